From an optimization exercise on the open Yosys and OpenROAD flow, aimed at small area, a short achievable clock period and few clock cycles per item; shortcuts taken in it are not production practice. At most, simulation tests tie the RTL to the original design; equivalence was not proved. The runs stand in the order in which they began. Some may have run side by side, so a run need not build on the results above it, and the first need not be the original design. The series may have gaps, and a smaller design here may also do less where the tests do not look. The RTL of runs 3 to 10, 15, 16 and 18 was laid out without a check of its function. Power is estimated from default activity; no workload was simulated.

[design/flow/constraint.sdc]
create_clock -name core_clock -period 8.0 [get_ports {clk}]
set_input_delay 1.6000 -clock core_clock [delete_from_list [all_inputs] [get_ports {clk}]]
set_output_delay 1.6000 -clock core_clock [all_outputs]
set_load 0.01 [all_outputs]
[design/flow/design.v]
module nmea_core (
    input  wire       clk,
    input  wire       rst,
    input  wire       in_valid,
    output wire       in_ready,
    input  wire [9:0] in_beat,
    output reg        out_valid,
    input  wire       out_ready,
    output reg  [9:0] out_beat
);
    localparam [7:0] CAP    = 8'd79;
    localparam [7:0] MINLEN = 8'd7;
    localparam [7:0] CH_LF  = 8'h0A;
    localparam [7:0] CH_CR  = 8'h0D;
    localparam [7:0] CH_DOL = 8'h24;
    localparam [7:0] CH_STR = 8'h2A;
    localparam [7:0] CH_COM = 8'h2C;
    localparam [2:0] S_IN     = 3'd0,   
                     S_END    = 3'd1,   
                     S_SCAN   = 3'd2,   
                     S_CHECK  = 3'd3,   
                     S_HDR    = 3'd4,   
                     S_FIELDS = 3'd5,   
                     S_EOS    = 3'd6;   
    reg [7:0] buf_mem [0:2*CAP-1];
    reg [2:0] state;
    reg [6:0] index;        
    reg [3:0] enabled;
    reg [7:0] slen;         
    reg [7:0] sfirst;       
    reg [7:0] slast;        
    reg       eos_after;    
    reg [7:0]  line_start;
    reg [7:0]  line_len;
    reg [7:0]  pos;
    reg [23:0] code;
    reg [7:0]  xr;           
    reg [7:0]  xr_star;      
    reg        star_found;
    reg [7:0]  star_pos;     
    reg        comma_found;
    reg [7:0]  comma_pos;    
    reg [1:0]  cf_cnt;       
    reg [7:0]  cf_hi, cf_lo;
    reg [1:0]  tag;
    reg [7:0]  fend;         
    assign in_ready = (state == S_IN);
    wire       beat_fire = in_valid && in_ready;
    wire [1:0] bclass    = in_beat[9:8];
    wire [7:0] bbyte     = in_beat[7:0];
    wire [8:0] waddr     = {2'b00, index} + {1'b0, slen};
    wire       wr_ok     = (waddr < 9'd158);
    wire [7:0] raddr     = line_start + pos;
    wire [7:0] rbyte     = buf_mem[raddr];
    wire       fast      = (slen != 8'd0) && (sfirst == CH_DOL) && (slast == CH_CR);
    wire [8:0] new_index = {2'b00, index} + {1'b0, slen};
    function [4:0] hexval;   
        input [7:0] b;
        begin
            if (b >= 8'h30 && b <= 8'h39)      hexval = {1'b1, b[3:0]};
            else if (b >= 8'h41 && b <= 8'h46) hexval = {1'b1, b[3:0] + 4'd9};
            else if (b >= 8'h61 && b <= 8'h66) hexval = {1'b1, b[3:0] + 4'd9};
            else                               hexval = 5'd0;
        end
    endfunction
    function [2:0] lookup;   
        input [23:0] c;
        begin
            case (c)
                24'h474741: lookup = 3'b100;   
                24'h474E53: lookup = 3'b101;   
                24'h475341: lookup = 3'b110;   
                24'h524D43: lookup = 3'b111;   
                default:    lookup = 3'b000;
            endcase
        end
    endfunction
    wire [4:0] hx_hi   = hexval(cf_hi);
    wire [4:0] hx_lo   = hexval(cf_lo);
    wire [7:0] ck      = (star_found && cf_cnt == 2'd2 && hx_hi[4] && hx_lo[4])
                         ? {hx_hi[3:0], hx_lo[3:0]} : 8'h00;
    wire [7:0] pl_xor  = star_found ? xr_star : xr;
    wire [2:0] fmt     = lookup(code);
    wire       comma_ok = comma_found && (!star_found || comma_pos < star_pos)
                          && (comma_pos >= 8'd6);
    wire       emit_ok  = fmt[2] && enabled[fmt[1:0]] && (pl_xor == ck) && comma_ok;
    always @(posedge clk) begin
        if (beat_fire && bclass[1] == 1'b0 && bbyte != CH_LF && wr_ok)
            buf_mem[waddr[7:0]] <= bbyte;
    end
    always @(posedge clk) begin
        if (rst) begin
            state     <= S_IN;
            index     <= 7'd0;
            enabled   <= 4'b1111;
            slen      <= 8'd0;
            eos_after <= 1'b0;
            out_valid <= 1'b0;
            out_beat  <= 10'd0;
        end else begin
            case (state)
                S_IN: begin
                    if (beat_fire) begin
                        if (bclass[1] == 1'b0) begin
                            if (bbyte == CH_LF) begin
                                state     <= S_END;
                                eos_after <= bclass[0];
                            end else begin
                                if (slen == 8'd0) sfirst <= bbyte;
                                slast <= bbyte;
                                if (slen != 8'hFF) slen <= slen + 8'd1;
                                if (bclass[0]) begin
                                    state     <= S_END;
                                    eos_after <= 1'b1;
                                end
                            end
                        end else if (bclass == 2'b10) begin
                            case (bbyte[7:4])
                                4'h1: begin index <= 7'd0; enabled <= 4'b1111; end
                                4'h2: begin index <= 7'd0; enabled <= bbyte[3:0]; end
                                4'h3: begin
                                    state     <= S_EOS;
                                    out_valid <= 1'b1;
                                    out_beat  <= 10'h300;
                                end
                                default: ;
                            endcase
                        end
                    end
                end
                S_END: begin
                    slen <= 8'd0;
                    pos  <= 8'd0;
                    xr          <= 8'h00;
                    xr_star     <= 8'h00;
                    star_found  <= 1'b0;
                    comma_found <= 1'b0;
                    cf_cnt      <= 2'd0;
                    state <= eos_after ? S_EOS : S_IN;
                    if (eos_after) begin
                        out_valid <= 1'b1;
                        out_beat  <= 10'h300;
                    end
                    if (fast) begin
                        if (slen <= CAP && slen >= MINLEN) begin
                            line_start <= {1'b0, index};
                            line_len   <= slen;
                            state      <= S_SCAN;
                            out_valid  <= 1'b0;
                        end
                    end else if (new_index > {1'b0, CAP}) begin
                        index <= 7'd0;                       
                    end else if (slen != 8'd0 && slast == CH_CR) begin
                        index <= 7'd0;                       
                        if (new_index[7:0] >= MINLEN) begin
                            line_start <= 8'd0;
                            line_len   <= new_index[7:0];
                            state      <= S_SCAN;
                            out_valid  <= 1'b0;
                        end
                    end else begin
                        index <= new_index[6:0];             
                    end
                end
                S_SCAN: begin
                    pos <= pos + 8'd1;
                    if (pos >= 8'd3 && pos <= 8'd5)
                        code <= {code[15:0], rbyte};
                    if (pos != 8'd0 && pos != line_len - 8'd1) begin
                        xr <= xr ^ rbyte;
                        if (rbyte == CH_STR) begin
                            star_found <= 1'b1;
                            star_pos   <= pos;
                            xr_star    <= xr;
                            cf_cnt     <= 2'd0;
                        end else if (cf_cnt != 2'd3) begin
                            cf_cnt <= cf_cnt + 2'd1;
                        end
                        cf_hi <= cf_lo;
                        cf_lo <= rbyte;
                        if (rbyte == CH_COM && !comma_found) begin
                            comma_found <= 1'b1;
                            comma_pos   <= pos;
                        end
                    end
                    if (pos == line_len - 8'd1)
                        state <= S_CHECK;
                end
                S_CHECK: begin
                    tag  <= fmt[1:0];
                    fend <= star_found ? star_pos : line_len - 8'd1;
                    pos  <= comma_pos + 8'd1;
                    if (emit_ok) begin
                        state     <= S_HDR;
                        out_valid <= 1'b1;
                        out_beat  <= {2'b10, 6'd0, fmt[1:0]};
                    end else if (eos_after) begin
                        state     <= S_EOS;
                        out_valid <= 1'b1;
                        out_beat  <= 10'h300;
                    end else begin
                        state <= S_IN;
                    end
                end
                S_HDR: begin
                    if (out_ready) begin
                        out_valid <= 1'b0;
                        state     <= S_FIELDS;
                    end
                end
                S_FIELDS: begin
                    if (!out_valid || out_ready) begin
                        if (pos == fend) begin
                            if (eos_after) begin
                                state     <= S_EOS;
                                out_valid <= 1'b1;
                                out_beat  <= 10'h300;
                            end else begin
                                state     <= S_IN;
                                out_valid <= 1'b0;
                            end
                        end else begin
                            out_valid <= 1'b1;
                            out_beat  <= {2'b00, rbyte};
                            pos       <= pos + 8'd1;
                        end
                    end
                end
                S_EOS: begin
                    if (out_ready) begin
                        out_valid <= 1'b0;
                        state     <= S_IN;
                    end
                end
                default: state <= S_IN;
            endcase
        end
    end
endmodule
[design/flow/config.mk]
export PLATFORM = sky130hd
export DESIGN_NAME = nmea_core
export DESIGN_NICKNAME = nmea_core
export VERILOG_FILES = /design/flow/design.v
export SDC_FILE = /design/flow/constraint.sdc
export NUM_CORES = 4
export LEC_CHECK = 0
export CAP_MARGIN = 20
export CORE_MARGIN = 2
export CORE_UTILIZATION = 40
export PLACE_DENSITY = 0.6
export SLEW_MARGIN = 20
[design/flow/run.sh]
#!/bin/bash
# synth_recipe.tcl (not shown) runs the flow's synth.tcl, then flattens the netlist and writes it again
# the make line also repeats each setting of config.mk as NAME=value (left out here)
make -C /OpenROAD-flow-scripts/flow DESIGN_CONFIG=/design/flow/config.mk WORK_HOME=/design/flow/orfs CLKGATE_MAP_FILE= SYNTH_SCRIPT=/design/flow/synth_recipe.tcl finish
==> reports/results.ini, run 1 <==
[outcome]
status=no timing/DRC/antenna violations

[floorplanning]
die_w_um=385
floorplan.initialDensity=0.403
dieHeight_um=385
rows=139
core_area_um2=144000
fp.dieArea_um2=148000
io_pins=26

[synth]
synth.net_count=3125
synth-main-ff-cell=edfxtp_1
ys_seq_elements=1421
yosys_warnings=1
syn_avg_cell_area_um2=18.9
synth_area_um2=58000
synth_cells=3076
yosysUniqueCellTypes=95
synth_edf_count=1387
seq_area_frac_synth=0.730
async_flop_share=0

[layout]
post-route-util=0.455
largest_reg_flops=1264
diodes=0
post_route_cells_drive_above_1_share=0.216
nets=3211
area_growth_syn_to_layout_pct=12.7
mostFrequentLayoutCells=edfxtp_1, mux4_2, nor2_1, clkbuf_16, nand2_1
mostFrequentLayoutCell=edfxtp_1
fin_area_um2=65400

[sta]
slew_viol_final=0
post-route-min-period_ns=6.15
fin_setup_tns_ns=0
tightest_slew_ns=1.19
final.period_utilization=0.768
holdWs_ns=0.446
skew_ns=0.0356
slew_headroom=0.205
hold_viol_final=0
rsz0062_at_grt=false
setup_violations=0
fmax_mhz=163

[critical_path]
cp-end-kind=flip-flop
worstRegToRegCells=13
rrSetupSlack_ns=1.85
path_max_fanout=41
critical_path_class=flip-flop to flip-flop
rr_endpoint=xr_star[0]
r2r_start=pos[0]
start_kind=flip-flop
cp.required_ns=8.40
critical_path_arrival_ns=6.54

[global_route]
grt_util_all_layers=0.199
grt_max_degree=110
grt_pass1_vias=30100
grt_pass1_wl_um=214000
grt_overflow=0
antenna_found_initial=2

[power_and_ir_drop]
p_int_uw=14300
p_comb_frac=0.249
seq_power_share=0.414
powerDensity_nw_per_um2=313
vdd_drop_max_v=0.000188
power.switching_uw=6130
p_leak_uw=0.0205
pwr-share-clk=0.337
swShare=0.300
p_total_uw=20400

[worst_hold_path]
min_path_type=flip-flop to flip-flop
hold_depth=0
whs_endpoint=code[23]
min_from=code[15]

[cts]
clkTransAtPathRegs_ns=0.06
post_cts_buffers=0
numClockSinks=1421
cts_buffers=149
holdBufCountCts=0
tritoncts=built
clock_path_buffers=3
clockRootBuffer=clkbuf_16
clock_latency_ns=0.78
cts_max_level=4
cts_resized=0

[routing]
drtAntennaViolNets=0
drc_errors=0
vias=30000
post_drt_wl_per_cell_um=28.2
wl_um=146000
drtIter0Drc=3344
routed_via_density=5.78
first_pass_iters=5

[run]
max-cap-violations=0

[placed_design]
globalplace.congestion=0.849
hpwlAfterDp_um=91400
dpl-instance-area_um2=60500
portBuffers=25

-- stage by stage --
| stage | setup slack (ns) | cells |
|---|---|---|
| after detailed placement | 1.82 | 4913 |
| after global routing | 1.64 | 5190 |
| after CTS | 1.82 | 5189 |
| after global placement | 1.91 | 4913 |
| final | 1.85 | 5190 |
| after floorplan | 3.41 | 3076 |
-- how the worst max path moves through the flow --
stage	startpoint	endpoint	cells after the start
floorplan	pos[0]	star_found	15
global placement	pos[0]	xr_star[4]	12
detailed placement	pos[0]	xr_star[7]	12
CTS	pos[0]	xr_star[0]	12
global route	pos[0]	xr_star[0]	12
finish	pos[0]	xr_star[0]	13
-- cell families after synthesis --
family	after synthesis	share of synthesized area
AOI/OAI and AO/OA	277	0.0330
xor gates and xnor gates	68	0.0104
adders and majority gates	35	0.00781
buffers and inverters	191	0.0174
DFF	1421	0.730
muxes	420	0.147
and+or+nand+nor	664	0.0545
-- critical path, stage by stage, from the launching register on --
cell,delay (ns)
edfxtp_1,0.55
ha_4,0.25
fa_4,1.29
buf_12,0.36
mux4_2,0.40
mux2_2,0.29
o22ai_1,0.20
o21ai_0,0.16
a211oi_1,0.59
nor3_1,0.26
buf_4,0.23
and2b_1,0.23
nand4_4,0.13
a21oi_1,0.76
-- per-layer routing --
| layer | global-route usage | share of wire |
|---|---|---|
| met5 | 0 | 0 |
| met2 | 0.307 | 0.47 |
| met3 | 0.0372 | 0.073 |
| met4 | 0.0623 | 0.028 |
| met1 | 0.287 | 0.43 |
-- cell type report --
cell class / count / area [um^2]
Clock buffer: 187 / 4020
Clock inverter: 89 / 835
Fill cell: 12100 / 78500
Inverter: 38 / 143
Multi-Input combinational cell: 1464 / 14800
Sequential cell: 1421 / 42300
Tap cell: 1903 / 2380
Timing Repair Buffer: 88 / 907
-- power by group through the flow --
| stage | Sequential, uW | Combinational, uW | Clock (uW) |
|---|---|---|---|
| after global routing | 8480 | 5350 | 7270 |
| final | 8470 | 5090 | 6880 |
| after floorplan | 8550 | 3280 | 0 |
| after CTS | 8470 | 5100 | 6990 |
| after global placement | 8620 | 5070 | 0 |
| after detailed placement | 8620 | 5080 | 0 |
-- synth_stat cells, types with 34 or more instances --
cell type,number,area share
a21oi_1,57,0.0049
and3_1,39,0.0042
buf_2,40,0.0035
clkbuf_1,68,0.0044
dfxtp_1,34,0.012
edfxtp_1,1387,0.72
inv_1,38,0.0025
mux2_2,57,0.011
mux4_2,326,0.13
nand2_1,150,0.0097
nand3_1,68,0.0059
nor2_1,254,0.016
o21ai_0,38,0.0033
xnor2_1,40,0.0060
Testbench counts, summed over its fixed seeds: cycles 402,603, bytes 145,071.
==> inputs of run 2 (changes only) <==
==> design/flow/design.v (replaced) <==
module nmea_core (
    input  wire       clk,
    input  wire       rst,
    input  wire       in_valid,
    output reg        in_ready,
    input  wire [9:0] in_beat,
    output reg        out_valid,
    input  wire       out_ready,
    output reg  [9:0] out_beat
);
    localparam integer N  = 160;   
    localparam integer D  = 86;    
    localparam integer Q  = 4;     
    localparam [7:0] CAP = 8'd79;
    localparam [7:0] CH_LF  = 8'h0A;
    localparam [7:0] CH_CR  = 8'h0D;
    localparam [7:0] CH_DOL = 8'h24;
    localparam [7:0] CH_STR = 8'h2A;
    localparam [7:0] CH_COM = 8'h2C;
    function [7:0] inc;   
        input [7:0] a;
        inc = (a == N - 1) ? 8'd0 : a + 8'd1;
    endfunction
    function [4:0] hexval;   
        input [7:0] b;
        begin
            if (b >= 8'h30 && b <= 8'h39)      hexval = {1'b1, b[3:0]};
            else if (b >= 8'h41 && b <= 8'h46) hexval = {1'b1, b[3:0] + 4'd9};
            else if (b >= 8'h61 && b <= 8'h66) hexval = {1'b1, b[3:0] + 4'd9};
            else                               hexval = 5'd0;
        end
    endfunction
    function in_range;
        input [7:0] x, lo, hi;
        in_range = (lo <= hi) ? (x >= lo && x < hi) : (x >= lo || x < hi);
    endfunction
    reg  [8*N-1:0] ring;
    reg  [7:0] W;             
    reg  [7:0] R;             
    wire [7:0] ring_w = ring[8*N-1 -: 8];
    wire [7:0] ring_r = ring[8*D+7 -: 8];
    reg        wr_en;
    reg  [7:0] wr_byte;
    always @(posedge clk)
        ring <= {ring[8*(N-1)-1:0], wr_en ? wr_byte : ring_w};
    reg  [9:0] iq0, iq1;
    reg  [1:0] occ;
    wire       acc  = in_valid && in_ready;
    reg        cons;              
    wire [9:0] hb   = iq0;
    wire       hv   = (occ != 2'd0);
    reg  [6:0] len;           
    reg  [6:0] sl;            
    reg  [6:0] hlen;          
    reg        sdollar;       
    reg        lastcr;        
    reg        hpend;         
    reg  [7:0] lstart;        
    reg  [7:0] wp;            
    reg  [3:0] enabled;
    reg  [7:0] xr, xs;
    reg        star, cs, fc, fcok;
    reg  [7:0] star_a, fc_a;
    reg  [1:0] ac;
    reg  [4:0] hx1, hx2;
    reg  [3:0] m;             
    reg        c_ok;
    reg  [1:0] c_t;
    reg  [7:0] c_f0, c_f1;
    reg        e_job, e_eos;
    localparam [2:0] RS_IDLE = 3'd0, RS_WS = 3'd1, RS_SS = 3'd2,
                     RS_JOB = 3'd3, RS_WH = 3'd4, RS_SH = 3'd5;
    reg  [2:0] rs;
    reg  [7:0] rs_a;
    reg  [6:0] rs_n;
    reg        rs_eos;
    reg  [1:0] q_t  [0:Q-1];
    reg  [7:0] q_f0 [0:Q-1];
    reg  [7:0] q_f1 [0:Q-1];
    reg  [3:0] q_e  [0:Q-1];
    reg  [1:0] qh, qtl;
    reg  [2:0] qc;
    reg  [7:0] tail_f1;
    reg  [3:0] eos_tail;
    reg  [3:0] rd_e;
    reg        rd_m;
    reg  [7:0] ra;
    reg  [7:0] vb, va;
    reg        v_go;           
    wire [6:0] vi = len;
    wire [4:0] hxb = hexval(vb);
    wire       is_str = (vb == CH_STR);
    wire       is_com = (vb == CH_COM);
    wire [7:0] ckval   = (ac == 2'd2 && hx1[4] && hx2[4]) ? {hx2[3:0], hx1[3:0]} : 8'h00;
    wire       ck_ok   = star ? (xs == ckval) : (xr == 8'h00);
    wire       cm_ok   = fcok && (!star || cs);
    wire       ty_ok   = |(m & enabled);
    wire       cand_ok = (vb == CH_CR) && (vi >= 7'd6) && (vi <= 7'd78) && ty_ok && ck_ok && cm_ok;
    wire [1:0] cand_t  = {m[3] | m[2], m[3] | m[1]};
    wire [7:0] cand_f0 = inc(fc_a);
    wire [7:0] cand_f1 = star ? star_a : va;
    wire       h_data = hv && !hb[9];
    wire       h_last = hb[8];
    wire [7:0] h_b    = hb[7:0];
    wire       h_lf   = (h_b == CH_LF);
    wire       h_cmd  = hv && (hb[9:8] == 2'b10);
    wire [6:0] len1 = (len == 7'd80) ? 7'd80 : len + 7'd1;
    wire [6:0] sl1  = (sl == 7'd80) ? 7'd80 : sl + 7'd1;
    wire       sd1  = (sl == 7'd0) ? (h_b == CH_DOL) : sdollar;
    wire       useful = (len1 <= 7'd79) || (sd1 && sl1 <= 7'd79);
    wire [1:0] hd_t  = q_t[qh];
    wire [7:0] hd_f0 = q_f0[qh];
    wire [7:0] hd_f1 = q_f1[qh];
    wire [3:0] hd_e  = q_e[qh];
    wire [7:0] hull_lo = rd_m ? ra : hd_f0;
    wire       w_free  = (qc == 3'd0) || !in_range(W, hull_lo, tail_f1);
    wire       aligned = (len == 7'd0) || (W == wp);
    wire       q_room   = (qc + {2'b00, e_job}) < Q;
    wire       eos_room = (eos_tail <= 4'd13);
    wire [8:0] s0_sum = {1'b0, lstart} + {2'b00, hlen};
    wire [7:0] s0     = (s0_sum >= N) ? s0_sum - N : s0_sum[7:0];
    wire       can_out = !out_valid || out_ready;
    integer k;
    always @(posedge clk) begin
        W <= inc(W);
        R <= inc(R);
        if (rst) begin
            W <= 8'd0;
            R <= N - 1 - D;
        end
    end
    reg        s1_end, s1_job, s1_rare, s1_eos, s1_store;
    reg        deq, enq;
    reg        rd_tail_dec;
    reg  [9:0] emit_beat;
    reg        emit;
    always @* begin
        cons     = 1'b0;
        s1_end   = 1'b0;
        s1_job   = 1'b0;
        s1_rare  = 1'b0;
        s1_eos   = 1'b0;
        s1_store = 1'b0;
        v_go     = 1'b0;
        vb       = h_b;
        va       = W;
        wr_en    = 1'b0;
        wr_byte  = h_b;
        if (rs == RS_IDLE && hv) begin
            if (h_data && !h_lf) begin
                if (h_last) begin
                    s1_end = 1'b1;
                    s1_eos = 1'b1;
                    s1_job = (h_b == CH_CR);
                    s1_rare = hpend && sd1 && (h_b == CH_CR);
                end
                if ((!s1_end || (eos_room && (!s1_job || q_room))) &&
                    (!useful || (aligned && w_free))) begin
                    cons     = 1'b1;
                    v_go     = 1'b1;
                    s1_store = useful;
                    wr_en    = useful;
                end
            end else if (h_data) begin
                s1_end  = 1'b1;
                s1_eos  = h_last;
                s1_job  = (sl != 7'd0) && lastcr;
                s1_rare = (sl != 7'd0) && hpend && sdollar && lastcr;
                if ((!s1_eos || eos_room) && (!s1_job || q_room))
                    cons = 1'b1;
            end else if (h_cmd) begin
                s1_eos = (h_b[7:4] == 4'h3);
                if (!s1_eos || eos_room)
                    cons = 1'b1;
            end else begin
                cons = 1'b1;   
            end
        end else if (rs == RS_WS || rs == RS_SS || rs == RS_WH || rs == RS_SH) begin
            v_go = (W == rs_a);
            vb   = ring_w;
        end
    end
    always @* begin
        emit        = 1'b0;
        emit_beat   = 10'h300;
        deq         = 1'b0;
        rd_tail_dec = 1'b0;
        if (qc != 3'd0) begin
            if (rd_e != hd_e) begin
                emit = can_out;
            end else if (!rd_m) begin
                emit      = can_out;
                emit_beat = {2'b10, 6'd0, hd_t};
            end else if (ra == hd_f1) begin
                deq = 1'b1;
            end else if (R == ra && can_out) begin
                emit      = 1'b1;
                emit_beat = {2'b00, ring_r};
            end
        end else if (eos_tail != 4'd0 && can_out) begin
            emit        = 1'b1;
            rd_tail_dec = 1'b1;
        end
    end
    wire       st2_job = e_job && c_ok;
    wire [3:0] eos_tail_dec = eos_tail - {3'd0, rd_tail_dec};
    always @(posedge clk) begin
        if (rst) begin
            occ      <= 2'd0;
            in_ready <= 1'b1;
        end else begin
            case ({acc, cons})
                2'b10: begin
                    if (occ == 2'd0) iq0 <= in_beat; else iq1 <= in_beat;
                    occ      <= occ + 2'd1;
                    in_ready <= (occ == 2'd0);
                end
                2'b01: begin
                    iq0      <= iq1;
                    occ      <= occ - 2'd1;
                    in_ready <= 1'b1;
                end
                2'b11: begin
                    if (occ == 2'd1) iq0 <= in_beat;
                    else begin iq0 <= iq1; iq1 <= in_beat; end
                end
                default: ;
            endcase
        end
        if (v_go) begin
            if (vi == 7'd0) begin
                xr <= 8'h00;
                star <= 1'b0; cs <= 1'b0; fc <= 1'b0; fcok <= 1'b0;
                ac <= 2'd3;
            end else begin
                xr <= xr ^ vb;
                if (is_str) begin
                    star   <= 1'b1;
                    xs     <= xr;
                    star_a <= va;
                    cs     <= fc;
                    ac     <= 2'd0;
                end else if (ac != 2'd3) begin
                    ac <= ac + 2'd1;
                end
                if (is_com && !fc) begin
                    fc   <= 1'b1;
                    fcok <= (vi >= 7'd6);
                    fc_a <= va;
                end
            end
            hx2 <= hx1;
            hx1 <= hxb;
            case (vi)
                7'd3: m <= {vb == "R", vb == "G", vb == "G", vb == "G"};
                7'd4: m <= m & {vb == "M", vb == "S", vb == "N", vb == "G"};
                7'd5: m <= m & {vb == "C", vb == "A", vb == "S", vb == "A"};
                default: ;
            endcase
            c_ok <= cand_ok;
            c_t  <= cand_t;
            c_f0 <= cand_f0;
            c_f1 <= cand_f1;
            wp   <= inc(va);
        end
        e_job <= 1'b0;
        e_eos <= 1'b0;
        if (rst) begin
            len     <= 7'd0;
            sl      <= 7'd0;
            hlen    <= 7'd0;
            hpend   <= 1'b0;
            enabled <= 4'b1111;
            rs      <= RS_IDLE;
        end else begin
            case (rs)
                RS_IDLE: if (cons) begin
                    if (h_data && !h_lf) begin
                        if (len == 7'd0) lstart <= W;
                        sdollar <= sd1;
                        lastcr  <= (h_b == CH_CR);
                        if (!h_last) begin
                            len <= len1;
                            sl  <= sl1;
                        end else begin
                            sl <= 7'd0;
                            if (s1_rare) begin
                                len    <= 7'd0;
                                rs     <= (sl1 <= 7'd79) ? RS_WS : RS_JOB;
                                rs_a   <= s0;
                                rs_n   <= sl1;
                                rs_eos <= 1'b1;
                                c_ok   <= 1'b0;
                            end else begin
                                e_job <= s1_job;
                                e_eos <= 1'b1;
                                if (h_b == CH_CR || len1 > CAP[6:0]) begin
                                    len <= 7'd0; hpend <= 1'b0; hlen <= 7'd0;
                                end else begin
                                    len <= len1; hpend <= 1'b1; hlen <= len1;
                                end
                            end
                        end
                    end else if (h_data) begin
                        sl <= 7'd0;
                        if (s1_rare) begin
                            len    <= 7'd0;
                            rs     <= (sl <= 7'd79) ? RS_WS : RS_JOB;
                            rs_a   <= s0;
                            rs_n   <= sl;
                            rs_eos <= h_last;
                            c_ok   <= 1'b0;
                        end else begin
                            e_job <= s1_job;
                            e_eos <= h_last;
                            if (sl != 7'd0) begin
                                if (lastcr || len > CAP[6:0]) begin
                                    len <= 7'd0; hpend <= 1'b0; hlen <= 7'd0;
                                end else begin
                                    hpend <= 1'b1; hlen <= len;
                                end
                            end
                        end
                    end else if (h_cmd) begin
                        case (h_b[7:4])
                            4'h1: begin len <= 7'd0; hpend <= 1'b0; hlen <= 7'd0; sl <= 7'd0; enabled <= 4'b1111; end
                            4'h2: begin len <= 7'd0; hpend <= 1'b0; hlen <= 7'd0; sl <= 7'd0; enabled <= h_b[3:0]; end
                            4'h3: e_eos <= 1'b1;
                            default: ;
                        endcase
                    end
                end
                RS_WS: begin
                    len <= 7'd0;
                    if (W == rs_a) begin
                        rs   <= RS_SS;
                        len  <= 7'd1;
                        rs_a <= inc(rs_a);
                        rs_n <= rs_n - 7'd1;
                        if (rs_n == 7'd1) rs <= RS_JOB;
                    end
                end
                RS_SS: begin
                    len  <= len1;
                    rs_a <= inc(rs_a);
                    rs_n <= rs_n - 7'd1;
                    if (rs_n == 7'd1) rs <= RS_JOB;
                end
                RS_JOB: begin
                    e_job <= 1'b1;
                    e_eos <= rs_eos;
                    rs    <= RS_WH;
                    rs_a  <= lstart;
                    rs_n  <= hlen;
                    len   <= 7'd0;
                end
                RS_WH: begin
                    if (W == rs_a) begin
                        len  <= 7'd1;
                        rs_a <= inc(rs_a);
                        rs_n <= rs_n - 7'd1;
                        rs   <= (rs_n == 7'd1) ? RS_IDLE : RS_SH;
                    end
                end
                RS_SH: begin
                    len  <= len1;
                    rs_a <= inc(rs_a);
                    rs_n <= rs_n - 7'd1;
                    if (rs_n == 7'd1) rs <= RS_IDLE;
                end
                default: rs <= RS_IDLE;
            endcase
        end
        if (rst) begin
            qh <= 2'd0; qtl <= 2'd0; qc <= 3'd0;
            eos_tail <= 4'd0;
            rd_e <= 4'd0; rd_m <= 1'b0;
            out_valid <= 1'b0;
            out_beat  <= 10'd0;
        end else begin
            if (st2_job) begin
                q_t[qtl]  <= c_t;
                q_f0[qtl] <= c_f0;
                q_f1[qtl] <= c_f1;
                q_e[qtl]  <= eos_tail_dec;
                tail_f1   <= c_f1;
                qtl       <= qtl + 2'd1;
                eos_tail  <= {3'd0, e_eos};
            end else begin
                eos_tail <= eos_tail_dec + {3'd0, e_eos};
            end
            qc <= qc + {2'd0, st2_job} - {2'd0, deq};
            if (deq) begin
                qh   <= qh + 2'd1;
                rd_e <= 4'd0;
                rd_m <= 1'b0;
            end else if (qc != 3'd0 && can_out) begin
                if (rd_e != hd_e) rd_e <= rd_e + 4'd1;
                else if (!rd_m) begin rd_m <= 1'b1; ra <= hd_f0; end
                else if (R == ra) ra <= inc(ra);
            end
            if (emit) begin
                out_valid <= 1'b1;
                out_beat  <= emit_beat;
            end else if (out_ready) begin
                out_valid <= 1'b0;
            end
        end
    end
endmodule
==> run 2 against run 1 <==
  * Global-route usage decreased by 7.5 points
  * Non-clock buffer count decreased by 47
  * Routed wire length decreased by 56%
  * Via count decreased by 36%
  * Sequential share of layout area increased by 5.8 points
  * Register-to-register slack improved by 0.90 ns
  * Combinational power decreased by 82%
  * Clock-buffer cell count increased by 23
  * Synthesized cell count decreased by 13%
  * Cell count decreased by 17%
  * Critical path type unchanged
  * Critical endpoint is now hx1[4]
==> reports/results.ini, run 2 <==
[critical_path]
path_max_fanout=23  ; was 41
cp_top_family=buffers and inverters  ; was compound AO/OA/AOI/OAI gates
slowest_stage=inv_1  ; was fa_4
max_stage_delay_ns=0.65  ; was 1.29 ns
crit_chain=buf_4 -> mux4_2 -> nand2_1 -> and2_1 -> inv_1 -> ha_1 -> nand4_1 -> or2_2 -> a311o_1 -> a221o_1 -> o31ai_1 -> a32oi_1 -> buf_4 -> inv_1 -> buf_4  ; was ha_4 -> fa_4 -> buf_12 -> mux4_2 -> mux2_2 -> o22ai_1 -> o21ai_0 -> a211oi_1 -> nor3_1 -> buf_4 -> and2b_1 -> nand4_4 -> a21oi_1
start_kind=flip-flop  ; unchanged
critical_path_arrival_ns=5.65  ; was 6.54 ns
critical_path_class=flip-flop to flip-flop  ; unchanged
cp-end-kind=flip-flop  ; unchanged
cpMostUsedCell=buf_4
cp_num_buf_inv=5  ; was 2
cp.required_ns=8.41  ; was 8.40 ns

[power_and_ir_drop]
p_int_uw=13400  ; was 14,300 uW
p_leak_uw=0.0184  ; was 0.0205 uW
pwr-share-clk=0.413  ; was 0.337
power.switching_uw=3790  ; was 6130 uW
vdd_drop_max_v=0.000213  ; was 0.000188 V
p_comb_frac=0.053  ; was 0.249
seq_power_share=0.534  ; was 0.414
swShare=0.220  ; was 0.300
powerDensity_nw_per_um2=356  ; was 313 nW/um^2

[global_route]
grt_max_degree=35  ; was 110
grt_overflow=0  ; unchanged
grt_pass1_vias=19500  ; was 30,100
grt_util_all_layers=0.124  ; was 0.199
antenna_found_initial=0  ; was 2
grt_pass1_wl_um=105000  ; was 214,000 um

[routing]
post_drt_wl_per_cell_um=15.1  ; was 28.2 um
drtIter0Drc=1220  ; was 3,344
drc_errors=0  ; unchanged
first_pass_iters=5  ; unchanged
wl_um=65000  ; was 146,000 um
vias=19200  ; was 30,000
drtAntennaViolNets=0  ; unchanged
routed_via_density=4.48  ; was 5.78

[synth]
synth_top_area_frac=0.659  ; was 0.718
yosysUniqueCellTypes=79  ; was 95
synth.net_count=2770  ; was 3,125
async_flop_share=0  ; unchanged
yosysMostFrequentCell=dfxtp_1  ; was edfxtp_1
synth_top_area_cell=dfxtp_1  ; was edfxtp_1
ys_seq_elements=1588  ; was 1,421
syn_avg_cell_area_um2=15.4  ; was 18.9 um^2
synth-main-ff-cell=dfxtp_1  ; was edfxtp_1
yosys-top-cells-count=dfxtp_1, edfxtp_1, nand2_1, nor2_1, inv_1  ; was edfxtp_1, mux4_2, nor2_1
yosys_warnings=1  ; unchanged
synth_cells=2684  ; was 3,076
synthTopCellsByArea=dfxtp_1, edfxtp_1, ha_1, xnor2_1, mux4_2  ; was edfxtp_1, mux4_2, nor2_1, dfxtp_1, mux2_2
synth_area_um2=41300  ; was 58,000 um^2
synth_edf_count=228  ; was 1,387
seq_area_frac_synth=0.825  ; was 0.730

[layout]
nets=2897  ; was 3,211
fin_area_um2=48300  ; was 65,400 um^2
largest_reg_flops=1280  ; was 1,264
post-route-util=0.473  ; was 0.455
fin_cells=4297  ; was 5,190
area_growth_syn_to_layout_pct=16.9  ; was 12.7%
mostFrequentLayoutCell=dfxtp_1  ; was edfxtp_1
post_route_cells_drive_above_1_share=0.109  ; was 0.216
diodes=0  ; unchanged
mostFrequentLayoutCells=dfxtp_1, edfxtp_1, clkbuf_16, nor2_1, nand2_1  ; was edfxtp_1, mux4_2, nor2_1, clkbuf_16, nand2_1

[floorplanning]
io_pins=26  ; unchanged
floorplan.initialDensity=0.404  ; was 0.403
rows=117  ; was 139
core_area_um2=102000  ; was 144,000 um^2
die_w_um=325  ; was 385 um
dieHeight_um=325  ; was 385 um
fp.dieArea_um2=106000  ; was 148,000 um^2

[outcome]
status=no timing/DRC/antenna violations  ; unchanged

[sta]
post-route-min-period_ns=5.25  ; was 6.15 ns
setup_violations=0  ; unchanged
fmax_mhz=191  ; was 163 MHz
skew_ns=0.0389  ; was 0.0356 ns
hold_viol_final=0  ; unchanged
rsz0062_at_grt=false  ; unchanged
final.period_utilization=0.656  ; was 0.768
slew_headroom=0.290  ; was 0.205
fin_setup_tns_ns=0  ; unchanged
fin_ws_ns=2.75  ; was 1.85 ns
tightest_slew_ns=1.06  ; was 1.19 ns
slew_viol_final=0  ; unchanged

[cts]
clock_latency_ns=0.74  ; was 0.78 ns
clock_path_buffers=3  ; unchanged
cts_buffers=147  ; was 149
tritoncts=built  ; unchanged
clockRootBuffer=clkbuf_16  ; unchanged
cts_max_level=4  ; unchanged
cts_resized=0  ; unchanged
numClockSinks=1588  ; was 1,421
holdBufCountCts=0  ; unchanged
clkTransAtPathRegs_ns=0.06  ; about the same
post_cts_buffers=0  ; unchanged

[run]
max-cap-violations=0  ; unchanged

[placed_design]
portBuffers=25  ; unchanged
place_inst=4029  ; was 4,913
globalplace.congestion=0.793  ; was 0.849
hpwlAfterDp_um=39300  ; was 91,400 um
dpl-instance-area_um2=43200  ; was 60,500 um^2
dp_slack_ns=2.49  ; was 1.82 ns

[worst_hold_path]
min_path_type=flip-flop to flip-flop  ; unchanged

## run 2: cell types whose count changed in the layout (fill, tap and decap cells not counted), sizes merged, moves of 47 or more
| cell | delta |
|---|---|
| mux4 | -315 |
| nor2 | -129 |
| inv | +47 |
| mux2 | -47 |
| dfxtp | +1326 |
| edfxtp | -1159 |
| buf | -54 |
## run 2: final timing paths
path          endpoint  slack, ns       from  cells past startpoint
max             hx1[4]       2.75  flip-flop                     15
min          ring[272]       0.29  ring[264]                      0
max reg2reg     hx1[4]       2.75  flip-flop                     15
min reg2reg  ring[272]       0.29  ring[264]                      0
## run 2: logic make-up after synthesis
group / synth area share
DFF: 0.825
and+or+nand+nor: 0.0557
AOI/OAI and AO/OA: 0.0428
buffers and inverters: 0.0134
xor gates and xnor gates: 0.0225
adders and majority gates: 0.0222
muxes: 0.0187
## run 2: per-layer routing
| layer | track usage | part of all wire | vias to the layer above |
|---|---|---|---|
| li1 | - | - | 9404 |
| met1 | 0.163 | 0.47 | 9297 |
| met2 | 0.192 | 0.45 | 403 |
| met3 | 0.0343 | 0.056 | 144 |
| met4 | 0.0531 | 0.029 | 0 |
| met5 | 0 | 0 | - |
## run 2: worst register-to-register path: cells and delay by family, from the launching register on
kind | cells | cell delay (ns)
compound gates | 4 | 1.09
mux | 1 | 0.56
simple gates | 4 | 0.84
buf+inv | 5 | 1.79
fa+ha+maj | 1 | 0.29
flops | 1 | 0.31
## run 2: metrics by stage
stage | power (uW) | hold slack, ns
after CTS | 17400 | 0.292
after detailed placement | 10300 | 0.312
final | 17200 | 0.290
after global placement | 10200 | 0.310
after global routing | 17900 | 0.298
after floorplan | 9880 | 0.310
## run 2: layout make-up
cell class,instances,area [um^2]
Fill cell,8760,53900
Tap cell,1368,1710
Inverter,78,293
Multi-Input combinational cell,955,6730
Timing Repair Buffer,41,369
Clock buffer,210,4300
Clock inverter,57,843
Sequential cell,1588,34100
## run 2: power by group through the flow
stage | registers [uW] | logic [uW] | clock network [uW]
global placement | 9350 | 874 | 0
CTS | 9200 | 918 | 7320
floorplan | 9200 | 680 | 0
global route | 9260 | 1020 | 7650
detailed placement | 9360 | 911 | 0
finish | 9180 | 918 | 7110
Testbench counts for the RTL of run 2, summed over its fixed seeds: cycles 146,101, bytes 145,071.
==> inputs of run 3 (changes only) <==
==> design/flow/design.v (replaced) <==
module nmea_core (
    input  wire       clk,
    input  wire       rst,
    input  wire       in_valid,
    output reg        in_ready,
    input  wire [9:0] in_beat,
    output reg        out_valid,
    input  wire       out_ready,
    output reg  [9:0] out_beat
);
    localparam integer N  = 160;   
    localparam integer D  = 86;    
    localparam integer Q  = 4;     
    localparam [7:0] CH_LF  = 8'h0A;
    localparam [7:0] CH_CR  = 8'h0D;
    localparam [7:0] CH_DOL = 8'h24;
    localparam [7:0] CH_STR = 8'h2A;
    localparam [7:0] CH_COM = 8'h2C;
    function [7:0] inc;   
        input [7:0] a;
        inc = (a == N - 1) ? 8'd0 : a + 8'd1;
    endfunction
    function [4:0] hexval;   
        input [7:0] b;
        begin
            if (b >= 8'h30 && b <= 8'h39)      hexval = {1'b1, b[3:0]};
            else if (b >= 8'h41 && b <= 8'h46) hexval = {1'b1, b[3:0] + 4'd9};
            else if (b >= 8'h61 && b <= 8'h66) hexval = {1'b1, b[3:0] + 4'd9};
            else                               hexval = 5'd0;
        end
    endfunction
    function in_range;
        input [7:0] x, lo, hi;
        in_range = (lo <= hi) ? (x >= lo && x < hi) : (x >= lo || x < hi);
    endfunction
    function [4:0] bclass;
        input [7:0] b;
        bclass = {b == CH_LF, b == CH_CR, b == CH_DOL, b == CH_STR, b == CH_COM};
    endfunction
    reg  [8*N-1:0] ring;
    reg  [7:0] W;             
    reg  [7:0] R;             
    wire [7:0] ring_w = ring[8*N-1 -: 8];
    wire [7:0] ring_r = ring[8*D+7 -: 8];
    reg        wr_en;
    reg  [9:0] iq0, iq1;
    reg  [4:0] ic0, ic1;
    reg  [1:0] occ;
    wire       acc  = in_valid && in_ready;
    reg        cons;              
    wire       hv   = (occ != 2'd0);
    always @(posedge clk)
        ring <= {ring[8*(N-1)-1:0], wr_en ? iq0[7:0] : ring_w};
    reg  [6:0] len;           
    reg  [6:0] sl;            
    reg        sdollar;       
    reg        lastcr;        
    reg        hpend;         
    reg  [7:0] lstart;        
    reg  [7:0] s0;            
    reg  [7:0] wp;            
    reg  [3:0] enabled;
    reg  [7:0] xr, xs;        
    reg        star, cs, fc, fcok;
    reg  [7:0] star_a;        
    reg  [7:0] fc_a;          
    reg  [1:0] ac;            
    reg        d1v, d1e, d2v, d2e;   
    reg  [3:0] m;             
    reg        c_ok;          
    reg        e_job, e_eos;
    localparam [2:0] RS_IDLE = 3'd0, RS_WS = 3'd1, RS_SS = 3'd2,
                     RS_JOB = 3'd3, RS_WH = 3'd4, RS_SH = 3'd5;
    reg  [2:0] rs;
    reg  [7:0] rs_a;
    reg  [6:0] rs_n;
    reg        rs_eos;
    reg  [1:0] q_t  [0:Q-1];
    reg  [7:0] q_f0 [0:Q-1];    
    reg  [7:0] q_f1 [0:Q-1];    
    reg  [3:0] q_e  [0:Q-1];    
    reg        q_m;             
    reg  [2:0] qc;
    reg  [7:0] tail_f1;
    reg  [3:0] eos_tail;
    reg        w_free;          
    reg  [7:0] vb, va;
    reg  [4:0] vc;
    reg        v_go;
    wire [6:0] vi = len;
    wire [4:0] hxb = hexval(vb);
    wire       ck_ok   = star ? ((ac == 2'd2 && d1v && d2v) ? (d1e && d2e) : (xs == 8'h00))
                              : (xr == 8'h00);
    wire       cm_ok   = fcok && (!star || cs);
    wire       ty_ok   = |(m & enabled);
    wire       cand_ok = vc[3] && (vi >= 7'd6) && (vi <= 7'd78) && ty_ok && ck_ok && cm_ok;
    wire       h_data = hv && !iq0[9];
    wire       h_last = iq0[8];
    wire [7:0] h_b    = iq0[7:0];
    wire       h_lf   = ic0[4];
    wire       h_cr   = ic0[3];
    wire       h_cmd  = hv && (iq0[9:8] == 2'b10);
    wire [6:0] len1 = (len == 7'd80) ? 7'd80 : len + 7'd1;
    wire [6:0] sl1  = (sl == 7'd80) ? 7'd80 : sl + 7'd1;
    wire       sd1  = (sl == 7'd0) ? ic0[2] : sdollar;
    wire       useful = (len <= 7'd78) || (sd1 && sl <= 7'd78);
    wire       aligned = (len == 7'd0) || (W == wp);
    wire       q_room   = (qc + {2'b00, e_job}) < Q;
    wire       eos_room = (eos_tail <= 4'd13);
    reg        s1_job, s1_rare, s1_eos;
    always @* begin
        cons    = 1'b0;
        s1_job  = 1'b0;
        s1_rare = 1'b0;
        s1_eos  = 1'b0;
        v_go    = 1'b0;
        vb      = h_b;
        vc      = ic0;
        va      = W;
        wr_en   = 1'b0;
        if (rs == RS_IDLE) begin
            if (h_data && !h_lf) begin
                s1_eos  = h_last;
                s1_job  = h_last && h_cr;
                s1_rare = h_last && h_cr && hpend && sd1;
                if ((!h_last || (eos_room && (!h_cr || q_room))) &&
                    (!useful || (aligned && w_free))) begin
                    cons  = 1'b1;
                    v_go  = 1'b1;
                    wr_en = useful;
                end
            end else if (h_data) begin
                s1_eos  = h_last;
                s1_job  = (sl != 7'd0) && lastcr;
                s1_rare = (sl != 7'd0) && lastcr && hpend && sdollar;
                cons    = (!h_last || eos_room) && (!s1_job || q_room);
            end else if (h_cmd) begin
                s1_eos = (h_b[7:4] == 4'h3);
                cons   = !s1_eos || eos_room;
            end else begin
                cons = hv;   
            end
        end else if (rs != RS_JOB) begin
            v_go = (W == rs_a);
            vb   = ring_w;
            vc   = bclass(ring_w);
        end
    end
    wire       can_out = !out_valid || out_ready;
    wire       q_any   = (qc != 3'd0);
    wire       hd_eos  = q_any && (q_e[0] != 4'd0);
    wire       hd_msg  = q_any && !hd_eos && !q_m;
    wire       hd_done = q_any && !hd_eos && q_m && (q_f0[0] == q_f1[0]);
    wire       hd_fld  = q_any && !hd_eos && q_m && !hd_done && (R == q_f0[0]);
    wire       tl_eos  = !q_any && (eos_tail != 4'd0);
    wire       deq     = hd_done;
    wire       emit    = can_out && (hd_eos || hd_msg || hd_fld || tl_eos);
    wire       tail_dec = can_out && tl_eos;
    wire       st2_job = e_job && c_ok;
    wire [3:0] eos_tail_dec = eos_tail - {3'd0, tail_dec};
    wire [2:0] q_wi = qc - {2'd0, deq};    
    integer k;
    always @(posedge clk) begin
        W <= inc(W);
        R <= inc(R);
        if (rst) begin
            W <= 8'd0;
            R <= N - 1 - D;
        end
        if (rst) begin
            occ      <= 2'd0;
            in_ready <= 1'b1;
        end else begin
            case ({acc, cons})
                2'b10: begin
                    if (occ == 2'd0) begin iq0 <= in_beat; ic0 <= bclass(in_beat[7:0]); end
                    else             begin iq1 <= in_beat; ic1 <= bclass(in_beat[7:0]); end
                    occ      <= occ + 2'd1;
                    in_ready <= (occ == 2'd0);
                end
                2'b01: begin
                    iq0      <= iq1;
                    ic0      <= ic1;
                    occ      <= occ - 2'd1;
                    in_ready <= 1'b1;
                end
                2'b11: begin
                    if (occ == 2'd1) begin
                        iq0 <= in_beat; ic0 <= bclass(in_beat[7:0]);
                    end else begin
                        iq0 <= iq1; ic0 <= ic1;
                        iq1 <= in_beat; ic1 <= bclass(in_beat[7:0]);
                    end
                end
                default: ;
            endcase
        end
        if (v_go) begin
            if (vi == 7'd0) begin
                xr <= 8'h00;
                star <= 1'b0; cs <= 1'b0; fc <= 1'b0; fcok <= 1'b0;
                ac <= 2'd3;
            end else begin
                xr <= xr ^ vb;
                if (vc[1]) begin
                    star   <= 1'b1;
                    xs     <= xr;
                    star_a <= va;
                    cs     <= fc;
                    ac     <= 2'd0;
                end else begin
                    if (ac != 2'd3) ac <= ac + 2'd1;
                    if (vc[3] && !star) star_a <= va;
                end
                if (ac == 2'd0) begin
                    d1v <= hxb[4];
                    d1e <= (hxb[3:0] == xs[7:4]);
                end
                if (ac == 2'd1) begin
                    d2v <= hxb[4];
                    d2e <= (hxb[3:0] == xs[3:0]);
                end
                if (vc[0] && !fc) begin
                    fc   <= 1'b1;
                    fcok <= (vi >= 7'd6);
                    fc_a <= va;
                end
            end
            case (vi)
                7'd3: m <= {vb == "R", vb == "G", vb == "G", vb == "G"};
                7'd4: m <= m & {vb == "M", vb == "S", vb == "N", vb == "G"};
                7'd5: m <= m & {vb == "C", vb == "A", vb == "S", vb == "A"};
                default: ;
            endcase
            c_ok <= cand_ok;
            wp   <= inc(va);
        end
        e_job <= 1'b0;
        e_eos <= 1'b0;
        if (rst) begin
            len     <= 7'd0;
            sl      <= 7'd0;
            hpend   <= 1'b0;
            enabled <= 4'b1111;
            rs      <= RS_IDLE;
        end else begin
            case (rs)
                RS_IDLE: if (cons) begin
                    if (h_data && !h_lf) begin
                        if (len == 7'd0) lstart <= W;
                        if (sl == 7'd0) s0 <= W;
                        sdollar <= sd1;
                        lastcr  <= h_cr;
                        if (!h_last) begin
                            len <= len1;
                            sl  <= sl1;
                        end else begin
                            sl <= 7'd0;
                            if (s1_rare) begin
                                len    <= 7'd0;
                                rs     <= (sl <= 7'd78) ? RS_WS : RS_JOB;
                                rs_a   <= (sl == 7'd0) ? W : s0;
                                rs_n   <= sl1;
                                rs_eos <= 1'b1;
                                c_ok   <= 1'b0;
                            end else begin
                                e_job <= s1_job;
                                e_eos <= 1'b1;
                                if (h_cr || len >= 7'd79) begin
                                    len <= 7'd0; hpend <= 1'b0;
                                end else begin
                                    len <= len1; hpend <= 1'b1;
                                end
                            end
                        end
                    end else if (h_data) begin
                        sl <= 7'd0;
                        if (s1_rare) begin
                            len    <= 7'd0;
                            rs     <= (sl <= 7'd79) ? RS_WS : RS_JOB;
                            rs_a   <= s0;
                            rs_n   <= sl;
                            rs_eos <= h_last;
                            c_ok   <= 1'b0;
                        end else begin
                            e_job <= s1_job;
                            e_eos <= h_last;
                            if (sl != 7'd0) begin
                                if (lastcr || len > 7'd79) begin
                                    len <= 7'd0; hpend <= 1'b0;
                                end else begin
                                    hpend <= 1'b1;
                                end
                            end
                        end
                    end else if (h_cmd) begin
                        case (h_b[7:4])
                            4'h1: begin len <= 7'd0; hpend <= 1'b0; sl <= 7'd0; enabled <= 4'b1111; end
                            4'h2: begin len <= 7'd0; hpend <= 1'b0; sl <= 7'd0; enabled <= h_b[3:0]; end
                            4'h3: e_eos <= 1'b1;
                            default: ;
                        endcase
                    end
                end
                RS_WS, RS_SS: begin
                    if (v_go) begin
                        len  <= len1;
                        rs   <= RS_SS;
                        rs_a <= inc(rs_a);
                        rs_n <= rs_n - 7'd1;
                        if (rs_n == 7'd1) rs <= RS_JOB;
                    end
                end
                RS_JOB: begin
                    e_job <= 1'b1;
                    e_eos <= rs_eos;
                    rs    <= RS_WH;
                    rs_a  <= lstart;
                    len   <= 7'd0;
                end
                RS_WH, RS_SH: begin
                    if (v_go) begin
                        len  <= len1;
                        rs   <= RS_SH;
                        rs_a <= inc(rs_a);
                        if (inc(rs_a) == s0) rs <= RS_IDLE;
                    end
                end
                default: rs <= RS_IDLE;
            endcase
        end
        if (rst) begin
            qc        <= 3'd0;
            q_m       <= 1'b0;
            eos_tail  <= 4'd0;
            out_valid <= 1'b0;
            out_beat  <= 10'd0;
            w_free    <= 1'b1;
        end else begin
            if (can_out && hd_eos) q_e[0] <= q_e[0] - 4'd1;
            if (can_out && hd_msg) q_m <= 1'b1;
            if (can_out && hd_fld) q_f0[0] <= inc(q_f0[0]);
            if (deq) begin
                q_m <= 1'b0;
                for (k = 0; k < Q - 1; k = k + 1) begin
                    q_t[k]  <= q_t[k+1];
                    q_f0[k] <= q_f0[k+1];
                    q_f1[k] <= q_f1[k+1];
                    q_e[k]  <= q_e[k+1];
                end
            end
            if (st2_job) begin
                for (k = 0; k < Q; k = k + 1)
                    if (q_wi == k) begin
                        q_t[k]  <= {m[3] | m[2], m[3] | m[1]};
                        q_f0[k] <= inc(fc_a);
                        q_f1[k] <= star_a;
                        q_e[k]  <= eos_tail_dec;
                    end
                tail_f1  <= star_a;
                eos_tail <= {3'd0, e_eos};
            end else begin
                eos_tail <= eos_tail_dec + {3'd0, e_eos};
            end
            qc <= q_wi + {2'd0, st2_job};
            w_free <= !q_any || !in_range(inc(W), q_f0[0], tail_f1);
            if (emit) begin
                out_valid <= 1'b1;
                out_beat  <= hd_msg ? {2'b10, 6'd0, q_t[0]} :
                             hd_fld ? {2'b00, ring_r} : 10'h300;
            end else if (out_ready) begin
                out_valid <= 1'b0;
            end
        end
    end
endmodule
==> run 3 against run 2 <==
  * Via count rose by 3.6%
  * Combinational power rose by 55%
  * Critical path depth fell by 1
  * Die area barely moved
  * Still clean on timing, DRC and antenna
  * First-iteration DRC count rose by 11%
  * Largest cell class unchanged
  * Sequential power fell by 4.0%
  * Clock power fell by 4.1%
  * Largest power group unchanged
==> reports/results.ini, run 3 <==
[outcome]
status=no timing/DRC/antenna violations  ; unchanged

[critical_path]
cp.required_ns=8.55  ; was 8.41 ns
start_kind=flip-flop  ; unchanged
path_max_fanout=25  ; was 23
cp-end-kind=flip-flop  ; unchanged
r2r_start=rs[1]
critical_path_arrival_ns=5.28  ; was 5.65 ns
critical_path_class=flip-flop to flip-flop  ; unchanged
crit_start=rs[1]

[global_route]
grt_overflow=0  ; unchanged
grt_util_all_layers=0.127  ; was 0.124
grt_pass1_wl_um=107000  ; was 105,000 um
grt_max_degree=63  ; was 35
grt_pass1_vias=19500  ; about the same
antenna_found_initial=0  ; unchanged

[synth]
yosysMostFrequentCell=dfxtp_1  ; unchanged
async_flop_share=0  ; unchanged
synth.net_count=2898  ; was 2,770
synth_top_area_frac=0.652  ; was 0.659
synth_cells=2824  ; was 2,684
syn_avg_cell_area_um2=14.6  ; was 15.4 um^2
synthTopCellsByArea=dfxtp_1, edfxtp_1, ha_1, mux2i_1, nand2_1  ; was dfxtp_1, edfxtp_1, ha_1, xnor2_1, mux4_2
synth-main-ff-cell=dfxtp_1  ; unchanged
synth_area_um2=41300  ; about the same
yosys-top-cells-count=dfxtp_1, edfxtp_1, nand2_1  ; was dfxtp_1, edfxtp_1, nand2_1, nor2_1, inv_1
yosys_warnings=5  ; was 1
seq_area_frac_synth=0.807  ; was 0.825
yosysUniqueCellTypes=85  ; was 79
ys_seq_elements=1558  ; was 1,588
synth_top_area_cell=dfxtp_1  ; unchanged
synth_edf_count=214  ; was 228

[cts]
clockRootBuffer=clkbuf_16  ; unchanged
clkTransAtPathRegs_ns=0.07  ; was 0.06 ns
clock_latency_ns=0.75  ; was 0.74 ns
tritoncts=built  ; unchanged
cts_resized=0  ; unchanged
numClockSinks=1558  ; was 1,588
holdBufCountCts=0  ; unchanged
clock_path_buffers=3  ; unchanged
cts_buffers=144  ; was 147
post_cts_buffers=0  ; unchanged
cts_max_level=4  ; unchanged

[worst_hold_path]
min_path_type=flip-flop to flip-flop  ; unchanged
min_from=ring[783]  ; was ring[264]

[routing]
drc_errors=0  ; unchanged
dr_wl_met2_um=27200  ; was 29,100 um
post_drt_wl_per_cell_um=15.1  ; about the same
top_layer=met4  ; unchanged
vias=19900  ; was 19,200
drtIter0Drc=1358  ; was 1,220
wl_met3_um=3660  ; was 3630 um
drt-met1-wl_um=33300  ; was 30,400 um
drtAntennaViolNets=0  ; unchanged
routed_via_density=4.52  ; was 4.48
wl_um=66400  ; was 65,000 um
first_pass_iters=5  ; unchanged

[layout]
post-route-util=0.470  ; was 0.473
diodes=0  ; unchanged
fillers=8817  ; was 8,760
largest_reg_flops=1280  ; unchanged
post_route_cells_drive_above_1_share=0.0938  ; was 0.109
multi_input_area_um2=7400  ; was 6730 um^2
nets=3002  ; was 2,897
regArea_um2=33300  ; was 34,100 um^2
mostFrequentLayoutCell=dfxtp_1  ; unchanged
area_growth_syn_to_layout_pct=16.2  ; was 16.9%
mostFrequentLayoutCells=dfxtp_1, edfxtp_1, clkbuf_16, nand2_1, nor2_1  ; was dfxtp_1, edfxtp_1, clkbuf_16, nor2_1, nand2_1

[sta]
fmax_mhz=211  ; was 191 MHz
tightest_slew_ns=1.07  ; was 1.06 ns
hold_viol_final=0  ; unchanged
fin_setup_tns_ns=0  ; unchanged
rsz0062_at_grt=false  ; unchanged
slew_headroom=0.287  ; was 0.290
setup_violations=0  ; unchanged
final.period_utilization=0.591  ; was 0.656
post-route-min-period_ns=4.73  ; was 5.25 ns
skew_ns=0.0370  ; was 0.0389 ns
slew_viol_final=0  ; unchanged

[power_and_ir_drop]
p_leak_uw=0.0184  ; about the same
powerDensity_nw_per_um2=355  ; was 356 nW/um^2
vdd_drop_max_v=0.000232  ; was 0.000213 V

[run]
max-cap-violations=0  ; unchanged

[floorplanning]
rows=117  ; unchanged
fp.dieArea_um2=106000  ; about the same
floorplan.initialDensity=0.405  ; was 0.404
io_pins=26  ; unchanged
die_w_um=325  ; about the same
dieHeight_um=325  ; about the same
core_area_um2=102000  ; about the same

[placed_design]
portBuffers=25  ; unchanged
hpwlAfterDp_um=40100  ; was 39,300 um
globalplace.congestion=0.854  ; was 0.793

[run 3: metal layers]
| layer | GRT usage | vias to the layer above |
|---|---|---|
| met4 | 0.0587 | 0 |
| li1 | - | 9882 |
| met2 | 0.178 | 460 |
| met3 | 0.0335 | 151 |
| met5 | 0 | - |
| met1 | 0.181 | 9440 |
[run 3: metrics by stage]
step	worst slack [ns]	power [uW]	std cells	cell area [um^2]	hold WS, ns
after floorplan	3.64	9920	2824	41300	0.310
after global placement	3.40	10400	4150	43000	0.310
after detailed placement	3.39	10400	4150	43000	0.312
after CTS	3.35	17300	4408	48000	0.294
after global routing	2.64	17800	4408	48000	0.308
final	3.27	17000	4408	48000	0.299
[run 3: final cells by class]
cell class	instances	share of cell area
inverters	73	0.00571
repair buffers	38	0.00714
multi-input cells	1113	0.154
clock inverters	51	0.0160
flip-flops and latches	1558	0.694
well taps	1368	0.0357
clock buffers	207	0.0869
[run 3: kinds of logic after synthesis]
kind of cell               synth area share
AOI/OAI and AO/OA                    0.0530
xor gates and xnor gates             0.0191
adders and majority gates            0.0187
buffers and inverters                0.0153
DFF                                   0.807
muxes                                0.0186
and+or+nand+nor                      0.0681
[run 3: final timing paths]
check	slack, ns	cells after the start	to
max	3.27	14	d2e
min reg2reg	0.30	0	ring[791]
min	0.30	0	ring[791]
max reg2reg	3.27	14	d2e
[run 3: worst max-delay path: stages, from the launching register on]
cell	delay (ns)
dfxtp_1	0.87
nor3_1	0.11
buf_4	0.22
nor2_1	0.76
nor2_1	0.08
a21oi_1	0.27
inv_1	0.15
ha_1	0.26
or3b_2	0.47
a32oi_1	0.29
o21ai_0	0.15
and4_1	0.28
nand3b_1	0.10
o311ai_0	0.15
nor4_1	0.34
[run 3: where the power goes]
part	switching, uW	leakage [uW]	total (uW)	internal (uW)
logic	904	0.00314	1420	517
registers	245	0.0129	8810	8560
clock network	2890	0.00238	6820	3930
total	4040	0.0184	17000	13000
==> inputs of run 4 (changes only) <==
--- a/design/flow/design.v
+++ b/design/flow/design.v
@@ -10,5 +10,5 @@
 );
-    localparam integer N  = 160;   
+    localparam integer N  = 158;   
     localparam integer D  = 86;    
-    localparam integer Q  = 4;     
+    localparam integer Q  = 3;     
     localparam [7:0] CH_LF  = 8'h0A;
@@ -74,4 +74,2 @@
     reg  [2:0] rs;
-    reg  [7:0] rs_a;
-    reg  [6:0] rs_n;
     reg        rs_eos;
@@ -143,3 +141,3 @@
         end else if (rs != RS_JOB) begin
-            v_go = (W == rs_a);
+            v_go = (W == wp);
             vb   = ring_w;
@@ -261,4 +259,4 @@
                                 rs     <= (sl <= 7'd78) ? RS_WS : RS_JOB;
-                                rs_a   <= (sl == 7'd0) ? W : s0;
-                                rs_n   <= sl1;
+                                wp     <= (sl == 7'd0) ? W : s0;
+                                sl     <= (sl <= 7'd78) ? sl1 : 7'd0;
                                 rs_eos <= 1'b1;
@@ -280,4 +278,4 @@
                             rs     <= (sl <= 7'd79) ? RS_WS : RS_JOB;
-                            rs_a   <= s0;
-                            rs_n   <= sl;
+                            wp     <= s0;
+                            sl     <= (sl <= 7'd79) ? sl : 7'd0;
                             rs_eos <= h_last;
@@ -308,5 +306,4 @@
                         rs   <= RS_SS;
-                        rs_a <= inc(rs_a);
-                        rs_n <= rs_n - 7'd1;
-                        if (rs_n == 7'd1) rs <= RS_JOB;
+                        sl   <= sl - 7'd1;
+                        if (sl == 7'd1) rs <= RS_JOB;
                     end
@@ -317,3 +314,3 @@
                     rs    <= RS_WH;
-                    rs_a  <= lstart;
+                    wp    <= lstart;
                     len   <= 7'd0;
@@ -324,4 +321,3 @@
                         rs   <= RS_SH;
-                        rs_a <= inc(rs_a);
-                        if (inc(rs_a) == s0) rs <= RS_IDLE;
+                        if (inc(wp) == s0) rs <= RS_IDLE;
                     end
@@ -365,3 +361,5 @@
             qc <= q_wi + {2'd0, st2_job};
-            w_free <= !q_any || !in_range(inc(W), q_f0[0], tail_f1);
+            w_free <= (!q_any || !in_range(inc(W), q_f0[0], tail_f1)) &&
+                      !(c_ok && (e_job || (rs == RS_IDLE && h_data && h_lf && lastcr)) &&
+                        in_range(inc(W), fc_a, star_a));
             if (emit) begin
--- a/design/flow/config.mk
+++ b/design/flow/config.mk
@@ -10,2 +10,5 @@
 export CORE_UTILIZATION = 40
+export CTS_BUF_LIST = sky130_fd_sc_hd__clkbuf_8
+export CTS_CLUSTER_DIAMETER = 50
+export CTS_CLUSTER_SIZE = 16
 export PLACE_DENSITY = 0.6
==> run 4 against run 3 <==
  * Register-to-register slack worse by 0.12 ns
  * Area after synthesis decreased by 5.2%
  * Die area is 5.2% lower
  * Sequential power down 5.0%
  * Clock-buffer cell count fell by 88
  * First-iteration DRC count is 19% lower
  * Final area down 10%
  * Clock skew down 0.0052 ns
  * Hold slack improved by 0.010 ns
  * Highest routed layer unchanged
  * Sequential cell count decreased by 53
  * Largest power group unchanged
==> reports/results.ini, run 4 <==
[critical_path]
critical_path_class=flip-flop to flip-flop  ; unchanged
cp-end-kind=flip-flop  ; unchanged
start_kind=flip-flop  ; unchanged
crit_chain=inv_1 -> ha_1 -> or3b_1 -> nor2_1 -> a211oi_1 -> nor2_1 -> o21ai_0 -> nor3_2 -> nand2_1 -> nor3_1  ; was nor3_1 -> buf_4 -> nor2_1 -> nor2_1 -> a21oi_1 -> inv_1 -> ha_1 -> or3b_2 -> a32oi_1 -> o21ai_0 -> and4_1 -> nand3b_1 -> o311ai_0 -> nor4_1
slowest_stage=nor3_1  ; was dfxtp_1
critical_path_arrival_ns=5.24  ; was 5.28 ns
cp.required_ns=8.39  ; was 8.55 ns
cp_top_family=simple AND/OR/NAND/NOR gates  ; unchanged
path_max_fanout=13  ; was 25
cp_num_buf_inv=1  ; was 2
cpMostUsedCell=nor2_1  ; unchanged
max_stage_delay_ns=0.99  ; was 0.87 ns

[routing]
drtAntennaViolNets=0  ; unchanged
post_drt_wl_per_cell_um=15.4  ; was 15.1 um
drc_errors=0  ; unchanged
first_pass_iters=5  ; unchanged
vias=18500  ; was 19,900
drtIter0Drc=1104  ; was 1,358
routed_via_density=4.54  ; was 4.52
wl_um=62800  ; was 66,400 um

[synth]
synth_cells=2658  ; was 2,824
synth.net_count=2761  ; was 2,898
yosys_warnings=5  ; unchanged
yosys-top-cells-count=dfxtp_1, edfxtp_1, nand2_1  ; unchanged
seq_area_frac_synth=0.813  ; was 0.807
yosysMostFrequentCell=dfxtp_1  ; unchanged
synth-main-ff-cell=dfxtp_1  ; unchanged
ys_seq_elements=1505  ; was 1,558
async_flop_share=0  ; unchanged
synth_top_area_cell=dfxtp_1  ; unchanged
yosys.area_share.simple=0.0602  ; was 0.0681
synth_area_um2=39100  ; was 41,300 um^2
synth_edf_count=169  ; was 214
yosysUniqueCellTypes=75  ; was 85
synth_top_area_frac=0.683  ; was 0.652
synth_xor_area_frac=0.0190  ; was 0.0191
syn_avg_cell_area_um2=14.7  ; was 14.6 um^2
yosys.area_share.adder=0.0292  ; was 0.0187
synthTopCellsByArea=dfxtp_1, edfxtp_1, ha_1, xnor2_1, nand2_1  ; was dfxtp_1, edfxtp_1, ha_1, mux2i_1, nand2_1
synth_compound_area_frac=0.0513  ; was 0.0530
synth_comb_area_leader=simple AND/OR/NAND/NOR gates  ; unchanged
muxShareOfSynthArea=0.0138  ; was 0.0186

[layout]
post_route_cells_drive_above_1_share=0.0740  ; was 0.0938
nets=2862  ; was 3,002
fin_cells=4076  ; was 4,408
fillers=8478  ; was 8,817
area_growth_syn_to_layout_pct=9.85  ; was 16.2%
mostFrequentLayoutCells=dfxtp_1, edfxtp_1, nand2_1, nor2_1, clkbuf_8  ; was dfxtp_1, edfxtp_1, clkbuf_16, nand2_1, nor2_1
largest_reg_flops=1264  ; was 1,280
fin_area_um2=43000  ; was 48,000 um^2
mostFrequentLayoutCell=dfxtp_1  ; unchanged
multi_input_area_um2=6830  ; was 7400 um^2
regArea_um2=31800  ; was 33,300 um^2

[power_and_ir_drop]
powerDensity_nw_per_um2=304  ; was 355 nW/um^2
p_leak_uw=0.0166  ; was 0.0184 uW
vdd_drop_max_v=0.000206  ; was 0.000232 V
p_total_uw=13100  ; was 17,000 uW

[floorplanning]
dieHeight_um=317  ; was 325 um
fp.dieArea_um2=100000  ; was 106,000 um^2
rows=114  ; was 117
die_w_um=317  ; was 325 um
core_area_um2=96900  ; was 102,000 um^2
io_pins=26  ; unchanged
floorplan.initialDensity=0.404  ; was 0.405

[cts]
clock_latency_ns=0.77  ; was 0.75 ns
holdBufCountCts=0  ; unchanged
clockRootBuffer=clkbuf_8  ; was clkbuf_16
numClockSinks=1505  ; was 1,558
cts_buffers=117  ; was 144
clock_path_buffers=3  ; unchanged
cts_max_level=3  ; was 4
tritoncts=built  ; unchanged
clkTransAtPathRegs_ns=0.09  ; was 0.07 ns
cts_resized=0  ; unchanged
post_cts_buffers=0  ; unchanged

[sta]
post-route-min-period_ns=4.85  ; was 4.73 ns
fmax_mhz=206  ; was 211 MHz
rsz0062_at_grt=false  ; unchanged
setup_violations=0  ; unchanged
hold_viol_final=0  ; unchanged
final.period_utilization=0.606  ; was 0.591
tightest_slew_ns=1.11  ; was 1.07 ns
skew_ns=0.0318  ; was 0.0370 ns
slew_headroom=0.255  ; was 0.287
slew_viol_final=0  ; unchanged
fin_setup_tns_ns=0  ; unchanged
holdWs_ns=0.309  ; was 0.299 ns

[global_route]
grt_overflow=0  ; unchanged
grt_pass1_vias=18700  ; was 19,500
grt_util_all_layers=0.127  ; about the same
antenna_found_initial=2  ; was 0
grt_max_degree=60  ; was 63
grt_pass1_wl_um=102000  ; was 107,000 um

[placed_design]
portBuffers=25  ; unchanged
place_inst=3916  ; was 4,150
globalplace.congestion=0.860  ; was 0.854
hpwlAfterDp_um=39200  ; was 40,100 um
dpl-instance-area_um2=40900  ; was 43,000 um^2

[run]
max-cap-violations=0  ; unchanged

[worst_hold_path]
min_path_type=flip-flop to flip-flop  ; unchanged

[outcome]
status=no timing/DRC/antenna violations  ; unchanged

-- run 4: changes by cell type after synthesis, sizes merged, moves of 16 or more --
cell / previous run / this run
a21oi: 61 / 88
a22oi: 9 / 27
a31oi: 26 / 8
edfxtp: 214 / 169
ha: 60 / 89
mux2i: 60 / 44
o21ai: 101 / 78
-- run 4: logic make-up after synthesis --
kind of cell             count (synthesis)
AO/OA/AOI/OAI                          307
XOR/XNOR                                85
adder cells (fa/ha/maj)                 92
buffers and inverters                  135
flip-flops                            1505
multiplexers                            53
AND/OR/NAND/NOR                        481
-- run 4: worst paths after layout --
check	from	endpoint	slack (ns)	cells past startpoint
worst min-delay path	ring[1198]	ring[1206]	0.31	0
worst max register to register	sl[0]	lstart[2]	3.15	10
worst min register to register	ring[1198]	ring[1206]	0.31	0
worst max-delay path	sl[0]	lstart[2]	3.15	10
-- run 4: cell type report --
type | count | area share
inverter | 78 | 0.00687
multi-input combinational | 1018 | 0.159
sequential | 1505 | 0.740
clock inverter | 38 | 0.0104
clock buffer | 119 | 0.0381
antenna | 3 | 0.000175
timing repair buffer | 39 | 0.00815
tap | 1276 | 0.0371
-- run 4: worst register-to-register path: cells and delay by family (launching register included) --
family | cells | cell delay (ns)
flops | 1 | 0.40
compound gates | 2 | 0.36
simple gates | 6 | 3.34
fa+ha+maj | 1 | 0.21
buf+inv | 1 | 0.15
-- run 4: through the flow --
step / utilization / worst slack [ns]
6_report: 0.444 / 3.15
5_1_grt: 0.444 / 2.80
4_1_cts: 0.444 / 3.19
3_5_place_dp: 0.422 / 3.24
3_3_place_gp: 0.422 / 3.39
2_1_floorplan: - / 3.38
-- run 4: metal layers --
metal / track usage / part of all wire / vias up
met4: 0.0430 / 0.026 / 0
li1: - / - / 9143
met5: 0 / 0 / -
met3: 0.0269 / 0.042 / 133
met1: 0.181 / 0.50 / 8862
met2: 0.192 / 0.43 / 374
-- run 4: report_power, final --
| part | internal (uW) | switching, uW | total (uW) |
|---|---|---|---|
| Sequential | 8160 | 215 | 8370 |
| Combinational | 312 | 539 | 852 |
| Clock | 1490 | 2340 | 3830 |
| Total | 9960 | 3100 | 13100 |
==> inputs of run 5 (changes only) <==
--- a/design/flow/config.mk
+++ b/design/flow/config.mk
@@ -10,5 +10,5 @@
 export CORE_UTILIZATION = 40
-export CTS_BUF_LIST = sky130_fd_sc_hd__clkbuf_8
-export CTS_CLUSTER_DIAMETER = 50
-export CTS_CLUSTER_SIZE = 16
+export CTS_BUF_LIST = sky130_fd_sc_hd__clkbuf_16
+export CTS_CLUSTER_DIAMETER = 80
+export CTS_CLUSTER_SIZE = 30
 export PLACE_DENSITY = 0.6
==> run 5 against run 4 <==
  * Fmax shrank 0.93%
  * First-iteration DRC count grew 4.5%
  * Global-route usage fell by 0.31 points
  * Clock skew increased by 0.017 ns
  * Final area fell by 0.64%
  * Area after synthesis is the same
  * Largest cell class unchanged
  * Routed wire length shrank 1.7%
  * Combinational power is essentially flat
==> reports/results.ini, run 5 <==
[layout]
diodes=0  ; was 3
area_growth_syn_to_layout_pct=9.15  ; was 9.85%
post-route-util=0.441  ; was 0.444
mostFrequentLayoutCells=dfxtp_1, edfxtp_1, nand2_1, nor2_1, ha_1  ; was dfxtp_1, edfxtp_1, nand2_1, nor2_1, clkbuf_8
nets=2806  ; was 2,862
largest_reg_flops=1264  ; unchanged
mostFrequentLayoutCell=dfxtp_1  ; unchanged
post_route_cells_drive_above_1_share=0.0489  ; was 0.0740
fillers=8493  ; was 8,478
fin_cells=3997  ; was 4,076

[sta]
fmax_mhz=204  ; was 206 MHz
rsz0062_at_grt=false  ; unchanged
setup_violations=0  ; unchanged
slew_headroom=0.279  ; was 0.255
final.period_utilization=0.612  ; was 0.606
hold_viol_final=0  ; unchanged
skew_ns=0.0485  ; was 0.0318 ns
fin_setup_tns_ns=0  ; unchanged
tightest_slew_ns=1.07  ; was 1.11 ns
fin_ws_ns=3.10  ; was 3.15 ns
slew_viol_final=0  ; unchanged
post-route-min-period_ns=4.90  ; was 4.85 ns

[synth]
synth_cells=2658  ; unchanged
synth-main-ff-cell=dfxtp_1  ; unchanged
synth_top_area_frac=0.683  ; unchanged
synth_area_um2=39100  ; unchanged
yosysUniqueCellTypes=75  ; unchanged
yosys_warnings=5  ; unchanged
synthTopCellsByArea=dfxtp_1, edfxtp_1, ha_1, xnor2_1, nand2_1  ; unchanged
yosys-top-cells-count=dfxtp_1, edfxtp_1, nand2_1  ; unchanged
synth_edf_count=169  ; unchanged
synth_top_area_cell=dfxtp_1  ; unchanged
ys_seq_elements=1505  ; unchanged
async_flop_share=0  ; unchanged
syn_avg_cell_area_um2=14.7  ; unchanged
yosysMostFrequentCell=dfxtp_1  ; unchanged
synth.net_count=2761  ; unchanged
seq_area_frac_synth=0.813  ; unchanged

[critical_path]
start_kind=flip-flop  ; unchanged
cp.required_ns=8.30  ; was 8.39 ns
cp-end-kind=flip-flop  ; unchanged
rrSetupSlack_ns=3.10  ; was 3.15 ns
path_max_fanout=13  ; unchanged
critical_path_class=flip-flop to flip-flop  ; unchanged
critical_path_arrival_ns=5.20  ; was 5.24 ns

[routing]
post_drt_wl_per_cell_um=15.5  ; was 15.4 um
drc_errors=0  ; unchanged
routed_via_density=4.54  ; about the same
drtAntennaViolNets=0  ; unchanged
first_pass_iters=5  ; unchanged
drtIter0Drc=1154  ; was 1,104
wl_um=61800  ; was 62,800 um
vias=18200  ; was 18,500

[global_route]
grt_util_all_layers=0.124  ; was 0.127
grt_pass1_vias=18200  ; was 18,700
grt_overflow=0  ; unchanged
grt_pass1_wl_um=99900  ; was 102,000 um
grt_max_degree=60  ; unchanged
antenna_found_initial=0  ; was 2

[cts]
holdBufCountCts=0  ; unchanged
cts_max_level=2  ; was 3
cts_resized=0  ; unchanged
clock_path_buffers=3  ; unchanged
clock_latency_ns=0.68  ; was 0.77 ns
cts_buffers=61  ; was 117
clockRootBuffer=clkbuf_16  ; was clkbuf_8
numClockSinks=1505  ; unchanged
tritoncts=built  ; unchanged
clkTransAtPathRegs_ns=0.10  ; was 0.09 ns
post_cts_buffers=0  ; unchanged

[power_and_ir_drop]
pwr-share-clk=0.284  ; was 0.293
swShare=0.229  ; was 0.237
powerDensity_nw_per_um2=302  ; was 304 nW/um^2
seq_power_share=0.650  ; was 0.642
p_int_uw=9940  ; was 9960 uW
p_comb_frac=0.066  ; was 0.065
p_leak_uw=0.0164  ; was 0.0166 uW
vdd_drop_max_v=0.000203  ; was 0.000206 V
power.switching_uw=2960  ; was 3100 uW

[placed_design]
place_inst=3916  ; unchanged
hpwlAfterDp_um=39200  ; unchanged
portBuffers=25  ; unchanged
dp_slack_ns=3.24  ; unchanged
globalplace.congestion=0.860  ; unchanged

[floorplanning]
floorplan.initialDensity=0.404  ; unchanged
dieHeight_um=317  ; unchanged
rows=114  ; unchanged
io_pins=26  ; unchanged
core_area_um2=96900  ; unchanged
die_w_um=317  ; unchanged
fp.dieArea_um2=100000  ; unchanged

[outcome]
status=no timing/DRC/antenna violations  ; unchanged

[worst_hold_path]
min_path_type=flip-flop to flip-flop  ; unchanged

[run]
max-cap-violations=0  ; unchanged

[run 5: area by class of cell]
cell class | instances | area, um^2 | area share
repair buffers | 39 | 350 | 0.00820
flip-flops and latches | 1505 | 31800 | 0.745
well taps | 1276 | 1600 | 0.0374
inverters | 78 | 295 | 0.00691
multi-input cells | 1018 | 6830 | 0.160
clock inverters | 20 | 289 | 0.00677
clock buffers | 61 | 1530 | 0.0357
[run 5: cell families (layout without fill, tap and decap cells)]
family,count (synthesis),after routing,share of synthesized area
compound gates,307,307,0.0513
xor+xnor,85,85,0.0190
fa+ha+maj,92,92,0.0292
buf+inv,135,198,0.0133
flops,1505,1505,0.813
mux,53,53,0.0138
simple gates,481,481,0.0602
[run 5: path summary, 6_finish.rpt]
| kind | startpoint | to | cells after the start |
|---|---|---|---|
| setup / recovery | sl[0] | lstart[3] | 10 |
| hold reg to reg | ring[253] | ring[261] | 0 |
| setup reg to reg | sl[0] | lstart[3] | 10 |
| hold / removal | ring[253] | ring[261] | 0 |
[run 5: worst max-delay path, cell delays in order (launching register included)]
cell      delay (ns)
dfxtp_1         0.41
inv_1           0.15
ha_1            0.22
or3b_1          0.44
nor2_1          0.69
a211oi_1        0.12
nor2_1          0.12
o21ai_0         0.25
nor3_2          0.62
nand2_1         0.54
nor3_1          0.97
[run 5: layer usage]
metal,global-route usage,routed length (um)
met3,0.0179,2200
met4,0.0373,1400
met1,0.181,31300
met5,0,0
met2,0.190,26900
[run 5: power groups by stage]
stage               registers [uW]  logic [uW]  clock network, uW
floorplan                     8450         624                  0
global placement              8540         823                  0
detailed placement            8550         840                  0
CTS                           8390         847               3800
global route                  8440         945               4080
finish                        8380         850               3670
[run 5: through the flow]
| stage | total power (uW) | hold slack [ns] | cell area (um^2) |
|---|---|---|---|
| 6_report | 12900 | 0.323 | 42700 |
| 5_1_grt | 13500 | 0.322 | 42700 |
| 4_1_cts | 13000 | 0.323 | 42700 |
| 3_5_place_dp | 9390 | 0.312 | 40900 |
| 3_3_place_gp | 9370 | 0.310 | 40900 |
| 2_1_floorplan | 9080 | 0.310 | 39100 |
==> inputs of run 6 (changes only) <==
--- a/design/flow/design.v
+++ b/design/flow/design.v
@@ -11,3 +11,3 @@
     localparam integer N  = 158;   
-    localparam integer D  = 86;    
+    localparam integer D  = 76;    
     localparam integer Q  = 3;     
@@ -71,2 +71,3 @@
     reg        e_job, e_eos;
+    reg        pend_end;      
     localparam [2:0] RS_IDLE = 3'd0, RS_WS = 3'd1, RS_SS = 3'd2,
@@ -118,3 +119,4 @@
         wr_en   = 1'b0;
-        if (rs == RS_IDLE) begin
+        if (pend_end) begin
+        end else if (rs == RS_IDLE) begin
             if (h_data && !h_lf) begin
@@ -123,3 +125,3 @@
                 s1_rare = h_last && h_cr && hpend && sd1;
-                if ((!h_last || (eos_room && (!h_cr || q_room))) &&
+                if ((!h_last || (eos_room && (!s1_rare || q_room))) &&
                     (!useful || (aligned && w_free))) begin
@@ -237,3 +239,9 @@
         e_eos <= 1'b0;
+        if (pend_end && q_room) begin
+            pend_end <= 1'b0;
+            e_job    <= 1'b1;
+            e_eos    <= 1'b1;
+        end
         if (rst) begin
+            pend_end <= 1'b0;
             len     <= 7'd0;
@@ -264,4 +272,5 @@
                             end else begin
-                                e_job <= s1_job;
-                                e_eos <= 1'b1;
+                                e_job    <= s1_job && q_room;
+                                e_eos    <= !s1_job || q_room;
+                                pend_end <= s1_job && !q_room;
                                 if (h_cr || len >= 7'd79) begin
--- a/design/flow/config.mk
+++ b/design/flow/config.mk
@@ -14,2 +14,3 @@
 export PLACE_DENSITY = 0.6
+export SETUP_SLACK_MARGIN = 4.5
 export SLEW_MARGIN = 20
==> run 6 against run 5 <==
  * Global-route usage down 0.26 points
  * Sequential cell count up 1
  * Hold slack worse by 0.0068 ns
  * Clock-buffer cell count up 7
  * Die area up 0.73%
  * Setup slack better by 1.5 ns
  * Register-to-register slack better by 1.5 ns
  * Non-clock buffer count up 16
  * Total power up 1.8%
  * Sequential share of layout area down 1.3 points
  * Cell count up 1.4%
  * Critical path type unchanged
  * Largest power group unchanged
==> reports/results.ini, run 6 <==
[layout]
regArea_um2=31800  ; about the same
largest_reg_flops=1264  ; unchanged
post_route_cells_drive_above_1_share=0.0705  ; was 0.0489
diodes=0  ; unchanged
multi_input_area_um2=7260  ; was 6830 um^2
fillers=8514  ; was 8,493
mostFrequentLayoutCells=dfxtp_1, edfxtp_1, nor2_1, nand2_1, a21oi_1  ; was dfxtp_1, edfxtp_1, nand2_1, nor2_1, ha_1
post-route-util=0.444  ; was 0.441
mostFrequentLayoutCell=dfxtp_1  ; unchanged
nets=2848  ; was 2,806
area_growth_syn_to_layout_pct=10.4  ; was 9.15%

[critical_path]
cp.required_ns=8.35  ; was 8.30 ns
max_stage_delay_ns=0.39  ; was 0.97 ns
critical_path_class=flip-flop to flip-flop  ; unchanged
path_max_fanout=15  ; was 13
cpMostUsedCell=ha_1  ; was nor2_1
r2r_start=sl[1]  ; was sl[0]
slowest_stage=dfxtp_1  ; was nor3_1
start_kind=flip-flop  ; unchanged
cp_top_family=simple AND/OR/NAND/NOR gates  ; unchanged
crit_chain=inv_1 -> ha_1 -> nor3b_4 -> nand3_1 -> and2_1 -> o221ai_1 -> nand2_2 -> inv_4 -> ha_1 -> o21ai_1 -> a211oi_4 -> buf_12  ; was inv_1 -> ha_1 -> or3b_1 -> nor2_1 -> a211oi_1 -> nor2_1 -> o21ai_0 -> nor3_2 -> nand2_1 -> nor3_1
critical_path_arrival_ns=3.75  ; was 5.20 ns
cp_num_buf_inv=3  ; was 1
cp-end-kind=flip-flop  ; unchanged
crit_start=sl[1]  ; was sl[0]

[routing]
drtAntennaViolNets=0  ; unchanged
post_drt_wl_per_cell_um=15.1  ; was 15.5 um
wl_um=61300  ; was 61,800 um
first_pass_iters=7  ; was 5
vias=18500  ; was 18,200
routed_via_density=4.58  ; was 4.54
drtIter0Drc=1259  ; was 1,154
drc_errors=0  ; unchanged

[synth]
yosys_warnings=5  ; unchanged
yosysMostFrequentCell=dfxtp_1  ; unchanged
synth-main-ff-cell=dfxtp_1  ; unchanged
ys_seq_elements=1506  ; was 1,505
seq_area_frac_synth=0.808  ; was 0.813
synth_area_um2=39400  ; was 39,100 um^2
synth_edf_count=169  ; unchanged
synth_top_area_frac=0.679  ; was 0.683
synth_cells=2685  ; was 2,658
synth.net_count=2788  ; was 2,761
syn_avg_cell_area_um2=14.7  ; about the same
async_flop_share=0  ; unchanged
yosysUniqueCellTypes=78  ; was 75
synth_top_area_cell=dfxtp_1  ; unchanged
synthTopCellsByArea=dfxtp_1, edfxtp_1, ha_1, mux2i_1, nor2_1  ; was dfxtp_1, edfxtp_1, ha_1, xnor2_1, nand2_1
yosys-top-cells-count=dfxtp_1, edfxtp_1, nor2_1  ; was dfxtp_1, edfxtp_1, nand2_1

[placed_design]
portBuffers=25  ; unchanged
globalplace.congestion=0.853  ; was 0.860
hpwlAfterDp_um=37900  ; was 39,200 um

[floorplanning]
die_w_um=318  ; was 317 um
core_area_um2=98000  ; was 96,900 um^2
dieHeight_um=318  ; was 317 um
io_pins=26  ; unchanged
floorplan.initialDensity=0.402  ; was 0.404
rows=115  ; was 114
fp.dieArea_um2=101000  ; was 100,000 um^2

[sta]
fin_setup_tns_ns=0  ; unchanged
slew_viol_final=0  ; unchanged
fmax_mhz=294  ; was 204 MHz
final.period_utilization=0.425  ; was 0.612
setup_violations=0  ; unchanged
tightest_slew_ns=0.862  ; was 1.07 ns
hold_viol_final=0  ; unchanged
post-route-min-period_ns=3.40  ; was 4.90 ns
rsz0062_at_grt=true  ; was false
slew_headroom=0.421  ; was 0.279
skew_ns=0.0299  ; was 0.0485 ns

[cts]
numClockSinks=1506  ; was 1,505
tritoncts=built  ; unchanged
cts_buffers=66  ; was 61
clock_path_buffers=3  ; unchanged
clockRootBuffer=clkbuf_16  ; unchanged
clkTransAtPathRegs_ns=0.10  ; about the same
clock_latency_ns=0.64  ; was 0.68 ns
cts_max_level=3  ; was 2
holdBufCountCts=0  ; unchanged

[power_and_ir_drop]
powerDensity_nw_per_um2=301  ; was 302 nW/um^2
vdd_drop_max_v=0.000208  ; was 0.000203 V
p_leak_uw=0.0166  ; was 0.0164 uW

[global_route]
grt_pass1_wl_um=100000  ; was 99,900 um
grt_pass1_vias=18800  ; was 18,200
antenna_found_initial=1  ; was 0
grt_overflow=0  ; unchanged
grt_util_all_layers=0.121  ; was 0.124
grt_max_degree=62  ; was 60

[outcome]
status=no timing/DRC/antenna violations  ; unchanged

[worst_hold_path]
min_path_type=flip-flop to flip-flop  ; unchanged
min_from=ring[84]  ; was ring[253]

[run]
max-cap-violations=0  ; unchanged

[run 6: changes by cell type in the layout (fill, tap and decap cells not counted), sizes merged, moves of 9 or more]
| cell | delta |
|---|---|
| inv | -9 |
| mux2i | +10 |
| nand2 | -19 |
| xor2 | +17 |
| or3 | +10 |
| buf | +15 |
| xnor2 | -17 |
[run 6: final timing paths]
path / endpoint / slack (ns) / cells after the start
max: iq1[4] / 4.60 / 12
max reg2reg: iq1[4] / 4.60 / 12
min: ring[92] / 0.32 / 0
min reg2reg: ring[92] / 0.32 / 0
[run 6: routing by layer]
metal | global-route usage | vias up | share of wire
li1 | - | 9160 | -
met1 | 0.172 | 8912 | 0.49
met2 | 0.187 | 374 | 0.44
met3 | 0.0215 | 100 | 0.040
met4 | 0.0400 | 0 | 0.026
met5 | 0 | - | 0
[run 6: what timing repair did]
| item | 4_1_cts | 5_1_grt |
|---|---|---|
| cloned | 0 | 0 |
| pin swaps | 6 | 3 |
| resized for setup | 25 | 33 |
| setup endpoints to repair | 163 | 146 |
| setup buffers | 6 | 14 |
[run 6: through the flow]
stage / cell area (um^2) / setup slack [ns] / power [uW] / std cells / hold slack, ns
5_1_grt: 43500 / 4.40 / 13700 / 4052 / 0.321
4_1_cts: 43300 / 4.51 / 13200 / 4038 / 0.313
3_3_place_gp: 41100 / 3.73 / 9280 / 3943 / 0.310
6_report: 43500 / 4.60 / 13100 / 4052 / 0.317
2_1_floorplan: 39500 / 4.54 / 9000 / 2685 / 0.310
3_5_place_dp: 41100 / 3.62 / 9320 / 3944 / 0.312
[run 6: layout make-up]
class,instances,area share
Clock buffer,68,0.0391
Clock inverter,20,0.00647
Inverter,77,0.00684
Multi-Input combinational cell,1039,0.167
Sequential cell,1506,0.732
Tap cell,1287,0.0370
Timing Repair Buffer,55,0.0123
[run 6: kinds of logic (layout without fill, tap and decap cells)]
logic type / after synthesis / in the layout / synth area share
DFF: 1506 / 1506 / 0.808
and+or+nand+nor: 476 / 476 / 0.0607
AOI/OAI and AO/OA: 317 / 317 / 0.0517
buffers and inverters: 140 / 220 / 0.0140
adders and majority gates: 92 / 92 / 0.0290
xor gates and xnor gates: 85 / 85 / 0.0189
muxes: 69 / 69 / 0.0180
[run 6: report_power, final]
part	internal [uW]	switching, uW
sequential	8020	213
clock	1610	2240
combinational	413	613
==> inputs of run 7 (changes only) <==
--- a/design/flow/config.mk
+++ b/design/flow/config.mk
@@ -7,2 +7,3 @@
 export LEC_CHECK = 0
+export ABC_CLOCK_PERIOD_IN_PS = 3000
 export CAP_MARGIN = 20
==> run 7 against run 6 <==
  * Still clean on timing, DRC and antenna
  * Clock power barely moved
  * Sequential share of layout area unchanged
  * Die area is the same
  * Fmax did not move
  * Total power stayed put
  * Largest cell class unchanged
==> reports/results.ini, run 7 <==
[placed_design]
portBuffers=25  ; unchanged
globalplace.congestion=0.853  ; unchanged
hpwlAfterDp_um=37900  ; unchanged

[global_route]
antenna_found_initial=1  ; unchanged
grt_util_all_layers=0.121  ; unchanged
grt_pass1_wl_um=100000  ; unchanged
grt_pass1_vias=18800  ; unchanged
grt_overflow=0  ; unchanged
grt_max_degree=62  ; unchanged

[synth]
synth_cells=2685  ; unchanged
yosysMostFrequentCell=dfxtp_1  ; unchanged
syn_avg_cell_area_um2=14.7  ; unchanged
synth_area_um2=39400  ; unchanged
synth-main-ff-cell=dfxtp_1  ; unchanged
synth_top_area_frac=0.679  ; unchanged
synth_compound_area_frac=0.0517  ; unchanged
synth_comb_area_leader=simple AND/OR/NAND/NOR gates  ; unchanged
synthTopCellsByArea=dfxtp_1, edfxtp_1, ha_1, mux2i_1, nor2_1  ; unchanged
synth_edf_count=169  ; unchanged
yosys.area_share.adder=0.0290  ; unchanged
ys_seq_elements=1506  ; unchanged
synth_xor_area_frac=0.0189  ; unchanged
yosysUniqueCellTypes=78  ; unchanged
async_flop_share=0  ; unchanged
yosys-top-cells-count=dfxtp_1, edfxtp_1, nor2_1  ; unchanged
synth_top_area_cell=dfxtp_1  ; unchanged
synth.net_count=2788  ; unchanged
yosys.area_share.simple=0.0607  ; unchanged
yosys_warnings=5  ; unchanged
muxShareOfSynthArea=0.0180  ; unchanged
seq_area_frac_synth=0.808  ; unchanged

[sta]
final.period_utilization=0.425  ; unchanged
tightest_slew_ns=0.862  ; unchanged
skew_ns=0.0299  ; unchanged
setup_violations=0  ; unchanged
slew_viol_final=0  ; unchanged
rsz0062_at_grt=true  ; unchanged
hold_viol_final=0  ; unchanged
slew_headroom=0.421  ; unchanged
post-route-min-period_ns=3.40  ; unchanged
fmax_mhz=294  ; unchanged
fin_setup_tns_ns=0  ; unchanged

[power_and_ir_drop]
p_total_uw=13100  ; unchanged
powerDensity_nw_per_um2=301  ; unchanged
vdd_drop_max_v=0.000208  ; unchanged
p_leak_uw=0.0166  ; unchanged

[floorplanning]
core_area_um2=98000  ; unchanged
die_w_um=318  ; unchanged
dieHeight_um=318  ; unchanged
floorplan.initialDensity=0.402  ; unchanged
rows=115  ; unchanged
fp.dieArea_um2=101000  ; unchanged
io_pins=26  ; unchanged

[worst_hold_path]
min_path_type=flip-flop to flip-flop  ; unchanged
min_from=ring[84]  ; unchanged

[outcome]
status=no timing/DRC/antenna violations  ; unchanged

[routing]
routed_via_density=4.58  ; unchanged
first_pass_iters=7  ; unchanged
post_drt_wl_per_cell_um=15.1  ; unchanged
wl_um=61300  ; unchanged
drtAntennaViolNets=0  ; unchanged
drtIter0Drc=1259  ; unchanged
drc_errors=0  ; unchanged
vias=18500  ; unchanged

[cts]
holdBufCountCts=0  ; unchanged
clkTransAtPathRegs_ns=0.10  ; about the same
clockRootBuffer=clkbuf_16  ; unchanged
tritoncts=built  ; unchanged
clock_latency_ns=0.64  ; about the same
clock_path_buffers=3  ; unchanged
cts_buffers=66  ; unchanged
numClockSinks=1506  ; unchanged
cts_max_level=3  ; unchanged

[critical_path]
path_max_fanout=15  ; unchanged
critical_path_class=flip-flop to flip-flop  ; unchanged
r2r_start=sl[1]  ; unchanged
rrSetupSlack_ns=4.60  ; about the same
critical_path_arrival_ns=3.75  ; about the same
cp.required_ns=8.35  ; about the same
cp-end-kind=flip-flop  ; unchanged
start_kind=flip-flop  ; unchanged
crit_start=sl[1]  ; unchanged

[layout]
mostFrequentLayoutCell=dfxtp_1  ; unchanged
nets=2848  ; unchanged
post_route_cells_drive_above_1_share=0.0705  ; unchanged
diodes=0  ; unchanged
fillers=8514  ; unchanged
area_growth_syn_to_layout_pct=10.4  ; unchanged
largest_reg_flops=1264  ; unchanged
mostFrequentLayoutCells=dfxtp_1, edfxtp_1, nor2_1, nand2_1, a21oi_1  ; unchanged

[run]
max-cap-violations=0  ; unchanged

run 7: cell counts after synthesis:
Identical to the previous run, type by type.
run 7: what timing repair did:
action | CTS | global route
hold endpoints to repair | 0 | 0
pin swaps | 6 | 3
setup buffers | 6 | 14
endpoints found under the setup margin | 163 | 146
resized for setup | 25 | 33
run 7: layout make-up:
type | count | area (um^2) | area share
Sequential cell | 1506 | 31800 | 0.732
Multi-Input combinational cell | 1039 | 7260 | 0.167
Clock buffer | 68 | 1700 | 0.0391
Tap cell | 1287 | 1610 | 0.0370
Timing Repair Buffer | 55 | 537 | 0.0123
Inverter | 77 | 298 | 0.00684
Clock inverter | 20 | 282 | 0.00647
run 7: final timing paths:
kind	end	cells past startpoint
worst max-delay path	iq1[4]	12
worst min-delay path	ring[92]	0
worst max register to register	iq1[4]	12
worst min register to register	ring[92]	0
run 7: power breakdown:
part	internal (uW)	total [uW]	switching [uW]
Combinational	413	1030	613
Clock	1610	3860	2240
Sequential	8020	8240	213
Total	10000	13100	3070
run 7: logic make-up (layout without fill, tap and decap cells):
group | after synthesis | count (layout)
AO/OA/AOI/OAI | 317 | 317
XOR/XNOR | 85 | 85
adder cells (fa/ha/maj) | 92 | 92
multiplexers | 69 | 69
flip-flops | 1506 | 1506
AND/OR/NAND/NOR | 476 | 476
buffers and inverters | 140 | 220
run 7: worst max-delay path: stages (launching register included):
cell and delay (ns):
dfxtp_1 0.39, inv_1 0.15, ha_1 0.21, nor3b_4 0.37
nand3_1 0.15, and2_1 0.24, o221ai_1 0.34, nand2_2 0.27
inv_4 0.22, ha_1 0.26, o21ai_1 0.12, a211oi_4 0.21
buf_12 0.19
run 7: per-stage QoR:
stage / instances / utilization / area [um^2] / hold slack, ns / worst slack [ns]
detailed placement: 3944 / 0.420 / 41100 / 0.312 / 3.62
floorplan: 2685 / - / 39500 / 0.310 / 4.54
CTS: 4038 / 0.442 / 43300 / 0.313 / 4.51
global placement: 3943 / 0.420 / 41100 / 0.310 / 3.73
finish: 4052 / 0.444 / 43500 / 0.317 / 4.60
global route: 4052 / 0.444 / 43500 / 0.321 / 4.40
run 7: metal layers:
| metal | global-route usage | part of all wire | up-vias |
|---|---|---|---|
| met5 | 0 | 0 | - |
| met3 | 0.0215 | 0.040 | 100 |
| met1 | 0.172 | 0.49 | 8912 |
| met2 | 0.187 | 0.44 | 374 |
| met4 | 0.0400 | 0.026 | 0 |
| li1 | - | - | 9160 |
==> inputs of run 8 (changes only) <==
--- a/design/flow/config.mk
+++ b/design/flow/config.mk
@@ -7,3 +7,2 @@
 export LEC_CHECK = 0
-export ABC_CLOCK_PERIOD_IN_PS = 3000
 export CAP_MARGIN = 20
@@ -15,3 +14,3 @@
 export PLACE_DENSITY = 0.6
-export SETUP_SLACK_MARGIN = 4.5
+export SETUP_SLACK_MARGIN = 5.0
 export SLEW_MARGIN = 20
==> run 8 against run 7 <==
  * Sequential power hardly changed
  * Final area is 2.2% higher
  * Clock skew is 0.0015 ns lower
  * Critical path depth is 2 lower
==> reports/results.ini, run 8 <==
[critical_path]
start_kind=flip-flop  ; unchanged
critical_path_cell_count=10  ; was 12
crit_chain=xor2_1 -> nor4_2 -> nand2_2 -> a211oi_4 -> o221a_4 -> nor2_4 -> buf_6 -> a2111o_2 -> or4_4 -> a21oi_2  ; was inv_1 -> ha_1 -> nor3b_4 -> nand3_1 -> and2_1 -> o221ai_1 -> nand2_2 -> inv_4 -> ha_1 -> o21ai_1 -> a211oi_4 -> buf_12
endpoint=len[2]  ; was iq1[4]
cp_num_buf_inv=1  ; was 3
crit_start=W[3]  ; was sl[1]
critical_path_class=flip-flop to flip-flop  ; unchanged
path_max_fanout=6  ; was 15
rr_endpoint=len[2]  ; was iq1[4]
critical_path_arrival_ns=3.76  ; was 3.75 ns
slowest_stage=a2111o_2  ; was dfxtp_1
r2r_start=W[3]  ; was sl[1]
max_stage_delay_ns=0.54  ; was 0.39 ns
cp-end-kind=flip-flop  ; unchanged
cp_top_family=compound AO/OA/AOI/OAI gates  ; was simple AND/OR/NAND/NOR gates
worstRegToRegCells=10  ; was 12
cp.required_ns=8.60  ; was 8.35 ns
rrSetupSlack_ns=4.83  ; was 4.60 ns

[synth]
ys_seq_elements=1506  ; unchanged
synth_top_area_cell=dfxtp_1  ; unchanged
yosys-top-cells-count=dfxtp_1, edfxtp_1, nor2_1  ; unchanged
synth.net_count=2788  ; unchanged
synth_area_um2=39400  ; unchanged
synthTopCellsByArea=dfxtp_1, edfxtp_1, ha_1, mux2i_1, nor2_1  ; unchanged
synth_top_area_frac=0.679  ; unchanged
async_flop_share=0  ; unchanged
seq_area_frac_synth=0.808  ; unchanged
syn_avg_cell_area_um2=14.7  ; unchanged
synth_edf_count=169  ; unchanged
synth-main-ff-cell=dfxtp_1  ; unchanged
synth_cells=2685  ; unchanged
yosysUniqueCellTypes=78  ; unchanged
yosysMostFrequentCell=dfxtp_1  ; unchanged
yosys_warnings=5  ; unchanged

[sta]
holdWs_ns=0.306  ; was 0.317 ns
hold_viol_final=0  ; unchanged
slew_viol_final=0  ; unchanged
tightest_slew_ns=0.803  ; was 0.862 ns
fin_setup_tns_ns=0  ; unchanged
post-route-min-period_ns=3.17  ; was 3.40 ns
rsz0062_at_grt=true  ; unchanged
fin_ws_ns=4.83  ; was 4.60 ns
final.period_utilization=0.396  ; was 0.425
slew_headroom=0.463  ; was 0.421
fmax_mhz=316  ; was 294 MHz
skew_ns=0.0284  ; was 0.0299 ns
setup_violations=0  ; unchanged

[cts]
tritoncts=built  ; unchanged
clkTransAtPathRegs_ns=0.11  ; was 0.10 ns
cts_buffers=60  ; was 66
clock_latency_ns=0.66  ; was 0.64 ns
clockRootBuffer=clkbuf_16  ; unchanged
numClockSinks=1506  ; unchanged
cts_max_level=2  ; was 3
holdBufCountCts=0  ; unchanged
clock_path_buffers=3  ; unchanged

[routing]
post_drt_wl_per_cell_um=15.7  ; was 15.1 um
first_pass_iters=6  ; was 7
drtIter0Drc=1211  ; was 1,259
routed_via_density=4.54  ; was 4.58
wl_um=64600  ; was 61,300 um
drtAntennaViolNets=0  ; unchanged
vias=18700  ; was 18,500
drc_errors=0  ; unchanged

[global_route]
grt_pass1_vias=18300  ; was 18,800
grt_max_degree=62  ; unchanged
antenna_found_initial=1  ; unchanged
grt_pass1_wl_um=102000  ; was 100,000 um
grt_overflow=0  ; unchanged
grt_util_all_layers=0.125  ; was 0.121

[power_and_ir_drop]
seq_power_share=0.625  ; was 0.628
power.switching_uw=3110  ; was 3070 uW
p_leak_uw=0.0171  ; was 0.0166 uW
p_comb_frac=0.099  ; was 0.078
p_int_uw=10000  ; about the same
powerDensity_nw_per_um2=296  ; was 301 nW/um^2
vdd_drop_max_v=0.000214  ; was 0.000208 V
swShare=0.237  ; was 0.234
pwr-share-clk=0.276  ; was 0.294

[placed_design]
dp_slack_ns=3.84  ; was 3.62 ns
globalplace.congestion=0.807  ; was 0.853
hpwlAfterDp_um=39700  ; was 37,900 um
dpl-instance-area_um2=41200  ; was 41,100 um^2
place_inst=3945  ; was 3,944
portBuffers=25  ; unchanged

[floorplanning]
fp.dieArea_um2=101000  ; unchanged
core_area_um2=98000  ; unchanged
floorplan.initialDensity=0.402  ; unchanged
rows=115  ; unchanged
dieHeight_um=318  ; unchanged
io_pins=26  ; unchanged
die_w_um=318  ; unchanged

[layout]
area_growth_syn_to_layout_pct=12.9  ; was 10.4%
fin_area_um2=44500  ; was 43,500 um^2
fillers=8499  ; was 8,514
mostFrequentLayoutCell=dfxtp_1  ; unchanged
largest_reg_flops=1264  ; unchanged
mostFrequentLayoutCells=dfxtp_1, edfxtp_1, nor2_1, nand2_1, buf_4  ; was dfxtp_1, edfxtp_1, nor2_1, nand2_1, a21oi_1
fin_cells=4122  ; was 4,052
post_route_cells_drive_above_1_share=0.121  ; was 0.0705
diodes=0  ; unchanged
nets=2913  ; was 2,848

[worst_hold_path]
min_path_type=flip-flop to flip-flop  ; unchanged

[run]
max-cap-violations=0  ; unchanged

[outcome]
status=no timing/DRC/antenna violations  ; unchanged

run 8: metrics by stage:
stage / total power (uW) / util
after floorplan: 9020 / -
after global placement: 9310 / 0.420
after detailed placement: 9350 / 0.421
after CTS: 13100 / 0.446
after global routing: 13700 / 0.454
final: 13200 / 0.454
run 8: area by class of cell:
type / instances / area [um^2] / area share
clock inverters: 25 / 228 / 0.00512
multi-input cells: 1039 / 7720 / 0.174
inverters: 77 / 308 / 0.00692
clock buffers: 62 / 1550 / 0.0349
flip-flops and latches: 1506 / 31900 / 0.717
repair buffers: 126 / 1160 / 0.0260
well taps: 1287 / 1610 / 0.0362
run 8: power by group through the flow:
stage	logic (uW)	clock network [uW]	registers (uW)
5_1_grt	1410	4010	8260
6_report	1300	3630	8220
2_1_floorplan	723	0	8300
4_1_cts	1100	3760	8230
3_5_place_dp	934	0	8410
3_3_place_gp	909	0	8410
run 8: kinds of logic (layout without fill, tap and decap cells):
| kind of cell | count (synthesis) | count (layout) | share of synthesized area |
|---|---|---|---|
| flip-flops | 1506 | 1506 | 0.808 |
| AND/OR/NAND/NOR | 476 | 476 | 0.0607 |
| AO/OA/AOI/OAI | 317 | 317 | 0.0517 |
| buffers and inverters | 140 | 290 | 0.0140 |
| adder cells (fa/ha/maj) | 92 | 92 | 0.0290 |
| XOR/XNOR | 85 | 85 | 0.0189 |
| multiplexers | 69 | 69 | 0.0180 |
run 8: worst min path at each step:
stage,startpoint,to,slack (ns),depth (start not counted)
2_1_floorplan,ring[992],ring[1000],0.31,0
3_3_place_gp,ring[400],ring[408],0.31,0
3_5_place_dp,ring[1113],ring[1121],0.31,0
4_1_cts,ring[520],ring[528],0.31,0
5_1_grt,ring[520],ring[528],0.31,0
6_report,ring[520],ring[528],0.31,0
run 8: metal layers:
metal / share of wire / global-route usage / vias up
met3: 0.037 / 0.0192 / 91
met1: 0.50 / 0.182 / 8983
met4: 0.020 / 0.0346 / 0
met5: 0 / 0 / -
met2: 0.44 / 0.193 / 326
li1: - / - / 9308
run 8: timing repair:
| item | CTS | global route |
|---|---|---|
| gates cloned | 1 | 2 |
| gates resized for setup | 137 | 92 |
| pin swaps | 20 | 27 |
| setup buffers | 38 | 49 |
| setup endpoints to repair | 248 | 186 |
| endpoints found under the hold margin | 0 | 0 |
==> inputs of run 9 (changes only) <==
--- a/design/flow/design.v
+++ b/design/flow/design.v
@@ -55,2 +55,5 @@
     reg  [6:0] sl;            
+    reg  [6:0] len_n, sl_n;
+    reg        len_z, len_le78, sl_z, sl_le78;   
+    reg        al;            
     reg        sdollar;       
@@ -103,5 +106,5 @@
     wire [6:0] sl1  = (sl == 7'd80) ? 7'd80 : sl + 7'd1;
-    wire       sd1  = (sl == 7'd0) ? ic0[2] : sdollar;
-    wire       useful = (len <= 7'd78) || (sd1 && sl <= 7'd78);
-    wire       aligned = (len == 7'd0) || (W == wp);
+    wire       sd1  = sl_z ? ic0[2] : sdollar;
+    wire       useful = len_le78 || (sd1 && sl_le78);
+    wire       aligned = len_z || al;
     wire       q_room   = (qc + {2'b00, e_job}) < Q;
@@ -237,2 +240,4 @@
         end
+        len_n = len;
+        sl_n  = sl;
         e_job <= 1'b0;
@@ -246,4 +251,4 @@
             pend_end <= 1'b0;
-            len     <= 7'd0;
-            sl      <= 7'd0;
+            len_n     = 7'd0;
+            sl_n      = 7'd0;
             hpend   <= 1'b0;
@@ -260,11 +265,11 @@
                         if (!h_last) begin
-                            len <= len1;
-                            sl  <= sl1;
+                            len_n = len1;
+                            sl_n  = sl1;
                         end else begin
-                            sl <= 7'd0;
+                            sl_n = 7'd0;
                             if (s1_rare) begin
-                                len    <= 7'd0;
+                                len_n    = 7'd0;
                                 rs     <= (sl <= 7'd78) ? RS_WS : RS_JOB;
                                 wp     <= (sl == 7'd0) ? W : s0;
-                                sl     <= (sl <= 7'd78) ? sl1 : 7'd0;
+                                sl_n     = (sl <= 7'd78) ? sl1 : 7'd0;
                                 rs_eos <= 1'b1;
@@ -276,5 +281,5 @@
                                 if (h_cr || len >= 7'd79) begin
-                                    len <= 7'd0; hpend <= 1'b0;
+                                    len_n = 7'd0; hpend <= 1'b0;
                                 end else begin
-                                    len <= len1; hpend <= 1'b1;
+                                    len_n = len1; hpend <= 1'b1;
                                 end
@@ -283,8 +288,8 @@
                     end else if (h_data) begin
-                        sl <= 7'd0;
+                        sl_n = 7'd0;
                         if (s1_rare) begin
-                            len    <= 7'd0;
+                            len_n    = 7'd0;
                             rs     <= (sl <= 7'd79) ? RS_WS : RS_JOB;
                             wp     <= s0;
-                            sl     <= (sl <= 7'd79) ? sl : 7'd0;
+                            sl_n     = (sl <= 7'd79) ? sl : 7'd0;
                             rs_eos <= h_last;
@@ -296,3 +301,3 @@
                                 if (lastcr || len > 7'd79) begin
-                                    len <= 7'd0; hpend <= 1'b0;
+                                    len_n = 7'd0; hpend <= 1'b0;
                                 end else begin
@@ -304,4 +309,4 @@
                         case (h_b[7:4])
-                            4'h1: begin len <= 7'd0; hpend <= 1'b0; sl <= 7'd0; enabled <= 4'b1111; end
-                            4'h2: begin len <= 7'd0; hpend <= 1'b0; sl <= 7'd0; enabled <= h_b[3:0]; end
+                            4'h1: begin len_n = 7'd0; hpend <= 1'b0; sl_n = 7'd0; enabled <= 4'b1111; end
+                            4'h2: begin len_n = 7'd0; hpend <= 1'b0; sl_n = 7'd0; enabled <= h_b[3:0]; end
                             4'h3: e_eos <= 1'b1;
@@ -313,5 +318,5 @@
                     if (v_go) begin
-                        len  <= len1;
+                        len_n  = len1;
                         rs   <= RS_SS;
-                        sl   <= sl - 7'd1;
+                        sl_n   = sl - 7'd1;
                         if (sl == 7'd1) rs <= RS_JOB;
@@ -324,3 +329,3 @@
                     wp    <= lstart;
-                    len   <= 7'd0;
+                    len_n   = 7'd0;
                 end
@@ -328,3 +333,3 @@
                     if (v_go) begin
-                        len  <= len1;
+                        len_n  = len1;
                         rs   <= RS_SH;
@@ -336,2 +341,9 @@
         end
+        len      <= len_n;
+        sl       <= sl_n;
+        len_z    <= (len_n == 7'd0);
+        len_le78 <= (len_n <= 7'd78);
+        sl_z     <= (sl_n == 7'd0);
+        sl_le78  <= (sl_n <= 7'd78);
+        al       <= v_go || (inc(W) == wp);
         if (rst) begin
==> run 9 against run 8 <==
  * Register-to-register slack gained 0.17 ns
  * Final area grew 3.7%
  * Total power grew 14%
  * Fmax grew 5.7%
  * Routed wire length grew 11%
  * Global-route usage grew 1.4 points
  * Combinational power grew 81%
  * Synthesized cell count grew 3.2%
  * Largest power group unchanged
==> reports/results.ini, run 9 <==
[global_route]
antenna_found_initial=1  ; unchanged
grt_max_degree=52  ; was 62
grt_overflow=0  ; unchanged
grt_pass1_vias=19800  ; was 18,300
grt_util_all_layers=0.139  ; was 0.125
grt_pass1_wl_um=113000  ; was 102,000 um

[synth]
synth.net_count=2875  ; was 2,788
yosysUniqueCellTypes=90  ; was 78
synthTopCellsByArea=dfxtp_1, edfxtp_1, ha_1, xnor2_1, nor2_1  ; was dfxtp_1, edfxtp_1, ha_1, mux2i_1, nor2_1
async_flop_share=0  ; unchanged
yosys_warnings=5  ; unchanged
synth_edf_count=169  ; unchanged
yosysMostFrequentCell=dfxtp_1  ; unchanged
synth_area_um2=40100  ; was 39,400 um^2
synth-main-ff-cell=dfxtp_1  ; unchanged
synth_top_area_cell=dfxtp_1  ; unchanged
synth_top_area_frac=0.669  ; was 0.679
seq_area_frac_synth=0.796  ; was 0.808
syn_avg_cell_area_um2=14.5  ; was 14.7 um^2
ys_seq_elements=1511  ; was 1,506
synth_cells=2772  ; was 2,685
yosys-top-cells-count=dfxtp_1, edfxtp_1, nor2_1  ; unchanged

[routing]
wl_um=72000  ; was 64,600 um
vias=19800  ; was 18,700
drtIter0Drc=1590  ; was 1,211
routed_via_density=4.66  ; was 4.54
drc_errors=0  ; unchanged
first_pass_iters=5  ; was 6
post_drt_wl_per_cell_um=16.9  ; was 15.7 um
drtAntennaViolNets=0  ; unchanged

[placed_design]
dpl-instance-area_um2=41900  ; was 41,200 um^2
hpwlAfterDp_um=44000  ; was 39,700 um
place_inst=4029  ; was 3,945
globalplace.congestion=0.816  ; was 0.807
portBuffers=25  ; unchanged

[cts]
clockRootBuffer=clkbuf_16  ; unchanged
numClockSinks=1511  ; was 1,506
clkTransAtPathRegs_ns=0.11  ; about the same
clock_path_buffers=3  ; unchanged
clock_latency_ns=0.68  ; was 0.66 ns
cts_buffers=66  ; was 60
tritoncts=built  ; unchanged
cts_max_level=3  ; was 2

[layout]
post-route-util=0.462  ; was 0.454
diodes=0  ; unchanged
mostFrequentLayoutCell=dfxtp_1  ; unchanged
largest_reg_flops=1264  ; unchanged
fin_area_um2=46200  ; was 44,500 um^2
fillers=8716  ; was 8,499
nets=3033  ; was 2,913
mostFrequentLayoutCells=dfxtp_1, edfxtp_1, buf_4, nor2_1, nand2_1  ; was dfxtp_1, edfxtp_1, nor2_1, nand2_1, buf_4
area_growth_syn_to_layout_pct=15.0  ; was 12.9%
fin_cells=4257  ; was 4,122
post_route_cells_drive_above_1_share=0.144  ; was 0.121

[critical_path]
start_kind=flip-flop  ; unchanged
critical_path_class=flip-flop to flip-flop  ; unchanged
path_max_fanout=12  ; was 6
r2r_start=rs[1]  ; was W[3]
crit_start=rs[1]  ; was W[3]
cp.required_ns=8.57  ; was 8.60 ns
cp-end-kind=flip-flop  ; unchanged
critical_path_arrival_ns=3.57  ; was 3.76 ns

[floorplanning]
core_area_um2=99900  ; was 98,000 um^2
rows=116  ; was 115
fp.dieArea_um2=103000  ; was 101,000 um^2
io_pins=26  ; unchanged
die_w_um=321  ; was 318 um
floorplan.initialDensity=0.402  ; about the same
dieHeight_um=321  ; was 318 um

[sta]
tightest_slew_ns=0.880  ; was 0.803 ns
rsz0062_at_grt=true  ; unchanged
setup_violations=0  ; unchanged
hold_viol_final=0  ; unchanged
slew_viol_final=0  ; unchanged
fmax_mhz=334  ; was 316 MHz
slew_headroom=0.414  ; was 0.463
skew_ns=0.0406  ; was 0.0284 ns
final.period_utilization=0.374  ; was 0.396
post-route-min-period_ns=2.99  ; was 3.17 ns
fin_setup_tns_ns=0  ; unchanged

[power_and_ir_drop]
powerDensity_nw_per_um2=325  ; was 296 nW/um^2
vdd_drop_max_v=0.000238  ; was 0.000214 V
p_leak_uw=0.0178  ; was 0.0171 uW

[run]
max-cap-violations=0  ; unchanged

[worst_hold_path]
min_from=ring[144]  ; was ring[520]
min_path_type=flip-flop to flip-flop  ; unchanged

[outcome]
status=no timing/DRC/antenna violations  ; unchanged

-- run 9: cell count changes in the layout (fill, tap and decap cells not counted), moves of 9 or more --
cell / delta
a21oi_1: -16
a31oi_1: +9
buf_4: +31
dfxtp_1: +12
inv_1: +10
mux2i_1: -22
nor2b_1: -9
nor3_1: +14
o211ai_1: +9
xnor2_1: +15
xor2_1: -14
-- run 9: kinds of logic after synthesis --
kind of cell / after synthesis / share of synthesized area
flip-flops: 1511 / 0.796
AND/OR/NAND/NOR: 513 / 0.0651
AO/OA/AOI/OAI: 354 / 0.0616
multiplexers: 50 / 0.0132
buffers and inverters: 162 / 0.0164
XOR/XNOR: 92 / 0.0201
adder cells (fa/ha/maj): 90 / 0.0280
-- run 9: path summary, 6_finish.rpt --
kind | end | cells past startpoint | slack (ns)
worst max-delay path | len_z | 12 | 5.01
worst min-delay path | ring[152] | 0 | 0.31
worst max register to register | len_z | 12 | 5.01
worst min register to register | ring[152] | 0 | 0.31
-- run 9: through the flow --
step	worst slack, ns	hold slack [ns]	power (uW)
CTS	4.99	0.313	14800
global placement	3.36	0.310	10500
global route	4.90	0.310	15700
floorplan	4.96	0.310	9960
detailed placement	3.26	0.312	10500
finish	5.01	0.315	15000
-- run 9: power by group --
part           internal [uW]  switching [uW]
clock                   1650            2340
combinational           1010            1330
sequential              8340             301
-- run 9: per-layer routing --
| metal | wire length, um | up-vias | GRT usage |
|---|---|---|---|
| li1 | - | 9727 | - |
| met1 | 34900 | 9577 | 0.199 |
| met2 | 31500 | 401 | 0.210 |
| met3 | 3200 | 138 | 0.0253 |
| met4 | 2440 | 0 | 0.0488 |
| met5 | 0 | - | 0 |
-- run 9: final cells by class --
type / instances / area, um^2 / area share
repair inverters: 3 / 37.5 / 0.000813
multi-input cells: 1101 / 8510 / 0.184
clock inverters: 31 / 468 / 0.0101
well taps: 1298 / 1620 / 0.0352
flip-flops and latches: 1511 / 32000 / 0.693
inverters: 87 / 368 / 0.00797
clock buffers: 66 / 1650 / 0.0358
repair buffers: 160 / 1500 / 0.0325
-- run 9: worst max-delay path, cell delays in order, from the launching register on --
cell      delay [ns]
dfxtp_4         0.40
buf_12          0.14
or3_4           0.45
nor2_8          0.21
nand4_4         0.10
o21ba_4         0.26
clkinv_4        0.16
nor2_4          0.09
o21a_1          0.23
o31ai_4         0.30
buf_4           0.16
o211ai_1        0.09
nor4_2          0.31
-- run 9: timing repair --
| action | CTS | global route |
|---|---|---|
| hold buffers | 0 | 0 |
| endpoints found under the setup margin | 236 | 169 |
| setup buffers | 57 | 66 |
| pin swaps | 23 | 36 |
| gates cloned | 5 | 3 |
| resized for setup | 133 | 99 |
==> inputs of run 10 (changes only) <==
--- a/design/flow/config.mk
+++ b/design/flow/config.mk
@@ -9,3 +9,3 @@
 export CORE_MARGIN = 2
-export CORE_UTILIZATION = 40
+export CORE_UTILIZATION = 55
 export CTS_BUF_LIST = sky130_fd_sc_hd__clkbuf_16
@@ -13,3 +13,3 @@
 export CTS_CLUSTER_SIZE = 30
-export PLACE_DENSITY = 0.6
+export PLACE_DENSITY = 0.7
 export SETUP_SLACK_MARGIN = 5.0
==> run 10 against run 9 <==
  * Setup slack got worse by 0.030 ns
  * Core utilization up 16 points
  * Combinational power decreased by 5%
==> reports/results.ini, run 10 <==
[synth]
yosys_warnings=5  ; unchanged
synth_area_um2=40100  ; unchanged
yosysUniqueCellTypes=90  ; unchanged
seq_area_frac_synth=0.796  ; unchanged
yosys-top-cells-count=dfxtp_1, edfxtp_1, nor2_1  ; unchanged
yosysMostFrequentCell=dfxtp_1  ; unchanged
synth_edf_count=169  ; unchanged
ys_seq_elements=1511  ; unchanged
synth_top_area_cell=dfxtp_1  ; unchanged
syn_avg_cell_area_um2=14.5  ; unchanged
synthTopCellsByArea=dfxtp_1, edfxtp_1, ha_1, xnor2_1, nor2_1  ; unchanged
synth.net_count=2875  ; unchanged
synth_top_area_frac=0.669  ; unchanged
synth-main-ff-cell=dfxtp_1  ; unchanged
async_flop_share=0  ; unchanged
synth_cells=2772  ; unchanged

[layout]
mostFrequentLayoutCells=dfxtp_1, edfxtp_1, nor2_1, nand2_1, buf_4  ; was dfxtp_1, edfxtp_1, buf_4, nor2_1, nand2_1
largest_reg_flops=1264  ; unchanged
fin_area_um2=45200  ; was 46,200 um^2
nets=3015  ; was 3,033
post_route_cells_drive_above_1_share=0.139  ; was 0.144
area_growth_syn_to_layout_pct=12.7  ; was 15.0%
fillers=5378  ; was 8,716
diodes=0  ; unchanged
mostFrequentLayoutCell=dfxtp_1  ; unchanged
fin_cells=3894  ; was 4,257

[critical_path]
critical_path_class=flip-flop to flip-flop  ; unchanged
slowest_stage=o211ai_1  ; was or3_4
cp.required_ns=8.60  ; was 8.57 ns
critical_path_arrival_ns=3.62  ; was 3.57 ns
crit_start=e_job  ; was rs[1]
max_stage_delay_ns=0.53  ; was 0.45 ns
crit_chain=ha_4 -> ha_4 -> and2_4 -> a21oi_4 -> o211a_1 -> buf_6 -> nor2_4 -> o211ai_1 -> a31oi_2 -> a211oi_2 -> nand3b_1 -> nor4_2  ; was buf_12 -> or3_4 -> nor2_8 -> nand4_4 -> o21ba_4 -> clkinv_4 -> nor2_4 -> o21a_1 -> o31ai_4 -> buf_4 -> o211ai_1 -> nor4_2
path_max_fanout=4  ; was 12
cp-end-kind=flip-flop  ; unchanged
rrSetupSlack_ns=4.98  ; was 5.01 ns
start_kind=flip-flop  ; unchanged
cpMostUsedCell=ha_4
worstRegToRegCells=12  ; unchanged
rr_endpoint=sl_z  ; was len_z
r2r_start=e_job  ; was rs[1]
endpoint=sl_z  ; was len_z

[sta]
final.period_utilization=0.378  ; was 0.374
post-route-min-period_ns=3.02  ; was 2.99 ns
tightest_slew_ns=0.976  ; was 0.880 ns
setup_violations=0  ; unchanged
slew_viol_final=0  ; unchanged
fin_ws_ns=4.98  ; was 5.01 ns
hold_viol_final=0  ; unchanged
fin_setup_tns_ns=0  ; unchanged
holdWs_ns=0.303  ; was 0.315 ns
fmax_mhz=331  ; was 334 MHz
skew_ns=0.0422  ; was 0.0406 ns
slew_headroom=0.344  ; was 0.414
rsz0062_at_grt=true  ; unchanged

[cts]
numClockSinks=1511  ; unchanged
clock_path_buffers=3  ; unchanged
holdBufCountCts=0  ; unchanged
tritoncts=built  ; unchanged
cts_max_level=2  ; was 3
clock_latency_ns=0.69  ; was 0.68 ns
clockRootBuffer=clkbuf_16  ; unchanged
clkTransAtPathRegs_ns=0.11  ; about the same
cts_buffers=60  ; was 66

[placed_design]
place_inst=3690  ; was 4,029
hpwlAfterDp_um=40700  ; was 44,000 um
dp_slack_ns=3.43  ; was 3.26 ns
dpl-instance-area_um2=41500  ; was 41,900 um^2
portBuffers=25  ; unchanged
globalplace.congestion=0.855  ; was 0.816

[power_and_ir_drop]
swShare=0.259  ; was 0.265
power.switching_uw=3770  ; was 3980 uW
seq_power_share=0.595  ; was 0.577
p_int_uw=10800  ; was 11,000 uW
p_leak_uw=0.0176  ; was 0.0178 uW
p_comb_frac=0.154  ; was 0.157
vdd_drop_max_v=0.000259  ; was 0.000238 V
powerDensity_nw_per_um2=321  ; was 325 nW/um^2
pwr-share-clk=0.251  ; was 0.266

[run]
max-cap-violations=0  ; unchanged

[floorplanning]
rows=99  ; was 116
dieHeight_um=274  ; was 321 um
core_area_um2=72600  ; was 99,900 um^2
floorplan.initialDensity=0.553  ; was 0.402
die_w_um=274  ; was 321 um
fp.dieArea_um2=75200  ; was 103,000 um^2
io_pins=26  ; unchanged

[global_route]
grt_max_degree=64  ; was 52
grt_util_all_layers=0.177  ; was 0.139
grt_overflow=0  ; unchanged
grt_pass1_vias=19300  ; was 19,800
grt_pass1_wl_um=106000  ; was 113,000 um
antenna_found_initial=0  ; was 1

[routing]
drtIter0Drc=1290  ; was 1,590
drtAntennaViolNets=0  ; unchanged
post_drt_wl_per_cell_um=17.2  ; was 16.9 um
vias=19700  ; was 19,800
first_pass_iters=6  ; was 5
drc_errors=0  ; unchanged
routed_via_density=5.07  ; was 4.66
wl_um=67100  ; was 72,000 um

[worst_hold_path]
min_path_type=flip-flop to flip-flop  ; unchanged

[outcome]
status=no timing/DRC/antenna violations  ; unchanged

run 10: worst min path at each step:
stage / from / end / slack (ns) / cells past startpoint
after detailed placement: ring[999] / ring[1007] / 0.31 / 0
after global routing: ring[1214] / ring[1222] / 0.29 / 0
final: ring[727] / ring[735] / 0.30 / 0
after global placement: ring[646] / ring[654] / 0.31 / 0
after CTS: ring[1230] / ring[1238] / 0.29 / 0
after floorplan: ring[992] / ring[1000] / 0.31 / 0
run 10: cells by family (layout without fill, tap and decap cells):
family                   count (synthesis)  count (layout)  share of synthesized area
AND/OR/NAND/NOR                        513             515                     0.0651
XOR/XNOR                                92              92                     0.0201
AO/OA/AOI/OAI                          354             354                     0.0616
flip-flops                            1511            1511                      0.796
buffers and inverters                  162             323                     0.0164
adder cells (fa/ha/maj)                 90              90                     0.0280
multiplexers                            50              50                     0.0132
run 10: critical path, delay by kind of cell, from the launching register on:
family                     cells  cell delay (ns)
adders and majority gates      2             0.32
AOI/OAI and AO/OA              5             1.48
and+or+nand+nor                4             0.62
DFF                            1             0.38
buffers and inverters          1             0.13
run 10: final cells by class:
| type | instances | area (um^2) | share of cell area |
|---|---|---|---|
| Clock buffer | 60 | 1500 | 0.0332 |
| Clock inverter | 25 | 303 | 0.00669 |
| Inverter | 87 | 367 | 0.00810 |
| Multi-Input combinational cell | 1101 | 8510 | 0.188 |
| Sequential cell | 1511 | 32000 | 0.707 |
| Tap cell | 959 | 1200 | 0.0265 |
| Timing Repair Buffer | 148 | 1320 | 0.0292 |
| Timing Repair inverter | 3 | 32.5 | 0.000719 |
run 10: per-layer routing:
metal / up-vias / share of wire / GRT usage
met5: - / 0 / 0
met4: 0 / 0.031 / 0.0574
met3: 120 / 0.054 / 0.0342
met2: 477 / 0.42 / 0.260
met1: 9444 / 0.50 / 0.265
li1: 9691 / - / -
run 10: what timing repair did:
action                     in CTS  in global routing
setup buffers                  65                 47
pin swaps                      42                 36
setup endpoints to repair     239                160
gates resized for setup       147                 81
gates cloned                    5                  2
run 10: power groups by stage:
stage               Sequential, uW  Combinational, uW  Clock [uW]
finish                        8640               2240        3640
global route                  8720               2400        4000
global placement              8820               1600           0
CTS                           8660               1970        3760
floorplan                     8650               1300           0
detailed placement            8830               1630           0
run 10: metrics by stage:
stage / utilization / total power, uW
floorplan: - / 9960
global placement: 0.572 / 10400
detailed placement: 0.572 / 10500
CTS: 0.613 / 14400
global route: 0.623 / 15100
finish: 0.623 / 14500
==> inputs of run 11 (changes only) <==
--- a/design/flow/design.v
+++ b/design/flow/design.v
@@ -357,3 +357,6 @@
             if (can_out && hd_eos) q_e[0] <= q_e[0] - 4'd1;
-            if (can_out && hd_msg) q_m <= 1'b1;
+            if (can_out && hd_msg) begin
+                q_m     <= 1'b1;
+                q_f0[0] <= inc(q_f0[0]);    
+            end
             if (can_out && hd_fld) q_f0[0] <= inc(q_f0[0]);
@@ -372,3 +375,3 @@
                         q_t[k]  <= {m[3] | m[2], m[3] | m[1]};
-                        q_f0[k] <= inc(fc_a);
+                        q_f0[k] <= fc_a;
                         q_f1[k] <= star_a;
--- a/design/flow/config.mk
+++ b/design/flow/config.mk
@@ -9,3 +9,3 @@
 export CORE_MARGIN = 2
-export CORE_UTILIZATION = 55
+export CORE_UTILIZATION = 40
 export CTS_BUF_LIST = sky130_fd_sc_hd__clkbuf_16
@@ -13,4 +13,4 @@
 export CTS_CLUSTER_SIZE = 30
-export PLACE_DENSITY = 0.7
-export SETUP_SLACK_MARGIN = 5.0
+export PLACE_DENSITY = 0.6
+export SETUP_SLACK_MARGIN = 4.8
 export SLEW_MARGIN = 20
==> run 11 against run 10 <==
  * Clock skew down 0.0058 ns
  * Still clean
  * Clock power up 1%
  * Hold slack better by 0.018 ns
  * Total power up 0.37%
  * Sequential power up 5.1%
  * Largest power group unchanged
  * Register-to-register slack worse by 0.20 ns
  * Fmax down 6.1%
  * Setup slack worse by 0.20 ns
  * Critical path depth up 1
==> reports/results.ini, run 11 <==
[routing]
drtIter0Drc=1114  ; was 1,290
first_pass_iters=5  ; was 6
drc_errors=0  ; unchanged
drtAntennaViolNets=0  ; unchanged
wl_um=67000  ; was 67,100 um
post_drt_wl_per_cell_um=16.1  ; was 17.2 um
vias=19200  ; was 19,700
routed_via_density=4.62  ; was 5.07

[power_and_ir_drop]
vdd_drop_max_v=0.000225  ; was 0.000259 V
p_leak_uw=0.0172  ; was 0.0176 uW
p_total_uw=14600  ; was 14,500 uW
powerDensity_nw_per_um2=327  ; was 321 nW/um^2

[synth]
yosysUniqueCellTypes=78  ; was 90
yosys_warnings=5  ; unchanged
yosysMostFrequentCell=dfxtp_1  ; unchanged
seq_area_frac_synth=0.804  ; was 0.796
synth_top_area_frac=0.677  ; was 0.669
synth-main-ff-cell=dfxtp_1  ; unchanged
synth_area_um2=39700  ; was 40,100 um^2
synth_top_area_cell=dfxtp_1  ; unchanged
yosys-top-cells-count=dfxtp_1, edfxtp_1, nand2_1  ; was dfxtp_1, edfxtp_1, nor2_1
async_flop_share=0  ; unchanged
synth_edf_count=169  ; unchanged
ys_seq_elements=1511  ; unchanged
syn_avg_cell_area_um2=14.5  ; about the same
synth.net_count=2843  ; was 2,875
synth_cells=2742  ; was 2,772
synthTopCellsByArea=dfxtp_1, edfxtp_1, ha_1, nand2_1, o21ai_0  ; was dfxtp_1, edfxtp_1, ha_1, xnor2_1, nor2_1

[sta]
post-route-min-period_ns=3.22  ; was 3.02 ns
slew_headroom=0.246  ; was 0.344
setup_violations=0  ; unchanged
rsz0062_at_grt=true  ; unchanged
fin_setup_tns_ns=0  ; unchanged
slew_viol_final=0  ; unchanged
final.period_utilization=0.403  ; was 0.378
tightest_slew_ns=1.12  ; was 0.976 ns
fin_ws_ns=4.78  ; was 4.98 ns
hold_viol_final=0  ; unchanged
skew_ns=0.0364  ; was 0.0422 ns
fmax_mhz=310  ; was 331 MHz

[cts]
clockRootBuffer=clkbuf_16  ; unchanged
clkTransAtPathRegs_ns=0.10  ; was 0.11 ns
cts_max_level=2  ; unchanged
cts_buffers=61  ; was 60
clock_latency_ns=0.67  ; was 0.69 ns
clock_path_buffers=3  ; unchanged
numClockSinks=1511  ; unchanged
holdBufCountCts=0  ; unchanged
tritoncts=built  ; unchanged

[critical_path]
cp.required_ns=8.54  ; was 8.60 ns
cp_top_family=simple AND/OR/NAND/NOR gates  ; was compound AO/OA/AOI/OAI gates
crit_start=W[3]  ; was e_job
cp-end-kind=flip-flop  ; unchanged
crit_chain=nand3_1 -> nor4_4 -> buf_4 -> nand2b_4 -> inv_1 -> ha_1 -> nor2b_1 -> o21ai_1 -> a21oi_1 -> o41a_1 -> maj3_1 -> nor4b_4 -> a211oi_1  ; was ha_4 -> ha_4 -> and2_4 -> a21oi_4 -> o211a_1 -> buf_6 -> nor2_4 -> o211ai_1 -> a31oi_2 -> a211oi_2 -> nand3b_1 -> nor4_2
rrSetupSlack_ns=4.78  ; was 4.98 ns
worstRegToRegCells=13  ; was 12
r2r_start=W[3]  ; was e_job
slowest_stage=dfxtp_2  ; was o211ai_1
start_kind=flip-flop  ; unchanged
cp_num_buf_inv=2  ; was 1
rr_endpoint=w_free  ; was sl_z
critical_path_arrival_ns=3.76  ; was 3.62 ns
path_max_fanout=9  ; was 4
critical_path_cell_count=13  ; was 12
endpoint=w_free  ; was sl_z
max_stage_delay_ns=0.44  ; was 0.53 ns
critical_path_class=flip-flop to flip-flop  ; unchanged

[worst_hold_path]
min_path_type=flip-flop to flip-flop  ; unchanged

[placed_design]
place_inst=3995  ; was 3,690
globalplace.congestion=0.836  ; was 0.855
dp_slack_ns=3.52  ; was 3.43 ns
portBuffers=25  ; unchanged
hpwlAfterDp_um=41300  ; was 40,700 um

[global_route]
grt_pass1_wl_um=107000  ; was 106,000 um
antenna_found_initial=0  ; unchanged
grt_overflow=0  ; unchanged
grt_max_degree=48  ; was 64
grt_util_all_layers=0.130  ; was 0.177
grt_pass1_vias=19100  ; was 19,300

[outcome]
status=no timing/DRC/antenna violations  ; unchanged

[layout]
post_route_cells_drive_above_1_share=0.107  ; was 0.139
mostFrequentLayoutCells=dfxtp_1, edfxtp_1, nand2_1, nor2_1, ha_1  ; was dfxtp_1, edfxtp_1, nor2_1, nand2_1, buf_4
fin_cells=4154  ; was 3,894
largest_reg_flops=1264  ; unchanged
area_growth_syn_to_layout_pct=12.1  ; was 12.7%
nets=2947  ; was 3,015
mostFrequentLayoutCell=dfxtp_1  ; unchanged

[floorplanning]
die_w_um=319  ; was 274 um
fp.dieArea_um2=102000  ; was 75,200 um^2
rows=115  ; was 99
floorplan.initialDensity=0.403  ; was 0.553
core_area_um2=98400  ; was 72,600 um^2
dieHeight_um=319  ; was 274 um
io_pins=26  ; unchanged

[run]
max-cap-violations=0  ; unchanged

run 11: changes by cell type in the layout (fill, tap and decap cells not counted), moves of 10 or more:
cell / before / now
dfxtp_1: 1316 / 1326
nor3_1: 48 / 37
o21ai_0: 65 / 75
mux2i_1: 29 / 39
buf_4: 103 / 72
xor2_1: 25 / 37
nand2_1: 109 / 135
run 11: what timing repair did:
| item | in CTS | in global routing |
|---|---|---|
| cloned | 3 | 2 |
| resized for setup | 105 | 68 |
| endpoints found under the hold margin | 0 | 0 |
| setup endpoints to repair | 214 | 169 |
| setup buffers | 47 | 23 |
| pin swaps | 11 | 16 |
run 11: cell families after synthesis:
logic type | synth area share
fa+ha+maj | 0.0277
buf+inv | 0.0155
compound gates | 0.0533
flops | 0.804
mux | 0.0134
simple gates | 0.0661
xor+xnor | 0.0196
run 11: how the worst min path moves through the flow:
| stage | from | end | cells past startpoint |
|---|---|---|---|
| CTS | ring[640] | ring[648] | 0 |
| global placement | ring[280] | ring[288] | 0 |
| finish | ring[640] | ring[648] | 0 |
| detailed placement | ring[1042] | ring[1050] | 0 |
| global route | ring[1250] | ring[1258] | 0 |
| floorplan | ring[992] | ring[1000] | 0 |
run 11: final cells by class:
type                    instances  area (um^2)
flip-flops and latches       1511        32000
fillers                      8757        53900
inverters                      84          324
clock inverters                20          258
diodes                          1         2.50
repair buffers                111         1050
repair inverters                1         5.00
clock buffers                  63         1580
well taps                    1287         1610
multi-input cells            1076         7720
run 11: stage by stage:
step | util | hold WS [ns] | cell area, um^2
5_1_grt | 0.452 | 0.317 | 44500
3_3_place_gp | 0.421 | 0.310 | 41400
4_1_cts | 0.448 | 0.307 | 44000
3_5_place_dp | 0.421 | 0.312 | 41400
6_report | 0.452 | 0.321 | 44500
2_1_floorplan | - | 0.310 | 39800
run 11: worst register-to-register path, stage by stage (launching register included):
cell and delay (ns):
dfxtp_2 0.44, nand3_1 0.21, nor4_4 0.30, buf_4 0.21, nand2b_4 0.16, inv_1 0.10, ha_1 0.27, nor2b_1 0.13
o21ai_1 0.13, a21oi_1 0.09, o41a_1 0.31, maj3_1 0.40, nor4b_4 0.29, a211oi_1 0.07
run 11: per-layer routing:
metal | global-route usage | part of all wire | vias to the layer above
li1 | - | - | 9442
met1 | 0.192 | 0.50 | 9296
met2 | 0.196 | 0.43 | 360
met3 | 0.0202 | 0.045 | 104
met4 | 0.0422 | 0.027 | 0
met5 | 0 | 0 | -
run 11: where the power goes:
group	internal, uW	switching (uW)	leakage (uW)	total (uW)
registers	8710	377	0.0125	9080
clock network	1480	2200	0.000907	3680
logic	741	1070	0.00378	1810
Testbench counts for the RTL of run 11, summed over its fixed seeds: cycles 146,334, bytes 145,071.
==> inputs of run 12 (changes only) <==
--- a/design/flow/config.mk
+++ b/design/flow/config.mk
@@ -14,3 +14,3 @@
 export PLACE_DENSITY = 0.6
-export SETUP_SLACK_MARGIN = 4.8
+export SETUP_SLACK_MARGIN = 5.0
 export SLEW_MARGIN = 20
==> run 12 against run 11 <==
  * Clock power is 6.0% higher
  * Setup slack improved by 0.13 ns
  * Combinational power increased by 23%
  * Hold slack got worse by 0.0039 ns
  * Routed wire length grew 2.4%
  * Clock-buffer cell count up 5
  * Sequential cell count unchanged
  * Non-clock buffer count up 63
  * Final area is 2.7% higher
  * Clock skew is 0.0074 ns lower
  * Largest power group unchanged
==> reports/results.ini, run 12 <==
[outcome]
status=no timing/DRC/antenna violations  ; unchanged

[critical_path]
crit_start=iq0[9]  ; was W[3]
rrSetupSlack_ns=4.91  ; was 4.78 ns
cp.required_ns=8.53  ; was 8.54 ns
critical_path_class=flip-flop to flip-flop  ; unchanged
r2r_start=iq0[9]  ; was W[3]
critical_path_arrival_ns=3.62  ; was 3.76 ns
rr_endpoint=len_z  ; was w_free
worstRegToRegCells=11  ; was 13
endpoint=len_z  ; was w_free
cp-end-kind=flip-flop  ; unchanged
path_max_fanout=6  ; was 9
start_kind=flip-flop  ; unchanged

[power_and_ir_drop]
power.switching_uw=3860  ; was 3650 uW
p_comb_frac=0.147  ; was 0.124
seq_power_share=0.597  ; was 0.623
pwr-share-clk=0.256  ; was 0.253
p_int_uw=11300  ; was 10,900 uW
p_total_uw=15200  ; was 14,600 uW
powerDensity_nw_per_um2=333  ; was 327 nW/um^2
p_leak_uw=0.0177  ; was 0.0172 uW
swShare=0.254  ; was 0.250
vdd_drop_max_v=0.000225  ; about the same

[synth]
synth_top_area_frac=0.677  ; unchanged
async_flop_share=0  ; unchanged
yosys-top-cells-count=dfxtp_1, edfxtp_1, nand2_1  ; unchanged
synth_area_um2=39700  ; unchanged
synth_top_area_cell=dfxtp_1  ; unchanged
synthTopCellsByArea=dfxtp_1, edfxtp_1, ha_1, nand2_1, o21ai_0  ; unchanged
syn_avg_cell_area_um2=14.5  ; unchanged
synth_cells=2742  ; unchanged
yosysUniqueCellTypes=78  ; unchanged
yosys_warnings=5  ; unchanged
yosysMostFrequentCell=dfxtp_1  ; unchanged
synth-main-ff-cell=dfxtp_1  ; unchanged
seq_area_frac_synth=0.804  ; unchanged
synth.net_count=2843  ; unchanged
synth_edf_count=169  ; unchanged
ys_seq_elements=1511  ; unchanged

[sta]
slew_viol_final=0  ; unchanged
post-route-min-period_ns=3.09  ; was 3.22 ns
fin_setup_tns_ns=0  ; unchanged
tightest_slew_ns=0.794  ; was 1.12 ns
skew_ns=0.0290  ; was 0.0364 ns
final.period_utilization=0.386  ; was 0.403
hold_viol_final=0  ; unchanged
setup_violations=0  ; unchanged
rsz0062_at_grt=true  ; unchanged
fmax_mhz=324  ; was 310 MHz
slew_headroom=0.469  ; was 0.246

[placed_design]
dpl-instance-area_um2=41500  ; was 41,400 um^2
globalplace.congestion=0.851  ; was 0.836
portBuffers=25  ; unchanged
hpwlAfterDp_um=40800  ; was 41,300 um

[global_route]
grt_pass1_vias=19400  ; was 19,100
grt_util_all_layers=0.131  ; was 0.130
grt_max_degree=62  ; was 48
antenna_found_initial=9  ; was 0
grt_pass1_wl_um=108000  ; was 107,000 um
grt_overflow=0  ; unchanged

[cts]
clockRootBuffer=clkbuf_16  ; unchanged
tritoncts=built  ; unchanged
clkTransAtPathRegs_ns=0.10  ; about the same
cts_max_level=3  ; was 2
holdBufCountCts=0  ; unchanged
numClockSinks=1511  ; unchanged
clock_latency_ns=0.64  ; was 0.67 ns
cts_buffers=67  ; was 61
clock_path_buffers=3  ; unchanged

[routing]
vias=19800  ; was 19,200
drtAntennaViolNets=0  ; unchanged
drt-met1-wl_um=33800  ; was 33,500 um
dr_wl_met2_um=29000  ; was 28,600 um
wl_um=68600  ; was 67,000 um
wl_met3_um=3860  ; was 3020 um
routed_via_density=4.68  ; was 4.62
post_drt_wl_per_cell_um=16.2  ; was 16.1 um
drtIter0Drc=1328  ; was 1,114
drc_errors=0  ; unchanged
first_pass_iters=6  ; was 5
top_layer=met5  ; was met4

[floorplanning]
floorplan.initialDensity=0.403  ; unchanged
core_area_um2=98400  ; unchanged
die_w_um=319  ; unchanged
rows=115  ; unchanged
io_pins=26  ; unchanged
dieHeight_um=319  ; unchanged
fp.dieArea_um2=102000  ; unchanged

[worst_hold_path]
min_path_type=flip-flop to flip-flop  ; unchanged

[layout]
nets=3017  ; was 2,947
mostFrequentLayoutCells=dfxtp_1, edfxtp_1, nand2_1, buf_4, nor2_1  ; was dfxtp_1, edfxtp_1, nand2_1, nor2_1, ha_1
area_growth_syn_to_layout_pct=15.2  ; was 12.1%
post_route_cells_drive_above_1_share=0.143  ; was 0.107
fin_area_um2=45700  ; was 44,500 um^2
largest_reg_flops=1264  ; unchanged
mostFrequentLayoutCell=dfxtp_1  ; unchanged

[run]
max-cap-violations=0  ; unchanged

## run 12: cell counts after synthesis
Identical to the previous run, type by type.
## run 12: metrics by stage
step                      cells  worst slack, ns   util  hold slack (ns)
final                      4228             4.91  0.465            0.317
after CTS                  4162             4.77  0.454            0.319
after floorplan            2742             4.91      -            0.310
after global routing       4228             4.81  0.465            0.321
after global placement     3995             3.68  0.422            0.311
after detailed placement   3995             3.56  0.422            0.312
## run 12: layout make-up
class / instances / area (um^2)
Timing Repair Buffer: 174 / 1670
Multi-Input combinational cell: 1077 / 8080
Inverter: 84 / 328
Fill cell: 8648 / 52700
Clock buffer: 68 / 1700
Antenna cell: 1 / 2.50
Timing Repair inverter: 1 / 5.00
Clock inverter: 25 / 345
Sequential cell: 1511 / 32000
Tap cell: 1287 / 1610
## run 12: timing repair
item	4_1_cts	5_1_grt
setup buffers	72	58
cloned	2	7
gates resized for setup	134	106
pin swaps	27	42
setup endpoints to repair	225	164
## run 12: worst min-delay path by stage
stage	from	endpoint	cells after the start
floorplan	ring[992]	ring[1000]	0
global placement	ring[617]	ring[625]	0
detailed placement	ring[1016]	ring[1024]	0
CTS	ring[633]	ring[641]	0
global route	ring[633]	ring[641]	0
finish	ring[671]	ring[679]	0
## run 12: per-layer routing
layer	vias to the layer above	global-route usage
li1	9604	-
met1	9583	0.187
met2	456	0.195
met3	136	0.0287
met4	14	0.0449
met5	-	0
## run 12: kinds of logic after synthesis
| kind of cell | Yosys count | share of synthesized area |
|---|---|---|
| flops | 1511 | 0.804 |
| simple gates | 520 | 0.0661 |
| compound gates | 327 | 0.0533 |
| buf+inv | 155 | 0.0155 |
| xor+xnor | 89 | 0.0196 |
| fa+ha+maj | 88 | 0.0277 |
| mux | 52 | 0.0134 |
## run 12: power groups by stage
stage | logic, uW | registers (uW) | clock network, uW
global route | 2380 | 9190 | 4320
global placement | 1420 | 9270 | 0
finish | 2230 | 9080 | 3900
detailed placement | 1430 | 9260 | 0
floorplan | 1080 | 9070 | 0
CTS | 1910 | 9110 | 4020
## run 12: worst max-delay path, stage by stage, from the launching register on
cell      delay (ns)
edfxtp_1        0.54
buf_6           0.15
nor3_4          0.03
buf_6           0.13
or4_4           0.54
nor3_4          0.24
nor2_4          0.11
or4_4           0.57
a21oi_2         0.20
a31oi_2         0.15
buf_4           0.18
nor4_2          0.13
==> inputs of run 13 (changes only) <==
--- a/design/flow/design.v
+++ b/design/flow/design.v
@@ -56,2 +56,5 @@
     reg  [6:0] len_n, sl_n;
+    reg        lz_n, ll_n, sz_n, sll_n;
+    wire       len_le77 = (len <= 7'd77);
+    wire       sl_le77  = (sl <= 7'd77);
     reg        len_z, len_le78, sl_z, sl_le78;   
@@ -77,3 +80,4 @@
                      RS_JOB = 3'd3, RS_WH = 3'd4, RS_SH = 3'd5;
-    reg  [2:0] rs;
+    reg  [2:0] rs, rs_n;
+    reg        rs_idle;       
     reg        rs_eos;
@@ -123,3 +127,3 @@
         if (pend_end) begin
-        end else if (rs == RS_IDLE) begin
+        end else if (rs_idle) begin
             if (h_data && !h_lf) begin
@@ -158,8 +162,7 @@
     wire       tl_eos  = !q_any && (eos_tail != 4'd0);
-    wire       deq     = hd_done;
-    wire       emit    = can_out && (hd_eos || hd_msg || hd_fld || tl_eos);
-    wire       tail_dec = can_out && tl_eos;
     wire       st2_job = e_job && c_ok;
+    wire       deq     = hd_done && !st2_job;
+    wire       emit    = can_out && (hd_msg || hd_fld || hd_eos || tl_eos);
+    wire       tail_dec = can_out && tl_eos;
     wire [3:0] eos_tail_dec = eos_tail - {3'd0, tail_dec};
-    wire [2:0] q_wi = qc - {2'd0, deq};    
     integer k;
@@ -242,2 +245,7 @@
         sl_n  = sl;
+        lz_n  = len_z;
+        ll_n  = len_le78;
+        sz_n  = sl_z;
+        sll_n = sl_le78;
+        rs_n  = rs;
         e_job <= 1'b0;
@@ -251,7 +259,7 @@
             pend_end <= 1'b0;
-            len_n     = 7'd0;
-            sl_n      = 7'd0;
+            len_n     = 7'd0; lz_n = 1'b1; ll_n = 1'b1;
+            sl_n      = 7'd0; sz_n = 1'b1; sll_n = 1'b1;
             hpend   <= 1'b0;
             enabled <= 4'b1111;
-            rs      <= RS_IDLE;
+            rs_n      = RS_IDLE;
         end else begin
@@ -265,11 +273,11 @@
                         if (!h_last) begin
-                            len_n = len1;
-                            sl_n  = sl1;
+                            len_n = len1; lz_n = 1'b0; ll_n = len_le77;
+                            sl_n  = sl1; sz_n = 1'b0; sll_n = sl_le77;
                         end else begin
-                            sl_n = 7'd0;
+                            sl_n = 7'd0; sz_n = 1'b1; sll_n = 1'b1;
                             if (s1_rare) begin
-                                len_n    = 7'd0;
-                                rs     <= (sl <= 7'd78) ? RS_WS : RS_JOB;
+                                len_n    = 7'd0; lz_n = 1'b1; ll_n = 1'b1;
+                                rs_n     = (sl <= 7'd78) ? RS_WS : RS_JOB;
                                 wp     <= (sl == 7'd0) ? W : s0;
-                                sl_n     = (sl <= 7'd78) ? sl1 : 7'd0;
+                                sl_n     = (sl <= 7'd78) ? sl1 : 7'd0; sz_n = !(sl <= 7'd78); sll_n = 1'b1;
                                 rs_eos <= 1'b1;
@@ -281,5 +289,5 @@
                                 if (h_cr || len >= 7'd79) begin
-                                    len_n = 7'd0; hpend <= 1'b0;
+                                    len_n = 7'd0; lz_n = 1'b1; ll_n = 1'b1; hpend <= 1'b0;
                                 end else begin
-                                    len_n = len1; hpend <= 1'b1;
+                                    len_n = len1; lz_n = 1'b0; ll_n = len_le77; hpend <= 1'b1;
                                 end
@@ -288,8 +296,8 @@
                     end else if (h_data) begin
-                        sl_n = 7'd0;
+                        sl_n = 7'd0; sz_n = 1'b1; sll_n = 1'b1;
                         if (s1_rare) begin
-                            len_n    = 7'd0;
-                            rs     <= (sl <= 7'd79) ? RS_WS : RS_JOB;
+                            len_n    = 7'd0; lz_n = 1'b1; ll_n = 1'b1;
+                            rs_n     = (sl <= 7'd79) ? RS_WS : RS_JOB;
                             wp     <= s0;
-                            sl_n     = (sl <= 7'd79) ? sl : 7'd0;
+                            sl_n     = (sl <= 7'd79) ? sl : 7'd0; sz_n = !(sl <= 7'd79); sll_n = 1'b1;
                             rs_eos <= h_last;
@@ -301,3 +309,3 @@
                                 if (lastcr || len > 7'd79) begin
-                                    len_n = 7'd0; hpend <= 1'b0;
+                                    len_n = 7'd0; lz_n = 1'b1; ll_n = 1'b1; hpend <= 1'b0;
                                 end else begin
@@ -309,4 +317,4 @@
                         case (h_b[7:4])
-                            4'h1: begin len_n = 7'd0; hpend <= 1'b0; sl_n = 7'd0; enabled <= 4'b1111; end
-                            4'h2: begin len_n = 7'd0; hpend <= 1'b0; sl_n = 7'd0; enabled <= h_b[3:0]; end
+                            4'h1: begin len_n = 7'd0; lz_n = 1'b1; ll_n = 1'b1; hpend <= 1'b0; sl_n = 7'd0; sz_n = 1'b1; sll_n = 1'b1; enabled <= 4'b1111; end
+                            4'h2: begin len_n = 7'd0; lz_n = 1'b1; ll_n = 1'b1; hpend <= 1'b0; sl_n = 7'd0; sz_n = 1'b1; sll_n = 1'b1; enabled <= h_b[3:0]; end
                             4'h3: e_eos <= 1'b1;
@@ -318,6 +326,6 @@
                     if (v_go) begin
-                        len_n  = len1;
-                        rs   <= RS_SS;
-                        sl_n   = sl - 7'd1;
-                        if (sl == 7'd1) rs <= RS_JOB;
+                        len_n  = len1; lz_n = 1'b0; ll_n = len_le77;
+                        rs_n   = RS_SS;
+                        sl_n   = sl - 7'd1; sz_n = (sl == 7'd1); sll_n = 1'b1;
+                        if (sl == 7'd1) rs_n = RS_JOB;
                     end
@@ -327,5 +335,5 @@
                     e_eos <= rs_eos;
-                    rs    <= RS_WH;
+                    rs_n    = RS_WH;
                     wp    <= lstart;
-                    len_n   = 7'd0;
+                    len_n   = 7'd0; lz_n = 1'b1; ll_n = 1'b1;
                 end
@@ -333,8 +341,8 @@
                     if (v_go) begin
-                        len_n  = len1;
-                        rs   <= RS_SH;
-                        if (inc(wp) == s0) rs <= RS_IDLE;
+                        len_n  = len1; lz_n = 1'b0; ll_n = len_le77;
+                        rs_n   = RS_SH;
+                        if (inc(wp) == s0) rs_n = RS_IDLE;
                     end
                 end
-                default: rs <= RS_IDLE;
+                default: rs_n = RS_IDLE;
             endcase
@@ -343,6 +351,8 @@
         sl       <= sl_n;
-        len_z    <= (len_n == 7'd0);
-        len_le78 <= (len_n <= 7'd78);
-        sl_z     <= (sl_n == 7'd0);
-        sl_le78  <= (sl_n <= 7'd78);
+        len_z    <= lz_n;
+        len_le78 <= ll_n;
+        sl_z     <= sz_n;
+        sl_le78  <= sll_n;
+        rs       <= rs_n;
+        rs_idle  <= (rs_n == RS_IDLE);
         al       <= v_go || (inc(W) == wp);
@@ -373,3 +383,3 @@
                 for (k = 0; k < Q; k = k + 1)
-                    if (q_wi == k) begin
+                    if (qc == k) begin
                         q_t[k]  <= {m[3] | m[2], m[3] | m[1]};
@@ -384,5 +394,5 @@
             end
-            qc <= q_wi + {2'd0, st2_job};
+            qc <= qc + {2'd0, st2_job} - {2'd0, deq};
             w_free <= (!q_any || !in_range(inc(W), q_f0[0], tail_f1)) &&
-                      !(c_ok && (e_job || (rs == RS_IDLE && h_data && h_lf && lastcr)) &&
+                      !(c_ok && (e_job || (rs_idle && h_data && h_lf && lastcr)) &&
                         in_range(inc(W), fc_a, star_a));
==> run 13 against run 12 <==
  * Area after synthesis is essentially flat
  * Total power shrank 8.8%
  * Die area is essentially flat
  * Setup slack gained 0.022 ns
  * Clock-buffer cell count shrank 1
  * Sequential power shrank 6.2%
  * Sequential share of layout area grew 2.0 points
  * Fmax grew 0.70%
  * Final area shrank 2.7%
  * Routed wire length shrank 3.1%
  * Highest routed layer is now met4
  * Via count shrank 3.8%
==> reports/results.ini, run 13 <==
[global_route]
grt_util_all_layers=0.130  ; was 0.131
grt_pass1_wl_um=107000  ; was 108,000 um
antenna_found_initial=1  ; was 9
grt_max_degree=68  ; was 62
grt_overflow=0  ; unchanged
grt_pass1_vias=19300  ; was 19,400

[cts]
cts_max_level=3  ; unchanged
clkTransAtPathRegs_ns=0.11  ; was 0.10 ns
clock_latency_ns=0.66  ; was 0.64 ns
cts_buffers=66  ; was 67
clock_path_buffers=3  ; unchanged
clockRootBuffer=clkbuf_16  ; unchanged
numClockSinks=1512  ; was 1,511
tritoncts=built  ; unchanged
holdBufCountCts=0  ; unchanged

[power_and_ir_drop]
power.switching_uw=3400  ; was 3860 uW
p_leak_uw=0.0172  ; was 0.0177 uW
vdd_drop_max_v=0.000157  ; was 0.000225 V
swShare=0.245  ; was 0.254
pwr-share-clk=0.281  ; was 0.256
seq_power_share=0.614  ; was 0.597
powerDensity_nw_per_um2=312  ; was 333 nW/um^2
p_int_uw=10500  ; was 11,300 uW
p_comb_frac=0.105  ; was 0.147

[layout]
fin_cells=4084  ; was 4,228
mostFrequentLayoutCell=dfxtp_1  ; unchanged
mostFrequentLayoutCells=dfxtp_1, edfxtp_1, nand2_1, nor2_1, o21ai_0  ; was dfxtp_1, edfxtp_1, nand2_1, buf_4, nor2_1
area_growth_syn_to_layout_pct=12.1  ; was 15.2%
diodes=0  ; was 1
post-route-util=0.452  ; was 0.465
largest_reg_flops=1264  ; unchanged
post_route_cells_drive_above_1_share=0.103  ; was 0.143
nets=2869  ; was 3,017

[sta]
setup_violations=0  ; unchanged
slew_headroom=0.355  ; was 0.469
holdWs_ns=0.318  ; was 0.317 ns
post-route-min-period_ns=3.07  ; was 3.09 ns
rsz0062_at_grt=true  ; unchanged
fin_ws_ns=4.93  ; was 4.91 ns
tightest_slew_ns=0.968  ; was 0.794 ns
fin_setup_tns_ns=0  ; unchanged
slew_viol_final=0  ; unchanged
final.period_utilization=0.383  ; was 0.386
skew_ns=0.0404  ; was 0.0290 ns
fmax_mhz=326  ; was 324 MHz
hold_viol_final=0  ; unchanged

[placed_design]
portBuffers=25  ; unchanged
globalplace.congestion=0.861  ; was 0.851
place_inst=3937  ; was 3,995
dp_slack_ns=4.07  ; was 3.56 ns
hpwlAfterDp_um=40600  ; was 40,800 um

[synth]
async_flop_share=0  ; unchanged
synthTopCellsByArea=dfxtp_1, edfxtp_1, ha_1, mux2i_1, nand2_1  ; was dfxtp_1, edfxtp_1, ha_1, nand2_1, o21ai_0
yosys_warnings=5  ; unchanged
synth_cells=2682  ; was 2,742
synth_top_area_cell=dfxtp_1  ; unchanged
synth_area_um2=39700  ; about the same
synth-main-ff-cell=dfxtp_1  ; unchanged
ys_seq_elements=1512  ; was 1,511
synth_top_area_frac=0.678  ; was 0.677
yosysUniqueCellTypes=86  ; was 78
seq_area_frac_synth=0.805  ; was 0.804
synth.net_count=2782  ; was 2,843
synth_edf_count=169  ; unchanged
yosys-top-cells-count=dfxtp_1, edfxtp_1, nand2_1  ; unchanged
yosysMostFrequentCell=dfxtp_1  ; unchanged
syn_avg_cell_area_um2=14.8  ; was 14.5 um^2

[routing]
post_drt_wl_per_cell_um=16.3  ; was 16.2 um
first_pass_iters=7  ; was 6
drc_errors=0  ; unchanged
drtAntennaViolNets=0  ; unchanged
drtIter0Drc=1218  ; was 1,328
wl_um=66500  ; was 68,600 um
routed_via_density=4.66  ; was 4.68
vias=19000  ; was 19,800

[critical_path]
crit_chain=ha_4 -> ha_4 -> xor2_4 -> a221o_1 -> a211oi_4 -> or2_4 -> buf_6 -> clkinvlp_4 -> ha_4 -> buf_12 -> a211oi_4 -> buf_4 -> buf_12  ; was buf_6 -> nor3_4 -> buf_6 -> or4_4 -> nor3_4 -> nor2_4 -> or4_4 -> a21oi_2 -> a31oi_2 -> buf_4 -> nor4_2
path_max_fanout=8  ; was 6
critical_path_cell_count=13  ; was 11
slowest_stage=dfxtp_4  ; was or4_4
endpoint=iq1[2]  ; was len_z
crit_start=qc[0]  ; was iq0[9]
rrSetupSlack_ns=4.93  ; was 4.91 ns
start_kind=flip-flop  ; unchanged
critical_path_class=flip-flop to flip-flop  ; unchanged
cpMostUsedCell=ha_4
cp.required_ns=8.37  ; was 8.53 ns
max_stage_delay_ns=0.37  ; was 0.57 ns
critical_path_arrival_ns=3.43  ; was 3.62 ns
cp-end-kind=flip-flop  ; unchanged
worstRegToRegCells=13  ; was 11
cp_top_family=compound AO/OA/AOI/OAI gates  ; was simple AND/OR/NAND/NOR gates
cp_num_buf_inv=5  ; was 3
r2r_start=qc[0]  ; was iq0[9]
rr_endpoint=iq1[2]  ; was len_z

[floorplanning]
floorplan.initialDensity=0.403  ; about the same
die_w_um=319  ; about the same
core_area_um2=98400  ; unchanged
io_pins=26  ; unchanged
rows=115  ; unchanged
dieHeight_um=319  ; about the same
fp.dieArea_um2=102000  ; about the same

[worst_hold_path]
min_path_type=flip-flop to flip-flop  ; unchanged

[run]
max-cap-violations=0  ; unchanged

[outcome]
status=no timing/DRC/antenna violations  ; unchanged

[run 13: cell count changes after synthesis, moves of 10 or more]
cell,change
a21oi_1,-27
nor2_1,-18
nand2_1,-15
inv_1,-14
nor4_1,-13
o211ai_1,+10
[run 13: how the worst min path moves through the flow]
stage / start / end / slack [ns] / cells after the start
after CTS: ring[891] / ring[899] / 0.32 / 0
after global routing: ring[503] / ring[511] / 0.32 / 0
final: ring[471] / ring[479] / 0.32 / 0
after floorplan: ring[992] / ring[1000] / 0.31 / 0
after global placement: ring[674] / ring[682] / 0.31 / 0
after detailed placement: ring[97] / ring[105] / 0.31 / 0
[run 13: per-layer routing]
metal | part of all wire | vias up | track usage
li1 | - | 9273 | -
met1 | 0.49 | 9213 | 0.184
met2 | 0.44 | 426 | 0.199
met3 | 0.045 | 130 | 0.0235
met4 | 0.032 | 0 | 0.0492
met5 | 0 | - | 0
[run 13: kinds of logic (layout without fill, tap and decap cells)]
logic type                 Yosys count  after routing  share of synthesized area
buffers and inverters              140            254                     0.0141
muxes                               68             68                     0.0177
adders and majority gates           87             87                     0.0276
AOI/OAI and AO/OA                  325            326                     0.0560
xor gates and xnor gates            89             89                     0.0196
and+or+nand+nor                    461            461                     0.0595
DFF                               1512           1512                      0.805
[run 13: what timing repair did]
action                                  4_1_cts  5_1_grt
setup buffers                                31       15
endpoints found under the setup margin      182       79
gates resized for setup                      96       50
pin swaps                                    11        9
gates cloned                                  4        1
[run 13: power by group through the flow]
stage               logic (uW)  registers (uW)  clock network (uW)
CTS                       1360            8530                4050
detailed placement        1130            8700                   0
finish                    1460            8520                3890
global route              1580            8580                4330
global placement          1110            8710                   0
floorplan                  885            8530                   0
[run 13: area by class of cell]
cell class / count / area, um^2
clock buffers: 67 / 1680
clock inverters: 29 / 357
fillers: 8619 / 53900
inverters: 70 / 275
multi-input cells: 1031 / 7670
flip-flops and latches: 1512 / 32000
well taps: 1287 / 1610
repair buffers: 88 / 885
[run 13: per-stage QoR]
step           instance area [um^2]  power [uW]
3_3_place_gp                  41400        9820
6_report                      44500       13900
3_5_place_dp                  41400        9830
5_1_grt                       44500       14500
4_1_cts                       44200       13900
2_1_floorplan                 39800        9420
[run 13: worst reg2reg max path, cell delays in order (launching register included)]
cell	delay, ns
dfxtp_4	0.37
ha_4	0.16
ha_4	0.17
xor2_4	0.19
a221o_1	0.36
a211oi_4	0.29
or2_4	0.19
buf_6	0.10
clkinvlp_4	0.10
ha_4	0.19
buf_12	0.12
a211oi_4	0.23
buf_4	0.17
buf_12	0.12
Testbench counts for the RTL of run 13, summed over its fixed seeds: cycles 146,334, bytes 145,071.
==> inputs of run 14 (changes only) <==
--- a/design/flow/design.v
+++ b/design/flow/design.v
@@ -259,2 +259,4 @@
             pend_end <= 1'b0;
+            e_job    <= 1'b0;
+            e_eos    <= 1'b0;
             len_n     = 7'd0; lz_n = 1'b1; ll_n = 1'b1;
@@ -343,3 +345,3 @@
                         rs_n   = RS_SH;
-                        if (inc(wp) == s0) rs_n = RS_IDLE;
+                        if (inc(W) == s0) rs_n = RS_IDLE;
                     end
==> run 14 against run 13 <==
  * Clock power fell by 4%
  * Final area decreased by 0.43%
  * Largest power group unchanged
  * Die area is essentially flat
  * First-iteration DRC count fell by 7.8%
  * Clock-buffer cell count down 6
  * Hold slack worse by 0.0020 ns
  * Setup slack better by 0.11 ns
  * Critical path type is now input port to flip-flop
  * Routed wire length down 2.0%
  * Still clean on timing, DRC and antenna
  * Fmax grew 3.8%
  * Combinational power fell by 16%
==> reports/results.ini, run 14 <==
[critical_path]
cp-end-kind=flip-flop  ; unchanged
start_kind=input port  ; was flip-flop
worstRegToRegCells=9  ; was 13
path_max_fanout=54  ; was 8
cp.required_ns=8.34  ; was 8.37 ns
crit_start=rst  ; was qc[0]
r2r_start=qc[1]  ; was qc[0]
critical_path_class=input port to flip-flop  ; was flip-flop to flip-flop
rrSetupSlack_ns=5.09  ; was 4.93 ns
critical_path_arrival_ns=3.29  ; was 3.43 ns

[sta]
slew_headroom=0.374  ; was 0.355
fmax_mhz=339  ; was 326 MHz
rsz0062_at_grt=true  ; unchanged
final.period_utilization=0.369  ; was 0.383
tightest_slew_ns=0.939  ; was 0.968 ns
fin_setup_tns_ns=0  ; unchanged
slew_viol_final=0  ; unchanged
hold_viol_final=0  ; unchanged
skew_ns=0.0553  ; was 0.0404 ns
holdWs_ns=0.316  ; was 0.318 ns
post-route-min-period_ns=2.95  ; was 3.07 ns
setup_violations=0  ; unchanged

[layout]
post_route_cells_drive_above_1_share=0.0986  ; was 0.103
diodes=0  ; unchanged
area_growth_syn_to_layout_pct=11.6  ; was 12.1%
multi_input_area_um2=7710  ; was 7670 um^2
post-route-util=0.451  ; was 0.452
mostFrequentLayoutCell=dfxtp_1  ; unchanged
fin_cells=4097  ; was 4,084
mostFrequentLayoutCells=dfxtp_1, edfxtp_1, nand2_1, nor2_1, inv_1  ; was dfxtp_1, edfxtp_1, nand2_1, nor2_1, o21ai_0
largest_reg_flops=1264  ; unchanged
fillers=8572  ; was 8,619
regArea_um2=32000  ; about the same
nets=2886  ; was 2,869

[routing]
first_pass_iters=5  ; was 7
routed_via_density=4.63  ; was 4.66
top_layer=met5  ; was met4
drt-met1-wl_um=32300  ; about the same
wl_met3_um=2790  ; was 2980 um
drc_errors=0  ; unchanged
vias=19000  ; about the same
drtAntennaViolNets=0  ; unchanged
post_drt_wl_per_cell_um=15.9  ; was 16.3 um
dr_wl_met2_um=28500  ; was 29,000 um
drtIter0Drc=1123  ; was 1,218
wl_um=65100  ; was 66,500 um

[placed_design]
hpwlAfterDp_um=40500  ; was 40,600 um
globalplace.congestion=0.822  ; was 0.861
portBuffers=25  ; unchanged
place_inst=3964  ; was 3,937

[run]
max-cap-violations=0  ; unchanged

[global_route]
grt_max_degree=62  ; was 68
grt_util_all_layers=0.125  ; was 0.130
antenna_found_initial=2  ; was 1
grt_overflow=0  ; unchanged
grt_pass1_vias=18900  ; was 19,300
grt_pass1_wl_um=104000  ; was 107,000 um

[cts]
clock_path_buffers=3  ; unchanged
clockRootBuffer=clkbuf_16  ; unchanged
cts_buffers=61  ; was 66
numClockSinks=1512  ; unchanged
cts_max_level=2  ; was 3
clock_latency_ns=0.69  ; was 0.66 ns
tritoncts=built  ; unchanged
clkTransAtPathRegs_ns=0.10  ; was 0.11 ns

[floorplanning]
die_w_um=319  ; about the same
rows=115  ; unchanged
fp.dieArea_um2=102000  ; about the same
dieHeight_um=319  ; about the same
io_pins=26  ; unchanged
floorplan.initialDensity=0.404  ; was 0.403
core_area_um2=98300  ; was 98,400 um^2

[synth]
synth_top_area_cell=dfxtp_1  ; unchanged
synth_top_area_frac=0.678  ; about the same
synth.net_count=2804  ; was 2,782
async_flop_share=0  ; unchanged
yosys_warnings=5  ; unchanged
yosys-top-cells-count=dfxtp_1, edfxtp_1, nand2_1  ; unchanged
ys_seq_elements=1512  ; unchanged
yosysUniqueCellTypes=85  ; was 86
yosysMostFrequentCell=dfxtp_1  ; unchanged
synth_edf_count=169  ; unchanged
synth_cells=2706  ; was 2,682
seq_area_frac_synth=0.806  ; was 0.805
synthTopCellsByArea=dfxtp_1, edfxtp_1, ha_1, mux2i_1, nand2_1  ; unchanged
synth-main-ff-cell=dfxtp_1  ; unchanged
synth_area_um2=39700  ; about the same
syn_avg_cell_area_um2=14.7  ; was 14.8 um^2

[power_and_ir_drop]
vdd_drop_max_v=0.000205  ; was 0.000157 V
p_total_uw=13400  ; was 13,900 uW
p_leak_uw=0.0169  ; was 0.0172 uW
powerDensity_nw_per_um2=303  ; was 312 nW/um^2

[outcome]
status=no timing/DRC/antenna violations  ; unchanged

[worst_hold_path]
min_path_type=flip-flop to flip-flop  ; unchanged
hold_depth=0  ; unchanged
min_from=ring[40]  ; was ring[471]

run 14: per-layer routing:
| metal | track usage | vias to the layer above |
|---|---|---|
| li1 | - | 9328 |
| met3 | 0.0213 | 106 |
| met4 | 0.0357 | 4 |
| met5 | 0 | - |
| met2 | 0.193 | 369 |
| met1 | 0.182 | 9162 |
run 14: timing repair:
item                                    CTS  global route
gates resized for setup                 102            63
setup buffers                            33            15
hold buffers                              0             0
pin swaps                                20            18
cloned                                    0             0
endpoints found under the setup margin  215           152
run 14: stage by stage:
stage / area [um^2] / setup WS (ns)
6_report: 44300 / 5.05
5_1_grt: 44300 / 4.90
4_1_cts: 43900 / 4.96
3_5_place_dp: 41400 / 3.88
3_3_place_gp: 41400 / 3.97
2_1_floorplan: 39700 / 5.00
run 14: layout make-up:
type | count | area share
Sequential cell | 1512 | 0.723
Multi-Input combinational cell | 1047 | 0.174
Tap cell | 1287 | 0.0364
Clock buffer | 61 | 0.0345
Timing Repair Buffer | 83 | 0.0168
Clock inverter | 24 | 0.00811
Inverter | 83 | 0.00740
run 14: power breakdown:
group / switching (uW) / total (uW) / internal, uW
sequential: 210 / 8430 / 8220
clock: 2220 / 3740 / 1510
combinational: 731 / 1230 / 503
run 14: final timing paths:
path                                   end
worst min register to register    ring[48]
worst min-delay path              ring[48]
worst max register to register       qc[2]
worst max-delay path            q_f1[2][2]
run 14: kinds of logic after synthesis:
family	count (synthesis)	synth area share
buf+inv	147	0.0145
xor+xnor	76	0.0168
fa+ha+maj	86	0.0272
flops	1512	0.806
simple gates	478	0.0619
compound gates	343	0.0574
mux	64	0.0166
run 14: critical path, cell delays in order:
cell	delay [ns]
buf_2	0.10
buf_6	0.23
nor2_1	0.67
and3_4	0.58
Testbench counts for the RTL of run 14, summed over its fixed seeds: cycles 146,334, bytes 145,071.
==> inputs of run 15 (changes only) <==
--- a/design/flow/design.v
+++ b/design/flow/design.v
@@ -46,3 +46,3 @@
     reg  [9:0] iq0, iq1;
-    reg  [4:0] ic0, ic1;
+    reg  [4:0] ic0;
     reg  [1:0] occ;
@@ -89,3 +89,2 @@
     reg  [2:0] qc;
-    reg  [7:0] tail_f1;
     reg  [3:0] eos_tail;
@@ -182,3 +181,3 @@
                     if (occ == 2'd0) begin iq0 <= in_beat; ic0 <= bclass(in_beat[7:0]); end
-                    else             begin iq1 <= in_beat; ic1 <= bclass(in_beat[7:0]); end
+                    else             begin iq1 <= in_beat; end
                     occ      <= occ + 2'd1;
@@ -188,3 +187,3 @@
                     iq0      <= iq1;
-                    ic0      <= ic1;
+                    ic0      <= bclass(iq1[7:0]);
                     occ      <= occ - 2'd1;
@@ -196,4 +195,4 @@
                     end else begin
-                        iq0 <= iq1; ic0 <= ic1;
-                        iq1 <= in_beat; ic1 <= bclass(in_beat[7:0]);
+                        iq0 <= iq1; ic0 <= bclass(iq1[7:0]);
+                        iq1 <= in_beat;
                     end
@@ -330,4 +329,6 @@
                         rs_n   = RS_SS;
-                        sl_n   = sl - 7'd1; sz_n = (sl == 7'd1); sll_n = 1'b1;
-                        if (sl == 7'd1) rs_n = RS_JOB;
+                        if (len1 == sl) begin
+                            rs_n = RS_JOB;
+                            sl_n = 7'd0; sz_n = 1'b1; sll_n = 1'b1;
+                        end
                     end
@@ -391,3 +392,2 @@
                     end
-                tail_f1  <= star_a;
                 eos_tail <= {3'd0, e_eos};
@@ -397,3 +397,3 @@
             qc <= qc + {2'd0, st2_job} - {2'd0, deq};
-            w_free <= (!q_any || !in_range(inc(W), q_f0[0], tail_f1)) &&
+            w_free <= (!q_any || !in_range(inc(W), q_f0[0], q_f1[qc - 3'd1])) &&
                       !(c_ok && (e_job || (rs_idle && h_data && h_lf && lastcr)) &&
--- a/design/flow/config.mk
+++ b/design/flow/config.mk
@@ -7,2 +7,3 @@
 export LEC_CHECK = 0
+export ABC_AREA = 1
 export CAP_MARGIN = 20
==> run 15 against run 14 <==
  * Non-clock buffer count decreased by 35
  * Final area decreased by 1.1%
  * Area after synthesis increased by 0.69%
  * Total power increased by 7.2%
  * Sequential share of layout area decreased by 0.11 points
  * Largest power group unchanged
  * Highest routed layer is now met4
==> reports/results.ini, run 15 <==
[worst_hold_path]
min_path_type=flip-flop to flip-flop  ; unchanged

[synth]
ys_seq_elements=1499  ; was 1,512
seq_area_frac_synth=0.790  ; was 0.806
async_flop_share=0  ; unchanged
synth_top_area_cell=dfxtp_1  ; unchanged
yosysMostFrequentCell=dfxtp_1  ; unchanged
syn_avg_cell_area_um2=12.5  ; was 14.7 um^2
synth_top_area_frac=0.673  ; was 0.678
yosysUniqueCellTypes=52  ; was 85
synth_area_um2=39900  ; was 39,700 um^2
synth.net_count=3292  ; was 2,804
yosys-top-cells-count=dfxtp_1, nand2_1, inv_1  ; was dfxtp_1, edfxtp_1, nand2_1
synth_cells=3194  ; was 2,706
synth-main-ff-cell=dfxtp_1  ; unchanged
synthTopCellsByArea=dfxtp_1, edfxtp_1, nand2_1, ha_1, inv_1  ; was dfxtp_1, edfxtp_1, ha_1, mux2i_1, nand2_1
yosys_warnings=5  ; unchanged
synth_edf_count=156  ; was 169

[cts]
clockRootBuffer=clkbuf_16  ; unchanged
cts_buffers=59  ; was 61
clkTransAtPathRegs_ns=0.10  ; about the same
cts_max_level=2  ; unchanged
clock_latency_ns=0.69  ; about the same
clock_path_buffers=3  ; unchanged
tritoncts=built  ; unchanged
numClockSinks=1499  ; was 1,512

[routing]
drtAntennaViolNets=0  ; unchanged
drc_errors=0  ; unchanged
routed_via_density=4.51  ; was 4.63
first_pass_iters=5  ; unchanged
vias=20600  ; was 19,000
drtIter0Drc=1663  ; was 1,123
post_drt_wl_per_cell_um=14.2  ; was 15.9 um
wl_um=64800  ; was 65,100 um

[layout]
area_growth_syn_to_layout_pct=9.66  ; was 11.6%
mostFrequentLayoutCells=dfxtp_1, nand2_1, inv_1, nor2_1, edfxtp_1  ; was dfxtp_1, edfxtp_1, nand2_1, nor2_1, inv_1
diodes=0  ; unchanged
nets=3356  ; was 2,886
largest_reg_flops=1264  ; unchanged
mostFrequentLayoutCell=dfxtp_1  ; unchanged
post_route_cells_drive_above_1_share=0.0666  ; was 0.0986
fillers=8961  ; was 8,572

[power_and_ir_drop]
vdd_drop_max_v=0.000188  ; was 0.000205 V
p_leak_uw=0.0179  ; was 0.0169 uW
powerDensity_nw_per_um2=328  ; was 303 nW/um^2

[sta]
slew_headroom=0.328  ; was 0.374
final.period_utilization=0.365  ; was 0.369
tightest_slew_ns=1.01  ; was 0.939 ns
slew_viol_final=0  ; unchanged
skew_ns=0.0324  ; was 0.0553 ns
post-route-min-period_ns=2.92  ; was 2.95 ns
fin_setup_tns_ns=0  ; unchanged
rsz0062_at_grt=true  ; unchanged
hold_viol_final=0  ; unchanged
setup_violations=0  ; unchanged
fmax_mhz=343  ; was 339 MHz
holdWs_ns=0.304  ; was 0.316 ns

[outcome]
status=no timing/DRC/antenna violations  ; unchanged

[floorplanning]
floorplan.initialDensity=0.405  ; was 0.404
rows=115  ; unchanged
io_pins=26  ; unchanged
fp.dieArea_um2=102000  ; about the same
core_area_um2=98700  ; was 98,300 um^2
dieHeight_um=320  ; was 319 um
die_w_um=320  ; was 319 um

[critical_path]
max_stage_delay_ns=0.37  ; was 0.67 ns
cp.required_ns=6.40  ; was 8.34 ns
start_kind=flip-flop  ; was input port
worstRegToRegCells=18  ; was 9
critical_path_class=flip-flop to primary output  ; was input port to flip-flop
r2r_start=W[1]  ; was qc[1]
cp_top_family=flip-flops  ; was simple AND/OR/NAND/NOR gates
slowest_stage=dfxtp_2  ; was nor2_1
path_max_fanout=2  ; was 54
critical_path_cell_count=1  ; was 4
endpoint=out_beat[0]  ; was q_f1[2][2]
crit_chain=dlygate4sd2_1  ; was buf_2 -> buf_6 -> nor2_1 -> and3_4
crit_start=out_beat[0]  ; was rst
cp_num_buf_inv=1  ; was 2
cp-end-kind=primary output  ; was flip-flop
rrSetupSlack_ns=5.12  ; was 5.09 ns
rr_endpoint=w_free  ; was qc[2]
critical_path_arrival_ns=1.32  ; was 3.29 ns

[placed_design]
portBuffers=25  ; unchanged
hpwlAfterDp_um=41500  ; was 40,500 um
globalplace.congestion=0.864  ; was 0.822

[global_route]
antenna_found_initial=1  ; was 2
grt_overflow=0  ; unchanged
grt_pass1_wl_um=105000  ; was 104,000 um
grt_pass1_vias=19300  ; was 18,900
grt_max_degree=56  ; was 62
grt_util_all_layers=0.126  ; was 0.125

[run]
max-cap-violations=0  ; unchanged

## run 15: what timing repair did
| item | in CTS | in global routing |
|---|---|---|
| setup buffers | 9 | 7 |
| hold buffers | 0 | 0 |
| pin swaps | 5 | 4 |
| resized for setup | 59 | 47 |
| endpoints found under the setup margin | 134 | 151 |
| cloned | 0 | 0 |
## run 15: layout make-up
cell class,count,area (um^2),share of cell area
inverters,281,1060,0.0243
clock buffers,59,1480,0.0337
clock inverters,17,248,0.00566
repair buffers,48,429,0.00980
well taps,1287,1610,0.0368
flip-flops and latches,1499,31600,0.722
multi-input cells,1369,7370,0.168
## run 15: per-layer routing
layer / track usage / up-vias / share of wire
met5: 0 / - / 0
met3: 0.0204 / 110 / 0.048
met2: 0.176 / 439 / 0.39
met4: 0.0393 / 0 / 0.023
met1: 0.196 / 9628 / 0.54
li1: - / 10400 / -
## run 15: power by group
| part | internal, uW | total (uW) | switching, uW | leakage, uW |
|---|---|---|---|---|
| registers | 8400 | 8740 | 343 | 0.0123 |
| logic | 639 | 2010 | 1370 | 0.00476 |
| clock network | 1420 | 3600 | 2190 | 0.000846 |
## run 15: how the worst min path moves through the flow
| stage | slack, ns | to | depth (start not counted) | startpoint |
|---|---|---|---|---|
| after floorplan | 0.31 | ring[1000] | 0 | ring[992] |
| after global placement | 0.31 | ring[605] | 0 | ring[597] |
| after detailed placement | 0.31 | ring[1008] | 0 | ring[1000] |
| after CTS | 0.31 | ring[521] | 0 | ring[513] |
| after global routing | 0.33 | ring[521] | 0 | ring[513] |
| final | 0.30 | ring[521] | 0 | ring[513] |
## run 15: stage by stage
stage	util	worst slack [ns]	cells	total power, uW	instance area [um^2]
after floorplan	-	4.91	3194	10200	40000
after global placement	0.422	4.18	4468	10700	41700
after CTS	0.442	5.00	4553	14400	43600
final	0.444	5.08	4560	14400	43800
after detailed placement	0.422	4.20	4468	10800	41700
after global routing	0.444	4.92	4560	15100	43800
## run 15: logic make-up (layout without fill, tap and decap cells)
family | Yosys count | count (layout) | synth area share
XOR/XNOR | 24 | 24 | 0.00526
multiplexers | 1 | 1 | 0.000251
adder cells (fa/ha/maj) | 84 | 84 | 0.0265
AO/OA/AOI/OAI | 348 | 348 | 0.0493
AND/OR/NAND/NOR | 912 | 912 | 0.0971
buffers and inverters | 326 | 405 | 0.0313
flip-flops | 1499 | 1499 | 0.790
==> inputs of run 16 (changes only) <==
--- a/design/flow/config.mk
+++ b/design/flow/config.mk
@@ -12,4 +12,4 @@
 export CTS_BUF_LIST = sky130_fd_sc_hd__clkbuf_16
-export CTS_CLUSTER_DIAMETER = 80
-export CTS_CLUSTER_SIZE = 30
+export CTS_CLUSTER_DIAMETER = 60
+export CTS_CLUSTER_SIZE = 36
 export PLACE_DENSITY = 0.6
==> run 16 against run 15 <==
  * Still clean on timing, DRC and antenna
  * First-iteration DRC count is 2.3% lower
  * Cell count increased by 1.0%
  * Clock skew rose by 0.0039 ns
  * Total power grew 6.1%
  * Area after synthesis unchanged
  * Hold slack better by 0.012 ns
  * Core utilization up 0.97 points
  * Largest cell class unchanged
==> reports/results.ini, run 16 <==
[floorplanning]
rows=115  ; unchanged
core_area_um2=98700  ; unchanged
floorplan.initialDensity=0.405  ; unchanged
fp.dieArea_um2=102000  ; unchanged
dieHeight_um=320  ; unchanged
io_pins=26  ; unchanged
die_w_um=320  ; unchanged

[synth]
yosysMostFrequentCell=dfxtp_1  ; unchanged
synth.net_count=3292  ; unchanged
seq_area_frac_synth=0.790  ; unchanged
synth_cells=3194  ; unchanged
yosys-top-cells-count=dfxtp_1, nand2_1, inv_1  ; unchanged
synth_top_area_frac=0.673  ; unchanged
async_flop_share=0  ; unchanged
synth-main-ff-cell=dfxtp_1  ; unchanged
synth_edf_count=156  ; unchanged
syn_avg_cell_area_um2=12.5  ; unchanged
synth_top_area_cell=dfxtp_1  ; unchanged
synth_area_um2=39900  ; unchanged
synthTopCellsByArea=dfxtp_1, edfxtp_1, nand2_1, ha_1, inv_1  ; unchanged
yosys_warnings=5  ; unchanged
ys_seq_elements=1499  ; unchanged
yosysUniqueCellTypes=52  ; unchanged

[critical_path]
critical_path_arrival_ns=1.33  ; was 1.32 ns
max_stage_delay_ns=0.39  ; was 0.37 ns
slowest_stage=dfxtp_1  ; was dfxtp_2
start_kind=flip-flop  ; unchanged
cp-end-kind=primary output  ; unchanged
cp_num_buf_inv=1  ; unchanged
cp_top_family=flip-flops  ; unchanged
path_max_fanout=2  ; unchanged
cp.required_ns=6.40  ; about the same
critical_path_class=flip-flop to primary output  ; unchanged
crit_chain=dlygate4sd2_1  ; unchanged

[global_route]
grt_util_all_layers=0.128  ; was 0.126
grt_max_degree=56  ; unchanged
antenna_found_initial=0  ; was 1
grt_overflow=0  ; unchanged
grt_pass1_wl_um=106000  ; was 105,000 um
grt_pass1_vias=19400  ; was 19,300

[outcome]
status=no timing/DRC/antenna violations  ; unchanged

[routing]
routed_via_density=4.52  ; was 4.51
drc_errors=0  ; unchanged
wl_um=65300  ; was 64,800 um
first_pass_iters=6  ; was 5
post_drt_wl_per_cell_um=14.2  ; about the same
drtAntennaViolNets=0  ; unchanged
wl_met3_um=3330  ; was 3100 um
drt-met1-wl_um=34800  ; was 34,700 um
vias=20800  ; was 20,600
top_layer=met4  ; unchanged
dr_wl_met2_um=25500  ; about the same
drtIter0Drc=1625  ; was 1,663

[power_and_ir_drop]
p_total_uw=15200  ; was 14,400 uW
powerDensity_nw_per_um2=340  ; was 328 nW/um^2
vdd_drop_max_v=0.000178  ; was 0.000188 V
p_leak_uw=0.0183  ; was 0.0179 uW

[layout]
mostFrequentLayoutCell=dfxtp_1  ; unchanged
post_route_cells_drive_above_1_share=0.0799  ; was 0.0666
nets=3372  ; was 3,356
mostFrequentLayoutCells=dfxtp_1, nand2_1, inv_1, nor2_1, edfxtp_1  ; unchanged
largest_reg_flops=1264  ; unchanged
fin_cells=4606  ; was 4,560
area_growth_syn_to_layout_pct=12.1  ; was 9.66%
fillers=8870  ; was 8,961

[sta]
hold_viol_final=0  ; unchanged
final.period_utilization=0.366  ; was 0.365
holdWs_ns=0.316  ; was 0.304 ns
skew_ns=0.0364  ; was 0.0324 ns
rsz0062_at_grt=false  ; was true
slew_headroom=0.331  ; was 0.328
fmax_mhz=342  ; was 343 MHz
post-route-min-period_ns=2.93  ; was 2.92 ns
setup_violations=0  ; unchanged
tightest_slew_ns=1.00  ; was 1.01 ns
fin_setup_tns_ns=0  ; unchanged
fin_ws_ns=5.07  ; was 5.08 ns
slew_viol_final=0  ; unchanged

[placed_design]
portBuffers=25  ; unchanged
globalplace.congestion=0.864  ; unchanged
place_inst=4468  ; unchanged
hpwlAfterDp_um=41500  ; unchanged
dp_slack_ns=4.20  ; unchanged

[cts]
clock_path_buffers=3  ; unchanged
clock_latency_ns=0.66  ; was 0.69 ns
tritoncts=built  ; unchanged
cts_max_level=3  ; was 2
numClockSinks=1499  ; unchanged
clockRootBuffer=clkbuf_16  ; unchanged
cts_buffers=71  ; was 59
clkTransAtPathRegs_ns=0.12  ; was 0.10 ns

[run]
max-cap-violations=0  ; unchanged

[worst_hold_path]
min_path_type=flip-flop to flip-flop  ; unchanged

-- run 16: cell counts after synthesis --
No cell type changed its count.
-- run 16: final timing paths --
check | slack, ns | startpoint | end | cells after the start
worst max-delay path | 5.07 | out_beat[1] | out_beat[1] | 1
worst max register to register | 5.14 | W[1] | w_free | 18
worst min register to register | 0.32 | ring[7] | ring[15] | 0
worst min-delay path | 0.32 | ring[7] | ring[15] | 0
-- run 16: metrics by stage --
step | area (um^2) | util
5_1_grt | 44800 | 0.454
6_report | 44800 | 0.454
2_1_floorplan | 40000 | -
3_3_place_gp | 41700 | 0.422
3_5_place_dp | 41700 | 0.422
4_1_cts | 44500 | 0.451
-- run 16: where the power goes --
group	switching (uW)	leakage, uW	internal, uW
clock	2620	0.00124	1850
combinational	1380	0.00478	643
sequential	345	0.0123	8400
-- run 16: layer usage --
metal | global-route usage | vias to the layer above
met5 | 0 | -
met4 | 0.0390 | 0
met3 | 0.0248 | 124
met2 | 0.176 | 487
met1 | 0.199 | 9737
li1 | - | 10500
-- run 16: worst register-to-register path: cells and delay by family (launching register included) --
kind	cells	cell delay, ns
AOI/OAI and AO/OA	2	0.16
adders and majority gates	2	0.51
buffers and inverters	2	0.24
DFF	1	0.39
and+or+nand+nor	12	1.43
-- run 16: layout make-up --
| type | count | area, um^2 | area share |
|---|---|---|---|
| Sequential cell | 1499 | 31600 | 0.706 |
| Inverter | 281 | 1070 | 0.0239 |
| Tap cell | 1287 | 1610 | 0.0360 |
| Multi-Input combinational cell | 1370 | 7390 | 0.165 |
| Clock buffer | 71 | 1780 | 0.0397 |
| Clock inverter | 46 | 852 | 0.0190 |
| Timing Repair Buffer | 51 | 458 | 0.0102 |
| Antenna cell | 1 | 2.50 | 0.0000559 |
-- run 16: cell families (layout without fill, tap and decap cells) --
group,Yosys count,count (layout),synth area share
compound gates,348,348,0.0493
buf+inv,326,449,0.0313
other cells,0,1,0
flops,1499,1499,0.790
simple gates,912,913,0.0971
mux,1,1,0.000251
fa+ha+maj,84,84,0.0265
xor+xnor,24,24,0.00526
-- run 16: timing repair --
action,4_1_cts,5_1_grt
resized for setup,53,56
gates cloned,0,1
setup buffers,10,9
endpoints found under the setup margin,138,154
hold buffers,0,0
pin swaps,6,6
==> inputs of run 17 (changes only) <==
--- a/design/flow/design.v
+++ b/design/flow/design.v
@@ -46,3 +46,3 @@
     reg  [9:0] iq0, iq1;
-    reg  [4:0] ic0;
+    reg  [4:0] ic0, ic1;
     reg  [1:0] occ;
@@ -89,2 +89,3 @@
     reg  [2:0] qc;
+    reg  [7:0] tail_f1;
     reg  [3:0] eos_tail;
@@ -181,3 +182,3 @@
                     if (occ == 2'd0) begin iq0 <= in_beat; ic0 <= bclass(in_beat[7:0]); end
-                    else             begin iq1 <= in_beat; end
+                    else             begin iq1 <= in_beat; ic1 <= bclass(in_beat[7:0]); end
                     occ      <= occ + 2'd1;
@@ -187,3 +188,3 @@
                     iq0      <= iq1;
-                    ic0      <= bclass(iq1[7:0]);
+                    ic0      <= ic1;
                     occ      <= occ - 2'd1;
@@ -195,4 +196,4 @@
                     end else begin
-                        iq0 <= iq1; ic0 <= bclass(iq1[7:0]);
-                        iq1 <= in_beat;
+                        iq0 <= iq1; ic0 <= ic1;
+                        iq1 <= in_beat; ic1 <= bclass(in_beat[7:0]);
                     end
@@ -329,6 +330,4 @@
                         rs_n   = RS_SS;
-                        if (len1 == sl) begin
-                            rs_n = RS_JOB;
-                            sl_n = 7'd0; sz_n = 1'b1; sll_n = 1'b1;
-                        end
+                        sl_n   = sl - 7'd1; sz_n = (sl == 7'd1); sll_n = 1'b1;
+                        if (sl == 7'd1) rs_n = RS_JOB;
                     end
@@ -392,2 +391,3 @@
                     end
+                tail_f1  <= star_a;
                 eos_tail <= {3'd0, e_eos};
@@ -397,3 +397,3 @@
             qc <= qc + {2'd0, st2_job} - {2'd0, deq};
-            w_free <= (!q_any || !in_range(inc(W), q_f0[0], q_f1[qc - 3'd1])) &&
+            w_free <= (!q_any || !in_range(inc(W), q_f0[0], tail_f1)) &&
                       !(c_ok && (e_job || (rs_idle && h_data && h_lf && lastcr)) &&
--- a/design/flow/config.mk
+++ b/design/flow/config.mk
@@ -12,4 +12,4 @@
 export CTS_BUF_LIST = sky130_fd_sc_hd__clkbuf_16
-export CTS_CLUSTER_DIAMETER = 60
-export CTS_CLUSTER_SIZE = 36
+export CTS_CLUSTER_DIAMETER = 80
+export CTS_CLUSTER_SIZE = 30
 export PLACE_DENSITY = 0.6
==> run 17 against run 16 <==
  * Hold slack got worse by 0.0033 ns
  * Clock-buffer cell count fell by 3
  * Via count fell by 3.6%
  * Final area fell by 0.71%
  * Fmax rose by 0.92%
  * Clock skew fell by 0.0082 ns
  * Sequential share of layout area rose by 1.3 points
  * Clock power fell by 13%
  * Die area rose by 0.77%
  * Core utilization fell by 0.90 points
  * Critical path type unchanged
==> reports/results.ini, run 17 <==
[layout]
mostFrequentLayoutCells=dfxtp_1, nand2_1, inv_1, nor2_1, edfxtp_1  ; unchanged
nets=3333  ; was 3,372
largest_reg_flops=1264  ; unchanged
post-route-util=0.444  ; was 0.454
mostFrequentLayoutCell=dfxtp_1  ; unchanged
diodes=0  ; was 1
area_growth_syn_to_layout_pct=10.4  ; was 12.1%
post_route_cells_drive_above_1_share=0.0662  ; was 0.0799

[critical_path]
cp-end-kind=primary output  ; unchanged
critical_path_arrival_ns=1.30  ; was 1.33 ns
max_stage_delay_ns=0.40  ; was 0.39 ns
crit_chain=clkdlybuf4s15_1  ; was dlygate4sd2_1
slowest_stage=dfxtp_4  ; was dfxtp_1
cp_top_family=flip-flops  ; unchanged
critical_path_class=flip-flop to primary output  ; unchanged
cp_num_buf_inv=1  ; unchanged
path_max_fanout=3  ; was 2
cp.required_ns=6.40  ; about the same
start_kind=flip-flop  ; unchanged

[routing]
post_drt_wl_per_cell_um=13.9  ; was 14.2 um
routed_via_density=4.40  ; was 4.52
wl_um=63200  ; was 65,300 um
first_pass_iters=6  ; unchanged
drc_errors=0  ; unchanged
vias=20100  ; was 20,800
drtIter0Drc=1337  ; was 1,625
drtAntennaViolNets=0  ; unchanged

[cts]
tritoncts=built  ; unchanged
cts_buffers=66  ; was 71
numClockSinks=1512  ; was 1,499
clock_latency_ns=0.64  ; was 0.66 ns
cts_max_level=3  ; unchanged
clock_path_buffers=3  ; unchanged
clkTransAtPathRegs_ns=0.10  ; was 0.12 ns
clockRootBuffer=clkbuf_16  ; unchanged

[power_and_ir_drop]
powerDensity_nw_per_um2=341  ; was 340 nW/um^2
pwr-share-clk=0.258  ; was 0.294
swShare=0.283  ; was 0.285
p_comb_frac=0.160  ; was 0.133
power.switching_uw=4290  ; was 4340 uW
p_int_uw=10900  ; about the same
vdd_drop_max_v=0.000156  ; was 0.000178 V
p_leak_uw=0.0181  ; was 0.0183 uW
seq_power_share=0.582  ; was 0.574

[sta]
slew_viol_final=0  ; unchanged
fin_ws_ns=5.10  ; was 5.07 ns
tightest_slew_ns=0.919  ; was 1.00 ns
fmax_mhz=345  ; was 342 MHz
fin_setup_tns_ns=0  ; unchanged
final.period_utilization=0.362  ; was 0.366
rsz0062_at_grt=true  ; was false
post-route-min-period_ns=2.90  ; was 2.93 ns
setup_violations=0  ; unchanged
slew_headroom=0.385  ; was 0.331
skew_ns=0.0281  ; was 0.0364 ns
hold_viol_final=0  ; unchanged

[synth]
synth_edf_count=169  ; was 156
async_flop_share=0  ; unchanged
yosys-top-cells-count=dfxtp_1, nand2_1, inv_1  ; unchanged
yosys_warnings=5  ; unchanged
syn_avg_cell_area_um2=12.7  ; was 12.5 um^2
synth_cells=3158  ; was 3,194
yosysMostFrequentCell=dfxtp_1  ; unchanged
yosysUniqueCellTypes=56  ; was 52
synth-main-ff-cell=dfxtp_1  ; unchanged
seq_area_frac_synth=0.794  ; was 0.790
synth_area_um2=40300  ; was 39,900 um^2
synth_top_area_frac=0.668  ; was 0.673
ys_seq_elements=1512  ; was 1,499
synthTopCellsByArea=dfxtp_1, edfxtp_1, nand2_1, ha_1, inv_1  ; unchanged
synth_top_area_cell=dfxtp_1  ; unchanged
synth.net_count=3256  ; was 3,292

[outcome]
status=no timing/DRC/antenna violations  ; unchanged

[floorplanning]
io_pins=26  ; unchanged
core_area_um2=100000  ; was 98,700 um^2
rows=116  ; was 115
floorplan.initialDensity=0.403  ; was 0.405
fp.dieArea_um2=103000  ; was 102,000 um^2
die_w_um=321  ; was 320 um
dieHeight_um=321  ; was 320 um

[worst_hold_path]
min_path_type=flip-flop to flip-flop  ; unchanged

[global_route]
grt_pass1_vias=19300  ; was 19,400
antenna_found_initial=0  ; unchanged
grt_max_degree=47  ; was 56
grt_overflow=0  ; unchanged
grt_util_all_layers=0.122  ; was 0.128
grt_pass1_wl_um=102000  ; was 106,000 um

[placed_design]
dp_slack_ns=3.76  ; was 4.20 ns
hpwlAfterDp_um=39700  ; was 41,500 um
portBuffers=25  ; unchanged
globalplace.congestion=0.883  ; was 0.864

[run]
max-cap-violations=0  ; unchanged

-- run 17: changes by cell type after synthesis, sizes merged, moves of 8 or more --
cell	previous run	this run
xor2	17	28
nand2	498	473
edfxtp	156	169
o221ai	8	0
nand4	42	29
o22ai	28	51
o21ai	159	143
nand3	113	98
inv	278	270
-- run 17: cells by family after synthesis --
kind of cell / Yosys count / share of synthesized area
compound gates: 330 / 0.0460
flops: 1512 / 0.794
buf+inv: 320 / 0.0313
simple gates: 875 / 0.0944
fa+ha+maj: 84 / 0.0263
mux: 2 / 0.000528
xor+xnor: 35 / 0.00761
-- run 17: routing by layer --
metal | part of all wire | track usage
met5 | 0 | 0
met4 | 0.024 | 0.0408
met3 | 0.043 | 0.0206
met2 | 0.43 | 0.189
met1 | 0.50 | 0.175
-- run 17: power by group through the flow --
stage | logic (uW) | clock network [uW] | registers, uW
CTS | 2330 | 4060 | 8830
detailed placement | 2230 | 0 | 8990
finish | 2430 | 3910 | 8820
global route | 2740 | 4330 | 8910
floorplan | 1710 | 0 | 8840
global placement | 2190 | 0 | 8990
-- run 17: layout make-up --
cell class,instances,area [um^2]
Sequential cell,1512,32000
Timing Repair Buffer,55,502
Inverter,272,1040
Clock buffer,68,1700
Multi-Input combinational cell,1328,7280
Clock inverter,26,327
Fill cell,8949,55600
Tap cell,1298,1620
-- run 17: through the flow --
| step | cell area, um^2 | total power, uW | instances | hold WS, ns |
|---|---|---|---|---|
| 4_1_cts | 44300 | 15200 | 4546 | 0.310 |
| 3_5_place_dp | 42000 | 11200 | 4444 | 0.312 |
| 2_1_floorplan | 40300 | 10600 | 3158 | 0.310 |
| 6_report | 44400 | 15200 | 4559 | 0.312 |
| 5_1_grt | 44400 | 16000 | 4559 | 0.316 |
| 3_3_place_gp | 42000 | 11200 | 4443 | 0.310 |
-- run 17: path summary, 6_finish.rpt --
check	depth (start not counted)	start	slack [ns]	endpoint
setup reg to reg	13	occ[0]	5.17	iq1[4]
setup / recovery	1	in_ready	5.10	in_ready
hold / removal	0	ring[208]	0.31	ring[216]
hold reg to reg	0	ring[208]	0.31	ring[216]
-- run 17: repair_timing --
action,CTS,global route
hold buffers,0,0
pin swaps,5,6
setup buffers,7,12
gates resized for setup,47,22
endpoints found under the setup margin,143,123
gates cloned,1,1
Testbench counts for the RTL of run 17, summed over its fixed seeds: cycles 146,334, bytes 145,071.
==> inputs of run 18 (changes only) <==
--- a/design/flow/design.v
+++ b/design/flow/design.v
@@ -46,3 +46,3 @@
     reg  [9:0] iq0, iq1;
-    reg  [4:0] ic0, ic1;
+    reg  [4:0] ic0;
     reg  [1:0] occ;
@@ -61,2 +61,4 @@
     reg        al;            
+    reg        rwd;           
+    reg        rb_ok;         
     reg        sdollar;       
@@ -89,5 +91,3 @@
     reg  [2:0] qc;
-    reg  [7:0] tail_f1;
     reg  [3:0] eos_tail;
-    reg        w_free;          
     reg  [7:0] vb, va;
@@ -112,3 +112,3 @@
     wire       useful = len_le78 || (sd1 && sl_le78);
-    wire       aligned = len_z || al;
+    wire       anch_ok;
     wire       q_room   = (qc + {2'b00, e_job}) < Q;
@@ -133,3 +133,3 @@
                 if ((!h_last || (eos_room && (!s1_rare || q_room))) &&
-                    (!useful || (aligned && w_free))) begin
+                    (!useful || (len_z ? rb_ok : anch_ok))) begin
                     cons  = 1'b1;
@@ -157,2 +157,6 @@
     wire       q_any   = (qc != 3'd0);
+    assign     anch_ok = al && !(q_any && (rwd || wp == q_f0[0]));
+    wire       wpu     = wr_en || (v_go && !rs_idle);
+    wire       coming  = c_ok && (e_job || pend_end || (rs_idle && h_data && h_lf && lastcr && !sl_z));
+    wire [7:0] bound   = q_any ? q_f0[0] : fc_a;
     wire       hd_eos  = q_any && (q_e[0] != 4'd0);
@@ -182,3 +186,3 @@
                     if (occ == 2'd0) begin iq0 <= in_beat; ic0 <= bclass(in_beat[7:0]); end
-                    else             begin iq1 <= in_beat; ic1 <= bclass(in_beat[7:0]); end
+                    else             begin iq1 <= in_beat; end
                     occ      <= occ + 2'd1;
@@ -188,3 +192,3 @@
                     iq0      <= iq1;
-                    ic0      <= ic1;
+                    ic0      <= bclass(iq1[7:0]);
                     occ      <= occ - 2'd1;
@@ -196,4 +200,4 @@
                     end else begin
-                        iq0 <= iq1; ic0 <= ic1;
-                        iq1 <= in_beat; ic1 <= bclass(in_beat[7:0]);
+                        iq0 <= iq1; ic0 <= bclass(iq1[7:0]);
+                        iq1 <= in_beat;
                     end
@@ -241,3 +245,3 @@
             c_ok <= cand_ok;
-            wp   <= inc(va);
+            if (wr_en || !rs_idle) wp <= inc(va);
         end
@@ -330,4 +334,6 @@
                         rs_n   = RS_SS;
-                        sl_n   = sl - 7'd1; sz_n = (sl == 7'd1); sll_n = 1'b1;
-                        if (sl == 7'd1) rs_n = RS_JOB;
+                        if (len1 == sl) begin
+                            rs_n = RS_JOB;
+                            sl_n = 7'd0; sz_n = 1'b1; sll_n = 1'b1;
+                        end
                     end
@@ -359,3 +365,6 @@
         rs_idle  <= (rs_n == RS_IDLE);
-        al       <= v_go || (inc(W) == wp);
+        al       <= wpu || (inc(W) == wp);
+        if (!q_any && rs_idle) rwd <= 1'b0;
+        if (rs_n != RS_IDLE && rs_idle) rwd <= 1'b1;
+        if (rst) rwd <= 1'b0;
         if (rst) begin
@@ -366,3 +375,3 @@
             out_beat  <= 10'd0;
-            w_free    <= 1'b1;
+            rb_ok     <= 1'b1;
         end else begin
@@ -391,3 +400,2 @@
                     end
-                tail_f1  <= star_a;
                 eos_tail <= {3'd0, e_eos};
@@ -397,5 +405,4 @@
             qc <= qc + {2'd0, st2_job} - {2'd0, deq};
-            w_free <= (!q_any || !in_range(inc(W), q_f0[0], tail_f1)) &&
-                      !(c_ok && (e_job || (rs_idle && h_data && h_lf && lastcr)) &&
-                        in_range(inc(W), fc_a, star_a));
+            rb_ok <= !rwd && ((!q_any && !coming) ||
+                              (wpu ? (inc(W) != bound) : in_range(inc(W), wp, bound)));
             if (emit) begin
==> run 18 against run 17 <==
  * Routed wire length grew 0.28%
  * Clock-buffer cell count rose by 1
  * Final area is 1.5% lower
  * Total power decreased by 1.1%
  * First-iteration DRC count increased by 4.9%
  * Hold slack worse by 0.013 ns
  * Critical endpoint is now out_beat[0]
  * Largest power group unchanged
==> reports/results.ini, run 18 <==
[outcome]
status=no timing/DRC/antenna violations  ; unchanged

[sta]
fmax_mhz=341  ; was 345 MHz
fin_setup_tns_ns=0  ; unchanged
fin_ws_ns=5.07  ; was 5.10 ns
skew_ns=0.0514  ; was 0.0281 ns
slew_viol_final=0  ; unchanged
slew_headroom=0.318  ; was 0.385
rsz0062_at_grt=true  ; unchanged
tightest_slew_ns=1.01  ; was 0.919 ns
final.period_utilization=0.367  ; was 0.362
post-route-min-period_ns=2.93  ; was 2.90 ns
hold_viol_final=0  ; unchanged
setup_violations=0  ; unchanged

[synth]
async_flop_share=0  ; unchanged
synth_cells=3032  ; was 3,158
yosysMostFrequentCell=dfxtp_1  ; unchanged
synth-main-ff-cell=dfxtp_1  ; unchanged
synth.net_count=3108  ; was 3,256
ys_seq_elements=1500  ; was 1,512
yosysUniqueCellTypes=61  ; was 56
synth_xor_area_frac=0.00891  ; was 0.00761
synth_top_area_frac=0.685  ; was 0.668
synth_top_area_cell=dfxtp_1  ; unchanged
yosys.area_share.adder=0.0202  ; was 0.0263
synth_comb_area_leader=simple AND/OR/NAND/NOR gates  ; unchanged
synth_edf_count=156  ; was 169
yosys.area_share.simple=0.0850  ; was 0.0944
yosys-top-cells-count=dfxtp_1, nand2_1, inv_1  ; unchanged
synthTopCellsByArea=dfxtp_1, edfxtp_1, nand2_1, inv_1, o21ai_0  ; was dfxtp_1, edfxtp_1, nand2_1, ha_1, inv_1
syn_avg_cell_area_um2=13.0  ; was 12.7 um^2
yosys_warnings=5  ; unchanged
synth_area_um2=39300  ; was 40,300 um^2
muxShareOfSynthArea=0.000255  ; was 0.000528
seq_area_frac_synth=0.804  ; was 0.794
synth_compound_area_frac=0.0509  ; was 0.0460

[run]
max-cap-violations=0  ; unchanged

[global_route]
grt_util_all_layers=0.125  ; was 0.122
grt_max_degree=68  ; was 47
grt_overflow=0  ; unchanged
grt_pass1_wl_um=102000  ; about the same
grt_pass1_vias=18500  ; was 19,300
antenna_found_initial=0  ; unchanged

[worst_hold_path]
min_from=ring[632]  ; was ring[208]
min_path_type=flip-flop to flip-flop  ; unchanged
whs_endpoint=ring[640]  ; was ring[216]
hold_depth=0  ; unchanged

[critical_path]
crit_chain=dlygate4sd2_1  ; was clkdlybuf4s15_1
cp.required_ns=6.40  ; about the same
start_kind=flip-flop  ; unchanged
critical_path_arrival_ns=1.33  ; was 1.30 ns
cp-end-kind=primary output  ; unchanged
critical_path_class=flip-flop to primary output  ; unchanged
max_stage_delay_ns=0.39  ; was 0.40 ns
slowest_stage=dfxtp_2  ; was dfxtp_4
rr_endpoint=iq1[5]  ; was iq1[4]
path_max_fanout=2  ; was 3
cp_num_buf_inv=1  ; unchanged
r2r_start=qc[0]  ; was occ[0]
rrSetupSlack_ns=5.11  ; was 5.17 ns
cp_top_family=flip-flops  ; unchanged
worstRegToRegCells=15  ; was 13
critical_path_cell_count=1  ; unchanged

[floorplanning]
fp.dieArea_um2=101000  ; was 103,000 um^2
core_area_um2=97000  ; was 100,000 um^2
dieHeight_um=317  ; was 321 um
die_w_um=317  ; was 321 um
floorplan.initialDensity=0.405  ; was 0.403
rows=114  ; was 116
io_pins=26  ; unchanged

[cts]
tritoncts=built  ; unchanged
numClockSinks=1500  ; was 1,512
cts_max_level=3  ; unchanged
clockRootBuffer=clkbuf_16  ; unchanged
clock_latency_ns=0.66  ; was 0.64 ns
cts_buffers=66  ; unchanged
clock_path_buffers=3  ; unchanged
clkTransAtPathRegs_ns=0.12  ; was 0.10 ns
holdBufCountCts=0  ; unchanged

[routing]
vias=19700  ; was 20,100
first_pass_iters=5  ; was 6
wl_um=63400  ; was 63,200 um
post_drt_wl_per_cell_um=14.3  ; was 13.9 um
drtAntennaViolNets=0  ; unchanged
drc_errors=0  ; unchanged
drtIter0Drc=1403  ; was 1,337
routed_via_density=4.44  ; was 4.40

[power_and_ir_drop]
swShare=0.269  ; was 0.283
p_comb_frac=0.138  ; was 0.160
pwr-share-clk=0.260  ; was 0.258
seq_power_share=0.602  ; was 0.582
vdd_drop_max_v=0.000200  ; was 0.000156 V
power.switching_uw=4030  ; was 4290 uW
p_leak_uw=0.0175  ; was 0.0181 uW
p_int_uw=11000  ; was 10,900 uW
p_total_uw=15000  ; was 15,200 uW
powerDensity_nw_per_um2=343  ; was 341 nW/um^2

[layout]
post_route_cells_drive_above_1_share=0.0836  ; was 0.0662
mostFrequentLayoutCells=dfxtp_1, nand2_1, inv_1, nor2_1, o21ai_0  ; was dfxtp_1, nand2_1, inv_1, nor2_1, edfxtp_1
nets=3209  ; was 3,333
largest_reg_flops=1264  ; unchanged
fin_cells=4435  ; was 4,559
fillers=8731  ; was 8,949
fin_area_um2=43800  ; was 44,400 um^2
mostFrequentLayoutCell=dfxtp_1  ; unchanged
area_growth_syn_to_layout_pct=11.4  ; was 10.4%

[placed_design]
portBuffers=25  ; unchanged
place_inst=4292  ; was 4,444
dp_slack_ns=4.02  ; was 3.76 ns
hpwlAfterDp_um=39500  ; was 39,700 um
globalplace.congestion=0.882  ; was 0.883
dpl-instance-area_um2=41000  ; was 42,000 um^2

run 18: cell count changes after synthesis, moves of 7 or more:
cell / before / now
a31oi_1: 5 / 12
inv_2: 12 / 21
edfxtp_1: 169 / 156
o22ai_1: 51 / 16
o21a_1: 8 / 0
ha_1: 83 / 61
nand3_1: 94 / 73
nor2_1: 204 / 178
nand2_1: 456 / 384
nor3_1: 20 / 44
o21ai_0: 131 / 168
inv_1: 258 / 242
run 18: per-stage QoR:
stage	util	hold slack, ns
after floorplan	-	0.310
after global placement	0.423	0.310
after detailed placement	0.423	0.312
after CTS	0.447	0.310
after global routing	0.451	0.303
final	0.451	0.299
run 18: worst max path at each step:
stage                      startpoint     endpoint  slack [ns]
after floorplan                   rst       ic0[0]        4.92
after global placement         occ[0]       ic0[3]        4.17
after detailed placement       occ[0]       iq0[0]        4.02
after CTS                       qc[1]        qc[1]        5.00
after global routing             W[0]        rb_ok        4.89
final                     out_beat[0]  out_beat[0]        5.07
run 18: cell type report:
type                            count  area, um^2  share of cell area
Antenna cell                        2        5.00            0.000114
Clock buffer                       69        1730              0.0394
Clock inverter                     23         297             0.00677
Inverter                          265        1020              0.0232
Multi-Input combinational cell   1222        6810               0.155
Sequential cell                  1500       31600               0.722
Tap cell                         1276        1600              0.0365
Timing Repair Buffer               78         708              0.0162
run 18: cell families (layout without fill, tap and decap cells):
kind of cell / Yosys count / after routing
other: 0 / 2
buffers and inverters: 312 / 435
AO/OA/AOI/OAI: 355 / 355
adder cells (fa/ha/maj): 63 / 63
flip-flops: 1500 / 1500
multiplexers: 1 / 1
AND/OR/NAND/NOR: 761 / 763
XOR/XNOR: 40 / 40
run 18: repair_timing:
| item | CTS | global route |
|---|---|---|
| gates resized for setup | 60 | 46 |
| setup endpoints to repair | 152 | 141 |
| setup buffers | 14 | 32 |
| gates cloned | 0 | 2 |
| pin swaps | 6 | 18 |
run 18: per-layer routing:
layer	GRT usage	share of wire
met5	0	0
met4	0.0417	0.029
met3	0.0248	0.051
met2	0.179	0.41
met1	0.187	0.51
run 18: power by group through the flow:
stage	Sequential (uW)	Clock (uW)	Combinational [uW]
after floorplan	9010	0	1390
final	9020	3910	2070
after CTS	9040	4050	1930
after global routing	9140	4310	2320
after detailed placement	9190	0	1810
after global placement	9200	0	1790
==> inputs of run 19 (changes only) <==
--- a/design/flow/design.v
+++ b/design/flow/design.v
@@ -46,3 +46,3 @@
     reg  [9:0] iq0, iq1;
-    reg  [4:0] ic0;
+    wire [4:0] ic0 = bclass(iq0[7:0]);
     reg  [1:0] occ;
@@ -185,3 +185,3 @@
                 2'b10: begin
-                    if (occ == 2'd0) begin iq0 <= in_beat; ic0 <= bclass(in_beat[7:0]); end
+                    if (occ == 2'd0) begin iq0 <= in_beat; end
                     else             begin iq1 <= in_beat; end
@@ -192,3 +192,2 @@
                     iq0      <= iq1;
-                    ic0      <= bclass(iq1[7:0]);
                     occ      <= occ - 2'd1;
@@ -198,5 +197,5 @@
                     if (occ == 2'd1) begin
-                        iq0 <= in_beat; ic0 <= bclass(in_beat[7:0]);
+                        iq0 <= in_beat;
                     end else begin
-                        iq0 <= iq1; ic0 <= bclass(iq1[7:0]);
+                        iq0 <= iq1;
                         iq1 <= in_beat;
==> run 19 against run 18 <==
  * Still clean on timing, DRC and antenna
  * Area after synthesis is 0.48% lower
  * Sequential power is 2% lower
  * Synthesized cell count is 1.6% lower
  * Critical endpoint is now eos_tail[3]
  * Largest cell class unchanged
==> reports/results.ini, run 19 <==
[synth]
ys_seq_elements=1495  ; was 1,500
yosys-top-cells-count=dfxtp_1, nand2_1, inv_1  ; unchanged
yosys.area_share.adder=0.0200  ; was 0.0202
syn_avg_cell_area_um2=13.1  ; was 13.0 um^2
synth_cells=2982  ; was 3,032
synth.net_count=3058  ; was 3,108
synth_edf_count=151  ; was 156
muxShareOfSynthArea=0.000256  ; was 0.000255
synth_top_area_cell=dfxtp_1  ; unchanged
yosys.area_share.simple=0.0861  ; was 0.0850
yosysUniqueCellTypes=64  ; was 61
synth_xor_area_frac=0.00873  ; was 0.00891
synth_area_um2=39100  ; was 39,300 um^2
synthTopCellsByArea=dfxtp_1, edfxtp_1, nand2_1, inv_1, o21ai_0  ; unchanged
synth_compound_area_frac=0.0508  ; was 0.0509
yosys_warnings=5  ; unchanged
synth-main-ff-cell=dfxtp_1  ; unchanged
synth_top_area_frac=0.688  ; was 0.685
async_flop_share=0  ; unchanged
yosysMostFrequentCell=dfxtp_1  ; unchanged
synth_comb_area_leader=simple AND/OR/NAND/NOR gates  ; unchanged
seq_area_frac_synth=0.804  ; about the same

[routing]
vias=19400  ; was 19,700
drtIter0Drc=1269  ; was 1,403
wl_um=61200  ; was 63,400 um
routed_via_density=4.44  ; about the same
drc_errors=0  ; unchanged
first_pass_iters=5  ; unchanged
post_drt_wl_per_cell_um=14.0  ; was 14.3 um
drtAntennaViolNets=0  ; unchanged

[floorplanning]
dieHeight_um=317  ; about the same
die_w_um=317  ; about the same
floorplan.initialDensity=0.404  ; was 0.405
rows=114  ; unchanged
io_pins=26  ; unchanged
fp.dieArea_um2=100000  ; was 101,000 um^2
core_area_um2=96900  ; was 97,000 um^2

[power_and_ir_drop]
p_total_uw=14700  ; was 15,000 uW
p_int_uw=10600  ; was 11,000 uW
vdd_drop_max_v=0.000261  ; was 0.000200 V
p_leak_uw=0.0173  ; was 0.0175 uW
swShare=0.276  ; was 0.269
seq_power_share=0.602  ; about the same
power.switching_uw=4060  ; was 4030 uW
p_comb_frac=0.150  ; was 0.138
powerDensity_nw_per_um2=339  ; was 343 nW/um^2
pwr-share-clk=0.248  ; was 0.260

[placed_design]
hpwlAfterDp_um=38300  ; was 39,500 um
portBuffers=25  ; unchanged
globalplace.congestion=0.870  ; was 0.882

[cts]
cts_buffers=60  ; was 66
clock_path_buffers=3  ; unchanged
clock_latency_ns=0.68  ; was 0.66 ns
cts_max_level=2  ; was 3
clockRootBuffer=clkbuf_16  ; unchanged
clkTransAtPathRegs_ns=0.10  ; was 0.12 ns
tritoncts=built  ; unchanged
numClockSinks=1495  ; was 1,500

[layout]
post_route_cells_drive_above_1_share=0.0820  ; was 0.0836
area_growth_syn_to_layout_pct=10.6  ; was 11.4%
mostFrequentLayoutCell=dfxtp_1  ; unchanged
largest_reg_flops=1264  ; unchanged
nets=3147  ; was 3,209
mostFrequentLayoutCells=dfxtp_1, nand2_1, inv_1, nor2_1, edfxtp_1  ; was dfxtp_1, nand2_1, inv_1, nor2_1, o21ai_0

[run]
max-cap-violations=0  ; unchanged

[critical_path]
worstRegToRegCells=13  ; was 15
cp-end-kind=flip-flop  ; was primary output
rr_endpoint=rb_ok  ; was iq1[5]
r2r_start=qc[2]  ; was qc[0]
path_max_fanout=8  ; was 2
crit_start=out_ready  ; was out_beat[0]
endpoint=eos_tail[3]  ; was out_beat[0]
start_kind=input port  ; was flip-flop
critical_path_class=input port to flip-flop  ; was flip-flop to primary output
critical_path_arrival_ns=3.55  ; was 1.33 ns
rrSetupSlack_ns=5.20  ; was 5.11 ns
cp.required_ns=8.61  ; was 6.40 ns

[global_route]
grt_util_all_layers=0.121  ; was 0.125
antenna_found_initial=0  ; unchanged
grt_pass1_vias=17900  ; was 18,500
grt_pass1_wl_um=98100  ; was 102,000 um
grt_overflow=0  ; unchanged
grt_max_degree=67  ; was 68

[sta]
hold_viol_final=0  ; unchanged
fmax_mhz=341  ; about the same
final.period_utilization=0.367  ; about the same
tightest_slew_ns=0.926  ; was 1.01 ns
fin_setup_tns_ns=0  ; unchanged
slew_headroom=0.383  ; was 0.318
post-route-min-period_ns=2.93  ; about the same
setup_violations=0  ; unchanged
slew_viol_final=0  ; unchanged
skew_ns=0.0796  ; was 0.0514 ns
rsz0062_at_grt=true  ; unchanged

[worst_hold_path]
min_path_type=flip-flop to flip-flop  ; unchanged

[outcome]
status=no timing/DRC/antenna violations  ; unchanged

-- run 19: cell type report --
type,count,area [um^2]
inverter,250,966
sequential,1495,31500
multi-input combinational,1190,6770
clock buffer,61,1530
fill,8671,53600
antenna,1,2.50
tap,1276,1600
clock inverter,26,294
timing repair buffer,74,652
-- run 19: critical path, stage by stage --
cell,delay [ns]
clkdlybuf4s50_1,0.46
nor2_4,0.26
nor2_4,0.09
ha_2,0.19
ha_2,0.20
xor2_4,0.20
nand3_1,0.12
or2_2,0.30
a21oi_1,0.12
-- run 19: repair_timing --
action	in CTS	in global routing
gates cloned	0	1
setup buffers	11	31
hold buffers	0	0
pin swaps	4	9
setup endpoints to repair	131	107
resized for setup	36	50
-- run 19: through the flow --
stage / instances / util / setup slack, ns / cell area [um^2] / hold slack [ns]
detailed placement: 4242 / 0.422 / 4.20 / 40800 / 0.312
global placement: 4242 / 0.422 / 4.22 / 40800 / 0.309
floorplan: 2982 / - / 5.00 / 39200 / 0.310
finish: 4373 / 0.447 / 5.07 / 43300 / 0.312
global route: 4372 / 0.447 / 4.94 / 43300 / 0.309
CTS: 4340 / 0.442 / 5.00 / 42800 / 0.314
-- run 19: power by group through the flow --
stage | clock, uW | combinational (uW) | sequential (uW)
3_5_place_dp | 0 | 2010 | 8990
2_1_floorplan | 0 | 1560 | 8830
3_3_place_gp | 0 | 2000 | 9010
6_report | 3630 | 2210 | 8830
4_1_cts | 3760 | 2090 | 8840
5_1_grt | 4030 | 2490 | 8930
-- run 19: worst min-delay path by stage --
| stage | cells after the start | slack, ns | startpoint | to |
|---|---|---|---|---|
| CTS | 0 | 0.31 | ring[143] | ring[151] |
| detailed placement | 0 | 0.31 | ring[103] | ring[111] |
| global route | 0 | 0.31 | ring[143] | ring[151] |
| finish | 0 | 0.31 | ring[143] | ring[151] |
| global placement | 0 | 0.31 | ring[743] | ring[751] |
| floorplan | 0 | 0.31 | ring[992] | ring[1000] |
-- run 19: routing by layer --
metal	track usage	vias up	part of all wire
met5	0	-	0
met4	0.0413	0	0.031
met3	0.0174	97	0.044
met2	0.176	361	0.41
met1	0.184	9157	0.51
li1	-	9792	-
-- run 19: cell families (layout without fill, tap and decap cells) --
kind of cell | count (synthesis) | in the layout
buffers and inverters | 298 | 411
multiplexers | 1 | 1
other | 0 | 1
adder cells (fa/ha/maj) | 62 | 62
XOR/XNOR | 39 | 39
AO/OA/AOI/OAI | 346 | 346
AND/OR/NAND/NOR | 741 | 742
flip-flops | 1495 | 1495
Testbench counts for the RTL of run 19, summed over its fixed seeds: cycles 146,334, bytes 145,071.
==> inputs of run 20 (changes only) <==
--- a/design/flow/design.v
+++ b/design/flow/design.v
@@ -170,3 +170,6 @@
     wire       tail_dec = can_out && tl_eos;
-    wire [3:0] eos_tail_dec = eos_tail - {3'd0, tail_dec};
+    wire [3:0] eos_tail_m1  = eos_tail - 4'd1;
+    wire [3:0] eos_tail_dec = tail_dec ? eos_tail_m1 : eos_tail;
+    wire [3:0] eos_tail_nx  = e_eos ? (tail_dec ? eos_tail : eos_tail + 4'd1)
+                                    : eos_tail_dec;
     integer k;
@@ -401,3 +404,3 @@
             end else begin
-                eos_tail <= eos_tail_dec + {3'd0, e_eos};
+                eos_tail <= eos_tail_nx;
             end
==> run 20 against run 19 <==
  * Critical path depth unchanged
  * Die area up 0.16%
  * First-iteration DRC count down 1.4%
  * Synthesized cell count increased by 0.54%
  * Highest routed layer unchanged
==> reports/results.ini, run 20 <==
[run]
max-cap-violations=0  ; unchanged

[layout]
regArea_um2=31500  ; about the same
nets=3155  ; was 3,147
diodes=0  ; was 1
mostFrequentLayoutCell=dfxtp_1  ; unchanged
mostFrequentLayoutCells=dfxtp_1, nand2_1, inv_1, edfxtp_1, nor2_1  ; was dfxtp_1, nand2_1, inv_1, nor2_1, edfxtp_1
area_growth_syn_to_layout_pct=10.2  ; was 10.6%
multi_input_area_um2=6730  ; was 6770 um^2
post_route_cells_drive_above_1_share=0.0823  ; was 0.0820
post-route-util=0.446  ; was 0.447
fillers=8662  ; was 8,671
largest_reg_flops=1264  ; unchanged

[synth]
yosysMostFrequentCell=dfxtp_1  ; unchanged
ys_seq_elements=1495  ; unchanged
synth_area_um2=39200  ; was 39,100 um^2
synth_cells=2998  ; was 2,982
yosys_warnings=5  ; unchanged
async_flop_share=0  ; unchanged
yosys-top-cells-count=dfxtp_1, nand2_1, inv_1  ; unchanged
synth-main-ff-cell=dfxtp_1  ; unchanged
yosysUniqueCellTypes=64  ; unchanged
synth_edf_count=151  ; unchanged
seq_area_frac_synth=0.802  ; was 0.804
synth.net_count=3073  ; was 3,058
synth_top_area_frac=0.687  ; was 0.688
syn_avg_cell_area_um2=13.1  ; about the same
synthTopCellsByArea=dfxtp_1, edfxtp_1, nand2_1, inv_1, ha_1  ; was dfxtp_1, edfxtp_1, nand2_1, inv_1, o21ai_0
synth_top_area_cell=dfxtp_1  ; unchanged

[global_route]
grt_pass1_wl_um=99800  ; was 98,100 um
grt_pass1_vias=18000  ; was 17,900
antenna_found_initial=1  ; was 0
grt_overflow=0  ; unchanged
grt_max_degree=54  ; was 67
grt_util_all_layers=0.124  ; was 0.121

[sta]
final.period_utilization=0.367  ; about the same
rsz0062_at_grt=true  ; unchanged
fmax_mhz=341  ; about the same
hold_viol_final=0  ; unchanged
post-route-min-period_ns=2.93  ; about the same
skew_ns=0.0412  ; was 0.0796 ns
setup_violations=0  ; unchanged
slew_headroom=0.509  ; was 0.383
tightest_slew_ns=0.736  ; was 0.926 ns
fin_setup_tns_ns=0  ; unchanged
slew_viol_final=0  ; unchanged

[cts]
clock_path_buffers=3  ; unchanged
cts_buffers=59  ; was 60
numClockSinks=1495  ; unchanged
cts_max_level=2  ; unchanged
clock_latency_ns=0.69  ; was 0.68 ns
clkTransAtPathRegs_ns=0.10  ; about the same
clockRootBuffer=clkbuf_16  ; unchanged
tritoncts=built  ; unchanged

[critical_path]
max_stage_delay_ns=0.59  ; was 0.46 ns
cp.required_ns=8.41  ; was 8.61 ns
critical_path_class=input port to flip-flop  ; unchanged
crit_chain=clkdlybuf4s50_1 -> nand2_1 -> inv_1 -> ha_1 -> inv_1 -> nor2_4 -> inv_1 -> a221oi_4 -> buf_12  ; was clkdlybuf4s50_1 -> nor2_4 -> nor2_4 -> ha_2 -> ha_2 -> xor2_4 -> nand3_1 -> or2_2 -> a21oi_1
start_kind=input port  ; unchanged
critical_path_arrival_ns=3.35  ; was 3.55 ns
cp-end-kind=flip-flop  ; unchanged
cpMostUsedCell=inv_1
slowest_stage=clkdlybuf4s50_1  ; unchanged
path_max_fanout=10  ; was 8

[routing]
drtAntennaViolNets=0  ; unchanged
post_drt_wl_per_cell_um=14.2  ; was 14.0 um
routed_via_density=4.44  ; about the same
wl_um=62100  ; was 61,200 um
drtIter0Drc=1251  ; was 1,269
first_pass_iters=6  ; was 5
drc_errors=0  ; unchanged
vias=19400  ; about the same

[floorplanning]
io_pins=26  ; unchanged
dieHeight_um=317  ; about the same
core_area_um2=96900  ; unchanged
fp.dieArea_um2=100000  ; about the same
floorplan.initialDensity=0.405  ; was 0.404
rows=114  ; unchanged
die_w_um=317  ; about the same

[worst_hold_path]
min_path_type=flip-flop to flip-flop  ; unchanged

[power_and_ir_drop]
vdd_drop_max_v=0.000230  ; was 0.000261 V
powerDensity_nw_per_um2=333  ; was 339 nW/um^2
p_leak_uw=0.0173  ; about the same

[outcome]
status=no timing/DRC/antenna violations  ; unchanged

[placed_design]
hpwlAfterDp_um=39200  ; was 38,300 um
portBuffers=25  ; unchanged
globalplace.congestion=0.871  ; was 0.870

run 20: cell count changes in the layout (fill, tap and decap cells not counted), moves of 5 or more:
cell	before	now
nor2_1	182	150
nand3_1	70	85
nand2_1	332	345
o21ai_0	150	139
dfxtp_2	7	17
a21oi_1	82	90
dfxtp_1	1333	1325
a31oi_1	14	20
buf_4	44	38
inv_2	12	18
o21ai_1	11	17
o22ai_1	31	26
run 20: path summary, 6_finish.rpt:
check / endpoint / cells past startpoint / slack [ns] / start
max: iq1[2] / 9 / 5.07 / in_valid
max reg2reg: iq0[6] / 12 / 5.10 / occ[0]
min: ring[709] / 0 / 0.32 / ring[701]
min reg2reg: ring[709] / 0 / 0.32 / ring[701]
run 20: where the power goes:
part | internal (uW) | switching (uW) | leakage, uW
Sequential | 8460 | 350 | 0.0123
Clock | 1390 | 2170 | 0.000874
Combinational | 664 | 1360 | 0.00413
Total | 10500 | 3880 | 0.0173
run 20: timing repair:
action / in CTS / in global routing
resized for setup: 58 / 44
hold buffers: 0 / 0
setup buffers: 10 / 30
endpoints found under the setup margin: 144 / 122
cloned: 0 / 0
pin swaps: 8 / 8
run 20: layer usage:
layer  share of wire  GRT usage  routed length (um)
met4           0.022     0.0333                1360
met3           0.048     0.0184                2960
met2            0.41      0.181               25700
met1            0.52      0.190               32100
met5               0          0                   0
run 20: final cells by class:
cell class	instances	area share
Clock inverter	22	0.00608
Inverter	265	0.0234
Clock buffer	59	0.0342
Timing Repair Buffer	70	0.0147
Sequential cell	1495	0.729
Multi-Input combinational cell	1189	0.156
Tap cell	1276	0.0370
run 20: logic make-up (layout without fill, tap and decap cells):
| group | Yosys count | count (layout) | share of synthesized area |
|---|---|---|---|
| compound gates | 360 | 360 | 0.0529 |
| xor+xnor | 37 | 37 | 0.00846 |
| fa+ha+maj | 61 | 61 | 0.0197 |
| buf+inv | 314 | 416 | 0.0318 |
| flops | 1495 | 1495 | 0.802 |
| simple gates | 731 | 731 | 0.0847 |
run 20: critical path, delay by kind of cell:
family	cells	cell delay [ns]
buffers and inverters	5	1.05
AND/OR/NAND/NOR	2	0.27
AO/OA/AOI/OAI	1	0.27
adder cells (fa/ha/maj)	1	0.15
run 20: per-stage QoR:
stage          hold slack [ns]  worst slack (ns)  total power, uW  std cells  instance area (um^2)
2_1_floorplan            0.310              4.99            10200       2998                 39300
3_3_place_gp             0.311              4.15            10800       4254                 40900
3_5_place_dp             0.312              4.15            10800       4254                 40900
4_1_cts                  0.310              4.91            14400       4345                 42800
5_1_grt                  0.318              4.95            15100       4376                 43200
6_report                 0.317              5.07            14400       4376                 43200
Testbench counts for the RTL of run 20, summed over its fixed seeds: cycles 146,334, bytes 145,071.
==> inputs of run 21 (changes only) <==
--- a/design/flow/config.mk
+++ b/design/flow/config.mk
@@ -10,3 +10,3 @@
 export CORE_MARGIN = 2
-export CORE_UTILIZATION = 40
+export CORE_UTILIZATION = 50
 export CTS_BUF_LIST = sky130_fd_sc_hd__clkbuf_16
@@ -14,3 +14,3 @@
 export CTS_CLUSTER_SIZE = 30
-export PLACE_DENSITY = 0.6
+export PLACE_DENSITY = 0.7
 export SETUP_SLACK_MARGIN = 5.0
==> run 21 against run 20 <==
  * Area after synthesis did not move
  * Total power is essentially flat
  * Hold slack worse by 0.0085 ns
  * Final area shrank 0.67%
  * First-iteration DRC count increased by 21%
  * Register-to-register slack gained 0.04 ns
==> reports/results.ini, run 21 <==
[synth]
async_flop_share=0  ; unchanged
muxShareOfSynthArea=0  ; unchanged
synth.net_count=3073  ; unchanged
seq_area_frac_synth=0.802  ; unchanged
synth_cells=2998  ; unchanged
synth_top_area_cell=dfxtp_1  ; unchanged
yosys.area_share.simple=0.0847  ; unchanged
yosysMostFrequentCell=dfxtp_1  ; unchanged
synth_edf_count=151  ; unchanged
yosysUniqueCellTypes=64  ; unchanged
synth_compound_area_frac=0.0529  ; unchanged
synth_top_area_frac=0.687  ; unchanged
synth_comb_area_leader=simple AND/OR/NAND/NOR gates  ; unchanged
synth_area_um2=39200  ; unchanged
synth_xor_area_frac=0.00846  ; unchanged
yosys-top-cells-count=dfxtp_1, nand2_1, inv_1  ; unchanged
ys_seq_elements=1495  ; unchanged
yosys_warnings=5  ; unchanged
synthTopCellsByArea=dfxtp_1, edfxtp_1, nand2_1, inv_1, ha_1  ; unchanged
yosys.area_share.adder=0.0197  ; unchanged
synth-main-ff-cell=dfxtp_1  ; unchanged
syn_avg_cell_area_um2=13.1  ; unchanged

[layout]
fillers=6257  ; was 8,662
area_growth_syn_to_layout_pct=9.49  ; was 10.2%
nets=3156  ; was 3,155
mostFrequentLayoutCells=dfxtp_1, nand2_1, inv_1, edfxtp_1, nor2_1  ; unchanged
diodes=0  ; unchanged
post_route_cells_drive_above_1_share=0.0810  ; was 0.0823
largest_reg_flops=1264  ; unchanged
fin_cells=4140  ; was 4,376
fin_area_um2=42900  ; was 43,200 um^2
mostFrequentLayoutCell=dfxtp_1  ; unchanged

[critical_path]
cp.required_ns=8.40  ; was 8.41 ns
cpMostUsedCell=inv_1  ; unchanged
start_kind=input port  ; unchanged
critical_path_class=input port to flip-flop  ; unchanged
rr_endpoint=qc[1]  ; was iq0[6]
critical_path_arrival_ns=3.35  ; about the same
cp-end-kind=flip-flop  ; unchanged
r2r_start=qc[2]  ; was occ[0]
crit_start=in_valid  ; unchanged
crit_chain=clkdlybuf4s50_1 -> nand2_1 -> inv_1 -> ha_1 -> inv_1 -> nor2_4 -> inv_1 -> a221oi_4 -> buf_12  ; unchanged
rrSetupSlack_ns=5.14  ; was 5.10 ns
path_max_fanout=10  ; unchanged
slowest_stage=clkdlybuf4s50_1  ; unchanged
worstRegToRegCells=11  ; was 12
max_stage_delay_ns=0.56  ; was 0.59 ns

[routing]
first_pass_iters=6  ; unchanged
drc_errors=0  ; unchanged
wl_um=61700  ; was 62,100 um
drtIter0Drc=1519  ; was 1,251
post_drt_wl_per_cell_um=14.9  ; was 14.2 um
routed_via_density=4.74  ; was 4.44
drtAntennaViolNets=0  ; unchanged
vias=19600  ; was 19,400

[sta]
hold_viol_final=0  ; unchanged
skew_ns=0.0451  ; was 0.0412 ns
slew_viol_final=0  ; unchanged
rsz0062_at_grt=true  ; unchanged
tightest_slew_ns=0.817  ; was 0.736 ns
setup_violations=0  ; unchanged
final.period_utilization=0.369  ; was 0.367
fin_setup_tns_ns=0  ; unchanged
fmax_mhz=339  ; was 341 MHz
slew_headroom=0.453  ; was 0.509
post-route-min-period_ns=2.95  ; was 2.93 ns

[worst_hold_path]
min_path_type=flip-flop to flip-flop  ; unchanged
hold_depth=0  ; unchanged
min_from=ring[219]  ; was ring[701]
whs_endpoint=ring[227]  ; was ring[709]

[placed_design]
place_inst=4018  ; was 4,254
dpl-instance-area_um2=40600  ; was 40,900 um^2
globalplace.congestion=0.882  ; was 0.871
portBuffers=25  ; unchanged
hpwlAfterDp_um=38500  ; was 39,200 um

[floorplanning]
core_area_um2=77500  ; was 96,900 um^2
floorplan.initialDensity=0.506  ; was 0.405
dieHeight_um=284  ; was 317 um
fp.dieArea_um2=80600  ; was 100,000 um^2
die_w_um=284  ; was 317 um
rows=102  ; was 114
io_pins=26  ; unchanged

[run]
max-cap-violations=0  ; unchanged

[power_and_ir_drop]
powerDensity_nw_per_um2=336  ; was 333 nW/um^2
vdd_drop_max_v=0.000292  ; was 0.000230 V
p_leak_uw=0.0173  ; about the same

[global_route]
grt_overflow=0  ; unchanged
antenna_found_initial=1  ; unchanged
grt_pass1_wl_um=99000  ; was 99,800 um
grt_pass1_vias=18600  ; was 18,000
grt_util_all_layers=0.152  ; was 0.124
grt_max_degree=72  ; was 54

[cts]
clock_latency_ns=0.68  ; was 0.69 ns
clkTransAtPathRegs_ns=0.10  ; about the same
numClockSinks=1495  ; unchanged
holdBufCountCts=0  ; unchanged
clock_path_buffers=3  ; unchanged
tritoncts=built  ; unchanged
cts_max_level=2  ; unchanged
clockRootBuffer=clkbuf_16  ; unchanged
cts_buffers=59  ; unchanged

[outcome]
status=no timing/DRC/antenna violations  ; unchanged

==> run 21: cell counts after synthesis <==
No cell type changed its count.
==> run 21: per-stage QoR <==
stage	util	hold slack (ns)	setup WS, ns	total power [uW]
floorplan	-	0.310	4.99	10200
global placement	0.524	0.310	3.99	10700
detailed placement	0.524	0.312	3.95	10800
CTS	0.549	0.310	4.91	14400
global route	0.554	0.302	4.96	15100
finish	0.554	0.308	5.05	14400
==> run 21: metal layers <==
metal / GRT usage / vias up / part of all wire
met5: 0 / - / 0
li1: - / 9840 / -
met4: 0.0556 / 0 / 0.030
met2: 0.216 / 518 / 0.41
met3: 0.0277 / 119 / 0.066
met1: 0.230 / 9154 / 0.49
==> run 21: logic make-up (layout without fill, tap and decap cells) <==
| family | after synthesis | after routing |
|---|---|---|
| flip-flops | 1495 | 1495 |
| AND/OR/NAND/NOR | 731 | 731 |
| AO/OA/AOI/OAI | 360 | 360 |
| buffers and inverters | 314 | 416 |
| adder cells (fa/ha/maj) | 61 | 61 |
| XOR/XNOR | 37 | 37 |
==> run 21: timing repair <==
item | 4_1_cts | 5_1_grt
pin swaps | 9 | 8
gates resized for setup | 52 | 51
setup endpoints to repair | 129 | 151
setup buffers | 10 | 31
==> run 21: power by group <==
group | leakage (uW) | total (uW) | internal, uW | switching [uW]
clock | 0.000871 | 3550 | 1390 | 2160
combinational | 0.00413 | 2020 | 672 | 1350
sequential | 0.0123 | 8830 | 8460 | 369
total | 0.0173 | 14400 | 10500 | 3880
==> run 21: area by class of cell <==
type                       instances  area [um^2]  share of cell area
sequential                      1495        31500               0.734
clock inverter                    21          258             0.00601
tap                             1040         1300              0.0303
clock buffer                      59         1480              0.0344
inverter                         265         1020              0.0237
timing repair buffer              71          654              0.0153
multi-input combinational       1189         6730               0.157
==> run 21: how the worst max path moves through the flow <==
stage / to / depth (start not counted)
after detailed placement: wp[1] / 8
after CTS: q_f0[0][4] / 13
after floorplan: q_e[2][0] / 5
after global routing: iq1[8] / 17
final: iq1[8] / 9
after global placement: wp[2] / 8
==> run 21: critical path: cells and delay by family <==
kind                     cells  cell delay (ns)
buffers and inverters        5             1.02
AND/OR/NAND/NOR              2             0.30
AO/OA/AOI/OAI                1             0.27
adder cells (fa/ha/maj)      1             0.16
==> inputs of run 22 (changes only) <==
--- a/design/flow/config.mk
+++ b/design/flow/config.mk
@@ -10,3 +10,3 @@
 export CORE_MARGIN = 2
-export CORE_UTILIZATION = 50
+export CORE_UTILIZATION = 40
 export CTS_BUF_LIST = sky130_fd_sc_hd__clkbuf_16
@@ -14,4 +14,5 @@
 export CTS_CLUSTER_SIZE = 30
-export PLACE_DENSITY = 0.7
+export PLACE_DENSITY = 0.6
 export SETUP_SLACK_MARGIN = 5.0
 export SLEW_MARGIN = 20
+export TNS_END_PERCENT = 5
==> run 22 against run 21 <==
  * Still clean
  * Clock power rose by 1%
  * Die area rose by 25%
  * Clock skew rose by 0.0057 ns
  * Via count fell by 0.35%
==> reports/results.ini, run 22 <==
[power_and_ir_drop]
seq_power_share=0.610  ; was 0.613
p_int_uw=10600  ; was 10,500 uW
power.switching_uw=3880  ; about the same
pwr-share-clk=0.249  ; was 0.246
powerDensity_nw_per_um2=335  ; was 336 nW/um^2
vdd_drop_max_v=0.000233  ; was 0.000292 V
swShare=0.268  ; was 0.269
p_total_uw=14500  ; was 14,400 uW
p_leak_uw=0.0173  ; about the same
p_comb_frac=0.141  ; was 0.140

[critical_path]
max_stage_delay_ns=0.55  ; was 0.56 ns
path_max_fanout=2  ; was 10
cp-end-kind=primary output  ; was flip-flop
critical_path_arrival_ns=1.61  ; was 3.35 ns
cp_num_buf_inv=1  ; was 5
start_kind=flip-flop  ; was input port
slowest_stage=clkdlybuf4s50_1  ; unchanged
crit_chain=clkdlybuf4s50_1  ; was clkdlybuf4s50_1 -> nand2_1 -> inv_1 -> ha_1 -> inv_1 -> nor2_4 -> inv_1 -> a221oi_4 -> buf_12
cp_top_family=buffers and inverters  ; unchanged
critical_path_class=flip-flop to primary output  ; was input port to flip-flop
cp.required_ns=6.40  ; was 8.40 ns

[routing]
routed_via_density=4.47  ; was 4.74
first_pass_iters=6  ; unchanged
drtAntennaViolNets=0  ; unchanged
drtIter0Drc=1495  ; was 1,519
post_drt_wl_per_cell_um=14.4  ; was 14.9 um
vias=19600  ; about the same
wl_um=62900  ; was 61,700 um
drc_errors=0  ; unchanged

[layout]
fillers=8657  ; was 6,257
mostFrequentLayoutCells=dfxtp_1, nand2_1, inv_1, nor2_1, edfxtp_1  ; was dfxtp_1, nand2_1, inv_1, edfxtp_1, nor2_1
largest_reg_flops=1264  ; unchanged
area_growth_syn_to_layout_pct=10.1  ; was 9.49%
diodes=0  ; unchanged
mostFrequentLayoutCell=dfxtp_1  ; unchanged
nets=3157  ; was 3,156
post_route_cells_drive_above_1_share=0.0774  ; was 0.0810
fin_area_um2=43200  ; was 42,900 um^2

[synth]
synth.net_count=3073  ; unchanged
synth_edf_count=151  ; unchanged
synth_xor_area_frac=0.00846  ; unchanged
synth_top_area_frac=0.687  ; unchanged
yosysMostFrequentCell=dfxtp_1  ; unchanged
synth_cells=2998  ; unchanged
synth_compound_area_frac=0.0529  ; unchanged
synth_comb_area_leader=simple AND/OR/NAND/NOR gates  ; unchanged
yosys_warnings=5  ; unchanged
seq_area_frac_synth=0.802  ; unchanged
ys_seq_elements=1495  ; unchanged
async_flop_share=0  ; unchanged
muxShareOfSynthArea=0  ; unchanged
yosys.area_share.adder=0.0197  ; unchanged
syn_avg_cell_area_um2=13.1  ; unchanged
yosys.area_share.simple=0.0847  ; unchanged
yosys-top-cells-count=dfxtp_1, nand2_1, inv_1  ; unchanged
yosysUniqueCellTypes=64  ; unchanged
synth_area_um2=39200  ; unchanged
synth-main-ff-cell=dfxtp_1  ; unchanged
synthTopCellsByArea=dfxtp_1, edfxtp_1, nand2_1, inv_1, ha_1  ; unchanged
synth_top_area_cell=dfxtp_1  ; unchanged

[floorplanning]
die_w_um=317  ; was 284 um
dieHeight_um=317  ; was 284 um
fp.dieArea_um2=100000  ; was 80,600 um^2
floorplan.initialDensity=0.405  ; was 0.506
io_pins=26  ; unchanged
core_area_um2=96900  ; was 77,500 um^2
rows=114  ; was 102

[placed_design]
dp_slack_ns=4.15  ; was 3.95 ns
portBuffers=25  ; unchanged
hpwlAfterDp_um=39300  ; was 38,500 um
globalplace.congestion=0.857  ; was 0.882
dpl-instance-area_um2=40900  ; was 40,600 um^2

[sta]
skew_ns=0.0507  ; was 0.0451 ns
fin_ws_ns=4.79  ; was 5.05 ns
rsz0062_at_grt=true  ; unchanged
slew_viol_final=0  ; unchanged
setup_violations=0  ; unchanged
hold_viol_final=0  ; unchanged
final.period_utilization=0.401  ; was 0.369
fin_setup_tns_ns=0  ; unchanged
tightest_slew_ns=0.965  ; was 0.817 ns
slew_headroom=0.357  ; was 0.453
holdWs_ns=0.303  ; was 0.308 ns
post-route-min-period_ns=3.21  ; was 2.95 ns
fmax_mhz=312  ; was 339 MHz

[outcome]
status=no timing/DRC/antenna violations  ; unchanged

[cts]
numClockSinks=1495  ; unchanged
cts_max_level=2  ; unchanged
clock_path_buffers=3  ; unchanged
clkTransAtPathRegs_ns=0.12  ; was 0.10 ns
clock_latency_ns=0.68  ; about the same
clockRootBuffer=clkbuf_16  ; unchanged
tritoncts=built  ; unchanged
cts_buffers=59  ; unchanged

[global_route]
grt_util_all_layers=0.125  ; was 0.152
grt_pass1_vias=18400  ; was 18,600
grt_pass1_wl_um=101000  ; was 99,000 um
grt_overflow=0  ; unchanged
grt_max_degree=71  ; was 72
antenna_found_initial=0  ; was 1

[worst_hold_path]
min_path_type=flip-flop to flip-flop  ; unchanged

[run]
max-cap-violations=0  ; unchanged

-- run 22: cell counts after synthesis --
Identical to the previous run, type by type.
-- run 22: cells by family (layout without fill, tap and decap cells) --
logic type                 count (synthesis)  after routing
xor gates and xnor gates                  37             37
DFF                                     1495           1495
adders and majority gates                 61             61
buffers and inverters                    314            418
and+or+nand+nor                          731            731
AOI/OAI and AO/OA                        360            360
-- run 22: area by class of cell --
type / instances / area [um^2] / area share
Multi-Input combinational cell: 1189 / 6660 / 0.154
Tap cell: 1276 / 1600 / 0.0370
Inverter: 265 / 1010 / 0.0235
Clock buffer: 60 / 1500 / 0.0348
Sequential cell: 1495 / 31500 / 0.729
Timing Repair Buffer: 72 / 661 / 0.0153
Clock inverter: 21 / 267 / 0.00618
-- run 22: timing repair --
item                                    in CTS  in global routing
gates resized for setup                     19                 43
hold buffers                                 0                  0
pin swaps                                    3                 11
endpoints found under the setup margin     120                188
setup buffers                                3                 37
cloned                                       0                  1
-- run 22: path summary, 6_finish.rpt --
kind,startpoint,endpoint,slack (ns),depth (start not counted)
max reg2reg,rs[0],d2e,4.98,16
min,ring[425],ring[433],0.30,0
max,out_beat[8],out_beat[8],4.79,1
min reg2reg,ring[425],ring[433],0.30,0
-- run 22: metal layers --
metal  track usage  vias up  part of all wire
li1              -     9854                 -
met1         0.193     9190              0.51
met2         0.179      416              0.41
met3        0.0202      102             0.053
met4        0.0371        0             0.025
met5             0        -                 0
-- run 22: metrics by stage --
step | utilization | cells
after CTS | 0.441 | 4339
after global routing | 0.446 | 4378
after floorplan | - | 2998
final | 0.446 | 4378
after detailed placement | 0.422 | 4255
after global placement | 0.422 | 4255
-- run 22: power groups by stage --
stage | Sequential, uW | Clock [uW] | Combinational [uW]
global route | 8920 | 4000 | 2280
global placement | 8990 | 0 | 1770
finish | 8820 | 3600 | 2040
detailed placement | 8990 | 0 | 1800
CTS | 8840 | 3740 | 1850
floorplan | 8820 | 0 | 1380
==> inputs of run 23 (changes only) <==
--- a/design/flow/config.mk
+++ b/design/flow/config.mk
@@ -14,2 +14,3 @@
 export CTS_CLUSTER_SIZE = 30
+export GPL_TIMING_DRIVEN = 0
 export PLACE_DENSITY = 0.6
@@ -17,2 +18 @@
 export SLEW_MARGIN = 20
-export TNS_END_PERCENT = 5
==> run 23 against run 22 <==
  * Area after synthesis did not move
  * Clock-buffer cell count did not move
  * Final area rose by 1.2%
  * Critical path depth rose by 9
  * Sequential cell count did not move
  * Sequential share of layout area fell by 0.83 points
  * Via count rose by 0.96%
  * Hold slack improved by 0.018 ns
  * Cell count rose by 1.2%
  * Routed wire length rose by 0.90%
  * Synthesized cell count did not move
  * Register-to-register slack got worse by 0.04 ns
  * Critical path type is now input port to flip-flop
  * Largest cell class unchanged
==> reports/results.ini, run 23 <==
[outcome]
status=no timing/DRC/antenna violations  ; unchanged

[critical_path]
cp_top_family=buffers and inverters  ; unchanged
max_stage_delay_ns=0.61  ; was 0.55 ns
worstRegToRegCells=17  ; was 16
critical_path_cell_count=10  ; was 1
critical_path_arrival_ns=3.50  ; was 1.61 ns
rrSetupSlack_ns=4.94  ; was 4.98 ns
endpoint=iq1[0]  ; was out_beat[8]
crit_chain=clkdlybuf4s50_1 -> nand2_2 -> inv_1 -> ha_4 -> inv_4 -> nor2_4 -> inv_2 -> a221oi_4 -> buf_4 -> buf_12  ; was clkdlybuf4s50_1
path_max_fanout=5  ; was 2
r2r_start=iq0[6]  ; was rs[0]
crit_start=in_valid  ; was out_beat[8]
slowest_stage=clkdlybuf4s50_1  ; unchanged
start_kind=input port  ; was flip-flop
critical_path_class=input port to flip-flop  ; was flip-flop to primary output
cp.required_ns=8.41  ; was 6.40 ns
cp_num_buf_inv=6  ; was 1
rr_endpoint=iq1[0]  ; was d2e
cp-end-kind=flip-flop  ; was primary output

[synth]
synth_top_area_cell=dfxtp_1  ; unchanged
synth.net_count=3073  ; unchanged
synth-main-ff-cell=dfxtp_1  ; unchanged
yosys-top-cells-count=dfxtp_1, nand2_1, inv_1  ; unchanged
syn_avg_cell_area_um2=13.1  ; unchanged
yosysMostFrequentCell=dfxtp_1  ; unchanged
yosysUniqueCellTypes=64  ; unchanged
synth_top_area_frac=0.687  ; unchanged
yosys_warnings=5  ; unchanged
synthTopCellsByArea=dfxtp_1, edfxtp_1, nand2_1, inv_1, ha_1  ; unchanged
synth_cells=2998  ; unchanged
seq_area_frac_synth=0.802  ; unchanged
ys_seq_elements=1495  ; unchanged
async_flop_share=0  ; unchanged
synth_area_um2=39200  ; unchanged
synth_edf_count=151  ; unchanged

[cts]
clockRootBuffer=clkbuf_16  ; unchanged
clkTransAtPathRegs_ns=0.10  ; was 0.12 ns
numClockSinks=1495  ; unchanged
holdBufCountCts=0  ; unchanged
cts_buffers=59  ; unchanged
clock_path_buffers=3  ; unchanged
tritoncts=built  ; unchanged
clock_latency_ns=0.68  ; about the same
cts_max_level=2  ; unchanged

[layout]
post_route_cells_drive_above_1_share=0.0913  ; was 0.0774
largest_reg_flops=1264  ; unchanged
mostFrequentLayoutCell=dfxtp_1  ; unchanged
area_growth_syn_to_layout_pct=11.4  ; was 10.1%
fin_cells=4430  ; was 4,378
nets=3205  ; was 3,157
mostFrequentLayoutCells=dfxtp_1, nand2_1, inv_1, edfxtp_1, nor2_1  ; was dfxtp_1, nand2_1, inv_1, nor2_1, edfxtp_1
diodes=0  ; unchanged

[sta]
skew_ns=0.0373  ; was 0.0507 ns
final.period_utilization=0.386  ; was 0.401
fin_setup_tns_ns=0  ; unchanged
setup_violations=0  ; unchanged
fmax_mhz=324  ; was 312 MHz
rsz0062_at_grt=true  ; unchanged
hold_viol_final=0  ; unchanged
tightest_slew_ns=1.07  ; was 0.965 ns
slew_viol_final=0  ; unchanged
slew_headroom=0.283  ; was 0.357
post-route-min-period_ns=3.08  ; was 3.21 ns

[routing]
drtIter0Drc=1343  ; was 1,495
post_drt_wl_per_cell_um=14.3  ; was 14.4 um
vias=19800  ; was 19,600
routed_via_density=4.46  ; was 4.47
drc_errors=0  ; unchanged
drtAntennaViolNets=0  ; unchanged
first_pass_iters=5  ; was 6
wl_um=63500  ; was 62,900 um

[power_and_ir_drop]
vdd_drop_max_v=0.000243  ; was 0.000233 V
p_comb_frac=0.155  ; was 0.141
pwr-share-clk=0.244  ; was 0.249
p_leak_uw=0.0175  ; was 0.0173 uW
power.switching_uw=3970  ; was 3880 uW
p_int_uw=10700  ; was 10,600 uW
powerDensity_nw_per_um2=335  ; about the same
swShare=0.271  ; was 0.268
seq_power_share=0.601  ; was 0.610

[floorplanning]
io_pins=26  ; unchanged
die_w_um=317  ; unchanged
rows=114  ; unchanged
dieHeight_um=317  ; unchanged
floorplan.initialDensity=0.405  ; unchanged
core_area_um2=96900  ; unchanged
fp.dieArea_um2=100000  ; unchanged

[global_route]
grt_overflow=0  ; unchanged
grt_max_degree=54  ; was 71
grt_pass1_wl_um=101000  ; about the same
grt_util_all_layers=0.127  ; was 0.125
grt_pass1_vias=18500  ; was 18,400
antenna_found_initial=0  ; unchanged

[placed_design]
portBuffers=24  ; was 25
globalplace.congestion=0.888  ; was 0.857
place_inst=4299  ; was 4,255
hpwlAfterDp_um=40900  ; was 39,300 um

[worst_hold_path]
min_path_type=flip-flop to flip-flop  ; unchanged

[run]
max-cap-violations=0  ; unchanged

[run 23: cell counts after synthesis]
No cell type changed its count.
[run 23: kinds of logic after synthesis]
logic type	after synthesis	synth area share
DFF	1495	0.802
and+or+nand+nor	731	0.0847
xor gates and xnor gates	37	0.00846
buffers and inverters	314	0.0318
adders and majority gates	61	0.0197
AOI/OAI and AO/OA	360	0.0529
[run 23: through the flow]
stage / power, uW / utilization / instance area (um^2) / setup slack (ns) / hold WS, ns
floorplan: 10200 / - / 39300 / 4.99 / 0.310
global placement: 10900 / 0.424 / 41100 / 4.02 / 0.310
detailed placement: 10900 / 0.425 / 41100 / 4.01 / 0.312
CTS: 14600 / 0.446 / 43200 / 4.77 / 0.330
global route: 15400 / 0.451 / 43700 / 4.86 / 0.334
finish: 14600 / 0.451 / 43700 / 4.92 / 0.321
[run 23: repair_timing]
| action | 4_1_cts | 5_1_grt |
|---|---|---|
| gates cloned | 1 | 0 |
| setup endpoints to repair | 86 | 123 |
| pin swaps | 8 | 16 |
| setup buffers | 23 | 22 |
| gates resized for setup | 61 | 64 |
[run 23: layout make-up]
class	count	area [um^2]
clock inverters	25	253
plain buffers	49	300
clock buffers	60	1500
multi-input cells	1189	6790
well taps	1276	1600
repair buffers	71	727
flip-flops and latches	1495	31500
inverters	265	1030
fillers	8659	53200
[run 23: worst register-to-register path, stage by stage (launching register included)]
cell	delay, ns
edfxtp_1	0.48
buf_6	0.17
nor2_4	0.13
nand2_2	0.09
o22ai_4	0.18
nand4_1	0.22
o211ai_1	0.27
nand2_4	0.10
buf_12	0.15
clkinv_8	0.04
buf_8	0.09
ha_4	0.12
inv_4	0.03
nor2_4	0.11
inv_2	0.06
a221oi_4	0.29
buf_4	0.18
buf_12	0.10
[run 23: worst min-delay path by stage]
stage	start	end	depth (start not counted)
finish	ring[596]	ring[604]	0
global route	ring[596]	ring[604]	0
CTS	ring[696]	ring[704]	0
detailed placement	ring[1113]	ring[1121]	0
global placement	ring[835]	ring[843]	0
floorplan	ring[992]	ring[1000]	0
[run 23: per-layer routing]
layer	vias to the layer above	routed length, um	GRT usage	part of all wire
met3	111	3720	0.0258	0.059
met1	9276	31800	0.187	0.50
met2	406	26100	0.184	0.41
li1	9957	-	-	-
met4	0	1920	0.0442	0.030
met5	-	0	0	0
[run 23: power by group through the flow]
stage	sequential [uW]	clock, uW	combinational [uW]
2_1_floorplan	8820	0	1380
3_3_place_gp	8970	0	1900
3_5_place_dp	8960	0	1910
4_1_cts	8810	3720	2080
5_1_grt	8890	3970	2510
6_report	8800	3570	2270
==> inputs of run 24 (changes only) <==
--- a/design/flow/config.mk
+++ b/design/flow/config.mk
@@ -8,3 +8,3 @@
 export ABC_AREA = 1
-export CAP_MARGIN = 20
+export CAP_MARGIN = 5
 export CORE_MARGIN = 2
@@ -14,5 +14,4 @@
 export CTS_CLUSTER_SIZE = 30
-export GPL_TIMING_DRIVEN = 0
 export PLACE_DENSITY = 0.6
 export SETUP_SLACK_MARGIN = 5.0
-export SLEW_MARGIN = 20
+export SLEW_MARGIN = 5
==> run 24 against run 23 <==
  * Still clean
  * Critical path type unchanged
  * Critical path depth down 1
  * Sequential share of layout area grew 0.79 points
  * First-iteration DRC count is 11% lower
  * Sequential cell count stayed put
  * Synthesized cell count stayed put
  * Clock power about the same
  * Clock skew grew 0.0028 ns
  * Largest cell class unchanged
  * Sequential power about the same
  * Fmax is 4.9% higher
==> reports/results.ini, run 24 <==
[floorplanning]
die_w_um=317  ; unchanged
io_pins=26  ; unchanged
rows=114  ; unchanged
fp.dieArea_um2=100000  ; unchanged
dieHeight_um=317  ; unchanged
core_area_um2=96900  ; unchanged
floorplan.initialDensity=0.405  ; unchanged

[power_and_ir_drop]
powerDensity_nw_per_um2=333  ; was 335 nW/um^2
p_comb_frac=0.141  ; was 0.155
seq_power_share=0.612  ; was 0.601
pwr-share-clk=0.247  ; was 0.244
swShare=0.269  ; was 0.271
power.switching_uw=3870  ; was 3970 uW
p_leak_uw=0.0173  ; was 0.0175 uW
p_total_uw=14400  ; was 14,600 uW
vdd_drop_max_v=0.000230  ; was 0.000243 V
p_int_uw=10500  ; was 10,700 uW

[placed_design]
dp_slack_ns=4.15  ; was 4.01 ns
dpl-instance-area_um2=40900  ; was 41,100 um^2
globalplace.congestion=0.871  ; was 0.888
place_inst=4254  ; was 4,299
portBuffers=25  ; was 24
hpwlAfterDp_um=39200  ; was 40,900 um

[synth]
synth_cells=2998  ; unchanged
synth_edf_count=151  ; unchanged
synth_top_area_frac=0.687  ; unchanged
yosys_warnings=5  ; unchanged
synth-main-ff-cell=dfxtp_1  ; unchanged
seq_area_frac_synth=0.802  ; unchanged
synthTopCellsByArea=dfxtp_1, edfxtp_1, nand2_1, inv_1, ha_1  ; unchanged
ys_seq_elements=1495  ; unchanged
yosysUniqueCellTypes=64  ; unchanged
synth_top_area_cell=dfxtp_1  ; unchanged
syn_avg_cell_area_um2=13.1  ; unchanged
yosys-top-cells-count=dfxtp_1, nand2_1, inv_1  ; unchanged
synth_area_um2=39200  ; unchanged
async_flop_share=0  ; unchanged
synth.net_count=3073  ; unchanged
yosysMostFrequentCell=dfxtp_1  ; unchanged

[sta]
skew_ns=0.0401  ; was 0.0373 ns
tightest_slew_ns=0.749  ; was 1.07 ns
rsz0062_at_grt=true  ; unchanged
fin_ws_ns=5.06  ; was 4.92 ns
fmax_mhz=340  ; was 324 MHz
final.period_utilization=0.367  ; was 0.386
post-route-min-period_ns=2.94  ; was 3.08 ns
setup_violations=0  ; unchanged
fin_setup_tns_ns=0  ; unchanged
slew_headroom=0.501  ; was 0.283
slew_viol_final=0  ; unchanged
hold_viol_final=0  ; unchanged

[routing]
first_pass_iters=5  ; unchanged
drc_errors=0  ; unchanged
routed_via_density=4.44  ; was 4.46
post_drt_wl_per_cell_um=14.2  ; was 14.3 um
drtIter0Drc=1201  ; was 1,343
vias=19400  ; was 19,800
wl_um=62200  ; was 63,500 um
drtAntennaViolNets=0  ; unchanged

[cts]
numClockSinks=1495  ; unchanged
clock_path_buffers=3  ; unchanged
tritoncts=built  ; unchanged
clkTransAtPathRegs_ns=0.10  ; about the same
cts_buffers=59  ; unchanged
clock_latency_ns=0.69  ; was 0.68 ns
clockRootBuffer=clkbuf_16  ; unchanged
cts_max_level=2  ; unchanged

[critical_path]
critical_path_class=input port to flip-flop  ; unchanged
start_kind=input port  ; unchanged
cp.required_ns=8.41  ; about the same
cp-end-kind=flip-flop  ; unchanged
max_stage_delay_ns=0.59  ; was 0.61 ns
cp_num_buf_inv=5  ; was 6
cpMostUsedCell=inv_1
path_max_fanout=10  ; was 5
cp_top_family=buffers and inverters  ; unchanged
critical_path_arrival_ns=3.35  ; was 3.50 ns
slowest_stage=clkdlybuf4s50_1  ; unchanged
crit_chain=clkdlybuf4s50_1 -> nand2_1 -> inv_1 -> ha_1 -> inv_1 -> nor2_4 -> inv_1 -> a221oi_4 -> buf_12  ; was clkdlybuf4s50_1 -> nand2_2 -> inv_1 -> ha_4 -> inv_4 -> nor2_4 -> inv_2 -> a221oi_4 -> buf_4 -> buf_12

[layout]
nets=3155  ; was 3,205
mostFrequentLayoutCell=dfxtp_1  ; unchanged
fin_cells=4376  ; was 4,430
mostFrequentLayoutCells=dfxtp_1, nand2_1, inv_1, edfxtp_1, nor2_1  ; unchanged
area_growth_syn_to_layout_pct=10.2  ; was 11.4%
diodes=0  ; unchanged
fillers=8663  ; was 8,659
post_route_cells_drive_above_1_share=0.0823  ; was 0.0913
largest_reg_flops=1264  ; unchanged
fin_area_um2=43200  ; was 43,700 um^2

[worst_hold_path]
min_path_type=flip-flop to flip-flop  ; unchanged

[outcome]
status=no timing/DRC/antenna violations  ; unchanged

[global_route]
grt_pass1_vias=18000  ; was 18,500
grt_util_all_layers=0.124  ; was 0.127
antenna_found_initial=1  ; was 0
grt_max_degree=54  ; unchanged
grt_pass1_wl_um=99800  ; was 101,000 um
grt_overflow=0  ; unchanged

[run]
max-cap-violations=0  ; unchanged

## run 24: changes by cell type in the layout (fill, tap and decap cells not counted), sizes merged
cell           before  now
clkbuf             87   60
buf                70   46
clkdlybuf4s18       0    1
clkinv             13   12
clkinvlp            2    1
dlygate4sd2         6    5
dlymetal6s2s        1    0
inv               275  274
nor3               40   41
## run 24: kinds of logic after synthesis
logic type,after synthesis,share of synthesized area
AOI/OAI and AO/OA,360,0.0529
xor gates and xnor gates,37,0.00846
adders and majority gates,61,0.0197
buffers and inverters,314,0.0318
DFF,1495,0.802
and+or+nand+nor,731,0.0847
## run 24: timing repair
action | 4_1_cts | 5_1_grt
pin swaps | 8 | 8
hold buffers | 0 | 0
gates resized for setup | 58 | 46
setup buffers | 10 | 30
gates cloned | 0 | 1
endpoints found under the setup margin | 144 | 144
## run 24: worst paths after layout
path | endpoint | slack, ns | start | depth (start not counted)
worst min register to register | ring[709] | 0.32 | ring[701] | 0
worst max register to register | iq0[6] | 5.09 | occ[0] | 12
worst min-delay path | ring[709] | 0.32 | ring[701] | 0
worst max-delay path | iq1[2] | 5.06 | in_valid | 9
## run 24: metrics by stage
| step | hold WS [ns] | util |
|---|---|---|
| floorplan | 0.310 | - |
| global placement | 0.311 | 0.422 |
| detailed placement | 0.312 | 0.422 |
| CTS | 0.310 | 0.442 |
| global route | 0.318 | 0.446 |
| finish | 0.316 | 0.446 |
## run 24: area by class of cell
type	count	area (um^2)	area share
sequential	1495	31500	0.729
multi-input combinational	1190	6750	0.156
tap	1276	1600	0.0370
clock buffer	59	1480	0.0342
timing repair buffer	69	622	0.0144
clock inverter	22	263	0.00608
inverter	265	1010	0.0235
## run 24: per-layer routing
metal  vias up  global-route usage  share of wire
met2       412               0.181           0.41
met5         -                   0              0
met4         0              0.0333          0.022
li1       9861                   -              -
met3        93              0.0184          0.050
met1      9073               0.190           0.51
## run 24: power groups by stage
stage,clock network (uW),registers (uW),logic [uW]
floorplan,0,8820,1380
global placement,0,8990,1770
detailed placement,0,8980,1790
CTS,3700,8830,1870
global route,3960,8910,2250
finish,3560,8810,2030
==> inputs of run 25 (changes only) <==
--- a/design/flow/config.mk
+++ b/design/flow/config.mk
@@ -8,6 +8,6 @@
 export ABC_AREA = 1
-export CAP_MARGIN = 5
+export CAP_MARGIN = 20
 export CORE_MARGIN = 2
 export CORE_UTILIZATION = 40
-export CTS_BUF_LIST = sky130_fd_sc_hd__clkbuf_16
+export CTS_BUF_LIST = sky130_fd_sc_hd__clkbuf_8 sky130_fd_sc_hd__clkbuf_16
 export CTS_CLUSTER_DIAMETER = 80
@@ -16,2 +16,2 @@
 export SETUP_SLACK_MARGIN = 5.0
-export SLEW_MARGIN = 5
+export SLEW_MARGIN = 20
==> run 25 against run 24 <==
  * Die area unchanged
  * Sequential share of layout area about the same
  * Core utilization about the same
  * Hold slack better by 0.00064 ns
  * Setup slack better by 0.0070 ns
  * Area after synthesis unchanged
  * Synthesized cell count unchanged
==> reports/results.ini, run 25 <==
[outcome]
status=no timing/DRC/antenna violations  ; unchanged

[global_route]
grt_max_degree=54  ; unchanged
grt_overflow=0  ; unchanged
grt_pass1_vias=18000  ; unchanged
grt_util_all_layers=0.124  ; unchanged
grt_pass1_wl_um=99800  ; unchanged
antenna_found_initial=1  ; unchanged

[routing]
routed_via_density=4.44  ; about the same
post_drt_wl_per_cell_um=14.2  ; about the same
first_pass_iters=6  ; was 5
drtAntennaViolNets=0  ; unchanged
vias=19400  ; about the same
drtIter0Drc=1251  ; was 1,201
drc_errors=0  ; unchanged
wl_um=62100  ; was 62,200 um

[power_and_ir_drop]
p_total_uw=14400  ; about the same
powerDensity_nw_per_um2=333  ; about the same
p_leak_uw=0.0173  ; about the same
vdd_drop_max_v=0.000230  ; about the same

[critical_path]
critical_path_arrival_ns=3.35  ; about the same
path_max_fanout=10  ; unchanged
crit_chain=clkdlybuf4s50_1 -> nand2_1 -> inv_1 -> ha_1 -> inv_1 -> nor2_4 -> inv_1 -> a221oi_4 -> buf_12  ; unchanged
max_stage_delay_ns=0.59  ; about the same
start_kind=input port  ; unchanged
cp.required_ns=8.41  ; about the same
slowest_stage=clkdlybuf4s50_1  ; unchanged
cp-end-kind=flip-flop  ; unchanged
worstRegToRegCells=12  ; unchanged
critical_path_class=input port to flip-flop  ; unchanged
cpMostUsedCell=inv_1  ; unchanged

[floorplanning]
fp.dieArea_um2=100000  ; unchanged
rows=114  ; unchanged
core_area_um2=96900  ; unchanged
io_pins=26  ; unchanged
dieHeight_um=317  ; unchanged
die_w_um=317  ; unchanged
floorplan.initialDensity=0.405  ; unchanged

[placed_design]
portBuffers=25  ; unchanged
globalplace.congestion=0.871  ; unchanged
hpwlAfterDp_um=39200  ; unchanged

[worst_hold_path]
min_path_type=flip-flop to flip-flop  ; unchanged
hold_depth=0  ; unchanged

[cts]
cts_buffers=59  ; unchanged
clock_latency_ns=0.69  ; about the same
tritoncts=built  ; unchanged
cts_max_level=2  ; unchanged
clkTransAtPathRegs_ns=0.10  ; about the same
clock_path_buffers=3  ; unchanged
numClockSinks=1495  ; unchanged
clockRootBuffer=clkbuf_16  ; unchanged

[synth]
syn_avg_cell_area_um2=13.1  ; unchanged
yosys-top-cells-count=dfxtp_1, nand2_1, inv_1  ; unchanged
synth_top_area_cell=dfxtp_1  ; unchanged
ys_seq_elements=1495  ; unchanged
synth_cells=2998  ; unchanged
synth.net_count=3073  ; unchanged
seq_area_frac_synth=0.802  ; unchanged
synth_top_area_frac=0.687  ; unchanged
yosysUniqueCellTypes=64  ; unchanged
synth-main-ff-cell=dfxtp_1  ; unchanged
synthTopCellsByArea=dfxtp_1, edfxtp_1, nand2_1, inv_1, ha_1  ; unchanged
yosysMostFrequentCell=dfxtp_1  ; unchanged
async_flop_share=0  ; unchanged
yosys_warnings=5  ; unchanged
synth_area_um2=39200  ; unchanged
synth_edf_count=151  ; unchanged

[layout]
mostFrequentLayoutCells=dfxtp_1, nand2_1, inv_1, edfxtp_1, nor2_1  ; unchanged
mostFrequentLayoutCell=dfxtp_1  ; unchanged
post_route_cells_drive_above_1_share=0.0823  ; unchanged
area_growth_syn_to_layout_pct=10.2  ; about the same
nets=3155  ; unchanged
largest_reg_flops=1264  ; unchanged
diodes=0  ; unchanged

[sta]
setup_violations=0  ; unchanged
skew_ns=0.0412  ; was 0.0401 ns
post-route-min-period_ns=2.93  ; was 2.94 ns
slew_viol_final=0  ; unchanged
tightest_slew_ns=0.736  ; was 0.749 ns
fmax_mhz=341  ; was 340 MHz
rsz0062_at_grt=true  ; unchanged
hold_viol_final=0  ; unchanged
slew_headroom=0.509  ; was 0.501
final.period_utilization=0.367  ; about the same
fin_setup_tns_ns=0  ; unchanged

[run]
max-cap-violations=0  ; unchanged

run 25: changes by cell type in the layout (fill, tap and decap cells not counted), sizes merged:
| cell | previous run | this run |
|---|---|---|
| buf | 46 | 47 |
| clkinv | 12 | 13 |
| inv | 274 | 273 |
| nor3 | 41 | 40 |
run 25: layout make-up:
| cell class | instances | area, um^2 |
|---|---|---|
| clock inverters | 22 | 263 |
| repair buffers | 70 | 637 |
| clock buffers | 59 | 1480 |
| fillers | 8662 | 53700 |
| well taps | 1276 | 1600 |
| inverters | 265 | 1010 |
| flip-flops and latches | 1495 | 31500 |
| multi-input cells | 1189 | 6730 |
run 25: cell families (layout without fill, tap and decap cells):
group / Yosys count / after routing / synth area share
flops: 1495 / 1495 / 0.802
simple gates: 731 / 731 / 0.0847
compound gates: 360 / 360 / 0.0529
buf+inv: 314 / 416 / 0.0318
fa+ha+maj: 61 / 61 / 0.0197
xor+xnor: 37 / 37 / 0.00846
run 25: power breakdown:
group	switching [uW]	internal (uW)	leakage, uW
Combinational	1360	664	0.00413
Clock	2170	1390	0.000874
Sequential	350	8460	0.0123
run 25: metal layers:
| layer | part of all wire | vias to the layer above | global-route usage |
|---|---|---|---|
| li1 | - | 9864 | - |
| met1 | 0.52 | 9066 | 0.190 |
| met2 | 0.41 | 402 | 0.181 |
| met3 | 0.048 | 94 | 0.0184 |
| met4 | 0.022 | 0 | 0.0333 |
| met5 | 0 | - | 0 |
run 25: metrics by stage:
stage               cells  area (um^2)   util  worst slack (ns)  hold slack (ns)
CTS                  4345        42800  0.442              4.91            0.310
global route         4376        43200  0.446              4.95            0.318
floorplan            2998        39300      -              4.99            0.310
finish               4376        43200  0.446              5.07            0.317
detailed placement   4254        40900  0.422              4.15            0.312
global placement     4254        40900  0.422              4.15            0.311
run 25: worst max-delay path, delay by kind of cell:
kind	cells	cell delay (ns)
buf+inv	5	1.05
compound gates	1	0.27
fa+ha+maj	1	0.15
simple gates	2	0.27
run 25: final timing paths:
path | start | end | slack (ns)
max | in_valid | iq1[2] | 5.07
min | ring[701] | ring[709] | 0.32
max reg2reg | occ[0] | iq0[6] | 5.10
min reg2reg | ring[701] | ring[709] | 0.32
run 25: repair_timing:
action / in CTS / in global routing
hold buffers: 0 / 0
pin swaps: 8 / 8
setup buffers: 10 / 30
hold endpoints to repair: 0 / 0
endpoints found under the setup margin: 144 / 122
resized for setup: 58 / 44

==> separate check: timing with driven ports <==
The flow's constraints put no driver on any port. The routed layouts listed below were extracted and timed again, unchanged, in two steps.
Step 1 sets driving cells, clkbuf_16 on the clock port and buf_2 on the other inputs (assumed; they add their load-dependent delay and slew).
Step 2 also shifts input and output timing later by t, the mid clock arrival at the registers, as if the neighbouring blocks saw the same clock.
a / b / c = ideal ports / drivers / drivers and shift; a / b = the first two.
run	t (ns)	slack for setup (ns)	worst setup path after step 2
run 1	0.839	1.853 / 1.853 / 1.853	register to register
run 2	0.787	2.755 / 2.755 / 2.755	register to register
run 3	0.802	3.271 / 3.271 / 3.271	register to register
run 4	0.812	3.148 / 3.148 / 3.148	register to register
run 5	0.722	3.103 / 3.103 / 3.103	register to register
run 6	0.687	4.597 / 4.564 / 4.083	input to register
run 7	0.687	4.597 / 4.564 / 4.083	input to register
run 8	0.725	4.834 / 4.834 / 4.281	input to register
run 9	0.718	5.005 / 5.005 / 4.353	input to register
run 10	0.736	4.975 / 4.975 / 4.297	input to register
run 11	0.722	4.778 / 4.778 / 4.175	input to register
run 12	0.693	4.912 / 4.912 / 4.473	input to register
run 13	0.708	4.934 / 4.934 / 4.359	input to register
run 14	0.728	5.046 / 5.017 / 4.354	input to register
run 15	0.740	5.083 / 5.017 / 4.401	input to register
run 16	0.714	5.074 / 5.007 / 4.435	input to register
run 17	0.685	5.100 / 5.038 / 4.561	input to register
run 18	0.686	5.067 / 5.008 / 4.484	input to register
run 19	0.709	5.068 / 5.023 / 4.399	input to register
run 20	0.732	5.067 / 5.006 / 4.371	input to register
run 21	0.714	5.048 / 4.991 / 4.362	input to register
run 22	0.716	4.793 / 4.733 / 4.324	input to register
run 23	0.730	4.916 / 4.940 / 4.222	input to register
run 24	0.730	5.060 / 5.006 / 4.365	input to register
run 25	0.732	5.067 / 5.006 / 4.371	input to register
After both steps every run listed still meets setup and hold.
